This design comes from an exercise in tuning for a short achievable clock period on the open sky130 flow, not from production work. At most, simulation tests tie the RTL to the original design; equivalence was not proved. The runs stand in the order in which they began. Some may have run side by side, so a run need not build on the results above it, and the first need not be the original design. Some runs may be left out. An edit can pass the tests and still lose a function that they never use. Function not checked in runs 2 to 5, 7 and 11: the RTL went through the layout flow alone. No activity file was given, so power comes from the tool's default toggle rates.

===== flow/design.v =====
module s6afb_rx (
    input  wire        clk,
    input  wire        init,         
    input  wire        rx_take,      
    input  wire [7:0]  rx_data,
    input  wire [31:0] tick,
    input  wire        wd_restart,   
    output reg  [15:0] acc_x,
    output reg  [15:0] acc_y,
    output reg  [15:0] acc_z,
    output reg  [15:0] gyro_x,
    output reg  [15:0] gyro_y,
    output reg  [15:0] gyro_z,
    output reg  [15:0] angle_x,
    output reg  [15:0] angle_y,
    output reg  [15:0] angle_z,
    output reg  [15:0] mag_x,
    output reg  [15:0] mag_y,
    output reg  [15:0] mag_z,
    output reg  [15:0] temp,
    output reg  [15:0] volt,
    output reg  [15:0] version,
    output reg  [31:0] last_frame_ts,
    output reg  [31:0] angle_period,
    output reg  [87:0] echo           
);
    localparam [7:0] SYNC       = 8'h55;
    localparam [7:0] TYPE_ACC   = 8'h51;
    localparam [7:0] TYPE_GYRO  = 8'h52;
    localparam [7:0] TYPE_ANGLE = 8'h53;
    localparam [7:0] TYPE_MAG   = 8'h54;
    localparam [7:0] TYPE_ECHO  = 8'h5F;
    reg [7:0]  rx_buf [0:10];
    reg [3:0]  rx_cursor;
    reg [31:0] angle_ts;
    integer i;
    reg [7:0] sum;
    always @(*) begin
        sum = 8'd0;
        for (i = 0; i < 10; i = i + 1)
            sum = sum + rx_buf[i];
    end
    wire discard     = (rx_cursor == 4'd0) && (rx_data != SYNC);
    wire last_byte   = (rx_cursor == 4'd10);
    wire frame_valid = rx_take && last_byte && (sum == rx_data);
    wire [15:0] f0 = {rx_buf[3], rx_buf[2]};
    wire [15:0] f1 = {rx_buf[5], rx_buf[4]};
    wire [15:0] f2 = {rx_buf[7], rx_buf[6]};
    wire [15:0] f3 = {rx_buf[9], rx_buf[8]};
    always @(posedge clk) begin
        if (init) begin
            for (i = 0; i < 11; i = i + 1)
                rx_buf[i] <= 8'd0;
            rx_cursor     <= 4'd0;
            angle_ts      <= 32'd0;
            acc_x         <= 16'd0;
            acc_y         <= 16'd0;
            acc_z         <= 16'd0;
            gyro_x        <= 16'd0;
            gyro_y        <= 16'd0;
            gyro_z        <= 16'd0;
            angle_x       <= 16'd0;
            angle_y       <= 16'd0;
            angle_z       <= 16'd0;
            mag_x         <= 16'd0;
            mag_y         <= 16'd0;
            mag_z         <= 16'd0;
            temp          <= 16'd0;
            volt          <= 16'd0;
            version       <= 16'd0;
            last_frame_ts <= 32'd0;
            angle_period  <= 32'd0;
            echo          <= 88'd0;
        end else begin
            if (wd_restart)
                rx_cursor <= 4'd0;
            if (rx_take && !discard) begin
                for (i = 0; i < 11; i = i + 1)
                    if (rx_cursor == i)
                        rx_buf[i] <= rx_data;
                if (last_byte)
                    rx_cursor <= 4'd0;
                else
                    rx_cursor <= rx_cursor + 4'd1;
            end
            if (frame_valid) begin
                last_frame_ts <= tick;
                case (rx_buf[1])
                    TYPE_ACC: begin
                        acc_x <= f0;
                        acc_y <= f1;
                        acc_z <= f2;
                        temp  <= f3;
                    end
                    TYPE_GYRO: begin
                        gyro_x <= f0;
                        gyro_y <= f1;
                        gyro_z <= f2;
                        volt   <= f3;
                    end
                    TYPE_ANGLE: begin
                        angle_x      <= f0;
                        angle_y      <= f1;
                        angle_z      <= f2;
                        version      <= f3;
                        angle_period <= tick - angle_ts;
                        angle_ts     <= tick;
                    end
                    TYPE_MAG: begin
                        mag_x <= f0;
                        mag_y <= f1;
                        mag_z <= f2;
                        temp  <= f3;
                    end
                    TYPE_ECHO: begin
                        echo <= {rx_buf[0], rx_buf[1], rx_buf[2], rx_buf[3],
                                 rx_buf[4], rx_buf[5], rx_buf[6], rx_buf[7],
                                 rx_buf[8], rx_buf[9], rx_data};
                    end
                    default: ;
                endcase
            end
        end
    end
endmodule
module s6afb_tx (
    input  wire        clk,
    input  wire        init,
    input  wire        issue_stb,
    input  wire [7:0]  issue_reg,
    input  wire [15:0] issue_val,
    input  wire        drive_stb,
    input  wire [31:0] tick,
    output reg         issue_busy,   
    output reg         tx_stb,       
    output reg  [39:0] tx_data       
);
    localparam [1:0] IDLE           = 2'd0;
    localparam [1:0] UNLOCK_PENDING = 2'd1;
    localparam [1:0] UNLOCK_SENT    = 2'd2;
    localparam [1:0] COMMAND_SENT   = 2'd3;
    localparam [39:0] UNLOCK_FRAME = 40'hFF_AA_69_88_B5;
    localparam [31:0] T_GAP        = 32'd10;
    reg [7:0]  cmd_frame [0:4];
    reg [1:0]  tx_progress;
    reg [31:0] tx_ts;
    wire [31:0] elapsed  = tick - tx_ts;
    wire        gap_done = (elapsed >= T_GAP);
    integer i;
    always @(posedge clk) begin
        if (init) begin
            for (i = 0; i < 5; i = i + 1)
                cmd_frame[i] <= 8'd0;
            tx_progress <= IDLE;
            tx_ts       <= 32'd0;
            issue_busy  <= 1'b0;
            tx_stb      <= 1'b0;
            tx_data     <= 40'd0;
        end else begin
            issue_busy <= 1'b0;
            tx_stb     <= 1'b0;
            if (issue_stb) begin
                if (tx_progress != IDLE) begin
                    issue_busy <= 1'b1;
                end else begin
                    cmd_frame[0] <= 8'hFF;
                    cmd_frame[1] <= 8'hAA;
                    cmd_frame[2] <= issue_reg;
                    cmd_frame[3] <= issue_val[7:0];
                    cmd_frame[4] <= issue_val[15:8];
                    tx_progress  <= UNLOCK_PENDING;
                end
            end
            if (drive_stb) begin
                case (tx_progress)
                    IDLE: ;
                    UNLOCK_PENDING: begin
                        tx_stb      <= 1'b1;
                        tx_data     <= UNLOCK_FRAME;
                        tx_ts       <= tick;
                        tx_progress <= UNLOCK_SENT;
                    end
                    UNLOCK_SENT: begin
                        if (gap_done) begin
                            tx_stb      <= 1'b1;
                            tx_data     <= {cmd_frame[0], cmd_frame[1], cmd_frame[2],
                                            cmd_frame[3], cmd_frame[4]};
                            tx_ts       <= tick;
                            tx_progress <= COMMAND_SENT;
                        end
                    end
                    COMMAND_SENT: begin
                        if (gap_done)
                            tx_progress <= IDLE;
                    end
                endcase
            end
        end
    end
endmodule
module s6afb_wd (
    input  wire        clk,
    input  wire        init,
    input  wire        wd_stb,
    input  wire [31:0] tick,
    input  wire [31:0] last_frame_ts,
    output wire        restart
);
    localparam [31:0] T_STALE   = 32'd100;
    localparam [31:0] T_RESTART = 32'd100;
    reg [31:0] wd_restart_ts;
    wire [31:0] since_frame   = tick - last_frame_ts;
    wire [31:0] since_restart = tick - wd_restart_ts;
    assign restart = wd_stb && (since_frame > T_STALE) && (since_restart >= T_RESTART);
    always @(posedge clk) begin
        if (init)
            wd_restart_ts <= 32'd0;
        else if (restart)
            wd_restart_ts <= tick;
    end
endmodule
module s6afb (
    input  wire        clk,
    input  wire [31:0] tick,
    input  wire        init_stb,
    input  wire [3:0]  init_tag,
    input  wire        rx_stb,
    input  wire [3:0]  rx_tag,
    input  wire [7:0]  rx_data,
    input  wire        issue_stb,
    input  wire [7:0]  issue_reg,
    input  wire [15:0] issue_val,
    input  wire        drive_stb,
    input  wire        wd_stb,
    output wire        issue_busy,
    output reg         rx_arm,
    output wire        tx_stb,
    output wire [39:0] tx_data,
    output wire [15:0] acc_x,
    output wire [15:0] acc_y,
    output wire [15:0] acc_z,
    output wire [15:0] gyro_x,
    output wire [15:0] gyro_y,
    output wire [15:0] gyro_z,
    output wire [15:0] angle_x,
    output wire [15:0] angle_y,
    output wire [15:0] angle_z,
    output wire [15:0] mag_x,
    output wire [15:0] mag_y,
    output wire [15:0] mag_z,
    output wire [15:0] temp,
    output wire [15:0] volt,
    output wire [15:0] version,
    output wire [31:0] last_frame_ts,
    output wire [31:0] angle_period,
    output wire [87:0] echo
);
    reg  [3:0] cfg_tag;
    wire       rx_take = rx_stb && (rx_tag == cfg_tag);
    wire       wd_restart;
    always @(posedge clk) begin
        if (init_stb)
            cfg_tag <= init_tag;
        rx_arm <= init_stb || rx_take || wd_restart;
    end
    s6afb_rx u_rx (
        .clk           (clk),
        .init          (init_stb),
        .rx_take       (rx_take),
        .rx_data       (rx_data),
        .tick          (tick),
        .wd_restart    (wd_restart),
        .acc_x         (acc_x),
        .acc_y         (acc_y),
        .acc_z         (acc_z),
        .gyro_x        (gyro_x),
        .gyro_y        (gyro_y),
        .gyro_z        (gyro_z),
        .angle_x       (angle_x),
        .angle_y       (angle_y),
        .angle_z       (angle_z),
        .mag_x         (mag_x),
        .mag_y         (mag_y),
        .mag_z         (mag_z),
        .temp          (temp),
        .volt          (volt),
        .version       (version),
        .last_frame_ts (last_frame_ts),
        .angle_period  (angle_period),
        .echo          (echo)
    );
    s6afb_tx u_tx (
        .clk        (clk),
        .init       (init_stb),
        .issue_stb  (issue_stb),
        .issue_reg  (issue_reg),
        .issue_val  (issue_val),
        .drive_stb  (drive_stb),
        .tick       (tick),
        .issue_busy (issue_busy),
        .tx_stb     (tx_stb),
        .tx_data    (tx_data)
    );
    s6afb_wd u_wd (
        .clk           (clk),
        .init          (init_stb),
        .wd_stb        (wd_stb),
        .tick          (tick),
        .last_frame_ts (last_frame_ts),
        .restart       (wd_restart)
    );
endmodule

===== flow/run.sh =====
#!/bin/bash
# synth_recipe.tcl (not shown) runs the flow's synth.tcl, then flattens the netlist and writes it again
# the make line also repeats each setting of config.mk as NAME=value (left out here)
make -C /OpenROAD-flow-scripts/flow DESIGN_CONFIG=/design/flow/config.mk WORK_HOME=/design/flow/orfs CLKGATE_MAP_FILE= SYNTH_SCRIPT=/design/flow/synth_recipe.tcl finish

===== flow/config.mk =====
export PLATFORM = sky130hd
export DESIGN_NAME = s6afb
export DESIGN_NICKNAME = s6afb
export VERILOG_FILES = /design/flow/design.v
export SDC_FILE = /design/flow/constraint.sdc
export NUM_CORES = 4
export LEC_CHECK = 0
export CAP_MARGIN = 20
export CORE_MARGIN = 2
export CORE_UTILIZATION = 40
export SLEW_MARGIN = 20

===== flow/constraint.sdc =====
create_clock -name core_clock -period 6.5 [get_ports {clk}]
set_input_delay 1.3000 -clock core_clock [delete_from_list [all_inputs] [get_ports {clk}]]
set_output_delay 1.3000 -clock core_clock [all_outputs]
set_load 0.01 [all_outputs]

==> impl_metrics.py, run 1 <==
metrics = {
    "route": {
        "viasPerCell": 5.263,
        "drt_first_pass_iters": 6,
        "drt_iter0_drc": 2036,
        "num_vias": 28822,
        "route.detailed.drc": 0,
        "drtAntennaViolNets": 0,
        "drt-total-wl_mm": 109.5,
        "post_drt_wl_per_cell_um": 20.00,
    },
    "floorplanning": {
        "core_area_um2": 78610,
        "die_h_um": 285.1,
        "core.rowCount": 103,
        "dieArea_um2": 81260,
        "ios": 513,
        "fp.dieW_um": 285.1,
        "start_util": 0.4019,
    },
    "layout": {
        "mostFrequentLayoutCells": "nand2_1 (883), dfxtp_1 (627), a21oi_1 (533), clkdlybuf4s50_1 (507), nor2_1 (237)",
        "area_growth_pct": 27.55,
        "stdcell_count": 5476,
        "fillers": 7672,
        "final_nets": 4643,
        "multiInputGateArea_um2": 17090,
        "register_area_um2": 12670,
        "fin_util": 0.5127,
        "final_common_cell": "nand2_1",
        "n_antenna_cell": 0,
        "finalInstanceArea_um2": 40300,
        "layout-drive-gt1-share": 0.05513,
    },
    "grt": {
        "grt_pass1_wl_mm": 165.9,
        "use_met1": 0.3380,
        "groute.layer.met2.usage": 0.4356,
        "grt_usage": 0.2601,
        "grt_max_degree": 213,
        "gr-max-usage-layer": "met2",
        "grt_pass1_vias": 26970,
        "overflow": 0,
        "antenna_found_initial": 0,
        "grt_use_met3": 0.04968,
    },
    "setup_path": {
        "crit_fanout": 64,
        "cp-end-kind": "flop",
        "cp_cell_sequence": "fa_1 > inv_1 > fa_1 > fa_1 > fa_1 > inv_1 > fa_1 > inv_1 > fa_1 > nor2b_1 > o21ai_0 > nand2b_1 > a21o_1 > a21oi_1 > xnor2_1 > nor3_2 > nand3_1 > or4_2 > buf_12 > nand2_1 > a21oi_1",
        "crit_path_start_kind": "flop",
        "required_ns": 6.96,
        "cp.arrival_ns": 6.58,
        "critPathKind": "reg -> reg",
        "slowest_stage": "or4_2",
        "slowest_delay_ns": 0.62,
        "path_common_cell": "fa_1",
    },
    "clock_tree": {
        "cts.sinks": 631,
        "htree_levels": 3,
        "cts_tree": "built",
        "cts_buffers": 73,
        "cts_max_path_buffers": 3,
        "clk_latency_ns": 0.64,
        "cts.clk_slew.worst_paths_ns": 0.06,
        "hold_buffers": 0,
        "root_buffer": "clkbuf_16",
        "post_cts_buffers": 0,
        "post_cts_resized": 0,
    },
    "timing": {
        "grt_setup_unrepaired": "no",
        "tightest_slew_ns": 1.112,
        "hold_viol": 0,
        "clock_skew_ns": 0.04826,
        "fmax_mhz": 163.6,
        "drv_slew": 0,
        "max_slew_margin": 0.2585,
        "setup_viol": 0,
        "finalCriticalPeriod_ns": 6.113,
        "tns_ns": 0,
        "finalCritPeriodShare": 0.9405,
    },
    "synthesis": {
        "synth_cell_type_count": 96,
        "yosysWarnings": 6,
        "mappedNetlistArea_um2": 31600,
        "synthTopCellsByArea": "dfxtp_1 (40%), nand2_1 (10%), a21oi_1 (8.4%), ha_1 (5.5%), mux2i_1 (5.4%)",
        "synth_top_area_share": 0.3972,
        "synth_edf_count": 4,
        "syn_inst": 3929,
        "synth-seq-cells": 631,
        "synth_area_leader_cell": "dfxtp_1",
        "synthArstFlopShare": 0,
        "avgSynthCellArea_um2": 8.042,
        "synth-main-ff-cell": "dfxtp_1",
        "yosysSeqAreaShare": 0.4010,
    },
    "hold_path": {
        "hp-class": "reg -> reg",
    },
    "placement": {
        "port-buffer-count": 508,
        "numPlacedInstances": 5346,
        "gp_congestion": 0.9528,
        "place_hpwl_mm": 79.35,
        "placed_area_um2": 37910,
    },
    "status": {
        "status": "complete, no violations",
    },
    "power": {
        "leakagePower_nw": 14.60,
        "power.density_nw_per_um2": 224.4,
        "finalPower_mw": 9.045,
        "ir_worst_vdd_uv": 186.5,
    },
    "flow_run": {
        "drv_cap": 0,
    },
}
state kept, by name (all words and copies together), names as in the netlist, 25 cells and up:
signal	flops
u_rx.echo	88
u_rx.rx_buf	80
u_rx.angle_period	32
u_rx.angle_ts	32
u_rx.last_frame_ts	32
u_tx.tx_ts	32
u_wd.wd_restart_ts	32
u_tx.cmd_frame	25
u_tx.tx_data	25
worst paths after layout:
| kind | startpoint | endpoint | slack [ns] | depth (start not counted) |
|---|---|---|---|---|
| min | u_rx.mag_y[10] | u_rx.mag_y[10] | 0.45 | 2 |
| max reg2reg | u_rx.rx_buf[6][2] | u_rx.volt[6] | 0.39 | 21 |
| max | u_rx.rx_buf[6][2] | u_rx.volt[6] | 0.39 | 21 |
| min reg2reg | u_rx.mag_y[10] | u_rx.mag_y[10] | 0.45 | 2 |
kinds of logic (layout without fill, tap and decap cells):
group	after synthesis	after routing	share of synthesized area
XOR/XNOR	90	90	0.02495
AO/OA/AOI/OAI	876	876	0.1625
adder cells (fa/ha/maj)	194	194	0.08965
multiplexers	173	173	0.05496
buffers and inverters	473	967	0.05999
other	1	4	0.0001187
AND/OR/NAND/NOR	1491	1491	0.2067
flip-flops	631	631	0.4010
layout make-up:
| cell class | instances | area share |
|---|---|---|
| multi-input combinational | 2828 | 0.4241 |
| sequential | 631 | 0.3144 |
| timing repair buffer | 602 | 0.1475 |
| clock buffer | 105 | 0.05129 |
| tap | 1050 | 0.03260 |
| inverter | 235 | 0.02189 |
| clock inverter | 25 | 0.008196 |
where the power goes:
part / internal [mW] / switching (mW)
sequential: 3.91 / 0.0229
clock: 2.33 / 1.77
combinational: 0.400 / 0.610
per-layer routing:
layer,wire (um),vias up
li1,-,14076
met1,47180,13654
met2,51690,914
met3,7159,178
met4,3506,0
met5,0,-
worst max-delay path, delay by kind of cell, from the launching register on:
family	cells	cell delay [ns]
adders and majority gates	6	3.01
and+or+nand+nor	6	1.34
DFF	1	0.56
buffers and inverters	4	0.42
AOI/OAI and AO/OA	4	0.34
xor gates and xnor gates	1	0.14
cells in the mapped netlist, types with 5 or more instances:
library cell,instances
nor3_1,40
nand2b_1,112
clkbuf_1,184
nand2_1,883
or2_2,5
buf_1,12
a21o_1,37
nor3b_1,15
and2_1,10
a211oi_1,19
o21bai_1,16
inv_1,234
a31oi_1,27
mux2i_1,169
a21boi_0,7
or3_1,12
a21oi_1,533
dfxtp_1,627
and3_1,19
xor2_1,18
nand3b_1,7
nor2_1,238
or4_1,8
o221ai_1,5
o21a_1,17
nand4_1,22
a211o_1,10
buf_2,20
nor2b_1,24
a311oi_1,8
ha_1,140
xnor2_1,72
nor4_1,15
o211ai_1,10
o2111ai_1,8
fa_1,54
o31ai_1,15
o21ai_1,6
and4_1,7
nand3_1,52
buf_4,17
o21ai_0,92
a2111oi_0,5
o22ai_1,11
metrics by stage:
step | hold WS, ns | setup slack, ns
final | 0.4469 | 0.3867
after global routing | 0.4603 | 0.08981
after CTS | 0.4504 | 0.4451
after detailed placement | 0.4422 | 0.4136
after global placement | 0.4369 | 0.4942
after floorplan | 0.4319 | 0.7252
==> run 2, diff against run 1 <==
==> flow/design.v (replaced) <==
module s6afb_rx (
    input  wire        clk,
    input  wire        init,         
    input  wire        rx_take,      
    input  wire [7:0]  rx_data,
    input  wire [31:0] tick,
    input  wire        wd_restart,   
    output reg  [15:0] acc_x,
    output reg  [15:0] acc_y,
    output reg  [15:0] acc_z,
    output reg  [15:0] gyro_x,
    output reg  [15:0] gyro_y,
    output reg  [15:0] gyro_z,
    output reg  [15:0] angle_x,
    output reg  [15:0] angle_y,
    output reg  [15:0] angle_z,
    output reg  [15:0] mag_x,
    output reg  [15:0] mag_y,
    output reg  [15:0] mag_z,
    output reg  [15:0] temp,
    output reg  [15:0] volt,
    output reg  [15:0] version,
    output reg  [31:0] last_frame_ts,
    output reg  [31:0] angle_period,
    output reg  [87:0] echo           
);
    localparam [7:0] SYNC       = 8'h55;
    localparam [7:0] TYPE_ACC   = 8'h51;
    localparam [7:0] TYPE_GYRO  = 8'h52;
    localparam [7:0] TYPE_ANGLE = 8'h53;
    localparam [7:0] TYPE_MAG   = 8'h54;
    localparam [7:0] TYPE_ECHO  = 8'h5F;
    reg [10:0] cur;
    reg [7:0]  b1, b2, b3, b4, b5, b6, b7, b8, b9;
    reg [7:0]  sum_lo, sum_last;
    reg [31:0] ats_a, ats_b;
    reg        ats_sel;
    wire [31:0] angle_ts = ats_sel ? ats_b : ats_a;
    wire [7:0]  sum      = sum_lo + sum_last;
    wire accept      = rx_take && !(cur[0] && (rx_data != SYNC));
    wire frame_valid = rx_take && cur[10] && (sum == rx_data);
    wire t_acc   = (b1 == TYPE_ACC);
    wire t_gyro  = (b1 == TYPE_GYRO);
    wire t_angle = (b1 == TYPE_ANGLE);
    wire t_mag   = (b1 == TYPE_MAG);
    wire t_echo  = (b1 == TYPE_ECHO);
    wire up_acc   = frame_valid && t_acc;
    wire up_gyro  = frame_valid && t_gyro;
    wire up_angle = frame_valid && t_angle;
    wire up_mag   = frame_valid && t_mag;
    wire up_echo  = frame_valid && t_echo;
    wire [15:0] f0 = {b3, b2};
    wire [15:0] f1 = {b5, b4};
    wire [15:0] f2 = {b7, b6};
    wire [15:0] f3 = {b9, b8};
    always @(posedge clk) begin
        if (cur[1]) b1 <= rx_data;
        if (cur[2]) b2 <= rx_data;
        if (cur[3]) b3 <= rx_data;
        if (cur[4]) b4 <= rx_data;
        if (cur[5]) b5 <= rx_data;
        if (cur[6]) b6 <= rx_data;
        if (cur[7]) b7 <= rx_data;
        if (cur[8]) b8 <= rx_data;
        if (cur[9]) b9 <= rx_data;
        if (accept) begin
            sum_lo   <= cur[0] ? 8'd0 : sum;
            sum_last <= rx_data;
        end
        if (ats_sel)
            ats_a <= tick;
        else
            ats_b <= tick;
        if (init || wd_restart)
            cur <= 11'd1;
        else if (accept)
            cur <= {cur[9:0], cur[10]};
        if (init) begin
            ats_a         <= 32'd0;
            ats_sel       <= 1'b0;
            acc_x         <= 16'd0;
            acc_y         <= 16'd0;
            acc_z         <= 16'd0;
            gyro_x        <= 16'd0;
            gyro_y        <= 16'd0;
            gyro_z        <= 16'd0;
            angle_x       <= 16'd0;
            angle_y       <= 16'd0;
            angle_z       <= 16'd0;
            mag_x         <= 16'd0;
            mag_y         <= 16'd0;
            mag_z         <= 16'd0;
            temp          <= 16'd0;
            volt          <= 16'd0;
            version       <= 16'd0;
            last_frame_ts <= 32'd0;
            angle_period  <= 32'd0;
            echo          <= 88'd0;
        end else begin
            if (frame_valid)
                last_frame_ts <= tick;
            if (up_acc) begin
                acc_x <= f0;
                acc_y <= f1;
                acc_z <= f2;
            end
            if (up_acc || up_mag)
                temp <= f3;
            if (up_gyro) begin
                gyro_x <= f0;
                gyro_y <= f1;
                gyro_z <= f2;
                volt   <= f3;
            end
            if (up_angle) begin
                angle_x      <= f0;
                angle_y      <= f1;
                angle_z      <= f2;
                version      <= f3;
                angle_period <= tick - angle_ts;
                ats_sel      <= !ats_sel;
            end
            if (up_mag) begin
                mag_x <= f0;
                mag_y <= f1;
                mag_z <= f2;
            end
            if (up_echo)
                echo <= {SYNC, b1, b2, b3, b4, b5, b6, b7, b8, b9, rx_data};
        end
    end
endmodule
module s6afb_tx (
    input  wire        clk,
    input  wire        init,
    input  wire        issue_stb,
    input  wire [7:0]  issue_reg,
    input  wire [15:0] issue_val,
    input  wire        drive_stb,
    input  wire [31:0] tick,
    output reg         issue_busy,   
    output reg         tx_stb,       
    output reg  [39:0] tx_data       
);
    localparam [39:0] UNLOCK_FRAME = 40'hFF_AA_69_88_B5;
    reg st_idle, st_up, st_us, st_cs;
    reg [23:0] cmd;        
    reg [31:0] ts_unlock;  
    reg [31:0] ts_cmd;     
    wire [31:0] ts = st_us ? ts_unlock : ts_cmd;
    wire        early;
    s6afb_win #(.K(7'd9)) u_w_gap (.now(tick), .base(ts), .win(early));
    wire        gap_done = !early;
    always @(posedge clk) begin
        if (st_idle)
            cmd <= {issue_reg, issue_val[7:0], issue_val[15:8]};
        if (st_up)
            ts_unlock <= tick;
        if (st_us)
            ts_cmd <= tick;
        tx_data <= st_up ? UNLOCK_FRAME : {16'hFF_AA, cmd};
        if (init) begin
            st_idle    <= 1'b1;
            st_up      <= 1'b0;
            st_us      <= 1'b0;
            st_cs      <= 1'b0;
            issue_busy <= 1'b0;
            tx_stb     <= 1'b0;
        end else begin
            issue_busy <= issue_stb && !st_idle;
            tx_stb     <= drive_stb && (st_up || (st_us && gap_done));
            if (issue_stb && st_idle) begin
                st_idle <= 1'b0;
                st_up   <= 1'b1;
            end
            if (drive_stb) begin
                if (st_up) begin
                    st_up <= 1'b0;
                    st_us <= 1'b1;
                end
                if (st_us && gap_done) begin
                    st_us <= 1'b0;
                    st_cs <= 1'b1;
                end
                if (st_cs && gap_done) begin
                    st_cs   <= 1'b0;
                    st_idle <= 1'b1;
                end
            end
        end
    end
endmodule
module s6afb_win #(
    parameter [6:0] K = 7'd100
) (
    input  wire [31:0] now,
    input  wire [31:0] base,
    output wire        win
);
    wire [7:0]  lo   = {1'b0, now[6:0]} - {1'b0, base[6:0]};
    wire        brw  = lo[7];
    wire [24:0] hi1  = base[31:7] + 25'd1;
    wire        eq0  = (now[31:7] == base[31:7]);
    wire        eq1  = (now[31:7] == hi1);
    assign win = (lo[6:0] <= K) && (brw ? eq1 : eq0);
endmodule
module s6afb_wd (
    input  wire        clk,
    input  wire        init,
    input  wire        wd_stb,
    input  wire [31:0] tick,
    input  wire [31:0] last_frame_ts,
    output wire        restart
);
    reg [31:0] ts_a, ts_b;
    reg        sel;      
    wire [31:0] wd_restart_ts = sel ? ts_b : ts_a;
    wire        fresh_frame, fresh_restart;
    s6afb_win #(.K(7'd100)) u_w_frame   (.now(tick), .base(last_frame_ts), .win(fresh_frame));
    s6afb_win #(.K(7'd99))  u_w_restart (.now(tick), .base(wd_restart_ts), .win(fresh_restart));
    assign restart = wd_stb && !fresh_frame && !fresh_restart;
    always @(posedge clk) begin
        if (init) begin
            ts_a <= 32'd0;
            sel  <= 1'b0;
        end else begin
            if (sel)
                ts_a <= tick;
            if (restart)
                sel <= !sel;
        end
        if (!sel)
            ts_b <= tick;
    end
endmodule
module s6afb (
    input  wire        clk,
    input  wire [31:0] tick,
    input  wire        init_stb,
    input  wire [3:0]  init_tag,
    input  wire        rx_stb,
    input  wire [3:0]  rx_tag,
    input  wire [7:0]  rx_data,
    input  wire        issue_stb,
    input  wire [7:0]  issue_reg,
    input  wire [15:0] issue_val,
    input  wire        drive_stb,
    input  wire        wd_stb,
    output wire        issue_busy,
    output reg         rx_arm,
    output wire        tx_stb,
    output wire [39:0] tx_data,
    output wire [15:0] acc_x,
    output wire [15:0] acc_y,
    output wire [15:0] acc_z,
    output wire [15:0] gyro_x,
    output wire [15:0] gyro_y,
    output wire [15:0] gyro_z,
    output wire [15:0] angle_x,
    output wire [15:0] angle_y,
    output wire [15:0] angle_z,
    output wire [15:0] mag_x,
    output wire [15:0] mag_y,
    output wire [15:0] mag_z,
    output wire [15:0] temp,
    output wire [15:0] volt,
    output wire [15:0] version,
    output wire [31:0] last_frame_ts,
    output wire [31:0] angle_period,
    output wire [87:0] echo
);
    reg  [3:0] cfg_tag;
    wire       rx_take = rx_stb && (rx_tag == cfg_tag);
    wire       wd_restart;
    always @(posedge clk) begin
        if (init_stb)
            cfg_tag <= init_tag;
        rx_arm <= init_stb || rx_take || wd_restart;
    end
    s6afb_rx u_rx (
        .clk           (clk),
        .init          (init_stb),
        .rx_take       (rx_take),
        .rx_data       (rx_data),
        .tick          (tick),
        .wd_restart    (wd_restart),
        .acc_x         (acc_x),
        .acc_y         (acc_y),
        .acc_z         (acc_z),
        .gyro_x        (gyro_x),
        .gyro_y        (gyro_y),
        .gyro_z        (gyro_z),
        .angle_x       (angle_x),
        .angle_y       (angle_y),
        .angle_z       (angle_z),
        .mag_x         (mag_x),
        .mag_y         (mag_y),
        .mag_z         (mag_z),
        .temp          (temp),
        .volt          (volt),
        .version       (version),
        .last_frame_ts (last_frame_ts),
        .angle_period  (angle_period),
        .echo          (echo)
    );
    s6afb_tx u_tx (
        .clk        (clk),
        .init       (init_stb),
        .issue_stb  (issue_stb),
        .issue_reg  (issue_reg),
        .issue_val  (issue_val),
        .drive_stb  (drive_stb),
        .tick       (tick),
        .issue_busy (issue_busy),
        .tx_stb     (tx_stb),
        .tx_data    (tx_data)
    );
    s6afb_wd u_wd (
        .clk           (clk),
        .init          (init_stb),
        .wd_stb        (wd_stb),
        .tick          (tick),
        .last_frame_ts (last_frame_ts),
        .restart       (wd_restart)
    );
endmodule
--- a/flow/config.mk
+++ b/flow/config.mk
@@ -9,3 +9,5 @@
 export CORE_MARGIN = 2
 export CORE_UTILIZATION = 40
+export SETUP_SLACK_MARGIN = 4.2
 export SLEW_MARGIN = 20
+export TNS_END_PERCENT = 100
==> impl_metrics.py, run 2 <==
metrics = {
    "route": {
        "drtAntennaViolNets": 0,
        "drt-total-wl_mm": 137.4,
        "num_vias": 29231,
        "post_drt_wl_per_cell_um": 26.49,
        "drt_first_pass_iters": 5,
        "drt_iter0_drc": 2523,
        "route.detailed.drc": 0,
        "viasPerCell": 5.634,
    },
    "power": {
        "ir_worst_vdd_uv": 250.9,
        "p_int_mw": 7.972,
        "switchingPower_mw": 2.617,
        "sw_frac_of_total": 0.2471,
        "leakagePower_nw": 19.32,
        "comb_power_share": 0.082,
        "power.density_nw_per_um2": 212.2,
        "pwr-share-clk": 0.459,
        "seq_power_share": 0.459,
    },
    "clock_tree": {
        "cts.sinks": 737,
        "htree_levels": 3,
        "root_buffer": "clkbuf_16",
        "clk_latency_ns": 0.66,
        "cts.clk_slew.worst_paths_ns": 0.06,
        "cts_tree": "built",
        "cts_max_path_buffers": 3,
        "cts_buffers": 82,
        "hold_buffers": 0,
    },
    "synthesis": {
        "synth_top_area_share": 0.3175,
        "synth_fa_ha_area_frac": 0.02753,
        "synthTopCellsByCount": "nand2_1 (734), a21oi_1 (500), dfxtp_1 (493), edfxtp_1 (244), nor2_1 (183)",
        "yosysMostFrequentCell": "nand2_1",
        "synth-seq-cells": 737,
        "mappedNetlistArea_um2": 31080,
        "synth_edf_count": 244,
        "synthSimpleGateAreaFrac": 0.1786,
        "synthTopCellsByArea": "dfxtp_1 (32%), edfxtp_1 (24%), nand2_1 (8.9%), a21oi_1 (8.1%), mux2i_1 (3.3%)",
        "avgSynthCellArea_um2": 9.552,
        "synthXorXnorAreaFrac": 0.04102,
        "synth_area_leader_cell": "dfxtp_1",
        "synth-main-ff-cell": "dfxtp_1",
        "syn_inst": 3254,
        "yosysSeqAreaShare": 0.5532,
        "yosysWarnings": 4,
        "synth_cell_type_count": 92,
        "synth_mux_area_frac": 0.03498,
        "synth_comb_area_leader": "simple AND/OR/NAND/NOR gates",
        "synth_compound_area_frac": 0.1284,
        "synthArstFlopShare": 0,
    },
    "setup_path": {
        "cp_cell_sequence": "buf_6 > buf_8 > ha_4 > nor2b_4 > o2111ai_4 > nand3_4 > buf_6 > buf_12 > a21oi_4 > and3_4 > o22ai_2 > a2111o_1 > o41ai_4 > buf_4 > o21ai_4 > buf_12 > buf_16 > nor2_1",
        "slowest_stage": "a2111o_1",
        "crit_start": "tick[1]",
        "slowest_delay_ns": 0.39,
        "cp.arrival_ns": 4.34,
        "crit_family": "compound AO/OA/AOI/OAI gates",
        "crit_path_start_kind": "input port",
        "crit_fanout": 7,
        "r2r-start": "u_rx.sum_last[1]",
        "critPathKind": "in -> reg",
        "required_ns": 7.09,
        "cp-end-kind": "flop",
        "cp_num_buf_inv": 7,
    },
    "layout": {
        "final_common_cell": "buf_6",
        "largest_register_ffs": 81,
        "layout-drive-gt1-share": 0.5116,
        "fillers": 5732,
        "regMostFlops": "u_rx.echo",
        "finalInstanceArea_um2": 49890,
        "mostFrequentLayoutCells": "buf_6 (470), nand2_1 (449), dfxtp_2 (339), a21oi_1 (277), edfxtp_1 (244)",
        "area_growth_pct": 60.50,
        "final_nets": 4222,
        "n_antenna_cell": 0,
    },
    "hold_path": {
        "hold_path.startpoint": "u_tx.cmd[4]",
        "hp-class": "reg -> reg",
    },
    "timing": {
        "whs_ns": 0.4198,
        "grt_setup_unrepaired": "yes",
        "hold_viol": 0,
        "setup_viol": 0,
        "fmax_mhz": 266.4,
        "drv_slew": 0,
        "clock_skew_ns": 0.04207,
        "max_slew_margin": 0.1028,
        "finalCritPeriodShare": 0.5774,
        "finalCriticalPeriod_ns": 3.753,
        "tightest_slew_ns": 1.346,
        "tns_ns": 0,
    },
    "grt": {
        "overflow": 0,
        "grt_max_degree": 158,
        "grt_pass1_vias": 25550,
        "grt_usage": 0.2709,
        "antenna_found_initial": 0,
        "grt_pass1_wl_mm": 163.0,
    },
    "floorplanning": {
        "die_h_um": 282.8,
        "start_util": 0.4026,
        "core.rowCount": 102,
        "ios": 513,
        "core_area_um2": 77210,
        "fp.dieW_um": 282.8,
        "dieArea_um2": 79960,
    },
    "placement": {
        "place_hpwl_mm": 68.07,
        "port-buffer-count": 492,
        "gp_congestion": 0.8705,
        "placed_area_um2": 37270,
    },
    "flow_run": {
        "drv_cap": 0,
    },
    "status": {
        "status": "complete, no violations",
    },
}
-- run 2: cell count changes in the layout (fill, tap and decap cells not counted), moves of 94 or more --
cell             previous run  this run
ha_1                      140        40
a21oi_1                   533       277
nand2_4                     0       198
a21oi_2                     2       218
dfxtp_1                   627        86
clkdlybuf4s50_1           507        42
dfxtp_2                     0       339
inv_1                     234        36
buf_6                       0       470
buf_4                      82       232
nand2_1                   883       449
nand2b_1                  112        18
edfxtp_1                    4       244
-- run 2: cell families (layout without fill, tap and decap cells) --
logic type	count (synthesis)	count (layout)
buf+inv	259	1115
mux	108	108
fa+ha+maj	66	66
simple gates	1243	1262
flops	737	737
other cells	2	20
xor+xnor	144	144
compound gates	695	696
-- run 2: final timing paths --
kind / cells after the start / slack [ns] / to
setup / recovery: 18 / 2.75 / u_rx.cur[8]
hold / removal: 1 / 0.42 / u_tx.tx_data[4]
setup reg to reg: 14 / 2.88 / u_rx.angle_y[1]
hold reg to reg: 1 / 0.42 / u_tx.tx_data[4]
-- run 2: metal layers --
layer	part of all wire	global-route usage
met3	0.093	0.07262
met2	0.47	0.4487
met5	0	0
met1	0.36	0.3329
met4	0.080	0.1145
-- run 2: stage by stage --
| step | power, mW | setup slack (ns) | cells | utilization |
|---|---|---|---|---|
| floorplan | 5.451 | 2.549 | 3272 | - |
| global placement | 5.696 | 1.300 | 4638 | 0.4827 |
| detailed placement | 5.697 | 1.239 | 4638 | 0.4827 |
| CTS | 10.56 | 2.821 | 4947 | 0.5684 |
| global route | 10.89 | 2.649 | 5188 | 0.6461 |
| finish | 10.59 | 2.747 | 5188 | 0.6461 |
-- run 2: layout make-up --
cell class | instances | area [um^2] | area share
Clock inverter | 35 | 440.4 | 0.008828
Tap cell | 1040 | 1301 | 0.02608
Inverter | 40 | 170.2 | 0.003411
Clock buffer | 119 | 2385 | 0.04780
Timing Repair inverter | 1 | 7.507 | 0.0001505
Sequential cell | 737 | 17880 | 0.3583
Timing Repair Buffer | 920 | 10870 | 0.2178
Multi-Input combinational cell | 2296 | 16840 | 0.3376
-- run 2: worst reg2reg max path: stages (launching register included) --
cell and delay, ns:
edfxtp_1 0.44, ha_1 0.31, a21o_1 0.18, a211oi_2 0.28, o21ai_1 0.15, xor2_1 0.29, xnor2_2 0.21, nand3b_4 0.19
clkbuf_16 0.20, buf_4 0.14, nor4_4 0.36, buf_12 0.25, clkbuf_16 0.24, nand2_1 0.07, a21oi_1 0.18
-- run 2: what timing repair did --
action | 4_1_cts | 5_1_grt
cloned | 24 | 74
hold endpoints to repair | 0 | 0
setup endpoints to repair | 834 | 850
setup buffers | 131 | 167
resized for setup | 3003 | 937
pin swaps | 92 | 423
-- run 2: power groups by stage --
stage | clock network [mW] | registers [mW] | logic, mW
final | 4.85 | 4.86 | 0.870
after global routing | 5.09 | 4.87 | 0.927
after CTS | 4.89 | 4.88 | 0.799
after detailed placement | 0 | 4.99 | 0.703
after global placement | 0 | 4.99 | 0.703
after floorplan | 0 | 4.99 | 0.461
==> run 3, diff against run 2 <==
--- a/flow/design.v
+++ b/flow/design.v
@@ -1,2 +1,21 @@
+module s6afb_add32 (
+    input  wire [31:0] a,
+    input  wire [31:0] b,
+    output wire [31:0] s
+);
+    wire [31:0] g0 = a & b;
+    wire [31:0] p0 = a ^ b;
+    wire [31:0] g1, p1, g2, p2, g3, p3, g4, p4, g5;
+    assign g1 = g0 | (p0 & {g0[30:0], 1'b0});
+    assign p1 = p0 & {p0[30:0], 1'b1};
+    assign g2 = g1 | (p1 & {g1[29:0], 2'b0});
+    assign p2 = p1 & {p1[29:0], 2'b11};
+    assign g3 = g2 | (p2 & {g2[27:0], 4'b0});
+    assign p3 = p2 & {p2[27:0], 4'hF};
+    assign g4 = g3 | (p3 & {g3[23:0], 8'b0});
+    assign p4 = p3 & {p3[23:0], 8'hFF};
+    assign g5 = g4 | (p4 & {g4[15:0], 16'b0});
+    assign s = p0 ^ {g5[30:0], 1'b0};
+endmodule
 module s6afb_rx (
     input  wire        clk,
@@ -6,4 +25,5 @@
     input  wire [31:0] tick,
     input  wire        wd_restart,   
+    output wire        frame_valid,
     output reg  [15:0] acc_x,
     output reg  [15:0] acc_y,
@@ -36,8 +56,10 @@
     reg [31:0] ats_a, ats_b;
     reg        ats_sel;
-    wire [31:0] angle_ts = ats_sel ? ats_b : ats_a;
-    wire [7:0]  sum      = sum_lo + sum_last;
-    wire accept      = rx_take && !(cur[0] && (rx_data != SYNC));
-    wire frame_valid = rx_take && cur[10] && (sum == rx_data);
+    wire [31:0] neg_angle_ts = ats_sel ? ats_b : ats_a;
+    wire [7:0] sa = sum_lo, sb = sum_last;
+    wire [7:0] cin = {(sa[6:0] & sb[6:0]) | ((sa[6:0] | sb[6:0]) & ~rx_data[6:0]), 1'b0};
+    wire       sum_ok = ((sa ^ sb ^ rx_data) == cin);
+    wire accept = rx_take && !(cur[0] && (rx_data != SYNC));
+    assign frame_valid = rx_take && cur[10] && sum_ok;
     wire t_acc   = (b1 == TYPE_ACC);
     wire t_gyro  = (b1 == TYPE_GYRO);
@@ -54,4 +76,6 @@
     wire [15:0] f2 = {b7, b6};
     wire [15:0] f3 = {b9, b8};
+    wire [31:0] period;
+    s6afb_add32 u_period (.a(tick), .b(neg_angle_ts), .s(period));
     always @(posedge clk) begin
         if (cur[1]) b1 <= rx_data;
@@ -65,11 +89,11 @@
         if (cur[9]) b9 <= rx_data;
         if (accept) begin
-            sum_lo   <= cur[0] ? 8'd0 : sum;
+            sum_lo   <= cur[0] ? 8'd0 : sum_lo + sum_last;
             sum_last <= rx_data;
         end
         if (ats_sel)
-            ats_a <= tick;
+            ats_a <= -tick;
         else
-            ats_b <= tick;
+            ats_b <= -tick;
         if (init || wd_restart)
             cur <= 11'd1;
@@ -118,5 +142,5 @@
                 angle_z      <= f2;
                 version      <= f3;
-                angle_period <= tick - angle_ts;
+                angle_period <= period;
                 ats_sel      <= !ats_sel;
             end
@@ -144,19 +168,22 @@
 );
     localparam [39:0] UNLOCK_FRAME = 40'hFF_AA_69_88_B5;
+    function [64:0] pack(input [31:0] t, input [6:0] k);
+        pack = {t[31:7], t[31:7] + 25'd1, t[6:0], {1'b0, t[6:0]} + {1'b0, k}};
+    endfunction
     reg st_idle, st_up, st_us, st_cs;
     reg [23:0] cmd;        
-    reg [31:0] ts_unlock;  
-    reg [31:0] ts_cmd;     
-    wire [31:0] ts = st_us ? ts_unlock : ts_cmd;
-    wire        early;
-    s6afb_win #(.K(7'd9)) u_w_gap (.now(tick), .base(ts), .win(early));
-    wire        gap_done = !early;
+    reg [64:0] ts_unlock;  
+    reg [64:0] ts_cmd;     
+    wire early;
+    s6afb_win u_w_gap (.now(tick), .ts(st_us ? ts_unlock : ts_cmd), .win(early));
+    wire gap_done = !early;
+    wire [64:0] p9 = pack(tick, 7'd9);
     always @(posedge clk) begin
         if (st_idle)
             cmd <= {issue_reg, issue_val[7:0], issue_val[15:8]};
         if (st_up)
-            ts_unlock <= tick;
+            ts_unlock <= p9;
         if (st_us)
-            ts_cmd <= tick;
+            ts_cmd <= p9;
         tx_data <= st_up ? UNLOCK_FRAME : {16'hFF_AA, cmd};
         if (init) begin
@@ -191,17 +218,18 @@
     end
 endmodule
-module s6afb_win #(
-    parameter [6:0] K = 7'd100
-) (
+module s6afb_win (
     input  wire [31:0] now,
-    input  wire [31:0] base,
+    input  wire [64:0] ts,       
     output wire        win
 );
-    wire [7:0]  lo   = {1'b0, now[6:0]} - {1'b0, base[6:0]};
-    wire        brw  = lo[7];
-    wire [24:0] hi1  = base[31:7] + 25'd1;
-    wire        eq0  = (now[31:7] == base[31:7]);
-    wire        eq1  = (now[31:7] == hi1);
-    assign win = (lo[6:0] <= K) && (brw ? eq1 : eq0);
+    wire [24:0] hi   = ts[64:40];
+    wire [24:0] hi1  = ts[39:15];
+    wire [6:0]  lo   = ts[14:8];
+    wire [7:0]  lok  = ts[7:0];
+    wire eq0  = (now[31:7] == hi);
+    wire eq1  = (now[31:7] == hi1);
+    wire ge   = (now[6:0] >= lo);
+    wire le   = (now[6:0] <= lok[6:0]);
+    assign win = (eq0 && ge && (lok[7] || le)) || (eq1 && lok[7] && le);
 endmodule
 module s6afb_wd (
@@ -210,26 +238,34 @@
     input  wire        wd_stb,
     input  wire [31:0] tick,
-    input  wire [31:0] last_frame_ts,
+    input  wire        frame_valid,    
     output wire        restart
 );
-    reg [31:0] ts_a, ts_b;
-    reg        sel;      
-    wire [31:0] wd_restart_ts = sel ? ts_b : ts_a;
-    wire        fresh_frame, fresh_restart;
-    s6afb_win #(.K(7'd100)) u_w_frame   (.now(tick), .base(last_frame_ts), .win(fresh_frame));
-    s6afb_win #(.K(7'd99))  u_w_restart (.now(tick), .base(wd_restart_ts), .win(fresh_restart));
+    function [64:0] pack(input [31:0] t, input [6:0] k);
+        pack = {t[31:7], t[31:7] + 25'd1, t[6:0], {1'b0, t[6:0]} + {1'b0, k}};
+    endfunction
+    localparam [64:0] PACK0_100 = {25'd0, 25'd1, 7'd0, 8'd100};
+    localparam [64:0] PACK0_99  = {25'd0, 25'd1, 7'd0, 8'd99};
+    reg [64:0] lf_a, lf_b, rs_a, rs_b;
+    reg        lf_sel, rs_sel;    
+    wire fresh_frame, fresh_restart;
+    s6afb_win u_w_frame   (.now(tick), .ts(lf_sel ? lf_b : lf_a), .win(fresh_frame));
+    s6afb_win u_w_restart (.now(tick), .ts(rs_sel ? rs_b : rs_a), .win(fresh_restart));
     assign restart = wd_stb && !fresh_frame && !fresh_restart;
+    wire [64:0] p100 = pack(tick, 7'd100);
+    wire [64:0] p99  = pack(tick, 7'd99);
     always @(posedge clk) begin
         if (init) begin
-            ts_a <= 32'd0;
-            sel  <= 1'b0;
+            lf_a   <= PACK0_100;
+            rs_a   <= PACK0_99;
+            lf_sel <= 1'b0;
+            rs_sel <= 1'b0;
         end else begin
-            if (sel)
-                ts_a <= tick;
-            if (restart)
-                sel <= !sel;
+            if (lf_sel) lf_a <= p100;
+            if (rs_sel) rs_a <= p99;
+            if (frame_valid) lf_sel <= !lf_sel;
+            if (restart)     rs_sel <= !rs_sel;
         end
-        if (!sel)
-            ts_b <= tick;
+        if (!lf_sel) lf_b <= p100;
+        if (!rs_sel) rs_b <= p99;
     end
 endmodule
@@ -273,4 +309,5 @@
     wire       rx_take = rx_stb && (rx_tag == cfg_tag);
     wire       wd_restart;
+    wire       frame_valid;
     always @(posedge clk) begin
         if (init_stb)
@@ -285,4 +322,5 @@
         .tick          (tick),
         .wd_restart    (wd_restart),
+        .frame_valid   (frame_valid),
         .acc_x         (acc_x),
         .acc_y         (acc_y),
@@ -321,5 +359,5 @@
         .wd_stb        (wd_stb),
         .tick          (tick),
-        .last_frame_ts (last_frame_ts),
+        .frame_valid   (frame_valid),
         .restart       (wd_restart)
     );
--- a/flow/config.mk
+++ b/flow/config.mk
@@ -9,5 +9,5 @@
 export CORE_MARGIN = 2
 export CORE_UTILIZATION = 40
-export SETUP_SLACK_MARGIN = 4.2
+export SETUP_SLACK_MARGIN = 3.5
 export SLEW_MARGIN = 20
 export TNS_END_PERCENT = 100
==> impl_metrics.py, run 3 <==
metrics = {
    "status": {
        "status": "complete, no violations",
    },
    "route": {
        "drtAntennaViolNets": 0,
        "post_drt_wl_per_cell_um": 25.14,
        "viasPerCell": 5.436,
        "drt-total-wl_mm": 153.6,
        "num_vias": 33205,
        "wl_met1_mm": 63.98,
        "wl_met3_mm": 14.15,
        "drt_first_pass_iters": 5,
        "drt_iter0_drc": 3438,
        "route.detailed.drc": 0,
        "met2_length_mm": 67.95,
        "top_layer": "met5",
    },
    "grt": {
        "grt_pass1_wl_mm": 215.5,
        "grt_max_degree": 181,
        "overflow": 0,
        "grt_pass1_vias": 30848,
        "grt_usage": 0.2736,
        "antenna_found_initial": 5,
    },
    "setup_path": {
        "slowest_delay_ns": 0.53,
        "cp-end-kind": "flop",
        "r2r_cells": 14,
        "critPathKind": "in -> reg",
        "cp_cell_sequence": "buf_8 > inv_8 > fa_1 > xor2_2 > nor3b_2 > nand3_1 > or4_4 > buf_4 > or3_4 > buf_4 > nor2_4 > buf_12 > buf_12 > buf_16 > nand2_1 > a21oi_2",
        "r2r-start": "u_rx.sum_lo[1]",
        "r2r-end": "u_rx.echo[35]",
        "slowest_stage": "or4_4",
        "required_ns": 7.16,
        "crit_fanout": 10,
        "cp.arrival_ns": 4.64,
        "r2r_setup_slack_ns": 2.72,
        "crit_path_start_kind": "input port",
    },
    "clock_tree": {
        "htree_levels": 3,
        "cts.sinks": 996,
        "cts_buffers": 108,
        "cts.clk_slew.worst_paths_ns": 0.07,
        "root_buffer": "clkbuf_16",
        "clk_latency_ns": 0.73,
        "cts_max_path_buffers": 3,
        "hold_buffers": 0,
        "cts_tree": "built",
    },
    "power": {
        "leakagePower_nw": 22.45,
        "finalPower_mw": 13.86,
        "power.density_nw_per_um2": 238.3,
        "ir_worst_vdd_uv": 200.1,
    },
    "synthesis": {
        "synth_top_area_share": 0.2970,
        "yosysMostFrequentCell": "nand2_1",
        "yosysSeqAreaShare": 0.5847,
        "synthTopCellsByCount": "nand2_1 (845), dfxtp_1 (590), a21oi_1 (462), edfxtp_1 (406), mux2i_1 (256)",
        "syn_inst": 3969,
        "synth_edf_count": 406,
        "synth-seq-cells": 996,
        "synth_cell_type_count": 72,
        "synth-main-ff-cell": "dfxtp_1",
        "avgSynthCellArea_um2": 10.34,
        "synthTopCellsByArea": "edfxtp_1 (30%), dfxtp_1 (29%), nand2_1 (7.7%), mux2i_1 (6.2%), a21oi_1 (5.6%)",
        "synth_area_leader_cell": "edfxtp_1",
        "yosysWarnings": 4,
        "synthArstFlopShare": 0,
        "mappedNetlistArea_um2": 41050,
    },
    "timing": {
        "finalCriticalPeriod_ns": 3.985,
        "clock_skew_ns": 0.04967,
        "drv_slew": 0,
        "setup_viol": 0,
        "whs_ns": 0.4209,
        "finalCritPeriodShare": 0.6131,
        "max_slew_margin": 0.2716,
        "tightest_slew_ns": 1.093,
        "grt_setup_unrepaired": "yes",
        "hold_viol": 0,
        "fmax_mhz": 250.9,
        "tns_ns": 0,
    },
    "placement": {
        "gp_congestion": 0.8528,
        "place_hpwl_mm": 82.05,
        "port-buffer-count": 492,
        "numPlacedInstances": 5646,
    },
    "layout": {
        "final_common_cell": "nand2_1",
        "regMostFlops": "u_rx.echo",
        "layout-drive-gt1-share": 0.2225,
        "largest_register_ffs": 81,
        "final_nets": 4821,
        "stdcell_count": 6108,
        "fin_util": 0.5716,
        "mostFrequentLayoutCells": "nand2_1 (618), dfxtp_1 (581), edfxtp_1 (406), a21oi_1 (317), clkdlybuf4s50_1 (315)",
        "area_growth_pct": 41.65,
    },
    "flow_run": {
        "drv_cap": 0,
    },
    "floorplanning": {
        "ios": 513,
        "die_h_um": 324.4,
        "start_util": 0.4035,
        "core.rowCount": 117,
        "fp.dieW_um": 324.4,
        "core_area_um2": 101700,
        "dieArea_um2": 105200,
    },
    "hold_path": {
        "min_to": "u_tx.tx_data[21]",
        "hp-class": "reg -> reg",
        "hold_path.startpoint": "u_tx.cmd[21]",
        "min_path_cells": 1,
    },
}
[run 3: how the worst max path moves through the flow]
| stage | startpoint | end | slack [ns] | cells after the start |
|---|---|---|---|---|
| 5_1_grt | rx_data[1] | u_rx.echo[61] | 2.50 | 15 |
| 2_1_floorplan | rx_data[1] | u_rx.gyro_x[0] | 2.50 | 13 |
| 3_3_place_gp | rx_data[5] | u_rx.acc_x[8] | 1.11 | 12 |
| 6_report | rx_data[1] | u_rx.echo[35] | 2.51 | 16 |
| 4_1_cts | rx_data[1] | u_rx.gyro_x[7] | 2.64 | 16 |
| 3_5_place_dp | rx_data[5] | u_rx.acc_y[3] | 1.08 | 12 |
[run 3: power by group]
part / internal (mW) / total (mW) / switching, mW
registers: 6.67 / 6.73 / 0.0532
logic: 0.376 / 0.936 / 0.560
clock network: 3.51 / 6.20 / 2.68
total: 10.6 / 13.9 / 3.30
[run 3: cells by family after synthesis]
family | share of synthesized area
buf+inv | 0.03758
compound gates | 0.08772
fa+ha+maj | 0.03243
simple gates | 0.1410
other cells | 0.0001829
xor+xnor | 0.05312
mux | 0.06324
flops | 0.5847
[run 3: final cells by class]
class                           count  area, um^2
Sequential cell                   996       24020
Clock inverter                     57       566.8
Tap cell                         1368        1712
Multi-Input combinational cell   2637       18240
Timing Repair Buffer              817       10210
Inverter                           82       345.3
Clock buffer                      148        3047
Antenna cell                        3       7.507
Fill cell                        8350       43590
[run 3: what timing repair did]
| item | CTS | global route |
|---|---|---|
| setup buffers | 138 | 35 |
| setup endpoints to repair | 635 | 513 |
| endpoints found under the hold margin | 0 | 0 |
| pin swaps | 246 | 243 |
| cloned | 69 | 12 |
| gates resized for setup | 651 | 495 |
[run 3: worst max-delay path: cells and delay by family]
kind                       cells  cell delay [ns]
AOI/OAI and AO/OA              1             0.16
xor gates and xnor gates       1             0.20
adders and majority gates      1             0.49
buffers and inverters          7             0.89
and+or+nand+nor                6             1.57
[run 3: through the flow]
step / setup slack, ns / cell area [um^2]
3_5_place_dp: 1.083 / 47490
4_1_cts: 2.639 / 55810
3_3_place_gp: 1.114 / 47490
5_1_grt: 2.501 / 58150
6_report: 2.515 / 58150
2_1_floorplan: 2.496 / 41830
[run 3: layer usage]
layer,global-route usage,vias up
met5,0,-
li1,-,14988
met3,0.06180,398
met2,0.4196,1518
met4,0.1165,2
met1,0.3717,16299
==> run 4, diff against run 3 <==
==> flow/flow/run.sh (new file) <==
#!/bin/bash
# The standard layout, with the port buffers made as plain buffers
# (buf_4) instead of the smallest buffer the library offers.
bash standard.sh "BUFFER_PORTS_ARGS=-buffer_cell sky130_fd_sc_hd__buf_4" finish > standard.log 2>&1
==> flow/standard.sh (new file) <==
#!/bin/bash
# synth_recipe.tcl (not shown) runs the flow's synth.tcl, then flattens the netlist and writes it again
# the make line also repeats each setting of config.mk as NAME=value (left out here)
make -C /OpenROAD-flow-scripts/flow DESIGN_CONFIG=/design/flow/config.mk WORK_HOME=/design/flow/orfs CLKGATE_MAP_FILE= SYNTH_SCRIPT=/design/flow/synth_recipe.tcl "${@:-finish}"
removed: flow/run.sh
==> impl_metrics.py, run 4 <==
metrics = {
    "status": {
        "status": "complete, no violations",
    },
    "power": {
        "comb_power_share": 0.061,
        "ir_worst_vdd_uv": 241.9,
        "switchingPower_mw": 3.204,
        "sw_frac_of_total": 0.2351,
        "leakagePower_nw": 20.54,
        "pwr-share-clk": 0.446,
        "seq_power_share": 0.493,
        "power.density_nw_per_um2": 249.7,
        "p_int_mw": 10.43,
    },
    "synthesis": {
        "synth_area_leader_cell": "edfxtp_1",
        "yosysSeqAreaShare": 0.5847,
        "synth-seq-cells": 996,
        "synthArstFlopShare": 0,
        "yosysMostFrequentCell": "nand2_1",
        "synthTopCellsByCount": "nand2_1 (845), dfxtp_1 (590), a21oi_1 (462), edfxtp_1 (406), mux2i_1 (256)",
        "synth_top_area_share": 0.2970,
        "yosysWarnings": 4,
        "avgSynthCellArea_um2": 10.34,
        "synth-main-ff-cell": "dfxtp_1",
        "synthTopCellsByArea": "edfxtp_1 (30%), dfxtp_1 (29%), nand2_1 (7.7%), mux2i_1 (6.2%), a21oi_1 (5.6%)",
        "synth_edf_count": 406,
        "mappedNetlistArea_um2": 41050,
        "syn_inst": 3969,
        "synth_cell_type_count": 72,
    },
    "clock_tree": {
        "cts_max_path_buffers": 3,
        "clk_latency_ns": 0.72,
        "htree_levels": 3,
        "cts_tree": "built",
        "cts_buffers": 108,
        "cts.clk_slew.worst_paths_ns": 0.06,
        "hold_buffers": 0,
        "root_buffer": "clkbuf_16",
        "cts.sinks": 996,
    },
    "layout": {
        "layout-drive-gt1-share": 0.2784,
        "area_growth_pct": 32.99,
        "regMostFlops": "u_rx.echo",
        "fillers": 8786,
        "largest_register_ffs": 81,
        "stdcell_count": 5976,
        "final_common_cell": "nand2_1",
        "mostFrequentLayoutCells": "nand2_1 (656), dfxtp_1 (585), buf_4 (519), edfxtp_1 (406), a21oi_1 (344)",
        "final_nets": 4689,
    },
    "floorplanning": {
        "ios": 513,
        "dieArea_um2": 105200,
        "core_area_um2": 101700,
        "core.rowCount": 117,
        "fp.dieW_um": 324.4,
        "start_util": 0.4035,
        "die_h_um": 324.4,
    },
    "grt": {
        "grt_usage": 0.2481,
        "overflow": 0,
        "grt_pass1_vias": 29762,
        "grt_max_degree": 197,
        "grt_pass1_wl_mm": 199.0,
        "antenna_found_initial": 6,
    },
    "timing": {
        "grt_setup_unrepaired": "yes",
        "hold_viol": 0,
        "finalCritPeriodShare": 0.5781,
        "max_slew_margin": 0.08228,
        "setup_viol": 0,
        "tns_ns": 0,
        "clock_skew_ns": 0.04904,
        "tightest_slew_ns": 1.377,
        "finalCriticalPeriod_ns": 3.758,
        "drv_slew": 0,
        "fmax_mhz": 266.1,
    },
    "route": {
        "viasPerCell": 5.436,
        "drt-total-wl_mm": 143.7,
        "drtAntennaViolNets": 0,
        "num_vias": 32484,
        "drt_iter0_drc": 3172,
        "drt_first_pass_iters": 5,
        "route.detailed.drc": 0,
        "post_drt_wl_per_cell_um": 24.04,
    },
    "flow_run": {
        "drv_cap": 0,
    },
    "placement": {
        "port-buffer-count": 492,
        "gp_congestion": 0.8460,
        "numPlacedInstances": 5600,
        "place_hpwl_mm": 78.40,
    },
    "setup_path": {
        "cp.arrival_ns": 4.38,
        "critPathKind": "in -> reg",
        "crit_path_start_kind": "input port",
        "cp-end-kind": "flop",
        "crit_fanout": 13,
        "required_ns": 7.13,
    },
    "hold_path": {
        "hp-class": "reg -> reg",
    },
}
-- run 4: routing by layer --
layer | wire length (um) | part of all wire | global-route usage | vias up
met5 | 10 | 0.000070 | 0 | -
met2 | 64530 | 0.45 | 0.3893 | 1479
met1 | 60780 | 0.42 | 0.3401 | 15975
met4 | 5901 | 0.041 | 0.09747 | 2
li1 | - | - | - | 14738
met3 | 12460 | 0.087 | 0.04452 | 290
-- run 4: timing repair --
action | 4_1_cts | 5_1_grt
resized for setup | 271 | 453
pin swaps | 109 | 235
cloned | 36 | 29
setup buffers | 64 | 39
endpoints found under the setup margin | 420 | 382
-- run 4: kinds of logic after synthesis --
group / Yosys count / synth area share
xor gates and xnor gates: 249 / 0.05312
AOI/OAI and AO/OA: 640 / 0.08772
buffers and inverters: 364 / 0.03758
DFF: 996 / 0.5847
adders and majority gates: 101 / 0.03243
muxes: 259 / 0.06324
other: 2 / 0.0001829
and+or+nand+nor: 1358 / 0.1410
-- run 4: path summary, 6_finish.rpt --
path / from / endpoint / slack (ns) / cells after the start
setup / recovery: rx_data[5] / u_rx.volt[15] / 2.74 / 13
hold / removal: u_tx.cmd[22] / u_tx.tx_data[22] / 0.42 / 1
setup reg to reg: u_rx.b1[0] / u_rx.angle_period[24] / 2.86 / 5
hold reg to reg: u_tx.cmd[22] / u_tx.tx_data[22] / 0.42 / 1
-- run 4: layout make-up --
class,instances,area (um^2),area share
flip-flops and latches,996,24020,0.4400
inverters,82,354.1,0.006486
clock buffers,147,2962,0.05425
multi-input cells,2641,17890,0.3276
diodes,3,7.507,0.0001375
well taps,1368,1712,0.03135
repair buffers,681,7097,0.1300
clock inverters,58,555.5,0.01018
-- run 4: power by group through the flow --
stage / clock (mW) / combinational [mW] / sequential (mW)
finish: 6.08 / 0.827 / 6.72
CTS: 6.17 / 0.802 / 6.72
floorplan: 0 / 0.484 / 6.87
global route: 6.44 / 0.889 / 6.74
global placement: 0 / 0.725 / 6.87
detailed placement: 0 / 0.732 / 6.87
-- run 4: critical path: stages --
cell and delay [ns]:
buf_8 0.16, inv_1 0.09, fa_1 0.56, xor2_1 0.19, nand3_1 0.10, or4_4 0.48, or3_4 0.51, nor4_4 0.21
buf_6 0.18, buf_6 0.14, clkbuf_16 0.23, nand2_2 0.08, a21oi_2 0.13
-- run 4: metrics by stage --
step	setup WS [ns]	cell area (um^2)	power, mW	hold WS, ns	utilization
after floorplan	2.496	41830	7.350	0.4043	-
after global placement	1.400	45880	7.591	0.4067	0.4509
after detailed placement	1.336	45880	7.604	0.4095	0.4510
after CTS	2.913	51900	13.69	0.4225	0.5101
after global routing	2.747	54590	14.07	0.4363	0.5366
final	2.742	54590	13.63	0.4222	0.5366
==> run 5, diff against run 4 <==
--- a/flow/design.v
+++ b/flow/design.v
@@ -1,9 +1,10 @@
-module s6afb_add32 (
+module s6afb_sub32 (
     input  wire [31:0] a,
     input  wire [31:0] b,
-    output wire [31:0] s
+    output wire [31:0] d
 );
-    wire [31:0] g0 = a & b;
-    wire [31:0] p0 = a ^ b;
+    wire [31:0] nb = ~b;
+    wire [31:0] p0 = a ^ nb;
+    wire [31:0] g0 = {a[31:1] & nb[31:1], a[0] | nb[0]};
     wire [31:0] g1, p1, g2, p2, g3, p3, g4, p4, g5;
     assign g1 = g0 | (p0 & {g0[30:0], 1'b0});
@@ -16,5 +17,5 @@
     assign p4 = p3 & {p3[23:0], 8'hFF};
     assign g5 = g4 | (p4 & {g4[15:0], 16'b0});
-    assign s = p0 ^ {g5[30:0], 1'b0};
+    assign d = p0 ^ {g5[30:0], 1'b1};
 endmodule
 module s6afb_rx (
@@ -54,10 +55,11 @@
     reg [7:0]  b1, b2, b3, b4, b5, b6, b7, b8, b9;
     reg [7:0]  sum_lo, sum_last;
+    reg [7:0]  sum_x, sum_g, sum_o;
     reg [31:0] ats_a, ats_b;
     reg        ats_sel;
-    wire [31:0] neg_angle_ts = ats_sel ? ats_b : ats_a;
-    wire [7:0] sa = sum_lo, sb = sum_last;
-    wire [7:0] cin = {(sa[6:0] & sb[6:0]) | ((sa[6:0] | sb[6:0]) & ~rx_data[6:0]), 1'b0};
-    wire       sum_ok = ((sa ^ sb ^ rx_data) == cin);
+    wire [31:0] angle_ts = ats_sel ? ats_b : ats_a;
+    wire [7:0] cin = {sum_g[6:0] | (sum_o[6:0] & ~rx_data[6:0]), 1'b0};
+    wire       sum_ok = ((sum_x ^ rx_data) == cin);
+    wire [7:0] sum_next = cur[0] ? 8'd0 : sum_lo + sum_last;
     wire accept = rx_take && !(cur[0] && (rx_data != SYNC));
     assign frame_valid = rx_take && cur[10] && sum_ok;
@@ -77,5 +79,5 @@
     wire [15:0] f3 = {b9, b8};
     wire [31:0] period;
-    s6afb_add32 u_period (.a(tick), .b(neg_angle_ts), .s(period));
+    s6afb_sub32 u_period (.a(tick), .b(angle_ts), .d(period));
     always @(posedge clk) begin
         if (cur[1]) b1 <= rx_data;
@@ -89,11 +91,14 @@
         if (cur[9]) b9 <= rx_data;
         if (accept) begin
-            sum_lo   <= cur[0] ? 8'd0 : sum_lo + sum_last;
+            sum_lo   <= sum_next;
             sum_last <= rx_data;
+            sum_x    <= sum_next ^ rx_data;
+            sum_g    <= sum_next & rx_data;
+            sum_o    <= sum_next | rx_data;
         end
         if (ats_sel)
-            ats_a <= -tick;
+            ats_a <= tick;
         else
-            ats_b <= -tick;
+            ats_b <= tick;
         if (init || wd_restart)
             cur <= 11'd1;
--- a/flow/config.mk
+++ b/flow/config.mk
@@ -6,4 +6,5 @@
 export NUM_CORES = 4
 export LEC_CHECK = 0
+export ABC_CLOCK_PERIOD_IN_PS = 1500
 export CAP_MARGIN = 20
 export CORE_MARGIN = 2
==> impl_metrics.py, run 5 <==
metrics = {
    "status": {
        "status": "complete, no violations",
    },
    "layout": {
        "final_nets": 4720,
        "final_common_cell": "dfxtp_1",
        "layout-drive-gt1-share": 0.3189,
        "largest_register_ffs": 81,
        "regMostFlops": "u_rx.echo",
        "mostFrequentLayoutCells": "dfxtp_1 (584), buf_4 (548), nand2_1 (504), a21oi_1 (453), edfxtp_1 (428)",
        "area_growth_pct": 36.43,
    },
    "timing": {
        "tightest_slew_ns": 1.156,
        "hold_viol": 0,
        "finalCriticalPeriod_ns": 3.625,
        "tns_ns": 0,
        "clock_skew_ns": 0.04321,
        "finalCritPeriodShare": 0.5578,
        "drv_slew": 0,
        "setup_ws_ns": 2.875,
        "whs_ns": 0.4162,
        "fmax_mhz": 275.8,
        "max_slew_margin": 0.2295,
        "grt_setup_unrepaired": "yes",
        "setup_viol": 0,
    },
    "route": {
        "viasPerCell": 5.478,
        "drt_first_pass_iters": 7,
        "drt-total-wl_mm": 149.8,
        "post_drt_wl_per_cell_um": 24.95,
        "num_vias": 32888,
        "route.detailed.drc": 0,
        "drt_iter0_drc": 3430,
        "drtAntennaViolNets": 0,
    },
    "power": {
        "power.density_nw_per_um2": 251.1,
        "ir_worst_vdd_uv": 237.7,
        "leakagePower_nw": 20.88,
    },
    "grt": {
        "grt_max_degree": 164,
        "grt_pass1_vias": 29576,
        "grt_usage": 0.2591,
        "antenna_found_initial": 4,
        "grt_pass1_wl_mm": 201.5,
        "overflow": 0,
    },
    "hold_path": {
        "min_path_cells": 1,
        "hp-class": "reg -> reg",
    },
    "setup_path": {
        "critPathKind": "in -> reg",
        "crit_path_start_kind": "input port",
        "slowest_delay_ns": 0.60,
        "cp.arrival_ns": 4.19,
        "cp_cell_sequence": "buf_16 > inv_8 > a21oi_4 > xnor2_2 > nand2_1 > or4_4 > or4_4 > buf_8 > buf_4 > or4_4 > nand2_1 > a21oi_2",
        "crit_fanout": 7,
        "slowest_stage": "or4_4",
        "r2r_cells": 11,
        "cp-end-kind": "flop",
        "path_common_cell": "or4_4",
        "required_ns": 7.06,
    },
    "synthesis": {
        "synthArstFlopShare": 0,
        "mappedNetlistArea_um2": 40850,
        "avgSynthCellArea_um2": 10.39,
        "syn_inst": 3931,
        "synth_top_area_share": 0.3146,
        "synth_area_leader_cell": "edfxtp_1",
        "yosysSeqAreaShare": 0.6037,
        "synth_edf_count": 428,
        "synth-main-ff-cell": "dfxtp_1",
        "synth-seq-cells": 1018,
        "yosysWarnings": 4,
        "synthTopCellsByArea": "edfxtp_1 (31%), dfxtp_1 (29%), a21oi_1 (7.4%), nand2_1 (7.1%), xnor2_1 (3.3%)",
        "yosysMostFrequentCell": "nand2_1",
        "synthTopCellsByCount": "nand2_1 (777), a21oi_1 (604), dfxtp_1 (590), edfxtp_1 (428), nor2_1 (222)",
        "synth_cell_type_count": 61,
    },
    "clock_tree": {
        "cts.clk_slew.worst_paths_ns": 0.06,
        "root_buffer": "clkbuf_16",
        "cts.sinks": 1018,
        "clk_latency_ns": 0.73,
        "cts_max_path_buffers": 3,
        "cts_tree": "built",
        "htree_levels": 3,
        "cts_buffers": 108,
    },
    "floorplanning": {
        "core_area_um2": 101600,
        "ios": 513,
        "start_util": 0.4021,
        "fp.dieW_um": 323.6,
        "die_h_um": 323.6,
        "dieArea_um2": 104700,
        "core.rowCount": 117,
    },
    "placement": {
        "gp_congestion": 0.8495,
        "pre_cts_ws_ns": 1.534,
        "port-buffer-count": 492,
        "place_hpwl_mm": 77.33,
    },
    "flow_run": {
        "drv_cap": 0,
    },
}
-- run 5: cell types whose count changed after synthesis, sizes merged, moves of 22 or more --
cell,previous run,this run
mux2i,256,129
xnor2,189,152
nor2b,58,118
a21oi,462,614
edfxtp,406,428
nand2,846,778
xor2,60,88
-- run 5: cells by family (layout without fill, tap and decap cells) --
family          after synthesis  after routing  share of synthesized area
flops                      1018           1018                     0.6037
mux                         132            132                    0.03243
fa+ha+maj                    99             99                    0.03069
other cells                   2             21                  0.0001838
xor+xnor                    240            240                    0.05145
simple gates               1283           1308                     0.1354
buf+inv                     356           1017                    0.03712
compound gates              801            801                     0.1090
-- run 5: power breakdown --
group          internal [mW]  leakage (nW)  switching [mW]  total [mW]
combinational          0.355          10.2           0.600       0.955
clock                   3.50          1.73            2.65        6.14
sequential              6.84          8.93          0.0557        6.90
total                   10.7          20.9            3.30        14.0
-- run 5: critical path: cells and delay by family --
| kind | cells | cell delay [ns] |
|---|---|---|
| and+or+nand+nor | 5 | 2.03 |
| buffers and inverters | 4 | 0.47 |
| AOI/OAI and AO/OA | 2 | 0.21 |
| xor gates and xnor gates | 1 | 0.15 |
-- run 5: repair_timing --
item,CTS,global route
pin swaps,132,238
setup endpoints to repair,444,448
hold endpoints to repair,0,0
setup buffers,99,44
cloned,65,26
gates resized for setup,247,597
hold buffers,0,0
-- run 5: per-layer routing --
layer | vias up | track usage | part of all wire
met5 | - | 0 | 0.000087
li1 | 14734 | - | -
met2 | 1648 | 0.3934 | 0.44
met4 | 2 | 0.1169 | 0.056
met1 | 16055 | 0.3590 | 0.41
met3 | 449 | 0.04945 | 0.093
-- run 5: layout make-up --
class | instances | area [um^2]
Clock inverter | 33 | 299.0
Tap cell | 1368 | 1712
Antenna cell | 1 | 2.502
Multi-Input combinational cell | 2600 | 17690
Clock buffer | 169 | 3224
Timing Repair inverter | 1 | 5.005
Timing Repair Buffer | 733 | 7779
Sequential cell | 1018 | 24680
Inverter | 81 | 337.8
Fill cell | 8654 | 45860
-- run 5: per-stage QoR --
| stage | std cells | power, mW | util | instance area, um^2 |
|---|---|---|---|---|
| 2_1_floorplan | 3949 | 7.572 | - | 41580 |
| 3_3_place_gp | 5566 | 7.847 | 0.4497 | 45690 |
| 3_5_place_dp | 5566 | 7.859 | 0.4497 | 45690 |
| 4_1_cts | 5932 | 14.00 | 0.5175 | 52570 |
| 5_1_grt | 6003 | 14.42 | 0.5486 | 55730 |
| 6_report | 6004 | 13.99 | 0.5486 | 55730 |
-- run 5: worst paths after layout --
| path | start | to | slack [ns] |
|---|---|---|---|
| max | rx_data[6] | u_rx.acc_y[0] | 2.87 |
| min | u_tx.cmd[16] | u_tx.tx_data[16] | 0.42 |
| max reg2reg | cfg_tag[2] | u_rx.acc_y[0] | 3.12 |
| min reg2reg | u_tx.cmd[16] | u_tx.tx_data[16] | 0.42 |
==> run 6, diff against run 5 <==
--- a/flow/design.v
+++ b/flow/design.v
@@ -19,11 +19,45 @@
     assign d = p0 ^ {g5[30:0], 1'b1};
 endmodule
+module s6afb_fcheck (
+    input  wire       rx_stb,
+    input  wire [3:0] rx_tag,
+    input  wire [3:0] cfg_tag,
+    input  wire [7:0] rx_data,
+    input  wire       last,        
+    input  wire [7:0] type_b,      
+    input  wire [7:0] csum,        
+    output wire       take,        
+    output wire       valid,
+    output wire       up_acc,
+    output wire       up_gyro,
+    output wire       up_angle,
+    output wire       up_mag,
+    output wire       up_echo
+);
+    localparam [7:0] TYPE_ACC   = 8'h51;
+    localparam [7:0] TYPE_GYRO  = 8'h52;
+    localparam [7:0] TYPE_ANGLE = 8'h53;
+    localparam [7:0] TYPE_MAG   = 8'h54;
+    localparam [7:0] TYPE_ECHO  = 8'h5F;
+    wire tag_ok = (rx_tag == cfg_tag);
+    wire sum_ok = (rx_data == csum);
+    assign take     = rx_stb && tag_ok;
+    assign valid    = rx_stb && tag_ok && sum_ok && last;
+    assign up_acc   = rx_stb && tag_ok && sum_ok && last && (type_b == TYPE_ACC);
+    assign up_gyro  = rx_stb && tag_ok && sum_ok && last && (type_b == TYPE_GYRO);
+    assign up_angle = rx_stb && tag_ok && sum_ok && last && (type_b == TYPE_ANGLE);
+    assign up_mag   = rx_stb && tag_ok && sum_ok && last && (type_b == TYPE_MAG);
+    assign up_echo  = rx_stb && tag_ok && sum_ok && last && (type_b == TYPE_ECHO);
+endmodule
 module s6afb_rx (
     input  wire        clk,
     input  wire        init,         
-    input  wire        rx_take,      
+    input  wire        rx_stb,
+    input  wire [3:0]  rx_tag,
+    input  wire [3:0]  cfg_tag,
     input  wire [7:0]  rx_data,
     input  wire [31:0] tick,
     input  wire        wd_restart,   
+    output wire        rx_take,      
     output wire        frame_valid,
     output reg  [15:0] acc_x,
@@ -47,31 +81,28 @@
 );
     localparam [7:0] SYNC       = 8'h55;
-    localparam [7:0] TYPE_ACC   = 8'h51;
-    localparam [7:0] TYPE_GYRO  = 8'h52;
-    localparam [7:0] TYPE_ANGLE = 8'h53;
-    localparam [7:0] TYPE_MAG   = 8'h54;
-    localparam [7:0] TYPE_ECHO  = 8'h5F;
     reg [10:0] cur;
     reg [7:0]  b1, b2, b3, b4, b5, b6, b7, b8, b9;
-    reg [7:0]  sum_lo, sum_last;
-    reg [7:0]  sum_x, sum_g, sum_o;
+    reg [7:0]  csum;
     reg [31:0] ats_a, ats_b;
     reg        ats_sel;
     wire [31:0] angle_ts = ats_sel ? ats_b : ats_a;
-    wire [7:0] cin = {sum_g[6:0] | (sum_o[6:0] & ~rx_data[6:0]), 1'b0};
-    wire       sum_ok = ((sum_x ^ rx_data) == cin);
-    wire [7:0] sum_next = cur[0] ? 8'd0 : sum_lo + sum_last;
     wire accept = rx_take && !(cur[0] && (rx_data != SYNC));
-    assign frame_valid = rx_take && cur[10] && sum_ok;
-    wire t_acc   = (b1 == TYPE_ACC);
-    wire t_gyro  = (b1 == TYPE_GYRO);
-    wire t_angle = (b1 == TYPE_ANGLE);
-    wire t_mag   = (b1 == TYPE_MAG);
-    wire t_echo  = (b1 == TYPE_ECHO);
-    wire up_acc   = frame_valid && t_acc;
-    wire up_gyro  = frame_valid && t_gyro;
-    wire up_angle = frame_valid && t_angle;
-    wire up_mag   = frame_valid && t_mag;
-    wire up_echo  = frame_valid && t_echo;
+    wire up_acc, up_gyro, up_angle, up_mag, up_echo;
+    s6afb_fcheck u_fcheck (
+        .rx_stb   (rx_stb),
+        .rx_tag   (rx_tag),
+        .cfg_tag  (cfg_tag),
+        .rx_data  (rx_data),
+        .last     (cur[10]),
+        .type_b   (b1),
+        .csum     (csum),
+        .take     (rx_take),
+        .valid    (frame_valid),
+        .up_acc   (up_acc),
+        .up_gyro  (up_gyro),
+        .up_angle (up_angle),
+        .up_mag   (up_mag),
+        .up_echo  (up_echo)
+    );
     wire [15:0] f0 = {b3, b2};
     wire [15:0] f1 = {b5, b4};
@@ -91,9 +122,5 @@
         if (cur[9]) b9 <= rx_data;
         if (accept) begin
-            sum_lo   <= sum_next;
-            sum_last <= rx_data;
-            sum_x    <= sum_next ^ rx_data;
-            sum_g    <= sum_next & rx_data;
-            sum_o    <= sum_next | rx_data;
+            csum <= (cur[0] ? 8'd0 : csum) + rx_data;
         end
         if (ats_sel)
@@ -312,5 +339,5 @@
 );
     reg  [3:0] cfg_tag;
-    wire       rx_take = rx_stb && (rx_tag == cfg_tag);
+    wire       rx_take;
     wire       wd_restart;
     wire       frame_valid;
@@ -323,8 +350,11 @@
         .clk           (clk),
         .init          (init_stb),
-        .rx_take       (rx_take),
+        .rx_stb        (rx_stb),
+        .rx_tag        (rx_tag),
+        .cfg_tag       (cfg_tag),
         .rx_data       (rx_data),
         .tick          (tick),
         .wd_restart    (wd_restart),
+        .rx_take       (rx_take),
         .frame_valid   (frame_valid),
         .acc_x         (acc_x),
==> flow/flow/run.sh (replaced) <==
#!/bin/bash
# The standard layout with two changes:
#  - the slow OR/AND cells (or2..or4, and3, and4 in all their forms) are added
#    to the platform's don't-use list, so mapping and repair build those
#    functions from NAND/NOR/AOI cells;
#  - the port buffers are plain buffers (buf_4) instead of the smallest
#    buffer of the library.
set -euo pipefail
PLATFORM_DONT_USE=$(sed -n '/^export DONT_USE_CELLS/,/^#/p' "$FLOW_HOME/platforms/$FLOW_PLATFORM/config.mk" \
  | grep -o 'sky130_fd_sc_hd__[a-z0-9_]*' | tr '\n' ' ')
EXTRA_DONT_USE=$(cat flow/dont_use.txt)
bash standard.sh \
  "DONT_USE_CELLS=$PLATFORM_DONT_USE $EXTRA_DONT_USE" \
  "BUFFER_PORTS_ARGS=-buffer_cell sky130_fd_sc_hd__buf_4" \
  finish > standard.log 2>&1
==> flow/flow/dont_use.txt (new file) <==
sky130_fd_sc_hd__and3_1 sky130_fd_sc_hd__and3_2 sky130_fd_sc_hd__and3_4 sky130_fd_sc_hd__and3b_1 sky130_fd_sc_hd__and3b_2 sky130_fd_sc_hd__and3b_4 sky130_fd_sc_hd__and4_1 sky130_fd_sc_hd__and4_2 sky130_fd_sc_hd__and4_4 sky130_fd_sc_hd__and4b_1 sky130_fd_sc_hd__and4b_2 sky130_fd_sc_hd__and4b_4 sky130_fd_sc_hd__and4bb_1 sky130_fd_sc_hd__and4bb_2 sky130_fd_sc_hd__and4bb_4 sky130_fd_sc_hd__or2_0 sky130_fd_sc_hd__or2_1 sky130_fd_sc_hd__or2_2 sky130_fd_sc_hd__or2_4 sky130_fd_sc_hd__or2b_1 sky130_fd_sc_hd__or2b_2 sky130_fd_sc_hd__or2b_4 sky130_fd_sc_hd__or3_1 sky130_fd_sc_hd__or3_2 sky130_fd_sc_hd__or3_4 sky130_fd_sc_hd__or3b_1 sky130_fd_sc_hd__or3b_2 sky130_fd_sc_hd__or3b_4 sky130_fd_sc_hd__or4_1 sky130_fd_sc_hd__or4_2 sky130_fd_sc_hd__or4_4 sky130_fd_sc_hd__or4b_1 sky130_fd_sc_hd__or4b_2 sky130_fd_sc_hd__or4b_4 sky130_fd_sc_hd__or4bb_1 sky130_fd_sc_hd__or4bb_2 sky130_fd_sc_hd__or4bb_4 
--- a/flow/config.mk
+++ b/flow/config.mk
@@ -6,9 +6,10 @@
 export NUM_CORES = 4
 export LEC_CHECK = 0
-export ABC_CLOCK_PERIOD_IN_PS = 1500
 export CAP_MARGIN = 20
 export CORE_MARGIN = 2
 export CORE_UTILIZATION = 40
-export SETUP_SLACK_MARGIN = 3.5
+export SETUP_SLACK_MARGIN = 4.0
 export SLEW_MARGIN = 20
+export SYNTH_HIERARCHICAL = 1
+export SYNTH_MINIMUM_KEEP_SIZE = 0
 export TNS_END_PERCENT = 100
==> impl_metrics.py, run 6 <==
metrics = {
    "status": {
        "status": "complete, no violations",
    },
    "layout": {
        "area_growth_pct": 42.58,
        "layout-drive-gt1-share": 0.3880,
        "n_antenna_cell": 0,
        "mostFrequentLayoutCells": "nand2_1 (491), nor2_1 (477), edfxtp_1 (398), buf_6 (351), mux2i_1 (343)",
        "final_common_cell": "nand2_1",
        "largest_register_ffs": 81,
        "final_nets": 4689,
        "regMostFlops": "u_rx.echo",
    },
    "route": {
        "drt_iter0_drc": 2328,
        "drtAntennaViolNets": 0,
        "viasPerCell": 5.177,
        "num_vias": 30996,
        "drt_first_pass_iters": 5,
        "drt-total-wl_mm": 140.2,
        "route.detailed.drc": 0,
        "post_drt_wl_per_cell_um": 23.41,
    },
    "synthesis": {
        "synth_fa_ha_area_frac": 0.02677,
        "synth_top_area_share": 0.2900,
        "synth_mux_area_frac": 0.1211,
        "synthTopCellsByCount": "dfxtp_1 (590), nand2_1 (549), nor2_1 (486), edfxtp_1 (398), mux2i_1 (368)",
        "synthXorXnorAreaFrac": 0.05270,
        "avgSynthCellArea_um2": 10.92,
        "syn_inst": 3774,
        "synth-main-ff-cell": "dfxtp_1",
        "yosysMostFrequentCell": "dfxtp_1",
        "synth_compound_area_frac": 0.05376,
        "synthTopCellsByArea": "edfxtp_1 (29%), dfxtp_1 (29%), mux2i_1 (8.9%), nand2_1 (5.0%), xnor2_1 (4.5%)",
        "synth_area_leader_cell": "edfxtp_1",
        "synth_edf_count": 398,
        "synthArstFlopShare": 0,
        "mappedNetlistArea_um2": 41220,
        "synth_comb_area_leader": "simple AND/OR/NAND/NOR gates",
        "yosysSeqAreaShare": 0.5765,
        "yosysWarnings": 10,
        "synth-seq-cells": 988,
        "synthSimpleGateAreaFrac": 0.1322,
        "synth_cell_type_count": 74,
    },
    "clock_tree": {
        "cts.clk_slew.worst_paths_ns": 0.06,
        "cts_buffers": 108,
        "cts_tree": "built",
        "htree_levels": 3,
        "root_buffer": "clkbuf_16",
        "clk_latency_ns": 0.72,
        "cts.sinks": 988,
        "cts_max_path_buffers": 3,
    },
    "hold_path": {
        "hp-class": "reg -> reg",
        "hold_path.startpoint": "u_tx.cmd[0]",
        "min_to": "u_tx.tx_data[0]",
        "min_path_cells": 2,
    },
    "floorplanning": {
        "fp.dieW_um": 325.0,
        "core.rowCount": 117,
        "ios": 513,
        "start_util": 0.4040,
        "die_h_um": 325.0,
        "dieArea_um2": 105600,
        "core_area_um2": 102000,
    },
    "power": {
        "ir_worst_vdd_uv": 227.5,
        "leakagePower_nw": 22.39,
        "finalPower_mw": 14.31,
        "power.density_nw_per_um2": 243.4,
    },
    "grt": {
        "overflow": 0,
        "grt_max_degree": 197,
        "antenna_found_initial": 0,
        "grt_pass1_wl_mm": 201.0,
        "grt_usage": 0.2504,
        "grt_pass1_vias": 29575,
    },
    "setup_path": {
        "cp-end-kind": "flop",
        "r2r-end": "u_rx.angle_period[22]",
        "slowest_stage": "o2111a_1",
        "crit_start": "rx_tag[1]",
        "crit_path_start_kind": "input port",
        "slowest_delay_ns": 0.29,
        "path_common_cell": "buf_6",
        "r2r_cells": 16,
        "crit_fanout": 7,
        "r2r_setup_slack_ns": 3.70,
        "cp.arrival_ns": 3.38,
        "critPathKind": "in -> reg",
        "required_ns": 7.02,
        "r2r-start": "u_rx.ats_sel",
        "cp_cell_sequence": "buf_8 > xnor2_4 > o2111a_1 > nand4b_4 > buf_6 > buf_6 > nor3_4 > buf_6 > buf_12 > clkbuf_16 > mux2i_1 > nor2_1",
    },
    "placement": {
        "pre_cts_ws_ns": 2.140,
        "gp_congestion": 0.8439,
        "place_hpwl_mm": 75.88,
        "port-buffer-count": 492,
    },
    "timing": {
        "whs_ns": 0.4146,
        "hold_viol": 0,
        "finalCriticalPeriod_ns": 2.859,
        "setup_viol": 0,
        "tightest_slew_ns": 1.035,
        "tns_ns": 0,
        "setup_ws_ns": 3.641,
        "clock_skew_ns": 0.05969,
        "max_slew_margin": 0.3098,
        "drv_slew": 0,
        "fmax_mhz": 349.8,
        "finalCritPeriodShare": 0.4398,
        "grt_setup_unrepaired": "yes",
    },
    "flow_run": {
        "drv_cap": 0,
    },
}
-- run 6: changes by cell type after synthesis, sizes merged, moves of 89 or more --
| cell | change |
|---|---|
| a21oi | -438 |
| nor2 | +264 |
| mux2i | +239 |
| nand2 | -226 |
| mux2 | +113 |
| nor2b | -89 |
-- run 6: worst max-delay path by stage --
| stage | slack (ns) | depth (start not counted) | to |
|---|---|---|---|
| after global routing | 3.58 | 13 | u_rx.angle_period[29] |
| after CTS | 3.64 | 15 | u_rx.angle_period[28] |
| after floorplan | 3.46 | 11 | u_rx.angle_period[30] |
| after detailed placement | 2.14 | 13 | u_rx.cur[10] |
| final | 3.64 | 12 | u_rx.angle_x[12] |
| after global placement | 2.15 | 13 | u_rx.cur[10] |
-- run 6: timing repair --
item                       CTS  global route
pin swaps                  110            82
gates resized for setup    987           212
setup endpoints to repair  733           497
hold buffers                 0             0
setup buffers              170            63
gates cloned                68            12
-- run 6: routing by layer --
metal	up-vias	track usage	wire length (um)
met2	991	0.4312	69490
li1	14460	-	-
met1	15329	0.3153	57630
met5	-	0	0
met4	0	0.08957	5114
met3	216	0.04336	7944
-- run 6: kinds of logic (layout without fill, tap and decap cells) --
group,count (synthesis),in the layout
AND/OR/NAND/NOR,1263,1267
flip-flops,988,988
multiplexers,484,484
buffers and inverters,353,1177
AO/OA/AOI/OAI,348,348
XOR/XNOR,248,248
adder cells (fa/ha/maj),87,87
other,3,20
-- run 6: area by class of cell --
cell class                 count  area (um^2)
clock inverter                38        478.0
timing repair buffer         825        10200
timing repair inverter         7        68.82
multi-input combinational   2454        18190
clock buffer                 167         3294
inverter                     140        630.6
fill                        8300        43260
tap                         1368         1712
sequential                   988        24190
-- run 6: Yosys stat by module (local to each module, per instance) --
module | cells inside | flops+latches
s6afb_fcheck | 32 | 0
s6afb_sub32 | 280 | 0
s6afb_tx | 420 | 184
s6afb_wd | 994 | 258
s6afb | 7 | 5
s6afb_rx | 1696 | 541
s6afb_win | 115 | 0
-- run 6: power breakdown --
part / switching [mW] / internal (mW)
registers: 0.0511 / 6.62
logic: 0.689 / 0.500
clock network: 2.62 / 3.82
-- run 6: per-stage QoR --
stage	instance area [um^2]	instances	util
6_report	58770	5987	0.5760
5_1_grt	58770	5987	0.5760
4_1_cts	57110	5912	0.5597
3_5_place_dp	46770	5469	0.4584
3_3_place_gp	46770	5469	0.4584
2_1_floorplan	42500	3791	-
-- run 6: worst max-delay path, delay by kind of cell --
family	cells	cell delay, ns
muxes	1	0.20
and+or+nand+nor	3	0.45
buffers and inverters	6	0.87
xor gates and xnor gates	1	0.26
AOI/OAI and AO/OA	1	0.29
==> run 7, diff against run 6 <==
--- a/flow/design.v
+++ b/flow/design.v
@@ -19,34 +19,14 @@
     assign d = p0 ^ {g5[30:0], 1'b1};
 endmodule
-module s6afb_fcheck (
+module s6afb_hit (
     input  wire       rx_stb,
     input  wire [3:0] rx_tag,
     input  wire [3:0] cfg_tag,
     input  wire [7:0] rx_data,
-    input  wire       last,        
-    input  wire [7:0] type_b,      
-    input  wire [7:0] csum,        
-    output wire       take,        
-    output wire       valid,
-    output wire       up_acc,
-    output wire       up_gyro,
-    output wire       up_angle,
-    output wire       up_mag,
-    output wire       up_echo
+    input  wire [7:0] csum,
+    input  wire       arm,
+    output wire       hit
 );
-    localparam [7:0] TYPE_ACC   = 8'h51;
-    localparam [7:0] TYPE_GYRO  = 8'h52;
-    localparam [7:0] TYPE_ANGLE = 8'h53;
-    localparam [7:0] TYPE_MAG   = 8'h54;
-    localparam [7:0] TYPE_ECHO  = 8'h5F;
-    wire tag_ok = (rx_tag == cfg_tag);
-    wire sum_ok = (rx_data == csum);
-    assign take     = rx_stb && tag_ok;
-    assign valid    = rx_stb && tag_ok && sum_ok && last;
-    assign up_acc   = rx_stb && tag_ok && sum_ok && last && (type_b == TYPE_ACC);
-    assign up_gyro  = rx_stb && tag_ok && sum_ok && last && (type_b == TYPE_GYRO);
-    assign up_angle = rx_stb && tag_ok && sum_ok && last && (type_b == TYPE_ANGLE);
-    assign up_mag   = rx_stb && tag_ok && sum_ok && last && (type_b == TYPE_MAG);
-    assign up_echo  = rx_stb && tag_ok && sum_ok && last && (type_b == TYPE_ECHO);
+    assign hit = rx_stb && arm && (rx_tag == cfg_tag) && (rx_data == csum);
 endmodule
 module s6afb_rx (
@@ -81,4 +61,9 @@
 );
     localparam [7:0] SYNC       = 8'h55;
+    localparam [7:0] TYPE_ACC   = 8'h51;
+    localparam [7:0] TYPE_GYRO  = 8'h52;
+    localparam [7:0] TYPE_ANGLE = 8'h53;
+    localparam [7:0] TYPE_MAG   = 8'h54;
+    localparam [7:0] TYPE_ECHO  = 8'h5F;
     reg [10:0] cur;
     reg [7:0]  b1, b2, b3, b4, b5, b6, b7, b8, b9;
@@ -87,28 +72,40 @@
     reg        ats_sel;
     wire [31:0] angle_ts = ats_sel ? ats_b : ats_a;
-    wire accept = rx_take && !(cur[0] && (rx_data != SYNC));
-    wire up_acc, up_gyro, up_angle, up_mag, up_echo;
-    s6afb_fcheck u_fcheck (
-        .rx_stb   (rx_stb),
-        .rx_tag   (rx_tag),
-        .cfg_tag  (cfg_tag),
-        .rx_data  (rx_data),
-        .last     (cur[10]),
-        .type_b   (b1),
-        .csum     (csum),
-        .take     (rx_take),
-        .valid    (frame_valid),
-        .up_acc   (up_acc),
-        .up_gyro  (up_gyro),
-        .up_angle (up_angle),
-        .up_mag   (up_mag),
-        .up_echo  (up_echo)
-    );
+    assign rx_take = rx_stb && (rx_tag == cfg_tag);
+    wire   accept  = rx_take && !(cur[0] && (rx_data != SYNC));
+    wire arm_any   = cur[10];
+    wire arm_acc   = cur[10] && (b1 == TYPE_ACC);
+    wire arm_gyro  = cur[10] && (b1 == TYPE_GYRO);
+    wire arm_angle = cur[10] && (b1 == TYPE_ANGLE);
+    wire arm_mag   = cur[10] && (b1 == TYPE_MAG);
+    wire arm_temp  = cur[10] && ((b1 == TYPE_ACC) || (b1 == TYPE_MAG));
+    wire arm_echo  = cur[10] && (b1 == TYPE_ECHO);
+    localparam N_HIT = 25;
+    wire [N_HIT-1:0] arm = {{6{arm_echo}}, {3{arm_mag}}, {6{arm_angle}},
+                            {4{arm_gyro}}, arm_temp, {3{arm_acc}}, {2{arm_any}}};
+    wire [N_HIT-1:0] hit;
+    genvar h;
+    generate
+        for (h = 0; h < N_HIT; h = h + 1) begin : g_hit
+            s6afb_hit u_hit (
+                .rx_stb  (rx_stb),
+                .rx_tag  (rx_tag),
+                .cfg_tag (cfg_tag),
+                .rx_data (rx_data),
+                .csum    (csum),
+                .arm     (arm[h]),
+                .hit     (hit[h])
+            );
+        end
+    endgenerate
+    assign frame_valid = hit[0];
     wire [15:0] f0 = {b3, b2};
     wire [15:0] f1 = {b5, b4};
     wire [15:0] f2 = {b7, b6};
     wire [15:0] f3 = {b9, b8};
+    wire [87:0] frame = {SYNC, b1, b2, b3, b4, b5, b6, b7, b8, b9, rx_data};
     wire [31:0] period;
     s6afb_sub32 u_period (.a(tick), .b(angle_ts), .d(period));
+    integer k;
     always @(posedge clk) begin
         if (cur[1]) b1 <= rx_data;
@@ -121,7 +118,6 @@
         if (cur[8]) b8 <= rx_data;
         if (cur[9]) b9 <= rx_data;
-        if (accept) begin
+        if (accept)
             csum <= (cur[0] ? 8'd0 : csum) + rx_data;
-        end
         if (ats_sel)
             ats_a <= tick;
@@ -154,34 +150,30 @@
             echo          <= 88'd0;
         end else begin
-            if (frame_valid)
-                last_frame_ts <= tick;
-            if (up_acc) begin
-                acc_x <= f0;
-                acc_y <= f1;
-                acc_z <= f2;
-            end
-            if (up_acc || up_mag)
-                temp <= f3;
-            if (up_gyro) begin
-                gyro_x <= f0;
-                gyro_y <= f1;
-                gyro_z <= f2;
-                volt   <= f3;
+            if (hit[0]) last_frame_ts[15:0]  <= tick[15:0];
+            if (hit[1]) last_frame_ts[31:16] <= tick[31:16];
+            if (hit[2]) acc_x <= f0;
+            if (hit[3]) acc_y <= f1;
+            if (hit[4]) acc_z <= f2;
+            if (hit[5]) temp  <= f3;
+            if (hit[6]) gyro_x <= f0;
+            if (hit[7]) gyro_y <= f1;
+            if (hit[8]) gyro_z <= f2;
+            if (hit[9]) volt   <= f3;
+            if (hit[10]) angle_x <= f0;
+            if (hit[11]) angle_y <= f1;
+            if (hit[12]) angle_z <= f2;
+            if (hit[13]) begin
+                version <= f3;
+                ats_sel <= !ats_sel;
             end
-            if (up_angle) begin
-                angle_x      <= f0;
-                angle_y      <= f1;
-                angle_z      <= f2;
-                version      <= f3;
-                angle_period <= period;
-                ats_sel      <= !ats_sel;
-            end
-            if (up_mag) begin
-                mag_x <= f0;
-                mag_y <= f1;
-                mag_z <= f2;
-            end
-            if (up_echo)
-                echo <= {SYNC, b1, b2, b3, b4, b5, b6, b7, b8, b9, rx_data};
+            if (hit[14]) angle_period[15:0]  <= period[15:0];
+            if (hit[15]) angle_period[31:16] <= period[31:16];
+            if (hit[16]) mag_x <= f0;
+            if (hit[17]) mag_y <= f1;
+            if (hit[18]) mag_z <= f2;
+            for (k = 0; k < 5; k = k + 1)
+                if (hit[19 + k])
+                    echo[k*15 +: 15] <= frame[k*15 +: 15];
+            if (hit[24]) echo[87:75] <= frame[87:75];
         end
     end
@@ -259,9 +251,26 @@
     wire [6:0]  lo   = ts[14:8];
     wire [7:0]  lok  = ts[7:0];
-    wire eq0  = (now[31:7] == hi);
-    wire eq1  = (now[31:7] == hi1);
-    wire ge   = (now[6:0] >= lo);
-    wire le   = (now[6:0] <= lok[6:0]);
+    wire eq0 = (now[31:7] == hi);
+    wire eq1 = (now[31:7] == hi1);
+    wire [6:0] gt_l = now[6:0] & ~lo;      
+    wire [6:0] ge_l = now[6:0] | ~lo;      
+    wire [6:0] gt_u = lok[6:0] & ~now[6:0];
+    wire [6:0] ge_u = lok[6:0] | ~now[6:0];
+    wire ge = s6afb_cmp7(gt_l, ge_l);
+    wire le = s6afb_cmp7(gt_u, ge_u);
     assign win = (eq0 && ge && (lok[7] || le)) || (eq1 && lok[7] && le);
+    function s6afb_cmp7(input [6:0] gt, input [6:0] ge);
+        reg [3:0] g1, e1;
+        reg [1:0] g2, e2;
+        begin
+            g1[3] = gt[6] | (ge[6] & gt[5]);   e1[3] = ge[6] & ge[5];
+            g1[2] = gt[4] | (ge[4] & gt[3]);   e1[2] = ge[4] & ge[3];
+            g1[1] = gt[2] | (ge[2] & gt[1]);   e1[1] = ge[2] & ge[1];
+            g1[0] = gt[0];                     e1[0] = ge[0];
+            g2[1] = g1[3] | (e1[3] & g1[2]);   e2[1] = e1[3] & e1[2];
+            g2[0] = g1[1] | (e1[1] & g1[0]);   e2[0] = e1[1] & e1[0];
+            s6afb_cmp7 = g2[1] | (e2[1] & g2[0]) | (e2[1] & e2[0]);
+        end
+    endfunction
 endmodule
 module s6afb_wd (
==> flow/flow/dont_use.txt (replaced) <==
sky130_fd_sc_hd__or3_1 sky130_fd_sc_hd__or3_2 sky130_fd_sc_hd__or3_4 sky130_fd_sc_hd__or3b_1 sky130_fd_sc_hd__or3b_2 sky130_fd_sc_hd__or3b_4 sky130_fd_sc_hd__or4_1 sky130_fd_sc_hd__or4_2 sky130_fd_sc_hd__or4_4 sky130_fd_sc_hd__or4b_1 sky130_fd_sc_hd__or4b_2 sky130_fd_sc_hd__or4b_4 sky130_fd_sc_hd__or4bb_1 sky130_fd_sc_hd__or4bb_2 sky130_fd_sc_hd__or4bb_4 sky130_fd_sc_hd__a2111o_1 sky130_fd_sc_hd__a2111o_2 sky130_fd_sc_hd__a2111o_4 sky130_fd_sc_hd__a2111oi_0 sky130_fd_sc_hd__a2111oi_1 sky130_fd_sc_hd__a2111oi_2 sky130_fd_sc_hd__a2111oi_4 sky130_fd_sc_hd__a41o_1 sky130_fd_sc_hd__a41o_2 sky130_fd_sc_hd__a41o_4 sky130_fd_sc_hd__a41oi_1 sky130_fd_sc_hd__a41oi_2 sky130_fd_sc_hd__a41oi_4 sky130_fd_sc_hd__nor4_1 sky130_fd_sc_hd__nor4_2 sky130_fd_sc_hd__nor4_4 sky130_fd_sc_hd__nor4b_1 sky130_fd_sc_hd__nor4b_2 sky130_fd_sc_hd__nor4b_4 sky130_fd_sc_hd__nor4bb_1 sky130_fd_sc_hd__nor4bb_2 sky130_fd_sc_hd__nor4bb_4 sky130_fd_sc_hd__o2111a_1 sky130_fd_sc_hd__o2111a_2 sky130_fd_sc_hd__o2111a_4 sky130_fd_sc_hd__o2111ai_1 sky130_fd_sc_hd__o2111ai_2 sky130_fd_sc_hd__o2111ai_4 sky130_fd_sc_hd__o41a_1 sky130_fd_sc_hd__o41a_2 sky130_fd_sc_hd__o41a_4 sky130_fd_sc_hd__o41ai_1 sky130_fd_sc_hd__o41ai_2 sky130_fd_sc_hd__o41ai_4 
--- a/flow/config.mk
+++ b/flow/config.mk
@@ -9,5 +9,5 @@
 export CORE_MARGIN = 2
 export CORE_UTILIZATION = 40
-export SETUP_SLACK_MARGIN = 4.0
+export SETUP_SLACK_MARGIN = 4.1
 export SLEW_MARGIN = 20
 export SYNTH_HIERARCHICAL = 1
==> impl_metrics.py, run 7 <==
metrics = {
    "clock_tree": {
        "hold_buffers": 0,
        "cts.clk_slew.worst_paths_ns": 0.06,
        "cts.sinks": 988,
        "htree_levels": 3,
        "root_buffer": "clkbuf_16",
        "clk_latency_ns": 0.70,
        "cts_tree": "built",
        "cts_buffers": 106,
        "cts_max_path_buffers": 3,
    },
    "floorplanning": {
        "core_area_um2": 110500,
        "die_h_um": 337.8,
        "start_util": 0.4033,
        "ios": 513,
        "fp.dieW_um": 337.8,
        "core.rowCount": 122,
        "dieArea_um2": 114100,
    },
    "synthesis": {
        "synthTopCellsByArea": "edfxtp_1 (27%), dfxtp_1 (27%), mux2i_1 (8.8%), xnor2_1 (8.5%), nor2_1 (4.2%)",
        "mappedNetlistArea_um2": 44570,
        "avgSynthCellArea_um2": 10.80,
        "syn_inst": 4126,
        "synth_top_area_share": 0.2682,
        "yosysSeqAreaShare": 0.5332,
        "synth_edf_count": 398,
        "synth-seq-cells": 988,
        "yosysWarnings": 11,
        "synthTopCellsByCount": "dfxtp_1 (590), nor2_1 (500), nand2_1 (493), xnor2_1 (431), edfxtp_1 (398)",
        "synth_cell_type_count": 90,
        "synth-main-ff-cell": "dfxtp_1",
        "synthArstFlopShare": 0,
        "synth_area_leader_cell": "edfxtp_1",
        "yosysMostFrequentCell": "dfxtp_1",
    },
    "setup_path": {
        "path_common_cell": "buf_12",
        "slowest_delay_ns": 0.41,
        "cp.arrival_ns": 3.45,
        "crit_fanout": 8,
        "slowest_stage": "dfxtp_4",
        "crit_path_start_kind": "flop",
        "critPathKind": "reg -> reg",
        "required_ns": 7.11,
        "cp-end-kind": "flop",
        "cp_cell_sequence": "buf_12 > buf_16 > buf_4 > mux2_4 > xnor2_2 > nand4_1 > nor3_2 > a32oi_1 > a21oi_2 > nor3b_4 > buf_12 > nor2_4 > clkbuf_16 > nand2_4 > mux2i_1",
        "r2r_cells": 15,
    },
    "timing": {
        "finalCriticalPeriod_ns": 2.834,
        "fmax_mhz": 352.9,
        "hold_viol": 0,
        "grt_setup_unrepaired": "yes",
        "tns_ns": 0,
        "tightest_slew_ns": 1.031,
        "clock_skew_ns": 0.02111,
        "max_slew_margin": 0.3124,
        "setup_viol": 0,
        "drv_slew": 0,
        "finalCritPeriodShare": 0.4360,
    },
    "power": {
        "ir_worst_vdd_uv": 206.9,
        "power.density_nw_per_um2": 232.1,
        "leakagePower_nw": 22.87,
        "finalPower_mw": 14.20,
    },
    "layout": {
        "fin_util": 0.5533,
        "layout-drive-gt1-share": 0.3811,
        "largest_register_ffs": 81,
        "area_growth_pct": 37.21,
        "final_nets": 4947,
        "mostFrequentLayoutCells": "nor2_1 (486), buf_6 (463), nand2_1 (436), edfxtp_1 (398), xnor2_1 (395)",
        "stdcell_count": 6408,
        "final_common_cell": "nor2_1",
        "regMostFlops": "u_rx.echo",
    },
    "grt": {
        "overflow": 0,
        "grt_usage": 0.2353,
        "grt_pass1_vias": 31846,
        "grt_max_degree": 208,
        "antenna_found_initial": 5,
        "grt_pass1_wl_mm": 203.9,
    },
    "status": {
        "status": "complete, no violations",
    },
    "route": {
        "viasPerCell": 5.196,
        "drtAntennaViolNets": 0,
        "post_drt_wl_per_cell_um": 22.20,
        "drt_iter0_drc": 2627,
        "drt_first_pass_iters": 5,
        "drt-total-wl_mm": 142.3,
        "num_vias": 33294,
        "route.detailed.drc": 0,
    },
    "hold_path": {
        "min_path_cells": 1,
        "hp-class": "reg -> reg",
    },
    "placement": {
        "place_hpwl_mm": 78.72,
        "gp_congestion": 0.8319,
        "numPlacedInstances": 5944,
        "port-buffer-count": 492,
    },
    "flow_run": {
        "drv_cap": 0,
    },
}
-- run 7: per-module statistics from Yosys, one instance, submodules excluded --
module	flops+latches	times used	cells	area, um^2
s6afb_hit	0	25	17	142.6
s6afb_sub32	0	1	306	2081
s6afb_win	0	3	105	783.3
s6afb	5	1	7	148.9
s6afb_tx	184	1	403	6999
s6afb_wd	258	1	989	10290
s6afb_rx	541	1	1681	19130
-- run 7: final timing paths --
kind                              startpoint          endpoint  slack [ns]
worst min register to register  u_tx.cmd[22]  u_tx.tx_data[22]        0.42
worst max register to register   u_wd.lf_sel       u_rx.cur[4]        3.67
worst max-delay path             u_wd.lf_sel       u_rx.cur[4]        3.67
worst min-delay path            u_tx.cmd[22]  u_tx.tx_data[22]        0.42
-- run 7: metrics by stage --
step                area [um^2]  setup slack [ns]  hold WS (ns)
finish                    61150             3.666        0.4212
CTS                       59130             3.685        0.4243
floorplan                 45590             3.493        0.4043
global placement          49970             2.517        0.4062
detailed placement        49970             2.435        0.4115
global route              61140             3.598        0.4335
-- run 7: cell type report --
cell class              count  area (um^2)
fillers                  9408        49370
flip-flops and latches    988        24340
multi-input cells        2836        21350
repair buffers            788         9478
clock buffers             157         3209
well taps                1488         1862
inverters                  96        430.4
clock inverters            44        382.9
repair inverters            8        85.08
diodes                      3        7.507
-- run 7: cell families after synthesis --
| logic type | share of synthesized area |
|---|---|
| xor+xnor | 0.1061 |
| compound gates | 0.05115 |
| mux | 0.1186 |
| buf+inv | 0.03215 |
| fa+ha+maj | 0.01499 |
| simple gates | 0.1435 |
| other cells | 0.0002527 |
| flops | 0.5332 |
-- run 7: per-layer routing --
metal	up-vias	GRT usage	share of wire	wire length, um
met5	-	0	0.00016	23
met2	1030	0.3760	0.46	66050
li1	15627	-	-	-
met1	16443	0.3256	0.44	63170
met4	4	0.07035	0.025	3613
met3	190	0.04119	0.066	9409
-- run 7: where the power goes --
part,internal [mW],switching [mW],total [mW]
logic,0.592,0.795,1.39
registers,6.62,0.0564,6.68
clock network,3.58,2.55,6.13
-- run 7: timing repair --
action / 4_1_cts / 5_1_grt
gates cloned: 29 / 17
resized for setup: 1186 / 230
setup endpoints to repair: 863 / 841
pin swaps: 92 / 130
setup buffers: 135 / 79
-- run 7: critical path, delay by kind of cell, from the launching register on --
kind                      cells  cell delay (ns)
buffers and inverters         5             0.72
and+or+nand+nor               5             0.66
muxes                         2             0.48
DFF                           1             0.41
AOI/OAI and AO/OA             2             0.32
xor gates and xnor gates      1             0.14
==> run 8, diff against run 7 <==
--- a/flow/design.v
+++ b/flow/design.v
@@ -1,21 +1,281 @@
+module s6afb_ks_pg (
+    input  wire a,
+    input  wire b,
+    input  wire nb,
+    output wire p,
+    output wire g
+);
+    assign p = ~(a ^ b);
+    assign g = a & nb;
+endmodule
+module s6afb_ks_a (
+    input  wire gh,
+    input  wire ph,
+    input  wire gl,
+    input  wire pl,
+    output wire gn,
+    output wire pn
+);
+    assign gn = ~(gh | (ph & gl));
+    assign pn = ~(ph & pl);
+endmodule
+module s6afb_ks_o (
+    input  wire gnh,
+    input  wire pnh,
+    input  wire gnl,
+    input  wire pnl,
+    output wire g,
+    output wire p
+);
+    assign g = ~(gnh & (pnh | gnl));
+    assign p = ~(pnh | pnl);
+endmodule
+module s6afb_ks_inv (
+    input  wire g,
+    input  wire p,
+    output wire gn,
+    output wire pn
+);
+    assign gn = ~g;
+    assign pn = ~p;
+endmodule
 module s6afb_sub32 (
     input  wire [31:0] a,
     input  wire [31:0] b,
+    input  wire [31:0] nb,
     output wire [31:0] d
 );
-    wire [31:0] nb = ~b;
-    wire [31:0] p0 = a ^ nb;
-    wire [31:0] g0 = {a[31:1] & nb[31:1], a[0] | nb[0]};
-    wire [31:0] g1, p1, g2, p2, g3, p3, g4, p4, g5;
-    assign g1 = g0 | (p0 & {g0[30:0], 1'b0});
-    assign p1 = p0 & {p0[30:0], 1'b1};
-    assign g2 = g1 | (p1 & {g1[29:0], 2'b0});
-    assign p2 = p1 & {p1[29:0], 2'b11};
-    assign g3 = g2 | (p2 & {g2[27:0], 4'b0});
-    assign p3 = p2 & {p2[27:0], 4'hF};
-    assign g4 = g3 | (p3 & {g3[23:0], 8'b0});
-    assign p4 = p3 & {p3[23:0], 8'hFF};
-    assign g5 = g4 | (p4 & {g4[15:0], 16'b0});
-    assign d = p0 ^ {g5[30:0], 1'b1};
+    wire g_0_0, p_0_0, g_0_1, p_0_1, g_0_2, p_0_2, g_0_3, p_0_3, g_0_4, p_0_4, g_0_5, p_0_5, g_0_6, p_0_6, g_0_7, p_0_7, g_0_8, p_0_8, g_0_9, p_0_9, g_0_10, p_0_10, g_0_11, p_0_11, g_0_12, p_0_12, g_0_13, p_0_13, g_0_14, p_0_14, g_0_15, p_0_15, g_0_16, p_0_16, g_0_17, p_0_17, g_0_18, p_0_18, g_0_19, p_0_19, g_0_20, p_0_20, g_0_21, p_0_21, g_0_22, p_0_22, g_0_23, p_0_23, g_0_24, p_0_24, g_0_25, p_0_25, g_0_26, p_0_26, g_0_27, p_0_27, g_0_28, p_0_28, g_0_29, p_0_29, g_0_30, p_0_30, g_0_31, p_0_31;
+    wire g_1_0, p_1_0, g_1_1, p_1_1, g_1_2, p_1_2, g_1_3, p_1_3, g_1_4, p_1_4, g_1_5, p_1_5, g_1_6, p_1_6, g_1_7, p_1_7, g_1_8, p_1_8, g_1_9, p_1_9, g_1_10, p_1_10, g_1_11, p_1_11, g_1_12, p_1_12, g_1_13, p_1_13, g_1_14, p_1_14, g_1_15, p_1_15, g_1_16, p_1_16, g_1_17, p_1_17, g_1_18, p_1_18, g_1_19, p_1_19, g_1_20, p_1_20, g_1_21, p_1_21, g_1_22, p_1_22, g_1_23, p_1_23, g_1_24, p_1_24, g_1_25, p_1_25, g_1_26, p_1_26, g_1_27, p_1_27, g_1_28, p_1_28, g_1_29, p_1_29, g_1_30, p_1_30, g_1_31, p_1_31;
+    wire g_2_0, p_2_0, g_2_1, p_2_1, g_2_2, p_2_2, g_2_3, p_2_3, g_2_4, p_2_4, g_2_5, p_2_5, g_2_6, p_2_6, g_2_7, p_2_7, g_2_8, p_2_8, g_2_9, p_2_9, g_2_10, p_2_10, g_2_11, p_2_11, g_2_12, p_2_12, g_2_13, p_2_13, g_2_14, p_2_14, g_2_15, p_2_15, g_2_16, p_2_16, g_2_17, p_2_17, g_2_18, p_2_18, g_2_19, p_2_19, g_2_20, p_2_20, g_2_21, p_2_21, g_2_22, p_2_22, g_2_23, p_2_23, g_2_24, p_2_24, g_2_25, p_2_25, g_2_26, p_2_26, g_2_27, p_2_27, g_2_28, p_2_28, g_2_29, p_2_29, g_2_30, p_2_30, g_2_31, p_2_31;
+    wire g_3_0, p_3_0, g_3_1, p_3_1, g_3_2, p_3_2, g_3_3, p_3_3, g_3_4, p_3_4, g_3_5, p_3_5, g_3_6, p_3_6, g_3_7, p_3_7, g_3_8, p_3_8, g_3_9, p_3_9, g_3_10, p_3_10, g_3_11, p_3_11, g_3_12, p_3_12, g_3_13, p_3_13, g_3_14, p_3_14, g_3_15, p_3_15, g_3_16, p_3_16, g_3_17, p_3_17, g_3_18, p_3_18, g_3_19, p_3_19, g_3_20, p_3_20, g_3_21, p_3_21, g_3_22, p_3_22, g_3_23, p_3_23, g_3_24, p_3_24, g_3_25, p_3_25, g_3_26, p_3_26, g_3_27, p_3_27, g_3_28, p_3_28, g_3_29, p_3_29, g_3_30, p_3_30, g_3_31, p_3_31;
+    wire g_4_0, p_4_0, g_4_1, p_4_1, g_4_2, p_4_2, g_4_3, p_4_3, g_4_4, p_4_4, g_4_5, p_4_5, g_4_6, p_4_6, g_4_7, p_4_7, g_4_8, p_4_8, g_4_9, p_4_9, g_4_10, p_4_10, g_4_11, p_4_11, g_4_12, p_4_12, g_4_13, p_4_13, g_4_14, p_4_14, g_4_15, p_4_15, g_4_16, p_4_16, g_4_17, p_4_17, g_4_18, p_4_18, g_4_19, p_4_19, g_4_20, p_4_20, g_4_21, p_4_21, g_4_22, p_4_22, g_4_23, p_4_23, g_4_24, p_4_24, g_4_25, p_4_25, g_4_26, p_4_26, g_4_27, p_4_27, g_4_28, p_4_28, g_4_29, p_4_29, g_4_30, p_4_30, g_4_31, p_4_31;
+    wire g_5_0, p_5_0, g_5_1, p_5_1, g_5_2, p_5_2, g_5_3, p_5_3, g_5_4, p_5_4, g_5_5, p_5_5, g_5_6, p_5_6, g_5_7, p_5_7, g_5_8, p_5_8, g_5_9, p_5_9, g_5_10, p_5_10, g_5_11, p_5_11, g_5_12, p_5_12, g_5_13, p_5_13, g_5_14, p_5_14, g_5_15, p_5_15, g_5_16, p_5_16, g_5_17, p_5_17, g_5_18, p_5_18, g_5_19, p_5_19, g_5_20, p_5_20, g_5_21, p_5_21, g_5_22, p_5_22, g_5_23, p_5_23, g_5_24, p_5_24, g_5_25, p_5_25, g_5_26, p_5_26, g_5_27, p_5_27, g_5_28, p_5_28, g_5_29, p_5_29, g_5_30, p_5_30, g_5_31, p_5_31;
+    wire g0_raw;
+    s6afb_ks_pg u_pg_0 (.a(a[0]), .b(b[0]), .nb(nb[0]), .p(p_0_0), .g(g0_raw));
+    assign g_0_0 = a[0] | nb[0];
+    s6afb_ks_pg u_pg_1 (.a(a[1]), .b(b[1]), .nb(nb[1]), .p(p_0_1), .g(g_0_1));
+    s6afb_ks_pg u_pg_2 (.a(a[2]), .b(b[2]), .nb(nb[2]), .p(p_0_2), .g(g_0_2));
+    s6afb_ks_pg u_pg_3 (.a(a[3]), .b(b[3]), .nb(nb[3]), .p(p_0_3), .g(g_0_3));
+    s6afb_ks_pg u_pg_4 (.a(a[4]), .b(b[4]), .nb(nb[4]), .p(p_0_4), .g(g_0_4));
+    s6afb_ks_pg u_pg_5 (.a(a[5]), .b(b[5]), .nb(nb[5]), .p(p_0_5), .g(g_0_5));
+    s6afb_ks_pg u_pg_6 (.a(a[6]), .b(b[6]), .nb(nb[6]), .p(p_0_6), .g(g_0_6));
+    s6afb_ks_pg u_pg_7 (.a(a[7]), .b(b[7]), .nb(nb[7]), .p(p_0_7), .g(g_0_7));
+    s6afb_ks_pg u_pg_8 (.a(a[8]), .b(b[8]), .nb(nb[8]), .p(p_0_8), .g(g_0_8));
+    s6afb_ks_pg u_pg_9 (.a(a[9]), .b(b[9]), .nb(nb[9]), .p(p_0_9), .g(g_0_9));
+    s6afb_ks_pg u_pg_10 (.a(a[10]), .b(b[10]), .nb(nb[10]), .p(p_0_10), .g(g_0_10));
+    s6afb_ks_pg u_pg_11 (.a(a[11]), .b(b[11]), .nb(nb[11]), .p(p_0_11), .g(g_0_11));
+    s6afb_ks_pg u_pg_12 (.a(a[12]), .b(b[12]), .nb(nb[12]), .p(p_0_12), .g(g_0_12));
+    s6afb_ks_pg u_pg_13 (.a(a[13]), .b(b[13]), .nb(nb[13]), .p(p_0_13), .g(g_0_13));
+    s6afb_ks_pg u_pg_14 (.a(a[14]), .b(b[14]), .nb(nb[14]), .p(p_0_14), .g(g_0_14));
+    s6afb_ks_pg u_pg_15 (.a(a[15]), .b(b[15]), .nb(nb[15]), .p(p_0_15), .g(g_0_15));
+    s6afb_ks_pg u_pg_16 (.a(a[16]), .b(b[16]), .nb(nb[16]), .p(p_0_16), .g(g_0_16));
+    s6afb_ks_pg u_pg_17 (.a(a[17]), .b(b[17]), .nb(nb[17]), .p(p_0_17), .g(g_0_17));
+    s6afb_ks_pg u_pg_18 (.a(a[18]), .b(b[18]), .nb(nb[18]), .p(p_0_18), .g(g_0_18));
+    s6afb_ks_pg u_pg_19 (.a(a[19]), .b(b[19]), .nb(nb[19]), .p(p_0_19), .g(g_0_19));
+    s6afb_ks_pg u_pg_20 (.a(a[20]), .b(b[20]), .nb(nb[20]), .p(p_0_20), .g(g_0_20));
+    s6afb_ks_pg u_pg_21 (.a(a[21]), .b(b[21]), .nb(nb[21]), .p(p_0_21), .g(g_0_21));
+    s6afb_ks_pg u_pg_22 (.a(a[22]), .b(b[22]), .nb(nb[22]), .p(p_0_22), .g(g_0_22));
+    s6afb_ks_pg u_pg_23 (.a(a[23]), .b(b[23]), .nb(nb[23]), .p(p_0_23), .g(g_0_23));
+    s6afb_ks_pg u_pg_24 (.a(a[24]), .b(b[24]), .nb(nb[24]), .p(p_0_24), .g(g_0_24));
+    s6afb_ks_pg u_pg_25 (.a(a[25]), .b(b[25]), .nb(nb[25]), .p(p_0_25), .g(g_0_25));
+    s6afb_ks_pg u_pg_26 (.a(a[26]), .b(b[26]), .nb(nb[26]), .p(p_0_26), .g(g_0_26));
+    s6afb_ks_pg u_pg_27 (.a(a[27]), .b(b[27]), .nb(nb[27]), .p(p_0_27), .g(g_0_27));
+    s6afb_ks_pg u_pg_28 (.a(a[28]), .b(b[28]), .nb(nb[28]), .p(p_0_28), .g(g_0_28));
+    s6afb_ks_pg u_pg_29 (.a(a[29]), .b(b[29]), .nb(nb[29]), .p(p_0_29), .g(g_0_29));
+    s6afb_ks_pg u_pg_30 (.a(a[30]), .b(b[30]), .nb(nb[30]), .p(p_0_30), .g(g_0_30));
+    s6afb_ks_pg u_pg_31 (.a(a[31]), .b(b[31]), .nb(nb[31]), .p(p_0_31), .g(g_0_31));
+    s6afb_ks_inv u_0_0 (.g(g_0_0), .p(p_0_0), .gn(g_1_0), .pn(p_1_0));
+    s6afb_ks_a u_0_1 (.gh(g_0_1), .ph(p_0_1), .gl(g_0_0), .pl(p_0_0), .gn(g_1_1), .pn(p_1_1));
+    s6afb_ks_a u_0_2 (.gh(g_0_2), .ph(p_0_2), .gl(g_0_1), .pl(p_0_1), .gn(g_1_2), .pn(p_1_2));
+    s6afb_ks_a u_0_3 (.gh(g_0_3), .ph(p_0_3), .gl(g_0_2), .pl(p_0_2), .gn(g_1_3), .pn(p_1_3));
+    s6afb_ks_a u_0_4 (.gh(g_0_4), .ph(p_0_4), .gl(g_0_3), .pl(p_0_3), .gn(g_1_4), .pn(p_1_4));
+    s6afb_ks_a u_0_5 (.gh(g_0_5), .ph(p_0_5), .gl(g_0_4), .pl(p_0_4), .gn(g_1_5), .pn(p_1_5));
+    s6afb_ks_a u_0_6 (.gh(g_0_6), .ph(p_0_6), .gl(g_0_5), .pl(p_0_5), .gn(g_1_6), .pn(p_1_6));
+    s6afb_ks_a u_0_7 (.gh(g_0_7), .ph(p_0_7), .gl(g_0_6), .pl(p_0_6), .gn(g_1_7), .pn(p_1_7));
+    s6afb_ks_a u_0_8 (.gh(g_0_8), .ph(p_0_8), .gl(g_0_7), .pl(p_0_7), .gn(g_1_8), .pn(p_1_8));
+    s6afb_ks_a u_0_9 (.gh(g_0_9), .ph(p_0_9), .gl(g_0_8), .pl(p_0_8), .gn(g_1_9), .pn(p_1_9));
+    s6afb_ks_a u_0_10 (.gh(g_0_10), .ph(p_0_10), .gl(g_0_9), .pl(p_0_9), .gn(g_1_10), .pn(p_1_10));
+    s6afb_ks_a u_0_11 (.gh(g_0_11), .ph(p_0_11), .gl(g_0_10), .pl(p_0_10), .gn(g_1_11), .pn(p_1_11));
+    s6afb_ks_a u_0_12 (.gh(g_0_12), .ph(p_0_12), .gl(g_0_11), .pl(p_0_11), .gn(g_1_12), .pn(p_1_12));
+    s6afb_ks_a u_0_13 (.gh(g_0_13), .ph(p_0_13), .gl(g_0_12), .pl(p_0_12), .gn(g_1_13), .pn(p_1_13));
+    s6afb_ks_a u_0_14 (.gh(g_0_14), .ph(p_0_14), .gl(g_0_13), .pl(p_0_13), .gn(g_1_14), .pn(p_1_14));
+    s6afb_ks_a u_0_15 (.gh(g_0_15), .ph(p_0_15), .gl(g_0_14), .pl(p_0_14), .gn(g_1_15), .pn(p_1_15));
+    s6afb_ks_a u_0_16 (.gh(g_0_16), .ph(p_0_16), .gl(g_0_15), .pl(p_0_15), .gn(g_1_16), .pn(p_1_16));
+    s6afb_ks_a u_0_17 (.gh(g_0_17), .ph(p_0_17), .gl(g_0_16), .pl(p_0_16), .gn(g_1_17), .pn(p_1_17));
+    s6afb_ks_a u_0_18 (.gh(g_0_18), .ph(p_0_18), .gl(g_0_17), .pl(p_0_17), .gn(g_1_18), .pn(p_1_18));
+    s6afb_ks_a u_0_19 (.gh(g_0_19), .ph(p_0_19), .gl(g_0_18), .pl(p_0_18), .gn(g_1_19), .pn(p_1_19));
+    s6afb_ks_a u_0_20 (.gh(g_0_20), .ph(p_0_20), .gl(g_0_19), .pl(p_0_19), .gn(g_1_20), .pn(p_1_20));
+    s6afb_ks_a u_0_21 (.gh(g_0_21), .ph(p_0_21), .gl(g_0_20), .pl(p_0_20), .gn(g_1_21), .pn(p_1_21));
+    s6afb_ks_a u_0_22 (.gh(g_0_22), .ph(p_0_22), .gl(g_0_21), .pl(p_0_21), .gn(g_1_22), .pn(p_1_22));
+    s6afb_ks_a u_0_23 (.gh(g_0_23), .ph(p_0_23), .gl(g_0_22), .pl(p_0_22), .gn(g_1_23), .pn(p_1_23));
+    s6afb_ks_a u_0_24 (.gh(g_0_24), .ph(p_0_24), .gl(g_0_23), .pl(p_0_23), .gn(g_1_24), .pn(p_1_24));
+    s6afb_ks_a u_0_25 (.gh(g_0_25), .ph(p_0_25), .gl(g_0_24), .pl(p_0_24), .gn(g_1_25), .pn(p_1_25));
+    s6afb_ks_a u_0_26 (.gh(g_0_26), .ph(p_0_26), .gl(g_0_25), .pl(p_0_25), .gn(g_1_26), .pn(p_1_26));
+    s6afb_ks_a u_0_27 (.gh(g_0_27), .ph(p_0_27), .gl(g_0_26), .pl(p_0_26), .gn(g_1_27), .pn(p_1_27));
+    s6afb_ks_a u_0_28 (.gh(g_0_28), .ph(p_0_28), .gl(g_0_27), .pl(p_0_27), .gn(g_1_28), .pn(p_1_28));
+    s6afb_ks_a u_0_29 (.gh(g_0_29), .ph(p_0_29), .gl(g_0_28), .pl(p_0_28), .gn(g_1_29), .pn(p_1_29));
+    s6afb_ks_a u_0_30 (.gh(g_0_30), .ph(p_0_30), .gl(g_0_29), .pl(p_0_29), .gn(g_1_30), .pn(p_1_30));
+    s6afb_ks_a u_0_31 (.gh(g_0_31), .ph(p_0_31), .gl(g_0_30), .pl(p_0_30), .gn(g_1_31), .pn(p_1_31));
+    s6afb_ks_inv u_1_0 (.g(g_1_0), .p(p_1_0), .gn(g_2_0), .pn(p_2_0));
+    s6afb_ks_inv u_1_1 (.g(g_1_1), .p(p_1_1), .gn(g_2_1), .pn(p_2_1));
+    s6afb_ks_o u_1_2 (.gnh(g_1_2), .pnh(p_1_2), .gnl(g_1_0), .pnl(p_1_0), .g(g_2_2), .p(p_2_2));
+    s6afb_ks_o u_1_3 (.gnh(g_1_3), .pnh(p_1_3), .gnl(g_1_1), .pnl(p_1_1), .g(g_2_3), .p(p_2_3));
+    s6afb_ks_o u_1_4 (.gnh(g_1_4), .pnh(p_1_4), .gnl(g_1_2), .pnl(p_1_2), .g(g_2_4), .p(p_2_4));
+    s6afb_ks_o u_1_5 (.gnh(g_1_5), .pnh(p_1_5), .gnl(g_1_3), .pnl(p_1_3), .g(g_2_5), .p(p_2_5));
+    s6afb_ks_o u_1_6 (.gnh(g_1_6), .pnh(p_1_6), .gnl(g_1_4), .pnl(p_1_4), .g(g_2_6), .p(p_2_6));
+    s6afb_ks_o u_1_7 (.gnh(g_1_7), .pnh(p_1_7), .gnl(g_1_5), .pnl(p_1_5), .g(g_2_7), .p(p_2_7));
+    s6afb_ks_o u_1_8 (.gnh(g_1_8), .pnh(p_1_8), .gnl(g_1_6), .pnl(p_1_6), .g(g_2_8), .p(p_2_8));
+    s6afb_ks_o u_1_9 (.gnh(g_1_9), .pnh(p_1_9), .gnl(g_1_7), .pnl(p_1_7), .g(g_2_9), .p(p_2_9));
+    s6afb_ks_o u_1_10 (.gnh(g_1_10), .pnh(p_1_10), .gnl(g_1_8), .pnl(p_1_8), .g(g_2_10), .p(p_2_10));
+    s6afb_ks_o u_1_11 (.gnh(g_1_11), .pnh(p_1_11), .gnl(g_1_9), .pnl(p_1_9), .g(g_2_11), .p(p_2_11));
+    s6afb_ks_o u_1_12 (.gnh(g_1_12), .pnh(p_1_12), .gnl(g_1_10), .pnl(p_1_10), .g(g_2_12), .p(p_2_12));
+    s6afb_ks_o u_1_13 (.gnh(g_1_13), .pnh(p_1_13), .gnl(g_1_11), .pnl(p_1_11), .g(g_2_13), .p(p_2_13));
+    s6afb_ks_o u_1_14 (.gnh(g_1_14), .pnh(p_1_14), .gnl(g_1_12), .pnl(p_1_12), .g(g_2_14), .p(p_2_14));
+    s6afb_ks_o u_1_15 (.gnh(g_1_15), .pnh(p_1_15), .gnl(g_1_13), .pnl(p_1_13), .g(g_2_15), .p(p_2_15));
+    s6afb_ks_o u_1_16 (.gnh(g_1_16), .pnh(p_1_16), .gnl(g_1_14), .pnl(p_1_14), .g(g_2_16), .p(p_2_16));
+    s6afb_ks_o u_1_17 (.gnh(g_1_17), .pnh(p_1_17), .gnl(g_1_15), .pnl(p_1_15), .g(g_2_17), .p(p_2_17));
+    s6afb_ks_o u_1_18 (.gnh(g_1_18), .pnh(p_1_18), .gnl(g_1_16), .pnl(p_1_16), .g(g_2_18), .p(p_2_18));
+    s6afb_ks_o u_1_19 (.gnh(g_1_19), .pnh(p_1_19), .gnl(g_1_17), .pnl(p_1_17), .g(g_2_19), .p(p_2_19));
+    s6afb_ks_o u_1_20 (.gnh(g_1_20), .pnh(p_1_20), .gnl(g_1_18), .pnl(p_1_18), .g(g_2_20), .p(p_2_20));
+    s6afb_ks_o u_1_21 (.gnh(g_1_21), .pnh(p_1_21), .gnl(g_1_19), .pnl(p_1_19), .g(g_2_21), .p(p_2_21));
+    s6afb_ks_o u_1_22 (.gnh(g_1_22), .pnh(p_1_22), .gnl(g_1_20), .pnl(p_1_20), .g(g_2_22), .p(p_2_22));
+    s6afb_ks_o u_1_23 (.gnh(g_1_23), .pnh(p_1_23), .gnl(g_1_21), .pnl(p_1_21), .g(g_2_23), .p(p_2_23));
+    s6afb_ks_o u_1_24 (.gnh(g_1_24), .pnh(p_1_24), .gnl(g_1_22), .pnl(p_1_22), .g(g_2_24), .p(p_2_24));
+    s6afb_ks_o u_1_25 (.gnh(g_1_25), .pnh(p_1_25), .gnl(g_1_23), .pnl(p_1_23), .g(g_2_25), .p(p_2_25));
+    s6afb_ks_o u_1_26 (.gnh(g_1_26), .pnh(p_1_26), .gnl(g_1_24), .pnl(p_1_24), .g(g_2_26), .p(p_2_26));
+    s6afb_ks_o u_1_27 (.gnh(g_1_27), .pnh(p_1_27), .gnl(g_1_25), .pnl(p_1_25), .g(g_2_27), .p(p_2_27));
+    s6afb_ks_o u_1_28 (.gnh(g_1_28), .pnh(p_1_28), .gnl(g_1_26), .pnl(p_1_26), .g(g_2_28), .p(p_2_28));
+    s6afb_ks_o u_1_29 (.gnh(g_1_29), .pnh(p_1_29), .gnl(g_1_27), .pnl(p_1_27), .g(g_2_29), .p(p_2_29));
+    s6afb_ks_o u_1_30 (.gnh(g_1_30), .pnh(p_1_30), .gnl(g_1_28), .pnl(p_1_28), .g(g_2_30), .p(p_2_30));
+    s6afb_ks_o u_1_31 (.gnh(g_1_31), .pnh(p_1_31), .gnl(g_1_29), .pnl(p_1_29), .g(g_2_31), .p(p_2_31));
+    s6afb_ks_inv u_2_0 (.g(g_2_0), .p(p_2_0), .gn(g_3_0), .pn(p_3_0));
+    s6afb_ks_inv u_2_1 (.g(g_2_1), .p(p_2_1), .gn(g_3_1), .pn(p_3_1));
+    s6afb_ks_inv u_2_2 (.g(g_2_2), .p(p_2_2), .gn(g_3_2), .pn(p_3_2));
+    s6afb_ks_inv u_2_3 (.g(g_2_3), .p(p_2_3), .gn(g_3_3), .pn(p_3_3));
+    s6afb_ks_a u_2_4 (.gh(g_2_4), .ph(p_2_4), .gl(g_2_0), .pl(p_2_0), .gn(g_3_4), .pn(p_3_4));
+    s6afb_ks_a u_2_5 (.gh(g_2_5), .ph(p_2_5), .gl(g_2_1), .pl(p_2_1), .gn(g_3_5), .pn(p_3_5));
+    s6afb_ks_a u_2_6 (.gh(g_2_6), .ph(p_2_6), .gl(g_2_2), .pl(p_2_2), .gn(g_3_6), .pn(p_3_6));
+    s6afb_ks_a u_2_7 (.gh(g_2_7), .ph(p_2_7), .gl(g_2_3), .pl(p_2_3), .gn(g_3_7), .pn(p_3_7));
+    s6afb_ks_a u_2_8 (.gh(g_2_8), .ph(p_2_8), .gl(g_2_4), .pl(p_2_4), .gn(g_3_8), .pn(p_3_8));
+    s6afb_ks_a u_2_9 (.gh(g_2_9), .ph(p_2_9), .gl(g_2_5), .pl(p_2_5), .gn(g_3_9), .pn(p_3_9));
+    s6afb_ks_a u_2_10 (.gh(g_2_10), .ph(p_2_10), .gl(g_2_6), .pl(p_2_6), .gn(g_3_10), .pn(p_3_10));
+    s6afb_ks_a u_2_11 (.gh(g_2_11), .ph(p_2_11), .gl(g_2_7), .pl(p_2_7), .gn(g_3_11), .pn(p_3_11));
+    s6afb_ks_a u_2_12 (.gh(g_2_12), .ph(p_2_12), .gl(g_2_8), .pl(p_2_8), .gn(g_3_12), .pn(p_3_12));
+    s6afb_ks_a u_2_13 (.gh(g_2_13), .ph(p_2_13), .gl(g_2_9), .pl(p_2_9), .gn(g_3_13), .pn(p_3_13));
+    s6afb_ks_a u_2_14 (.gh(g_2_14), .ph(p_2_14), .gl(g_2_10), .pl(p_2_10), .gn(g_3_14), .pn(p_3_14));
+    s6afb_ks_a u_2_15 (.gh(g_2_15), .ph(p_2_15), .gl(g_2_11), .pl(p_2_11), .gn(g_3_15), .pn(p_3_15));
+    s6afb_ks_a u_2_16 (.gh(g_2_16), .ph(p_2_16), .gl(g_2_12), .pl(p_2_12), .gn(g_3_16), .pn(p_3_16));
+    s6afb_ks_a u_2_17 (.gh(g_2_17), .ph(p_2_17), .gl(g_2_13), .pl(p_2_13), .gn(g_3_17), .pn(p_3_17));
+    s6afb_ks_a u_2_18 (.gh(g_2_18), .ph(p_2_18), .gl(g_2_14), .pl(p_2_14), .gn(g_3_18), .pn(p_3_18));
+    s6afb_ks_a u_2_19 (.gh(g_2_19), .ph(p_2_19), .gl(g_2_15), .pl(p_2_15), .gn(g_3_19), .pn(p_3_19));
+    s6afb_ks_a u_2_20 (.gh(g_2_20), .ph(p_2_20), .gl(g_2_16), .pl(p_2_16), .gn(g_3_20), .pn(p_3_20));
+    s6afb_ks_a u_2_21 (.gh(g_2_21), .ph(p_2_21), .gl(g_2_17), .pl(p_2_17), .gn(g_3_21), .pn(p_3_21));
+    s6afb_ks_a u_2_22 (.gh(g_2_22), .ph(p_2_22), .gl(g_2_18), .pl(p_2_18), .gn(g_3_22), .pn(p_3_22));
+    s6afb_ks_a u_2_23 (.gh(g_2_23), .ph(p_2_23), .gl(g_2_19), .pl(p_2_19), .gn(g_3_23), .pn(p_3_23));
+    s6afb_ks_a u_2_24 (.gh(g_2_24), .ph(p_2_24), .gl(g_2_20), .pl(p_2_20), .gn(g_3_24), .pn(p_3_24));
+    s6afb_ks_a u_2_25 (.gh(g_2_25), .ph(p_2_25), .gl(g_2_21), .pl(p_2_21), .gn(g_3_25), .pn(p_3_25));
+    s6afb_ks_a u_2_26 (.gh(g_2_26), .ph(p_2_26), .gl(g_2_22), .pl(p_2_22), .gn(g_3_26), .pn(p_3_26));
+    s6afb_ks_a u_2_27 (.gh(g_2_27), .ph(p_2_27), .gl(g_2_23), .pl(p_2_23), .gn(g_3_27), .pn(p_3_27));
+    s6afb_ks_a u_2_28 (.gh(g_2_28), .ph(p_2_28), .gl(g_2_24), .pl(p_2_24), .gn(g_3_28), .pn(p_3_28));
+    s6afb_ks_a u_2_29 (.gh(g_2_29), .ph(p_2_29), .gl(g_2_25), .pl(p_2_25), .gn(g_3_29), .pn(p_3_29));
+    s6afb_ks_a u_2_30 (.gh(g_2_30), .ph(p_2_30), .gl(g_2_26), .pl(p_2_26), .gn(g_3_30), .pn(p_3_30));
+    s6afb_ks_a u_2_31 (.gh(g_2_31), .ph(p_2_31), .gl(g_2_27), .pl(p_2_27), .gn(g_3_31), .pn(p_3_31));
+    s6afb_ks_inv u_3_0 (.g(g_3_0), .p(p_3_0), .gn(g_4_0), .pn(p_4_0));
+    s6afb_ks_inv u_3_1 (.g(g_3_1), .p(p_3_1), .gn(g_4_1), .pn(p_4_1));
+    s6afb_ks_inv u_3_2 (.g(g_3_2), .p(p_3_2), .gn(g_4_2), .pn(p_4_2));
+    s6afb_ks_inv u_3_3 (.g(g_3_3), .p(p_3_3), .gn(g_4_3), .pn(p_4_3));
+    s6afb_ks_inv u_3_4 (.g(g_3_4), .p(p_3_4), .gn(g_4_4), .pn(p_4_4));
+    s6afb_ks_inv u_3_5 (.g(g_3_5), .p(p_3_5), .gn(g_4_5), .pn(p_4_5));
+    s6afb_ks_inv u_3_6 (.g(g_3_6), .p(p_3_6), .gn(g_4_6), .pn(p_4_6));
+    s6afb_ks_inv u_3_7 (.g(g_3_7), .p(p_3_7), .gn(g_4_7), .pn(p_4_7));
+    s6afb_ks_o u_3_8 (.gnh(g_3_8), .pnh(p_3_8), .gnl(g_3_0), .pnl(p_3_0), .g(g_4_8), .p(p_4_8));
+    s6afb_ks_o u_3_9 (.gnh(g_3_9), .pnh(p_3_9), .gnl(g_3_1), .pnl(p_3_1), .g(g_4_9), .p(p_4_9));
+    s6afb_ks_o u_3_10 (.gnh(g_3_10), .pnh(p_3_10), .gnl(g_3_2), .pnl(p_3_2), .g(g_4_10), .p(p_4_10));
+    s6afb_ks_o u_3_11 (.gnh(g_3_11), .pnh(p_3_11), .gnl(g_3_3), .pnl(p_3_3), .g(g_4_11), .p(p_4_11));
+    s6afb_ks_o u_3_12 (.gnh(g_3_12), .pnh(p_3_12), .gnl(g_3_4), .pnl(p_3_4), .g(g_4_12), .p(p_4_12));
+    s6afb_ks_o u_3_13 (.gnh(g_3_13), .pnh(p_3_13), .gnl(g_3_5), .pnl(p_3_5), .g(g_4_13), .p(p_4_13));
+    s6afb_ks_o u_3_14 (.gnh(g_3_14), .pnh(p_3_14), .gnl(g_3_6), .pnl(p_3_6), .g(g_4_14), .p(p_4_14));
+    s6afb_ks_o u_3_15 (.gnh(g_3_15), .pnh(p_3_15), .gnl(g_3_7), .pnl(p_3_7), .g(g_4_15), .p(p_4_15));
+    s6afb_ks_o u_3_16 (.gnh(g_3_16), .pnh(p_3_16), .gnl(g_3_8), .pnl(p_3_8), .g(g_4_16), .p(p_4_16));
+    s6afb_ks_o u_3_17 (.gnh(g_3_17), .pnh(p_3_17), .gnl(g_3_9), .pnl(p_3_9), .g(g_4_17), .p(p_4_17));
+    s6afb_ks_o u_3_18 (.gnh(g_3_18), .pnh(p_3_18), .gnl(g_3_10), .pnl(p_3_10), .g(g_4_18), .p(p_4_18));
+    s6afb_ks_o u_3_19 (.gnh(g_3_19), .pnh(p_3_19), .gnl(g_3_11), .pnl(p_3_11), .g(g_4_19), .p(p_4_19));
+    s6afb_ks_o u_3_20 (.gnh(g_3_20), .pnh(p_3_20), .gnl(g_3_12), .pnl(p_3_12), .g(g_4_20), .p(p_4_20));
+    s6afb_ks_o u_3_21 (.gnh(g_3_21), .pnh(p_3_21), .gnl(g_3_13), .pnl(p_3_13), .g(g_4_21), .p(p_4_21));
+    s6afb_ks_o u_3_22 (.gnh(g_3_22), .pnh(p_3_22), .gnl(g_3_14), .pnl(p_3_14), .g(g_4_22), .p(p_4_22));
+    s6afb_ks_o u_3_23 (.gnh(g_3_23), .pnh(p_3_23), .gnl(g_3_15), .pnl(p_3_15), .g(g_4_23), .p(p_4_23));
+    s6afb_ks_o u_3_24 (.gnh(g_3_24), .pnh(p_3_24), .gnl(g_3_16), .pnl(p_3_16), .g(g_4_24), .p(p_4_24));
+    s6afb_ks_o u_3_25 (.gnh(g_3_25), .pnh(p_3_25), .gnl(g_3_17), .pnl(p_3_17), .g(g_4_25), .p(p_4_25));
+    s6afb_ks_o u_3_26 (.gnh(g_3_26), .pnh(p_3_26), .gnl(g_3_18), .pnl(p_3_18), .g(g_4_26), .p(p_4_26));
+    s6afb_ks_o u_3_27 (.gnh(g_3_27), .pnh(p_3_27), .gnl(g_3_19), .pnl(p_3_19), .g(g_4_27), .p(p_4_27));
+    s6afb_ks_o u_3_28 (.gnh(g_3_28), .pnh(p_3_28), .gnl(g_3_20), .pnl(p_3_20), .g(g_4_28), .p(p_4_28));
+    s6afb_ks_o u_3_29 (.gnh(g_3_29), .pnh(p_3_29), .gnl(g_3_21), .pnl(p_3_21), .g(g_4_29), .p(p_4_29));
+    s6afb_ks_o u_3_30 (.gnh(g_3_30), .pnh(p_3_30), .gnl(g_3_22), .pnl(p_3_22), .g(g_4_30), .p(p_4_30));
+    s6afb_ks_o u_3_31 (.gnh(g_3_31), .pnh(p_3_31), .gnl(g_3_23), .pnl(p_3_23), .g(g_4_31), .p(p_4_31));
+    s6afb_ks_inv u_4_0 (.g(g_4_0), .p(p_4_0), .gn(g_5_0), .pn(p_5_0));
+    s6afb_ks_inv u_4_1 (.g(g_4_1), .p(p_4_1), .gn(g_5_1), .pn(p_5_1));
+    s6afb_ks_inv u_4_2 (.g(g_4_2), .p(p_4_2), .gn(g_5_2), .pn(p_5_2));
+    s6afb_ks_inv u_4_3 (.g(g_4_3), .p(p_4_3), .gn(g_5_3), .pn(p_5_3));
+    s6afb_ks_inv u_4_4 (.g(g_4_4), .p(p_4_4), .gn(g_5_4), .pn(p_5_4));
+    s6afb_ks_inv u_4_5 (.g(g_4_5), .p(p_4_5), .gn(g_5_5), .pn(p_5_5));
+    s6afb_ks_inv u_4_6 (.g(g_4_6), .p(p_4_6), .gn(g_5_6), .pn(p_5_6));
+    s6afb_ks_inv u_4_7 (.g(g_4_7), .p(p_4_7), .gn(g_5_7), .pn(p_5_7));
+    s6afb_ks_inv u_4_8 (.g(g_4_8), .p(p_4_8), .gn(g_5_8), .pn(p_5_8));
+    s6afb_ks_inv u_4_9 (.g(g_4_9), .p(p_4_9), .gn(g_5_9), .pn(p_5_9));
+    s6afb_ks_inv u_4_10 (.g(g_4_10), .p(p_4_10), .gn(g_5_10), .pn(p_5_10));
+    s6afb_ks_inv u_4_11 (.g(g_4_11), .p(p_4_11), .gn(g_5_11), .pn(p_5_11));
+    s6afb_ks_inv u_4_12 (.g(g_4_12), .p(p_4_12), .gn(g_5_12), .pn(p_5_12));
+    s6afb_ks_inv u_4_13 (.g(g_4_13), .p(p_4_13), .gn(g_5_13), .pn(p_5_13));
+    s6afb_ks_inv u_4_14 (.g(g_4_14), .p(p_4_14), .gn(g_5_14), .pn(p_5_14));
+    s6afb_ks_inv u_4_15 (.g(g_4_15), .p(p_4_15), .gn(g_5_15), .pn(p_5_15));
+    s6afb_ks_a u_4_16 (.gh(g_4_16), .ph(p_4_16), .gl(g_4_0), .pl(p_4_0), .gn(g_5_16), .pn(p_5_16));
+    s6afb_ks_a u_4_17 (.gh(g_4_17), .ph(p_4_17), .gl(g_4_1), .pl(p_4_1), .gn(g_5_17), .pn(p_5_17));
+    s6afb_ks_a u_4_18 (.gh(g_4_18), .ph(p_4_18), .gl(g_4_2), .pl(p_4_2), .gn(g_5_18), .pn(p_5_18));
+    s6afb_ks_a u_4_19 (.gh(g_4_19), .ph(p_4_19), .gl(g_4_3), .pl(p_4_3), .gn(g_5_19), .pn(p_5_19));
+    s6afb_ks_a u_4_20 (.gh(g_4_20), .ph(p_4_20), .gl(g_4_4), .pl(p_4_4), .gn(g_5_20), .pn(p_5_20));
+    s6afb_ks_a u_4_21 (.gh(g_4_21), .ph(p_4_21), .gl(g_4_5), .pl(p_4_5), .gn(g_5_21), .pn(p_5_21));
+    s6afb_ks_a u_4_22 (.gh(g_4_22), .ph(p_4_22), .gl(g_4_6), .pl(p_4_6), .gn(g_5_22), .pn(p_5_22));
+    s6afb_ks_a u_4_23 (.gh(g_4_23), .ph(p_4_23), .gl(g_4_7), .pl(p_4_7), .gn(g_5_23), .pn(p_5_23));
+    s6afb_ks_a u_4_24 (.gh(g_4_24), .ph(p_4_24), .gl(g_4_8), .pl(p_4_8), .gn(g_5_24), .pn(p_5_24));
+    s6afb_ks_a u_4_25 (.gh(g_4_25), .ph(p_4_25), .gl(g_4_9), .pl(p_4_9), .gn(g_5_25), .pn(p_5_25));
+    s6afb_ks_a u_4_26 (.gh(g_4_26), .ph(p_4_26), .gl(g_4_10), .pl(p_4_10), .gn(g_5_26), .pn(p_5_26));
+    s6afb_ks_a u_4_27 (.gh(g_4_27), .ph(p_4_27), .gl(g_4_11), .pl(p_4_11), .gn(g_5_27), .pn(p_5_27));
+    s6afb_ks_a u_4_28 (.gh(g_4_28), .ph(p_4_28), .gl(g_4_12), .pl(p_4_12), .gn(g_5_28), .pn(p_5_28));
+    s6afb_ks_a u_4_29 (.gh(g_4_29), .ph(p_4_29), .gl(g_4_13), .pl(p_4_13), .gn(g_5_29), .pn(p_5_29));
+    s6afb_ks_a u_4_30 (.gh(g_4_30), .ph(p_4_30), .gl(g_4_14), .pl(p_4_14), .gn(g_5_30), .pn(p_5_30));
+    s6afb_ks_a u_4_31 (.gh(g_4_31), .ph(p_4_31), .gl(g_4_15), .pl(p_4_15), .gn(g_5_31), .pn(p_5_31));
+    assign d[0] = ~p_0_0;
+    assign d[1] = ~(p_0_1 ^ g_5_0);
+    assign d[2] = ~(p_0_2 ^ g_5_1);
+    assign d[3] = ~(p_0_3 ^ g_5_2);
+    assign d[4] = ~(p_0_4 ^ g_5_3);
+    assign d[5] = ~(p_0_5 ^ g_5_4);
+    assign d[6] = ~(p_0_6 ^ g_5_5);
+    assign d[7] = ~(p_0_7 ^ g_5_6);
+    assign d[8] = ~(p_0_8 ^ g_5_7);
+    assign d[9] = ~(p_0_9 ^ g_5_8);
+    assign d[10] = ~(p_0_10 ^ g_5_9);
+    assign d[11] = ~(p_0_11 ^ g_5_10);
+    assign d[12] = ~(p_0_12 ^ g_5_11);
+    assign d[13] = ~(p_0_13 ^ g_5_12);
+    assign d[14] = ~(p_0_14 ^ g_5_13);
+    assign d[15] = ~(p_0_15 ^ g_5_14);
+    assign d[16] = ~(p_0_16 ^ g_5_15);
+    assign d[17] = ~(p_0_17 ^ g_5_16);
+    assign d[18] = ~(p_0_18 ^ g_5_17);
+    assign d[19] = ~(p_0_19 ^ g_5_18);
+    assign d[20] = ~(p_0_20 ^ g_5_19);
+    assign d[21] = ~(p_0_21 ^ g_5_20);
+    assign d[22] = ~(p_0_22 ^ g_5_21);
+    assign d[23] = ~(p_0_23 ^ g_5_22);
+    assign d[24] = ~(p_0_24 ^ g_5_23);
+    assign d[25] = ~(p_0_25 ^ g_5_24);
+    assign d[26] = ~(p_0_26 ^ g_5_25);
+    assign d[27] = ~(p_0_27 ^ g_5_26);
+    assign d[28] = ~(p_0_28 ^ g_5_27);
+    assign d[29] = ~(p_0_29 ^ g_5_28);
+    assign d[30] = ~(p_0_30 ^ g_5_29);
+    assign d[31] = ~(p_0_31 ^ g_5_30);
 endmodule
 module s6afb_hit (
@@ -67,18 +327,21 @@
     localparam [7:0] TYPE_ECHO  = 8'h5F;
     reg [10:0] cur;
+    reg        abandon;
+    wire [10:0] pos = abandon ? 11'd1 : cur;
     reg [7:0]  b1, b2, b3, b4, b5, b6, b7, b8, b9;
     reg [7:0]  csum;
     reg [31:0] ats_a, ats_b;
     reg        ats_sel;
-    wire [31:0] angle_ts = ats_sel ? ats_b : ats_a;
+    wire [31:0] angle_ts   = ats_sel ? ats_b : ats_a;
+    wire [31:0] angle_ts_n = ats_sel ? ~ats_b : ~ats_a;
     assign rx_take = rx_stb && (rx_tag == cfg_tag);
-    wire   accept  = rx_take && !(cur[0] && (rx_data != SYNC));
-    wire arm_any   = cur[10];
-    wire arm_acc   = cur[10] && (b1 == TYPE_ACC);
-    wire arm_gyro  = cur[10] && (b1 == TYPE_GYRO);
-    wire arm_angle = cur[10] && (b1 == TYPE_ANGLE);
-    wire arm_mag   = cur[10] && (b1 == TYPE_MAG);
-    wire arm_temp  = cur[10] && ((b1 == TYPE_ACC) || (b1 == TYPE_MAG));
-    wire arm_echo  = cur[10] && (b1 == TYPE_ECHO);
+    wire   accept  = rx_take && !(pos[0] && (rx_data != SYNC));
+    wire arm_any   = pos[10];
+    wire arm_acc   = pos[10] && (b1 == TYPE_ACC);
+    wire arm_gyro  = pos[10] && (b1 == TYPE_GYRO);
+    wire arm_angle = pos[10] && (b1 == TYPE_ANGLE);
+    wire arm_mag   = pos[10] && (b1 == TYPE_MAG);
+    wire arm_temp  = pos[10] && ((b1 == TYPE_ACC) || (b1 == TYPE_MAG));
+    wire arm_echo  = pos[10] && (b1 == TYPE_ECHO);
     localparam N_HIT = 25;
     wire [N_HIT-1:0] arm = {{6{arm_echo}}, {3{arm_mag}}, {6{arm_angle}},
@@ -106,26 +369,29 @@
     wire [87:0] frame = {SYNC, b1, b2, b3, b4, b5, b6, b7, b8, b9, rx_data};
     wire [31:0] period;
-    s6afb_sub32 u_period (.a(tick), .b(angle_ts), .d(period));
+    s6afb_sub32 u_period (.a(tick), .b(angle_ts), .nb(angle_ts_n), .d(period));
     integer k;
     always @(posedge clk) begin
-        if (cur[1]) b1 <= rx_data;
-        if (cur[2]) b2 <= rx_data;
-        if (cur[3]) b3 <= rx_data;
-        if (cur[4]) b4 <= rx_data;
-        if (cur[5]) b5 <= rx_data;
-        if (cur[6]) b6 <= rx_data;
-        if (cur[7]) b7 <= rx_data;
-        if (cur[8]) b8 <= rx_data;
-        if (cur[9]) b9 <= rx_data;
+        if (pos[1]) b1 <= rx_data;
+        if (pos[2]) b2 <= rx_data;
+        if (pos[3]) b3 <= rx_data;
+        if (pos[4]) b4 <= rx_data;
+        if (pos[5]) b5 <= rx_data;
+        if (pos[6]) b6 <= rx_data;
+        if (pos[7]) b7 <= rx_data;
+        if (pos[8]) b8 <= rx_data;
+        if (pos[9]) b9 <= rx_data;
         if (accept)
-            csum <= (cur[0] ? 8'd0 : csum) + rx_data;
+            csum <= (pos[0] ? 8'd0 : csum) + rx_data;
         if (ats_sel)
             ats_a <= tick;
         else
             ats_b <= tick;
-        if (init || wd_restart)
+        if (init)
             cur <= 11'd1;
         else if (accept)
-            cur <= {cur[9:0], cur[10]};
+            cur <= {pos[9:0], pos[10]};
+        else
+            cur <= pos;
+        abandon <= !init && wd_restart;
         if (init) begin
             ats_a         <= 32'd0;
--- a/flow/config.mk
+++ b/flow/config.mk
@@ -8,6 +8,6 @@
 export CAP_MARGIN = 20
 export CORE_MARGIN = 2
-export CORE_UTILIZATION = 40
-export SETUP_SLACK_MARGIN = 4.1
+export CORE_UTILIZATION = 60
+export SETUP_SLACK_MARGIN = 4.2
 export SLEW_MARGIN = 20
 export SYNTH_HIERARCHICAL = 1
==> impl_metrics.py, run 8 <==
metrics = {
    "timing": {
        "setup_viol": 0,
        "max_slew_margin": 0.2466,
        "clock_skew_ns": 0.03212,
        "tightest_slew_ns": 1.128,
        "finalCriticalPeriod_ns": 2.786,
        "drv_slew": 0,
        "setup_ws_ns": 3.714,
        "tns_ns": 0,
        "hold_viol": 0,
        "grt_setup_unrepaired": "yes",
        "fmax_mhz": 358.9,
        "whs_ns": 0.4216,
        "finalCritPeriodShare": 0.4286,
    },
    "setup_path": {
        "slowest_stage": "dfxtp_4",
        "cp-end-kind": "flop",
        "crit_path_start_kind": "flop",
        "critPathKind": "reg -> reg",
        "crit_fanout": 5,
        "slowest_delay_ns": 0.41,
        "cp.arrival_ns": 3.38,
        "cp_cell_sequence": "buf_12 > buf_6 > mux2_4 > xnor2_2 > nand4_1 > nor3_4 > and3_4 > a32oi_1 > a21oi_4 > inv_2 > nand2_2 > a21oi_1 > nor2_1",
        "required_ns": 7.09,
    },
    "floorplanning": {
        "start_util": 0.6051,
        "dieArea_um2": 77290,
        "fp.dieW_um": 278.0,
        "core_area_um2": 74450,
        "die_h_um": 278.0,
        "ios": 513,
        "core.rowCount": 100,
    },
    "route": {
        "viasPerCell": 5.856,
        "post_drt_wl_per_cell_um": 23.96,
        "num_vias": 35533,
        "drt_iter0_drc": 2982,
        "drtAntennaViolNets": 0,
        "drt_first_pass_iters": 7,
        "drt-total-wl_mm": 145.4,
        "route.detailed.drc": 0,
    },
    "grt": {
        "grt_pass1_vias": 34419,
        "antenna_found_initial": 0,
        "grt_max_degree": 168,
        "grt_pass1_wl_mm": 205.0,
        "overflow": 0,
        "grt_usage": 0.3401,
    },
    "power": {
        "power.density_nw_per_um2": 223.5,
        "seq_power_share": 0.478,
        "p_int_mw": 10.59,
        "ir_worst_vdd_uv": 274.2,
        "sw_frac_of_total": 0.2436,
        "pwr-share-clk": 0.419,
        "leakagePower_nw": 23.62,
        "comb_power_share": 0.103,
        "switchingPower_mw": 3.412,
    },
    "placement": {
        "port-buffer-count": 492,
        "pre_cts_ws_ns": 2.769,
        "gp_congestion": 0.8601,
        "place_hpwl_mm": 76.54,
    },
    "layout": {
        "fin_util": 0.8415,
        "largest_register_ffs": 81,
        "final_nets": 5102,
        "multiInputGateArea_um2": 22930,
        "fillers": 3914,
        "area_growth_pct": 39.06,
        "n_antenna_cell": 0,
        "regMostFlops": "u_rx.echo",
        "layout-drive-gt1-share": 0.4177,
        "mostFrequentLayoutCells": "nor2_1 (474), buf_6 (451), dfxtp_2 (407), nand2_1 (402), edfxtp_1 (398)",
        "final_common_cell": "nor2_1",
        "register_area_um2": 24330,
    },
    "hold_path": {
        "hp-class": "reg -> reg",
    },
    "clock_tree": {
        "cts_max_path_buffers": 3,
        "cts.clk_slew.worst_paths_ns": 0.06,
        "hold_buffers": 0,
        "cts_buffers": 101,
        "htree_levels": 3,
        "cts.sinks": 989,
        "clk_latency_ns": 0.68,
        "root_buffer": "clkbuf_16",
        "cts_tree": "built",
    },
    "synthesis": {
        "mappedNetlistArea_um2": 45050,
        "yosysWarnings": 11,
        "syn_inst": 4235,
        "avgSynthCellArea_um2": 10.64,
    },
    "status": {
        "status": "complete, no violations",
    },
    "flow_run": {
        "drv_cap": 0,
    },
}
## run 8: power by group through the flow
| stage | Clock [mW] | Sequential [mW] | Combinational [mW] |
|---|---|---|---|
| 3_3_place_gp | 0 | 6.83 | 1.13 |
| 3_5_place_dp | 0 | 6.83 | 1.14 |
| 2_1_floorplan | 0 | 6.84 | 0.734 |
| 6_report | 5.87 | 6.70 | 1.44 |
| 5_1_grt | 6.15 | 6.71 | 1.52 |
| 4_1_cts | 5.88 | 6.69 | 1.33 |
## run 8: area by class of cell
| class | count | area share |
|---|---|---|
| Timing Repair Buffer | 864 | 0.1641 |
| Clock buffer | 148 | 0.04688 |
| Tap cell | 969 | 0.01935 |
| Sequential cell | 989 | 0.3883 |
| Multi-Input combinational cell | 2924 | 0.3660 |
| Timing Repair inverter | 3 | 0.0004194 |
| Inverter | 128 | 0.008429 |
| Clock inverter | 43 | 0.006451 |
## run 8: final timing paths
check | startpoint | endpoint | slack, ns | cells after the start
max | u_tx.st_us | u_tx.st_us | 3.71 | 13
min | u_tx.cmd[2] | u_tx.tx_data[2] | 0.42 | 1
max reg2reg | u_tx.st_us | u_tx.st_us | 3.71 | 13
min reg2reg | u_tx.cmd[2] | u_tx.tx_data[2] | 0.42 | 1
## run 8: timing repair
action / 4_1_cts / 5_1_grt
gates cloned: 25 / 17
setup buffers: 163 / 134
resized for setup: 1201 / 297
endpoints found under the setup margin: 920 / 780
pin swaps: 148 / 168
## run 8: critical path: cells and delay by family, from the launching register on
family,cells,cell delay (ns)
AND/OR/NAND/NOR,5,0.96
multiplexers,1,0.34
flip-flops,1,0.41
XOR/XNOR,1,0.19
AO/OA/AOI/OAI,3,0.41
buffers and inverters,3,0.38
## run 8: stage by stage
stage | power, mW | cells | cell area, um^2
after floorplan | 7.577 | 4252 | 46760
after global routing | 14.37 | 6068 | 62640
final | 14.00 | 6068 | 62640
after CTS | 13.89 | 5917 | 59710
after detailed placement | 7.972 | 5538 | 50500
after global placement | 7.952 | 5538 | 50500
## run 8: per-layer routing
metal  track usage  vias up  part of all wire
met5             0        -                 0
met3       0.04894      354             0.066
met1        0.4336    17627              0.39
met2        0.5870     1506              0.50
li1              -    16046                 -
met4        0.1295        0             0.042
==> run 9, diff against run 8 <==
--- a/flow/config.mk
+++ b/flow/config.mk
@@ -8,5 +8,5 @@
 export CAP_MARGIN = 20
 export CORE_MARGIN = 2
-export CORE_UTILIZATION = 60
+export CORE_UTILIZATION = 40
 export SETUP_SLACK_MARGIN = 4.2
 export SLEW_MARGIN = 20
==> impl_metrics.py, run 9 <==
metrics = {
    "status": {
        "status": "complete, no violations",
    },
    "placement": {
        "pre_cts_ws_ns": 2.712,
        "gp_congestion": 0.7997,
        "port-buffer-count": 492,
        "placed_area_um2": 51170,
        "place_hpwl_mm": 78.31,
        "numPlacedInstances": 6068,
    },
    "power": {
        "sw_frac_of_total": 0.2405,
        "leakagePower_nw": 23.00,
        "switchingPower_mw": 3.450,
        "seq_power_share": 0.466,
        "ir_worst_vdd_uv": 240.8,
        "p_int_mw": 10.89,
        "pwr-share-clk": 0.435,
        "power.density_nw_per_um2": 230.3,
        "comb_power_share": 0.098,
    },
    "route": {
        "drt-total-wl_mm": 136.6,
        "viasPerCell": 5.143,
        "drt_first_pass_iters": 5,
        "drtAntennaViolNets": 0,
        "post_drt_wl_per_cell_um": 20.93,
        "num_vias": 33555,
        "route.detailed.drc": 0,
        "drt_iter0_drc": 2181,
    },
    "clock_tree": {
        "hold_buffers": 0,
        "clk_latency_ns": 0.72,
        "htree_levels": 3,
        "cts.clk_slew.worst_paths_ns": 0.06,
        "cts_tree": "built",
        "cts.sinks": 989,
        "cts_buffers": 105,
        "cts_max_path_buffers": 3,
        "root_buffer": "clkbuf_16",
    },
    "grt": {
        "grt_max_degree": 143,
        "grt_pass1_wl_mm": 203.2,
        "grt_pass1_vias": 32706,
        "grt_usage": 0.2251,
        "overflow": 0,
        "antenna_found_initial": 1,
    },
    "setup_path": {
        "cp-end-kind": "flop",
        "cp.arrival_ns": 3.16,
        "crit_fanout": 7,
        "required_ns": 7.09,
        "critPathKind": "reg -> reg",
        "crit_path_start_kind": "flop",
    },
    "timing": {
        "setup_viol": 0,
        "max_slew_margin": 0.2290,
        "drv_slew": 0,
        "finalCritPeriodShare": 0.3960,
        "fmax_mhz": 388.5,
        "setup_ws_ns": 3.926,
        "clock_skew_ns": 0.08000,
        "tightest_slew_ns": 1.154,
        "hold_viol": 0,
        "finalCriticalPeriod_ns": 2.574,
        "tns_ns": 0,
        "grt_setup_unrepaired": "yes",
    },
    "floorplanning": {
        "core.rowCount": 123,
        "die_h_um": 339.6,
        "fp.dieW_um": 339.6,
        "ios": 513,
        "dieArea_um2": 115300,
        "core_area_um2": 112000,
        "start_util": 0.4021,
    },
    "synthesis": {
        "yosysWarnings": 11,
        "avgSynthCellArea_um2": 10.64,
        "syn_inst": 4235,
        "mappedNetlistArea_um2": 45050,
    },
    "hold_path": {
        "hp-class": "reg -> reg",
    },
    "layout": {
        "layout-drive-gt1-share": 0.4004,
        "stdcell_count": 6524,
        "finalInstanceArea_um2": 62270,
        "regMostFlops": "u_rx.echo",
        "largest_register_ffs": 81,
        "mostFrequentLayoutCells": "nor2_1 (472), buf_6 (464), xnor2_1 (412), nand2_1 (407), dfxtp_2 (399)",
        "area_growth_pct": 38.24,
        "final_nets": 5021,
        "final_common_cell": "nor2_1",
    },
    "flow_run": {
        "drv_cap": 0,
    },
}
==> run 9: timing repair <==
action	4_1_cts	5_1_grt
pin swaps	187	137
setup endpoints to repair	917	809
resized for setup	1217	210
cloned	14	7
setup buffers	149	85
==> run 9: worst max-delay path, cell delays in order, from the launching register on <==
cell	delay, ns
dfxtp_4	0.38
buf_12	0.15
buf_12	0.14
mux2_4	0.31
xnor2_2	0.14
nand4_1	0.19
nor3_4	0.26
and3_4	0.25
a32oi_2	0.07
a21oi_4	0.18
nor2b_2	0.07
a221o_1	0.29
==> run 9: final cells by class <==
cell class,instances,area (um^2)
clock inverters,40,526.8
diodes,1,2.502
flip-flops and latches,989,24340
repair buffers,780,9062
clock buffers,160,3142
repair inverters,2,17.52
multi-input cells,2924,22750
fillers,9598,49770
well taps,1500,1877
inverters,128,551.8
==> run 9: through the flow <==
stage	utilization	hold WS [ns]	power, mW
after global routing	0.5558	0.4382	14.86
after detailed placement	0.4567	0.4127	7.991
after CTS	0.5387	0.4250	14.41
after floorplan	-	0.4043	7.577
after global placement	0.4567	0.4062	7.973
final	0.5558	0.4232	14.34
==> run 9: power groups by stage <==
stage,combinational [mW],sequential (mW),clock [mW]
final,1.41,6.69,6.25
after global routing,1.51,6.70,6.65
after CTS,1.34,6.69,6.39
after detailed placement,1.15,6.84,0
after global placement,1.14,6.84,0
after floorplan,0.734,6.84,0
==> run 9: final timing paths <==
check	startpoint	endpoint	cells past startpoint	slack (ns)
worst max-delay path	u_tx.st_us	u_tx.st_idle	11	3.93
worst min-delay path	u_tx.cmd[21]	u_tx.tx_data[21]	1	0.42
worst max register to register	u_tx.st_us	u_tx.st_idle	11	3.93
worst min register to register	u_tx.cmd[21]	u_tx.tx_data[21]	1	0.42
==> run 9: routing by layer <==
layer  up-vias  track usage  part of all wire
met5         -            0                 0
met4         0      0.06370             0.023
met3       177      0.03439             0.052
met2       865       0.3859              0.50
met1     16648       0.2940              0.43
li1      15865            -                 -
==> run 10, diff against run 9 <==
--- a/flow/design.v
+++ b/flow/design.v
@@ -298,4 +298,5 @@
     input  wire [7:0]  rx_data,
     input  wire [31:0] tick,
+    input  wire [31:0] tl_tick,      
     input  wire        wd_restart,   
     output wire        rx_take,      
@@ -331,8 +332,7 @@
     reg [7:0]  b1, b2, b3, b4, b5, b6, b7, b8, b9;
     reg [7:0]  csum;
-    reg [31:0] ats_a, ats_b;
-    reg        ats_sel;
-    wire [31:0] angle_ts   = ats_sel ? ats_b : ats_a;
-    wire [31:0] angle_ts_n = ats_sel ? ~ats_b : ~ats_a;
+    reg [31:0] angle_ts;
+    reg        ats_new;
+    wire [31:0] angle_ts_n = ~angle_ts;
     assign rx_take = rx_stb && (rx_tag == cfg_tag);
     wire   accept  = rx_take && !(pos[0] && (rx_data != SYNC));
@@ -383,8 +383,4 @@
         if (accept)
             csum <= (pos[0] ? 8'd0 : csum) + rx_data;
-        if (ats_sel)
-            ats_a <= tick;
-        else
-            ats_b <= tick;
         if (init)
             cur <= 11'd1;
@@ -395,6 +391,6 @@
         abandon <= !init && wd_restart;
         if (init) begin
-            ats_a         <= 32'd0;
-            ats_sel       <= 1'b0;
+            angle_ts      <= 32'd0;
+            ats_new       <= 1'b0;
             acc_x         <= 16'd0;
             acc_y         <= 16'd0;
@@ -416,4 +412,6 @@
             echo          <= 88'd0;
         end else begin
+            if (ats_new) angle_ts <= tl_tick;
+            ats_new <= hit[13];
             if (hit[0]) last_frame_ts[15:0]  <= tick[15:0];
             if (hit[1]) last_frame_ts[31:16] <= tick[31:16];
@@ -429,8 +427,5 @@
             if (hit[11]) angle_y <= f1;
             if (hit[12]) angle_z <= f2;
-            if (hit[13]) begin
-                version <= f3;
-                ats_sel <= !ats_sel;
-            end
+            if (hit[13]) version <= f3;
             if (hit[14]) angle_period[15:0]  <= period[15:0];
             if (hit[15]) angle_period[31:16] <= period[31:16];
@@ -453,4 +448,5 @@
     input  wire        drive_stb,
     input  wire [31:0] tick,
+    input  wire [64:0] tl_9,         
     output reg         issue_busy,   
     output reg         tx_stb,       
@@ -458,22 +454,18 @@
 );
     localparam [39:0] UNLOCK_FRAME = 40'hFF_AA_69_88_B5;
-    function [64:0] pack(input [31:0] t, input [6:0] k);
-        pack = {t[31:7], t[31:7] + 25'd1, t[6:0], {1'b0, t[6:0]} + {1'b0, k}};
-    endfunction
     reg st_idle, st_up, st_us, st_cs;
     reg [23:0] cmd;        
-    reg [64:0] ts_unlock;  
-    reg [64:0] ts_cmd;     
-    wire early;
-    s6afb_win u_w_gap (.now(tick), .ts(st_us ? ts_unlock : ts_cmd), .win(early));
-    wire gap_done = !early;
-    wire [64:0] p9 = pack(tick, 7'd9);
+    reg [64:0] tx_ts;      
+    reg        tx_new;     
+    wire win_new, win_old;
+    s6afb_win u_w_new (.now(tick), .ts(tl_9),  .win(win_new));
+    s6afb_win u_w_old (.now(tick), .ts(tx_ts), .win(win_old));
+    wire gap_done = !(tx_new ? win_new : win_old);
+    wire send     = drive_stb && (st_up || (st_us && gap_done));
     always @(posedge clk) begin
         if (st_idle)
             cmd <= {issue_reg, issue_val[7:0], issue_val[15:8]};
-        if (st_up)
-            ts_unlock <= p9;
-        if (st_us)
-            ts_cmd <= p9;
+        if (tx_new)
+            tx_ts <= tl_9;
         tx_data <= st_up ? UNLOCK_FRAME : {16'hFF_AA, cmd};
         if (init) begin
@@ -484,7 +476,9 @@
             issue_busy <= 1'b0;
             tx_stb     <= 1'b0;
+            tx_new     <= 1'b0;
         end else begin
+            tx_new     <= send;
             issue_busy <= issue_stb && !st_idle;
-            tx_stb     <= drive_stb && (st_up || (st_us && gap_done));
+            tx_stb     <= send;
             if (issue_stb && st_idle) begin
                 st_idle <= 1'b0;
@@ -546,33 +540,32 @@
     input  wire [31:0] tick,
     input  wire        frame_valid,    
+    input  wire [64:0] tl_100,         
+    input  wire [64:0] tl_99,          
     output wire        restart
 );
-    function [64:0] pack(input [31:0] t, input [6:0] k);
-        pack = {t[31:7], t[31:7] + 25'd1, t[6:0], {1'b0, t[6:0]} + {1'b0, k}};
-    endfunction
     localparam [64:0] PACK0_100 = {25'd0, 25'd1, 7'd0, 8'd100};
     localparam [64:0] PACK0_99  = {25'd0, 25'd1, 7'd0, 8'd99};
-    reg [64:0] lf_a, lf_b, rs_a, rs_b;
-    reg        lf_sel, rs_sel;    
-    wire fresh_frame, fresh_restart;
-    s6afb_win u_w_frame   (.now(tick), .ts(lf_sel ? lf_b : lf_a), .win(fresh_frame));
-    s6afb_win u_w_restart (.now(tick), .ts(rs_sel ? rs_b : rs_a), .win(fresh_restart));
+    reg [64:0] lf, rs;           
+    reg        lf_new, rs_new;   
+    wire lf_win_new, lf_win_old, rs_win_new, rs_win_old;
+    s6afb_win u_w_lf_new (.now(tick), .ts(tl_100), .win(lf_win_new));
+    s6afb_win u_w_lf_old (.now(tick), .ts(lf),     .win(lf_win_old));
+    s6afb_win u_w_rs_new (.now(tick), .ts(tl_99),  .win(rs_win_new));
+    s6afb_win u_w_rs_old (.now(tick), .ts(rs),     .win(rs_win_old));
+    wire fresh_frame   = lf_new ? lf_win_new : lf_win_old;
+    wire fresh_restart = rs_new ? rs_win_new : rs_win_old;
     assign restart = wd_stb && !fresh_frame && !fresh_restart;
-    wire [64:0] p100 = pack(tick, 7'd100);
-    wire [64:0] p99  = pack(tick, 7'd99);
     always @(posedge clk) begin
         if (init) begin
-            lf_a   <= PACK0_100;
-            rs_a   <= PACK0_99;
-            lf_sel <= 1'b0;
-            rs_sel <= 1'b0;
+            lf     <= PACK0_100;
+            rs     <= PACK0_99;
+            lf_new <= 1'b0;
+            rs_new <= 1'b0;
         end else begin
-            if (lf_sel) lf_a <= p100;
-            if (rs_sel) rs_a <= p99;
-            if (frame_valid) lf_sel <= !lf_sel;
-            if (restart)     rs_sel <= !rs_sel;
+            if (lf_new) lf <= tl_100;
+            if (rs_new) rs <= tl_99;
+            lf_new <= frame_valid;
+            rs_new <= restart;
         end
-        if (!lf_sel) lf_b <= p100;
-        if (!rs_sel) rs_b <= p99;
     end
 endmodule
@@ -617,4 +610,19 @@
     wire       wd_restart;
     wire       frame_valid;
+    reg [24:0] tl_hi, tl_hi1;
+    reg [6:0]  tl_lo;
+    reg [7:0]  tl_k100, tl_k99, tl_k9;
+    always @(posedge clk) begin
+        tl_hi   <= tick[31:7];
+        tl_hi1  <= tick[31:7] + 25'd1;
+        tl_lo   <= tick[6:0];
+        tl_k100 <= {1'b0, tick[6:0]} + 8'd100;
+        tl_k99  <= {1'b0, tick[6:0]} + 8'd99;
+        tl_k9   <= {1'b0, tick[6:0]} + 8'd9;
+    end
+    wire [31:0] tl_tick = {tl_hi, tl_lo};
+    wire [64:0] tl_100  = {tl_hi, tl_hi1, tl_lo, tl_k100};
+    wire [64:0] tl_99   = {tl_hi, tl_hi1, tl_lo, tl_k99};
+    wire [64:0] tl_9    = {tl_hi, tl_hi1, tl_lo, tl_k9};
     always @(posedge clk) begin
         if (init_stb)
@@ -630,4 +638,5 @@
         .rx_data       (rx_data),
         .tick          (tick),
+        .tl_tick       (tl_tick),
         .wd_restart    (wd_restart),
         .rx_take       (rx_take),
@@ -660,4 +669,5 @@
         .drive_stb  (drive_stb),
         .tick       (tick),
+        .tl_9       (tl_9),
         .issue_busy (issue_busy),
         .tx_stb     (tx_stb),
@@ -670,4 +680,6 @@
         .tick          (tick),
         .frame_valid   (frame_valid),
+        .tl_100        (tl_100),
+        .tl_99         (tl_99),
         .restart       (wd_restart)
     );
==> impl_metrics.py, run 10 <==
metrics = {
    "status": {
        "status": "complete, no violations",
    },
    "timing": {
        "finalCriticalPeriod_ns": 2.534,
        "setup_viol": 0,
        "tightest_slew_ns": 1.102,
        "hold_viol": 0,
        "clock_skew_ns": 0.03052,
        "fmax_mhz": 394.6,
        "finalCritPeriodShare": 0.3899,
        "tns_ns": 0,
        "grt_setup_unrepaired": "yes",
        "drv_slew": 0,
        "max_slew_margin": 0.2636,
    },
    "floorplanning": {
        "core_area_um2": 98420,
        "dieArea_um2": 102000,
        "ios": 513,
        "start_util": 0.4042,
        "die_h_um": 319.4,
        "fp.dieW_um": 319.4,
        "core.rowCount": 115,
    },
    "clock_tree": {
        "cts_tree": "built",
        "cts_max_path_buffers": 3,
        "cts.clk_slew.worst_paths_ns": 0.06,
        "hold_buffers": 0,
        "cts_buffers": 93,
        "cts.sinks": 844,
        "htree_levels": 3,
        "root_buffer": "clkbuf_16",
        "clk_latency_ns": 0.68,
    },
    "layout": {
        "final_nets": 4602,
        "multiInputGateArea_um2": 22290,
        "area_growth_pct": 40.40,
        "largest_register_ffs": 81,
        "register_area_um2": 19200,
        "mostFrequentLayoutCells": "nor2_1 (584), xnor2_1 (537), mux2i_1 (534), buf_6 (436), dfxtp_2 (400)",
        "regMostFlops": "u_rx.echo",
        "final_common_cell": "nor2_1",
        "fin_util": 0.5675,
        "layout-drive-gt1-share": 0.3970,
        "fillers": 8281,
    },
    "route": {
        "route.detailed.drc": 0,
        "drt-total-wl_mm": 126.1,
        "num_vias": 30208,
        "drt_first_pass_iters": 5,
        "drt_iter0_drc": 1998,
        "post_drt_wl_per_cell_um": 21.45,
        "drtAntennaViolNets": 0,
        "viasPerCell": 5.140,
    },
    "grt": {
        "gr-max-usage-layer": "met2",
        "grt_pass1_vias": 28916,
        "grt_usage": 0.2354,
        "antenna_found_initial": 1,
        "groute.layer.met2.usage": 0.3868,
        "grt_pass1_wl_mm": 185.6,
        "grt_use_met3": 0.03842,
        "use_met1": 0.3239,
        "overflow": 0,
        "grt_max_degree": 142,
    },
    "setup_path": {
        "crit_family": "simple AND/OR/NAND/NOR gates",
        "cp_cell_sequence": "buf_12 > xnor2_1 > nand4_1 > nor2_1 > and3_4 > a32oi_1 > a21oi_2 > mux2_4 > nor3b_4 > nor2b_1",
        "r2r-end": "u_rx.abandon",
        "crit_start": "tick[23]",
        "r2r_setup_slack_ns": 4.11,
        "r2r_cells": 8,
        "crit_path_end": "u_rx.abandon",
        "crit_fanout": 19,
        "required_ns": 7.09,
        "cp.arrival_ns": 3.12,
        "cp-end-kind": "flop",
        "slowest_stage": "nor3b_4",
        "crit_cells": 10,
        "cp_num_buf_inv": 1,
        "crit_path_start_kind": "input port",
        "critPathKind": "in -> reg",
        "slowest_delay_ns": 0.32,
        "r2r-start": "tl_lo[2]",
    },
    "synthesis": {
        "syn_inst": 3810,
        "avgSynthCellArea_um2": 10.44,
        "yosysWarnings": 11,
        "mappedNetlistArea_um2": 39780,
    },
    "hold_path": {
        "hold_path.startpoint": "u_tx.cmd[4]",
        "hp-class": "reg -> reg",
    },
    "flow_run": {
        "drv_cap": 0,
    },
    "placement": {
        "place_hpwl_mm": 77.32,
        "gp_congestion": 0.8377,
        "port-buffer-count": 492,
    },
    "power": {
        "power.density_nw_per_um2": 217.8,
        "ir_worst_vdd_uv": 178.9,
        "leakagePower_nw": 20.41,
    },
}
[run 10: cell count changes in the layout (fill, tap and decap cells not counted), sizes merged, moves of 112 or more]
| cell | previous run | this run |
|---|---|---|
| edfxtp | 398 | 173 |
| mux2 | 119 | 3 |
| mux2i | 384 | 538 |
| nand2 | 516 | 90 |
| nor2 | 520 | 632 |
| xnor2 | 469 | 613 |
[run 10: final cells by class]
cell class | instances | area share
antenna | 1 | 0.00004480
timing repair buffer | 755 | 0.1643
inverter | 129 | 0.009117
clock buffer | 145 | 0.04951
sequential | 844 | 0.3437
clock inverter | 28 | 0.005354
tap | 1287 | 0.02883
multi-input combinational | 2688 | 0.3991
[run 10: worst min-delay path by stage]
stage / to / slack (ns) / depth (start not counted)
after CTS: u_tx.tx_data[4] / 0.42 / 1
after detailed placement: u_tx.tx_data[7] / 0.41 / 1
final: u_tx.tx_data[4] / 0.42 / 1
after global placement: u_tx.tx_data[7] / 0.41 / 1
after global routing: u_tx.tx_data[5] / 0.44 / 1
after floorplan: u_tx.tx_data[0] / 0.40 / 1
[run 10: power breakdown]
group	switching, mW	total (mW)	internal [mW]
combinational	0.695	1.33	0.630
clock	2.19	5.28	3.09
sequential	0.116	5.55	5.44
[run 10: per-stage QoR]
stage	instance area, um^2	setup slack, ns	std cells	hold slack [ns]	total power, mW
2_1_floorplan	41460	3.800	3827	0.4043	6.334
3_3_place_gp	45610	2.732	5468	0.4059	6.703
3_5_place_dp	45610	2.678	5468	0.4114	6.713
4_1_cts	54220	3.976	5802	0.4240	12.18
5_1_grt	55850	3.935	5877	0.4401	12.60
6_report	55850	3.966	5877	0.4223	12.16
[run 10: metal layers]
metal  up-vias  part of all wire
met5         -                 0
met4         0             0.019
met3       140             0.054
met2       813              0.47
met1     14910              0.46
li1      14345                 -
[run 10: repair_timing]
action | 4_1_cts | 5_1_grt
setup endpoints to repair | 834 | 707
gates resized for setup | 1151 | 211
pin swaps | 108 | 140
setup buffers | 142 | 68
gates cloned | 19 | 6
==> run 11, diff against run 10 <==
--- a/flow/design.v
+++ b/flow/design.v
@@ -502,4 +502,84 @@
     end
 endmodule
+module s6afb_c_xnor2 (input wire a, input wire b, output wire y);
+    assign y = ~(a ^ b);
+endmodule
+module s6afb_c_nand3 (input wire a, input wire b, input wire c, output wire y);
+    assign y = ~(a & b & c);
+endmodule
+module s6afb_c_nor3 (input wire a, input wire b, input wire c, output wire y);
+    assign y = ~(a | b | c);
+endmodule
+module s6afb_c_nand2 (input wire a, input wire b, output wire y);
+    assign y = ~(a & b);
+endmodule
+module s6afb_c_inv (input wire a, output wire y);
+    assign y = ~a;
+endmodule
+module s6afb_c_cmp_pg (input wire a, input wire nb, output wire g, output wire p);
+    assign g = a & nb;
+    assign p = a | nb;
+endmodule
+module s6afb_neq25 (
+    input  wire [24:0] a,
+    input  wire [24:0] b,
+    output wire        ne
+);
+    wire [24:0] x;
+    wire [8:0]  m;    
+    wire [2:0]  q;    
+    genvar i;
+    generate
+        for (i = 0; i < 25; i = i + 1) begin : g_x
+            s6afb_c_xnor2 u_x (.a(a[i]), .b(b[i]), .y(x[i]));
+        end
+    endgenerate
+    s6afb_c_nand3 u_m0 (.a(x[0]), .b(x[1]), .c(x[2]), .y(m[0]));
+    s6afb_c_nand3 u_m1 (.a(x[3]), .b(x[4]), .c(x[5]), .y(m[1]));
+    s6afb_c_nand3 u_m2 (.a(x[6]), .b(x[7]), .c(x[8]), .y(m[2]));
+    s6afb_c_nand3 u_m3 (.a(x[9]), .b(x[10]), .c(x[11]), .y(m[3]));
+    s6afb_c_nand3 u_m4 (.a(x[12]), .b(x[13]), .c(x[14]), .y(m[4]));
+    s6afb_c_nand3 u_m5 (.a(x[15]), .b(x[16]), .c(x[17]), .y(m[5]));
+    s6afb_c_nand3 u_m6 (.a(x[18]), .b(x[19]), .c(x[20]), .y(m[6]));
+    s6afb_c_nand3 u_m7 (.a(x[21]), .b(x[22]), .c(x[23]), .y(m[7]));
+    s6afb_c_inv   u_m8 (.a(x[24]), .y(m[8]));
+    s6afb_c_nor3  u_q0 (.a(m[0]), .b(m[1]), .c(m[2]), .y(q[0]));
+    s6afb_c_nor3  u_q1 (.a(m[3]), .b(m[4]), .c(m[5]), .y(q[1]));
+    s6afb_c_nor3  u_q2 (.a(m[6]), .b(m[7]), .c(m[8]), .y(q[2]));
+    s6afb_c_nand3 u_ne (.a(q[0]), .b(q[1]), .c(q[2]), .y(ne));
+endmodule
+module s6afb_ge7 (
+    input  wire [6:0] a,
+    input  wire [6:0] nb,
+    output wire       ge
+);
+    wire [6:0] g, p;
+    wire g65n, p65n, g43n, p43n, g21n, p21n, g0n, p0n;
+    wire g6_3, p6_3, g2_0, p2_0, gn, pn, unused;
+    genvar i;
+    generate
+        for (i = 0; i < 7; i = i + 1) begin : g_pg
+            s6afb_c_cmp_pg u_pg (.a(a[i]), .nb(nb[i]), .g(g[i]), .p(p[i]));
+        end
+    endgenerate
+    s6afb_ks_a   u_65 (.gh(g[6]), .ph(p[6]), .gl(g[5]), .pl(p[5]), .gn(g65n), .pn(p65n));
+    s6afb_ks_a   u_43 (.gh(g[4]), .ph(p[4]), .gl(g[3]), .pl(p[3]), .gn(g43n), .pn(p43n));
+    s6afb_ks_a   u_21 (.gh(g[2]), .ph(p[2]), .gl(g[1]), .pl(p[1]), .gn(g21n), .pn(p21n));
+    s6afb_ks_inv u_0  (.g(g[0]), .p(p[0]), .gn(g0n), .pn(p0n));
+    s6afb_ks_o   u_63 (.gnh(g65n), .pnh(p65n), .gnl(g43n), .pnl(p43n), .g(g6_3), .p(p6_3));
+    s6afb_ks_o   u_20 (.gnh(g21n), .pnh(p21n), .gnl(g0n), .pnl(p0n), .g(g2_0), .p(p2_0));
+    s6afb_ks_a   u_60 (.gh(g6_3), .ph(p6_3), .gl(g2_0), .pl(p2_0), .gn(gn), .pn(pn));
+    s6afb_c_nand2 u_ge (.a(gn), .b(pn), .y(ge));
+endmodule
+module s6afb_win_out (
+    input  wire eq0n,
+    input  wire eq1n,
+    input  wire ge,
+    input  wire le,
+    input  wire wrap,    
+    output wire win
+);
+    assign win = (!eq0n && ge && (wrap || le)) || (!eq1n && wrap && le);
+endmodule
 module s6afb_win (
     input  wire [31:0] now,
@@ -511,26 +591,10 @@
     wire [6:0]  lo   = ts[14:8];
     wire [7:0]  lok  = ts[7:0];
-    wire eq0 = (now[31:7] == hi);
-    wire eq1 = (now[31:7] == hi1);
-    wire [6:0] gt_l = now[6:0] & ~lo;      
-    wire [6:0] ge_l = now[6:0] | ~lo;      
-    wire [6:0] gt_u = lok[6:0] & ~now[6:0];
-    wire [6:0] ge_u = lok[6:0] | ~now[6:0];
-    wire ge = s6afb_cmp7(gt_l, ge_l);
-    wire le = s6afb_cmp7(gt_u, ge_u);
-    assign win = (eq0 && ge && (lok[7] || le)) || (eq1 && lok[7] && le);
-    function s6afb_cmp7(input [6:0] gt, input [6:0] ge);
-        reg [3:0] g1, e1;
-        reg [1:0] g2, e2;
-        begin
-            g1[3] = gt[6] | (ge[6] & gt[5]);   e1[3] = ge[6] & ge[5];
-            g1[2] = gt[4] | (ge[4] & gt[3]);   e1[2] = ge[4] & ge[3];
-            g1[1] = gt[2] | (ge[2] & gt[1]);   e1[1] = ge[2] & ge[1];
-            g1[0] = gt[0];                     e1[0] = ge[0];
-            g2[1] = g1[3] | (e1[3] & g1[2]);   e2[1] = e1[3] & e1[2];
-            g2[0] = g1[1] | (e1[1] & g1[0]);   e2[0] = e1[1] & e1[0];
-            s6afb_cmp7 = g2[1] | (e2[1] & g2[0]) | (e2[1] & e2[0]);
-        end
-    endfunction
+    wire eq0n, eq1n, ge, le;
+    s6afb_neq25 u_eq0 (.a(now[31:7]), .b(hi),  .ne(eq0n));
+    s6afb_neq25 u_eq1 (.a(now[31:7]), .b(hi1), .ne(eq1n));
+    s6afb_ge7   u_ge  (.a(now[6:0]), .nb(~lo), .ge(ge));
+    s6afb_ge7   u_le  (.a(lok[6:0]), .nb(~now[6:0]), .ge(le));
+    s6afb_win_out u_out (.eq0n(eq0n), .eq1n(eq1n), .ge(ge), .le(le), .wrap(lok[7]), .win(win));
 endmodule
 module s6afb_wd (
==> impl_metrics.py, run 11 <==
metrics = {
    "layout": {
        "regMostFlops": "u_rx.echo",
        "mostFrequentLayoutCells": "nor2_1 (580), xnor2_1 (551), mux2i_1 (526), buf_6 (425), dfxtp_2 (398)",
        "stdcell_count": 6208,
        "final_nets": 4852,
        "final_common_cell": "nor2_1",
        "area_growth_pct": 37.82,
        "largest_register_ffs": 81,
        "multiInputGateArea_um2": 23130,
        "fillers": 8781,
        "register_area_um2": 19190,
        "layout-drive-gt1-share": 0.3988,
    },
    "floorplanning": {
        "core.rowCount": 117,
        "fp.dieW_um": 325.4,
        "die_h_um": 325.4,
        "core_area_um2": 102200,
        "start_util": 0.4045,
        "ios": 513,
        "dieArea_um2": 105900,
    },
    "route": {
        "viasPerCell": 5.011,
        "drtAntennaViolNets": 0,
        "num_vias": 31109,
        "route.detailed.drc": 0,
        "drt_iter0_drc": 1958,
        "drt_first_pass_iters": 5,
        "drt-total-wl_mm": 129.9,
        "post_drt_wl_per_cell_um": 20.93,
    },
    "timing": {
        "fmax_mhz": 388.9,
        "setup_ws_ns": 3.929,
        "setup_viol": 0,
        "finalCriticalPeriod_ns": 2.571,
        "max_slew_margin": 0.3344,
        "tns_ns": 0,
        "tightest_slew_ns": 0.9963,
        "finalCritPeriodShare": 0.3956,
        "grt_setup_unrepaired": "yes",
        "clock_skew_ns": 0.02777,
        "drv_slew": 0,
        "whs_ns": 0.4226,
        "hold_viol": 0,
    },
    "flow_run": {
        "drv_cap": 0,
    },
    "setup_path": {
        "slowest_stage": "xnor2_4",
        "cp.arrival_ns": 3.12,
        "crit_cells": 12,
        "slowest_delay_ns": 0.35,
        "r2r_cells": 10,
        "r2r_setup_slack_ns": 4.14,
        "crit_family": "XOR/XNOR gates",
        "cp-end-kind": "flop",
        "crit_fanout": 7,
        "cp_cell_sequence": "buf_16 > buf_12 > buf_8 > xnor2_4 > nand2_4 > nor2_4 > nand2_2 > o21ai_4 > a21oi_2 > xnor2_2 > mux2i_1 > nor2_1",
        "critPathKind": "in -> reg",
        "cp_num_buf_inv": 3,
        "r2r-end": "u_rx.echo[9]",
        "crit_path_start_kind": "input port",
        "r2r-start": "u_rx.b1[7]",
        "required_ns": 7.05,
    },
    "grt": {
        "overflow": 0,
        "antenna_found_initial": 4,
        "grt_pass1_vias": 29586,
        "grt_usage": 0.2322,
        "grt_pass1_wl_mm": 191.0,
        "grt_max_degree": 130,
    },
    "clock_tree": {
        "cts_tree": "built",
        "root_buffer": "clkbuf_16",
        "cts.sinks": 844,
        "cts_max_path_buffers": 3,
        "clk_latency_ns": 0.69,
        "cts_buffers": 93,
        "cts.clk_slew.worst_paths_ns": 0.06,
        "htree_levels": 3,
        "hold_buffers": 0,
    },
    "hold_path": {
        "min_path_cells": 1,
        "hold_path.startpoint": "u_tx.cmd[4]",
        "min_to": "u_tx.tx_data[4]",
        "hp-class": "reg -> reg",
    },
    "power": {
        "ir_worst_vdd_uv": 193.1,
        "power.density_nw_per_um2": 220.5,
        "leakagePower_nw": 21.14,
    },
    "status": {
        "status": "complete, no violations",
    },
    "placement": {
        "place_hpwl_mm": 81.33,
        "port-buffer-count": 492,
        "gp_congestion": 0.8917,
        "pre_cts_ws_ns": 2.685,
        "numPlacedInstances": 5835,
    },
    "synthesis": {
        "syn_inst": 4092,
        "avgSynthCellArea_um2": 10.10,
        "mappedNetlistArea_um2": 41330,
        "yosysWarnings": 10,
    },
}
==> run 11: how the worst max path moves through the flow <==
| stage | to | slack (ns) | start |
|---|---|---|---|
| floorplan | u_rx.abandon | 3.77 | tick[2] |
| global placement | u_rx.last_frame_ts[26] | 2.73 | rx_data[6] |
| detailed placement | u_rx.last_frame_ts[8] | 2.69 | rx_data[6] |
| CTS | echo[82] | 3.89 | u_rx.echo[80] |
| global route | u_rx.angle_period[31] | 3.89 | tick[6] |
| finish | u_rx.angle_period[29] | 3.93 | tick[6] |
==> run 11: metrics by stage <==
stage / power, mW / cell area (um^2) / utilization
finish: 12.56 / 56960 / 0.5575
CTS: 12.63 / 55440 / 0.5425
global route: 13.01 / 56960 / 0.5575
floorplan: 6.413 / 42940 / -
detailed placement: 6.794 / 47240 / 0.4623
global placement: 6.777 / 47240 / 0.4623
==> run 11: what timing repair did <==
action	CTS	global route
resized for setup	1090	176
gates cloned	16	11
setup buffers	114	58
pin swaps	64	97
endpoints found under the setup margin	833	706
==> run 11: power by group <==
group	leakage [nW]	internal, mW	total [mW]	switching (mW)
sequential	7.25	5.44	5.54	0.104
clock	1.62	3.43	5.68	2.26
combinational	12.3	0.615	1.34	0.721
total	21.1	9.48	12.6	3.08
==> run 11: final cells by class <==
| type | instances | share of cell area |
|---|---|---|
| Antenna cell | 1 | 0.00004393 |
| Clock buffer | 126 | 0.04644 |
| Clock inverter | 47 | 0.01184 |
| Inverter | 207 | 0.01404 |
| Multi-Input combinational cell | 2892 | 0.4061 |
| Sequential cell | 844 | 0.3369 |
| Tap cell | 1368 | 0.03005 |
| Timing Repair Buffer | 723 | 0.1546 |
==> run 11: worst register-to-register path, stage by stage, from the launching register on <==
cell and delay (ns):
edfxtp_1 0.39, nand4bb_4 0.27, inv_2 0.09, nand2_4 0.07, nor3_4 0.36, buf_6 0.16, and3_4 0.17, and4_4 0.30
clkbuf_16 0.17, mux2i_1 0.18, nor2_1 0.05
==> run 11: layer usage <==
| metal | part of all wire | track usage |
|---|---|---|
| met4 | 0.023 | 0.06021 |
| met1 | 0.45 | 0.3159 |
| met2 | 0.47 | 0.3827 |
| met5 | 0.000092 | 0 |
| met3 | 0.051 | 0.03732 |
==> run 12, diff against run 11 <==
==> flow/design.v: back to that of run 10 <==
--- a/flow/config.mk
+++ b/flow/config.mk
@@ -9,5 +9,5 @@
 export CORE_MARGIN = 2
 export CORE_UTILIZATION = 40
-export SETUP_SLACK_MARGIN = 4.2
+export SETUP_SLACK_MARGIN = 4.5
 export SLEW_MARGIN = 20
 export SYNTH_HIERARCHICAL = 1
==> impl_metrics.py, run 12 <==
metrics = {
    "timing": {
        "fmax_mhz": 396.5,
        "setup_viol": 0,
        "max_slew_margin": 0.3545,
        "tns_ns": 0,
        "finalCriticalPeriod_ns": 2.522,
        "hold_viol": 0,
        "clock_skew_ns": 0.04786,
        "drv_slew": 0,
        "tightest_slew_ns": 0.9663,
        "finalCritPeriodShare": 0.3880,
        "grt_setup_unrepaired": "yes",
    },
    "power": {
        "ir_worst_vdd_uv": 210.5,
        "seq_power_share": 0.461,
        "comb_power_share": 0.114,
        "sw_frac_of_total": 0.2529,
        "pwr-share-clk": 0.425,
        "leakagePower_nw": 20.97,
        "power.density_nw_per_um2": 210.2,
        "switchingPower_mw": 3.042,
        "p_int_mw": 8.987,
    },
    "route": {
        "drt-total-wl_mm": 133.9,
        "route.detailed.drc": 0,
        "drtAntennaViolNets": 0,
        "post_drt_wl_per_cell_um": 22.49,
        "drt_first_pass_iters": 5,
        "viasPerCell": 5.195,
        "num_vias": 30933,
        "drt_iter0_drc": 2242,
    },
    "synthesis": {
        "avgSynthCellArea_um2": 10.44,
        "syn_inst": 3810,
        "mappedNetlistArea_um2": 39780,
        "yosysWarnings": 11,
    },
    "layout": {
        "final_common_cell": "nor2_1",
        "final_nets": 4676,
        "largest_register_ffs": 81,
        "stdcell_count": 5954,
        "multiInputGateArea_um2": 22420,
        "mostFrequentLayoutCells": "nor2_1 (580), xnor2_1 (538), mux2i_1 (524), buf_6 (464), dfxtp_2 (405)",
        "fillers": 8145,
        "regMostFlops": "u_rx.echo",
        "area_growth_pct": 43.84,
        "layout-drive-gt1-share": 0.4126,
        "register_area_um2": 19190,
    },
    "grt": {
        "grt_pass1_vias": 29729,
        "grt_pass1_wl_mm": 194.9,
        "antenna_found_initial": 5,
        "overflow": 0,
        "grt_max_degree": 148,
        "grt_usage": 0.2501,
    },
    "flow_run": {
        "drv_cap": 0,
    },
    "hold_path": {
        "hp-class": "reg -> reg",
    },
    "clock_tree": {
        "clk_latency_ns": 0.70,
        "root_buffer": "clkbuf_16",
        "cts.sinks": 844,
        "htree_levels": 3,
        "cts.clk_slew.worst_paths_ns": 0.06,
        "cts_tree": "built",
        "cts_buffers": 91,
        "hold_buffers": 0,
        "cts_max_path_buffers": 3,
    },
    "setup_path": {
        "crit_fanout": 15,
        "critPathKind": "in -> reg",
        "cp-end-kind": "flop",
        "r2r_setup_slack_ns": 4.10,
        "slowest_delay_ns": 0.34,
        "cp_num_buf_inv": 1,
        "crit_path_start_kind": "input port",
        "crit_family": "compound AO/OA/AOI/OAI gates",
        "slowest_stage": "nor3b_4",
        "cp.arrival_ns": 3.12,
        "cp_cell_sequence": "buf_16 > nand2b_1 > o21ai_0 > a221oi_2 > o21ai_4 > a32oi_1 > a21oi_1 > mux2_4 > nor3b_4 > nor2b_1",
        "required_ns": 7.10,
    },
    "floorplanning": {
        "ios": 513,
        "core.rowCount": 115,
        "die_h_um": 319.4,
        "fp.dieW_um": 319.4,
        "core_area_um2": 98420,
        "start_util": 0.4042,
        "dieArea_um2": 102000,
    },
    "placement": {
        "place_hpwl_mm": 77.47,
        "gp_congestion": 0.8169,
        "numPlacedInstances": 5469,
        "port-buffer-count": 492,
    },
    "status": {
        "status": "complete, no violations",
    },
}
-- run 12: repair_timing --
| action | in CTS | in global routing |
|---|---|---|
| setup buffers | 186 | 72 |
| resized for setup | 1296 | 151 |
| pin swaps | 194 | 121 |
| setup endpoints to repair | 841 | 840 |
| gates cloned | 45 | 7 |
-- run 12: layout make-up --
| cell class | instances | share of cell area |
|---|---|---|
| clock buffer | 137 | 0.04651 |
| sequential | 844 | 0.3353 |
| antenna | 4 | 0.0001749 |
| tap | 1287 | 0.02814 |
| inverter | 129 | 0.008987 |
| timing repair buffer | 831 | 0.1843 |
| clock inverter | 34 | 0.004810 |
| multi-input combinational | 2688 | 0.3917 |
-- run 12: worst paths after layout --
kind | from | endpoint | cells after the start
max | tick[4] | u_rx.abandon | 10
min | u_tx.cmd[16] | u_tx.tx_data[16] | 1
max reg2reg | u_rx.b1[5] | u_rx.volt[7] | 11
min reg2reg | u_tx.cmd[16] | u_tx.tx_data[16] | 1
-- run 12: routing by layer --
metal	vias to the layer above	track usage	wire length, um
met5	-	0	0
met4	0	0.07306	4027
met3	215	0.04477	8366
met2	1008	0.4094	62670
met1	15203	0.3365	58840
li1	14507	-	-
-- run 12: metrics by stage --
stage / worst slack, ns / utilization / hold WS [ns] / total power [mW] / instance area [um^2]
final: 3.978 / 0.5814 / 0.4216 / 12.03 / 57220
after global routing: 3.957 / 0.5814 / 0.4309 / 12.46 / 57220
after CTS: 3.975 / 0.5660 / 0.4230 / 12.07 / 55700
after detailed placement: 2.745 / 0.4642 / 0.4096 / 6.714 / 45690
after global placement: 2.776 / 0.4642 / 0.4062 / 6.700 / 45690
after floorplan: 3.800 / - / 0.4043 / 6.339 / 41570
-- run 12: power by group through the flow --
| stage | sequential (mW) | combinational [mW] | clock [mW] |
|---|---|---|---|
| 3_3_place_gp | 5.66 | 1.04 | 0 |
| 6_report | 5.55 | 1.37 | 5.11 |
| 5_1_grt | 5.56 | 1.46 | 5.45 |
| 3_5_place_dp | 5.66 | 1.05 | 0 |
| 4_1_cts | 5.55 | 1.30 | 5.23 |
| 2_1_floorplan | 5.65 | 0.688 | 0 |
==> run 13, diff against run 12 <==
--- a/flow/config.mk
+++ b/flow/config.mk
@@ -8,6 +8,6 @@
 export CAP_MARGIN = 20
 export CORE_MARGIN = 2
-export CORE_UTILIZATION = 40
-export SETUP_SLACK_MARGIN = 4.5
+export CORE_UTILIZATION = 30
+export SETUP_SLACK_MARGIN = 4.2
 export SLEW_MARGIN = 20
 export SYNTH_HIERARCHICAL = 1
==> impl_metrics.py, run 13 <==
metrics = {
    "status": {
        "status": "complete, no violations",
    },
    "grt": {
        "antenna_found_initial": 2,
        "grt_pass1_vias": 29292,
        "grt_usage": 0.1887,
        "grt_pass1_wl_mm": 195.6,
        "grt_max_degree": 142,
        "overflow": 0,
    },
    "timing": {
        "setup_viol": 0,
        "finalCritPeriodShare": 0.4049,
        "finalCriticalPeriod_ns": 2.632,
        "fmax_mhz": 380.0,
        "tightest_slew_ns": 1.118,
        "tns_ns": 0,
        "drv_slew": 0,
        "clock_skew_ns": 0.04016,
        "hold_viol": 0,
        "grt_setup_unrepaired": "yes",
        "max_slew_margin": 0.2533,
    },
    "setup_path": {
        "r2r-end": "u_tx.st_idle",
        "slowest_stage": "and3_4",
        "slowest_delay_ns": 0.30,
        "r2r-start": "tl_hi[20]",
        "critPathKind": "in -> reg",
        "cp-end-kind": "flop",
        "cp_cell_sequence": "buf_16 > xnor2_2 > nand4b_1 > a211oi_2 > and3_4 > nand3_4 > a21oi_4 > mux2i_4 > buf_12 > buf_6 > a311o_1",
        "crit_start": "tick[19]",
        "r2r_setup_slack_ns": 3.92,
        "crit_family": "compound AO/OA/AOI/OAI gates",
        "crit_fanout": 5,
        "cp.arrival_ns": 3.21,
        "cp_num_buf_inv": 3,
        "required_ns": 7.08,
        "r2r_cells": 10,
        "crit_cells": 11,
        "crit_path_start_kind": "input port",
    },
    "floorplanning": {
        "ios": 513,
        "core_area_um2": 131500,
        "start_util": 0.3026,
        "dieArea_um2": 135500,
        "die_h_um": 368.2,
        "core.rowCount": 133,
        "fp.dieW_um": 368.2,
    },
    "route": {
        "drtAntennaViolNets": 0,
        "drt_first_pass_iters": 5,
        "drt-total-wl_mm": 135.7,
        "post_drt_wl_per_cell_um": 21.46,
        "viasPerCell": 4.795,
        "route.detailed.drc": 0,
        "num_vias": 30326,
        "drt_iter0_drc": 2212,
    },
    "placement": {
        "gp_congestion": 0.8595,
        "numPlacedInstances": 5943,
        "place_hpwl_mm": 85.23,
        "port-buffer-count": 492,
    },
    "clock_tree": {
        "cts.sinks": 844,
        "root_buffer": "clkbuf_16",
        "cts.clk_slew.worst_paths_ns": 0.06,
        "cts_buffers": 94,
        "clk_latency_ns": 0.71,
        "cts_max_path_buffers": 3,
        "cts_tree": "built",
        "htree_levels": 3,
        "hold_buffers": 0,
    },
    "layout": {
        "regMostFlops": "u_rx.echo",
        "area_growth_pct": 40.81,
        "largest_register_ffs": 81,
        "stdcell_count": 6324,
        "final_common_cell": "nor2_1",
        "layout-drive-gt1-share": 0.3925,
        "mostFrequentLayoutCells": "nor2_1 (581), xnor2_1 (548), mux2i_1 (530), buf_6 (435), dfxtp_2 (389)",
        "final_nets": 4581,
    },
    "hold_path": {
        "min_path_cells": 1,
        "min_to": "u_tx.tx_data[16]",
        "hp-class": "reg -> reg",
        "hold_path.startpoint": "u_tx.cmd[16]",
    },
    "power": {
        "power.density_nw_per_um2": 218.8,
        "leakagePower_nw": 20.16,
        "ir_worst_vdd_uv": 194.7,
    },
    "synthesis": {
        "yosysWarnings": 11,
        "mappedNetlistArea_um2": 39780,
        "avgSynthCellArea_um2": 10.44,
        "syn_inst": 3810,
    },
    "flow_run": {
        "drv_cap": 0,
    },
}
[run 13: cell type report]
cell class / instances / area, um^2
antenna: 1 / 2.502
sequential: 844 / 19220
inverter: 129 / 514.2
timing repair buffer: 733 / 8805
fill: 12347 / 75450
tap: 1755 / 2196
multi-input combinational: 2688 / 22150
clock inverter: 34 / 334.1
clock buffer: 140 / 2793
[run 13: worst max path at each step]
stage / end
floorplan: u_rx.csum[6]
global placement: u_tx.st_idle
detailed placement: u_tx.st_idle
CTS: rx_arm
global route: u_tx.st_idle
finish: u_tx.st_idle
[run 13: per-stage QoR]
stage / power, mW / hold slack, ns / setup WS, ns / util / cell area, um^2
final: 12.26 / 0.4203 / 3.868 / 0.4261 / 56020
after global routing: 12.70 / 0.4395 / 3.893 / 0.4261 / 56020
after CTS: 12.31 / 0.4233 / 3.893 / 0.4124 / 54210
after detailed placement: 6.738 / 0.4094 / 2.692 / 0.3518 / 46250
after global placement: 6.723 / 0.4075 / 2.677 / 0.3518 / 46240
after floorplan: 6.334 / 0.4043 / 3.800 / - / 41460
[run 13: where the power goes]
group	total (mW)	switching (mW)	internal, mW	leakage [nW]
sequential	5.55	0.117	5.43	7.25
clock	5.42	2.27	3.14	1.52
combinational	1.29	0.700	0.593	11.4
total	12.3	3.09	9.17	20.2
[run 13: routing by layer]
metal  global-route usage  vias up  wire (um)
li1                     -    14290          -
met1               0.2582    14977      61270
met2               0.3016      869      62970
met3              0.03241      190       7688
met4              0.05942        0       3765
met5                    0        -          0
[run 13: repair_timing]
| action | 4_1_cts | 5_1_grt |
|---|---|---|
| setup buffers | 122 | 58 |
| pin swaps | 60 | 157 |
| cloned | 12 | 14 |
| resized for setup | 1139 | 219 |
| endpoints found under the setup margin | 835 | 812 |

## static timing again, ports no longer ideal
The flow's constraints put no driver on any port. The routed layouts listed below were extracted and timed again, unchanged, in two steps. Step 1 sets driving cells, clkbuf_16 on the clock port and buf_2 on the other inputs (assumed; they add their load-dependent delay and slew). Step 2, shift: input delay + t, output delay - t, t = (earliest + latest rising clock arrival at the registers) / 2. This alone moves slack from input paths to output paths. Three values: ideal ports, drivers, drivers and shift; two values: the first two.
run | t (ns) | slack for setup (ns) | cell pins on the clock port's net
run 1 | 0.683 | 0.387 / 0.387 / 0.315 | 1
run 2 | 0.722 | 2.747 / 2.785 / 2.063 | 1
run 3 | 0.790 | 2.515 / 2.541 / 1.751 | 1
run 4 | 0.776 | 2.742 / 2.741 / 1.964 | 1
run 5 | 0.784 | 2.875 / 2.817 / 2.033 | 1
run 6 | 0.757 | 3.641 / 3.629 / 2.872 | 1
run 7 | 0.760 | 3.666 / 3.666 / 2.957 | 1
run 8 | 0.731 | 3.714 / 3.714 / 3.213 | 1
run 9 | 0.762 | 3.926 / 3.892 / 3.227 | 1
run 10 | 0.738 | 3.966 / 3.809 / 3.071 | 1
run 11 | 0.748 | 3.929 / 3.877 / 3.146 | 1
run 12 | 0.750 | 3.978 / 3.852 / 3.102 | 1
run 13 | 0.756 | 3.868 / 3.697 / 2.941 | 1
After both steps every run listed still meets setup and hold. The setup slack of run 13, which loses most, moves by -0.171 ns with the drivers and by -0.927 ns with both steps.
